Source: an optimization exercise on an open RTL-to-GDS flow (aim: small area). Production flows keep margins and buffers that such runs may drop.
In this exercise RTL edits were held to simulation tests only and were not proved equivalent to the original.
Runs are listed by start time; runs that overlapped did not see each other's results, and the first one shown may already differ from the original design.
Some runs may be left out. An edit can pass the tests and still lose a function that they never use.
Power is estimated from default activity; no workload was simulated.

--- config.mk ---
export PLATFORM = sky130hd
export DESIGN_NAME = mbf_engine
export DESIGN_NICKNAME = mbf_engine
export VERILOG_FILES = /design/flow/design.v
export SDC_FILE = /design/flow/constraint.sdc
export NUM_CORES = 4
export LEC_CHECK = 0
export CAP_MARGIN = 20
export CORE_MARGIN = 2
export CORE_UTILIZATION = 40
export PLACE_DENSITY = 0.6
export SLEW_MARGIN = 20
--- run.sh ---
#!/bin/bash
# synth_recipe.tcl (not shown) runs the flow's synth.tcl, then flattens the netlist and writes it again
# the make line also repeats each setting of config.mk as NAME=value (left out here)
make -C /OpenROAD-flow-scripts/flow DESIGN_CONFIG=/design/flow/config.mk WORK_HOME=/design/flow/orfs CLKGATE_MAP_FILE= SYNTH_SCRIPT=/design/flow/synth_recipe.tcl finish
--- design.v ---
module mbf_engine #(
    parameter NCH   = 3,
    parameter T_IFD = 8      
) (
    input  wire        clk,
    input  wire        rst,
    input  wire        wr_en,
    input  wire [11:0] wr_addr,
    input  wire [31:0] wr_data,
    input  wire        cmd_valid,
    output wire        cmd_ready,
    input  wire [31:0] cmd_word,
    input  wire [15:0] cmd_arg0,
    input  wire [15:0] cmd_arg1,
    output reg         cmd_done,
    output reg  [3:0]  cmd_result,
    output reg         cmd_tid_valid,
    output reg  [15:0] cmd_tid,
    input  wire        tick,
    input  wire        wm_valid,
    output wire        wm_ready,
    input  wire [15:0] wm_data,
    output wire        tx_valid,
    input  wire        tx_ready,
    output wire [7:0]  tx_data,
    output wire        tx_last,
    output wire [1:0]  tx_ch,
    input  wire        rx_valid,
    input  wire [7:0]  rx_data,
    input  wire        rx_last,
    input  wire        rx_err,
    input  wire        rx_err_io,
    output wire        open_req,
    output wire [1:0]  open_ch,
    output wire        open_kind,
    input  wire        open_ans_valid,
    input  wire [1:0]  open_ans,
    output reg         close_req,
    output reg  [1:0]  close_ch,
    output reg         ev_valid,
    output reg  [1:0]  ev_ch,
    output reg  [3:0]  ev_outcome,
    output reg  [15:0] ev_tid,
    output reg         ev_rsp_valid,
    output reg  [7:0]  ev_rsp_unit,
    output reg  [7:0]  ev_rsp_fc,
    output reg  [15:0] ev_rsp_value,
    output reg  [7:0]  ev_rsp_exc,
    output wire        busy,
    output reg         overrun,
    output reg         fatal,
    output reg         enable,
    output reg         mbx_valid,
    output wire [5:0]  ch_state
);
    localparam [7:0] OP_NOP = 8'h00, OP_OPEN = 8'h01, OP_CLOSE = 8'h02,
                     OP_RD  = 8'h03, OP_WS   = 8'h06, OP_WM    = 8'h10,
                     OP_COMMIT = 8'h20, OP_CYCLE = 8'h21;
    localparam [3:0] O_OK = 4'd0, O_ILLEGAL = 4'd1, O_INVCOUNT = 4'd2,
                     O_BADSTATE = 4'd3, O_BADKIND = 4'd4, O_FATAL = 4'd5,
                     O_CONNERR = 4'd6, O_RESFAIL = 4'd7, O_IOERR = 4'd8,
                     O_TIMEDOUT = 4'd10, O_DECERR = 4'd11, O_UNSOL = 4'd12,
                     O_EXC = 4'd13;
    localparam [1:0] CS_CLOSED = 2'd0, CS_OPENING = 2'd1, CS_READY = 2'd2,
                     CS_FAILED = 2'd3;
    localparam [3:0] S_IDLE   = 4'd0,
                     S_CHECK  = 4'd1,
                     S_OPEN   = 4'd2,
                     S_TX     = 4'd3,
                     S_WMGET  = 4'd4,
                     S_RX     = 4'd5,
                     S_DEC    = 4'd6,
                     S_DONE   = 4'd7,
                     S_DELAY  = 4'd8,
                     S_CYCCH  = 4'd9,
                     S_CYCEND = 4'd10;
    localparam [1:0] ST_ACC = 2'd0, ST_DEC = 2'd1, ST_VEL = 2'd2;
    reg [7:0]  unit_id  [0:NCH-1];
    reg        kind     [0:NCH-1];
    reg [1:0]  cstate   [0:NCH-1];
    reg [15:0] tid      [0:NCH-1];
    reg [15:0] reg_acc  [0:NCH-1];    
    reg [15:0] reg_dec  [0:NCH-1];
    reg [15:0] reg_vel  [0:NCH-1];
    reg [15:0] stg_acc  [0:NCH-1];    
    reg [15:0] stg_dec  [0:NCH-1];
    reg [15:0] stg_vel  [0:NCH-1];
    reg [15:0] mbx_acc  [0:NCH-1];    
    reg [15:0] mbx_dec  [0:NCH-1];
    reg [15:0] mbx_vel  [0:NCH-1];
    reg [15:0] cyc_ra   [0:NCH-1];    
    reg [15:0] cyc_rd   [0:NCH-1];
    reg [15:0] cyc_rv   [0:NCH-1];
    reg [15:0] prev_vel [0:NCH-1];
    reg        prev_valid [0:NCH-1];
    reg        tick_pend;
    reg [3:0]  state;
    reg        in_cycle;      
    reg        cyc_cmd;       
    reg [1:0]  step;          
    reg [1:0]  ch;            
    reg [31:0] cmd_l;
    reg [15:0] arg0_l;
    reg [15:0] arg1_l;
    reg [7:0]  f_fc;
    reg [15:0] f_addr;
    reg [15:0] f_arg;
    reg [15:0] f_tid;
    reg [7:0]  f_unit;
    reg [8:0]  f_idx;
    reg [15:0] f_val;         
    reg [15:0] ifd_cnt;
    reg [8:0]  rx_n;
    reg [7:0]  rx_b0, rx_b1, rx_b6, rx_b7, rx_b8, rx_b9, rx_b10;
    reg        rx_fail;
    reg        rx_fail_io;
    wire [7:0] cmd_op = cmd_l[31:24];
    wire [3:0] cmd_ch = cmd_l[19:16];
    assign busy      = (state != S_IDLE);
    assign cmd_ready = (state == S_IDLE) && !tick_pend;
    assign wm_ready  = (state == S_WMGET);
    genvar gc;
    generate
        for (gc = 0; gc < NCH; gc = gc + 1) begin : g_st
            assign ch_state[2*gc +: 2] = cstate[gc];
        end
    endgenerate
    assign open_req  = (state == S_OPEN);
    assign open_ch   = ch;
    assign open_kind = kind[ch];
    wire        f_is_wm = (f_fc == OP_WM);
    wire [15:0] f_len   = f_is_wm ? (16'd13 + {f_arg[14:0], 1'b0}) : 16'd12;
    wire [15:0] f_lfld  = f_len - 16'd6;
    reg  [7:0]  f_byte;
    always @(*) begin
        case (f_idx)
            9'd0:  f_byte = f_tid[15:8];
            9'd1:  f_byte = f_tid[7:0];
            9'd2:  f_byte = 8'h00;
            9'd3:  f_byte = 8'h00;
            9'd4:  f_byte = f_lfld[15:8];
            9'd5:  f_byte = f_lfld[7:0];
            9'd6:  f_byte = f_unit;
            9'd7:  f_byte = f_fc;
            9'd8:  f_byte = f_addr[15:8];
            9'd9:  f_byte = f_addr[7:0];
            9'd10: f_byte = f_arg[15:8];
            9'd11: f_byte = f_arg[7:0];
            9'd12: f_byte = {f_arg[6:0], 1'b0};
            default: f_byte = f_idx[0] ? f_val[15:8] : f_val[7:0];
        endcase
    end
    assign tx_valid = (state == S_TX);
    assign tx_data  = f_byte;
    assign tx_last  = ({7'd0, f_idx} == f_len - 16'd1);
    assign tx_ch    = ch;
    reg        op_legal;
    reg        op_chan;
    always @(*) begin
        op_legal = 1'b0;
        op_chan  = 1'b0;
        case (cmd_op)
            OP_NOP, OP_COMMIT, OP_CYCLE: op_legal = 1'b1;
            OP_OPEN, OP_CLOSE, OP_RD, OP_WS, OP_WM: begin
                op_legal = 1'b1;
                op_chan  = 1'b1;
            end
            default: ;
        endcase
    end
    wire [1:0] chk_state = cstate[cmd_ch[1:0]];
    wire       is_req    = (cmd_op == OP_RD) || (cmd_op == OP_WS) || (cmd_op == OP_WM);
    reg  [3:0] chk_result;
    always @(*) begin
        chk_result = O_OK;
        if (!op_legal || cmd_l[23:20] != 4'd0 || cmd_l[15:0] != 16'd0 ||
            (!op_chan && cmd_ch != 4'd0) ||
            (op_chan && cmd_ch >= NCH))
            chk_result = O_ILLEGAL;
        else if (fatal && cmd_op != OP_NOP)
            chk_result = O_FATAL;
        else if ((cmd_op == OP_OPEN && chk_state != CS_CLOSED) ||
                 (is_req && chk_state != CS_READY))
            chk_result = O_BADSTATE;
        else if (cmd_op == OP_RD && !kind[cmd_ch[1:0]])
            chk_result = O_BADKIND;
        else if (cmd_op == OP_WM && (arg1_l == 16'd0 || arg1_l > 16'd127))
            chk_result = O_INVCOUNT;
    end
    wire [15:0] r_tid   = {rx_b0, rx_b1};
    wire        r_norm  = (rx_b7 == 8'h06) || (rx_b7 == 8'h03);
    wire        r_exc   = (rx_b7 == 8'h83) || (rx_b7 == 8'h86) || (rx_b7 == 8'h90);
    reg  [3:0]  dec_outcome;
    reg         dec_accept;
    always @(*) begin
        dec_accept = 1'b0;
        if (rx_fail)
            dec_outcome = rx_fail_io ? O_IOERR : O_TIMEDOUT;
        else if (rx_n < 9'd9)
            dec_outcome = O_DECERR;
        else if (r_norm && rx_n < 9'd11)
            dec_outcome = O_DECERR;
        else if (!r_norm && !r_exc)
            dec_outcome = O_DECERR;
        else if (r_tid != f_tid)
            dec_outcome = O_UNSOL;
        else begin
            dec_accept  = 1'b1;
            dec_outcome = r_exc ? O_EXC : O_OK;
        end
    end
    wire send_c = (cstate[ch] == CS_READY) &&
                  (!prev_valid[ch] || mbx_vel[ch] != prev_vel[ch]);
    wire       wr_ch_hit = wr_en && wr_addr[11:8] == 4'h1 && wr_addr[7:6] < NCH;
    wire [1:0] wr_ch     = wr_addr[7:6];
    wire [5:0] wr_off    = wr_addr[5:0];
    integer i;
    always @(posedge clk) begin
        if (rst) begin
            state         <= S_IDLE;
            in_cycle      <= 1'b0;
            cyc_cmd       <= 1'b0;
            step          <= ST_ACC;
            ch            <= 2'd0;
            cmd_l         <= 32'd0;
            arg0_l        <= 16'd0;
            arg1_l        <= 16'd0;
            f_fc          <= 8'd0;
            f_addr        <= 16'd0;
            f_arg         <= 16'd0;
            f_tid         <= 16'd0;
            f_unit        <= 8'd0;
            f_idx         <= 9'd0;
            f_val         <= 16'd0;
            ifd_cnt       <= 16'd0;
            rx_n          <= 9'd0;
            rx_b0         <= 8'd0;
            rx_b1         <= 8'd0;
            rx_b6         <= 8'd0;
            rx_b7         <= 8'd0;
            rx_b8         <= 8'd0;
            rx_b9         <= 8'd0;
            rx_b10        <= 8'd0;
            rx_fail       <= 1'b0;
            rx_fail_io    <= 1'b0;
            tick_pend     <= 1'b0;
            overrun       <= 1'b0;
            fatal         <= 1'b0;
            enable        <= 1'b0;
            mbx_valid     <= 1'b0;
            cmd_done      <= 1'b0;
            cmd_result    <= 4'd0;
            cmd_tid_valid <= 1'b0;
            cmd_tid       <= 16'd0;
            close_req     <= 1'b0;
            close_ch      <= 2'd0;
            ev_valid      <= 1'b0;
            ev_ch         <= 2'd0;
            ev_outcome    <= 4'd0;
            ev_tid        <= 16'd0;
            ev_rsp_valid  <= 1'b0;
            ev_rsp_unit   <= 8'd0;
            ev_rsp_fc     <= 8'd0;
            ev_rsp_value  <= 16'd0;
            ev_rsp_exc    <= 8'd0;
            for (i = 0; i < NCH; i = i + 1) begin
                unit_id[i]    <= 8'd0;
                kind[i]       <= 1'b0;
                cstate[i]     <= CS_CLOSED;
                tid[i]        <= 16'd0;
                reg_acc[i]    <= 16'd0;
                reg_dec[i]    <= 16'd0;
                reg_vel[i]    <= 16'd0;
                stg_acc[i]    <= 16'd0;
                stg_dec[i]    <= 16'd0;
                stg_vel[i]    <= 16'd0;
                mbx_acc[i]    <= 16'd0;
                mbx_dec[i]    <= 16'd0;
                mbx_vel[i]    <= 16'd0;
                cyc_ra[i]     <= 16'd0;
                cyc_rd[i]     <= 16'd0;
                cyc_rv[i]     <= 16'd0;
                prev_vel[i]   <= 16'd0;
                prev_valid[i] <= 1'b0;
            end
        end else begin
            cmd_done  <= 1'b0;
            close_req <= 1'b0;
            ev_valid  <= 1'b0;
            if (wr_en && wr_addr == 12'h000)
                enable <= wr_data[0];
            if (wr_ch_hit) begin
                case (wr_off)
                    6'h00: if (cstate[wr_ch] == CS_CLOSED) begin
                        unit_id[wr_ch] <= wr_data[7:0];
                        kind[wr_ch]    <= wr_data[8];
                    end
                    6'h08: begin
                        reg_acc[wr_ch] <= wr_data[15:0];
                        reg_dec[wr_ch] <= wr_data[31:16];
                    end
                    6'h0C: reg_vel[wr_ch] <= wr_data[15:0];
                    6'h18: begin
                        stg_acc[wr_ch] <= wr_data[15:0];
                        stg_dec[wr_ch] <= wr_data[31:16];
                    end
                    6'h1C: stg_vel[wr_ch] <= wr_data[15:0];
                    default: ;
                endcase
            end
            if (tick && enable && !fatal) begin
                if (tick_pend)
                    overrun <= 1'b1;
                else
                    tick_pend <= 1'b1;
            end
            if (wr_en && wr_addr == 12'h004 && wr_data[1])
                overrun <= 1'b0;
            case (state)
                S_IDLE: begin
                    if (tick_pend) begin
                        tick_pend <= 1'b0;
                        in_cycle  <= 1'b1;
                        cyc_cmd   <= 1'b0;
                        state     <= S_CYCCH;
                        ch        <= 2'd0;
                        step      <= ST_ACC;
                        for (i = 0; i < NCH; i = i + 1) begin
                            cyc_ra[i] <= reg_acc[i];
                            cyc_rd[i] <= reg_dec[i];
                            cyc_rv[i] <= reg_vel[i];
                        end
                        if (!mbx_valid)
                            state <= S_CYCEND;
                    end else if (cmd_valid) begin
                        cmd_l  <= cmd_word;
                        arg0_l <= cmd_arg0;
                        arg1_l <= cmd_arg1;
                        state  <= S_CHECK;
                    end
                end
                S_CHECK: begin
                    if (chk_result != O_OK) begin
                        cmd_done      <= 1'b1;
                        cmd_result    <= chk_result;
                        cmd_tid_valid <= 1'b0;
                        cmd_tid       <= 16'd0;
                        state         <= S_IDLE;
                    end else begin
                        case (cmd_op)
                            OP_OPEN: begin
                                ch                   <= cmd_ch[1:0];
                                cstate[cmd_ch[1:0]]  <= CS_OPENING;
                                state                <= S_OPEN;
                            end
                            OP_CLOSE: begin
                                if (cstate[cmd_ch[1:0]] != CS_CLOSED) begin
                                    close_req                <= 1'b1;
                                    close_ch                 <= cmd_ch[1:0];
                                    cstate[cmd_ch[1:0]]      <= CS_CLOSED;
                                    prev_valid[cmd_ch[1:0]]  <= 1'b0;
                                end
                                cmd_done      <= 1'b1;
                                cmd_result    <= O_OK;
                                cmd_tid_valid <= 1'b0;
                                cmd_tid       <= 16'd0;
                                state         <= S_IDLE;
                            end
                            OP_RD, OP_WS, OP_WM: begin
                                ch         <= cmd_ch[1:0];
                                f_fc       <= cmd_op;
                                f_addr     <= arg0_l;
                                f_arg      <= arg1_l;
                                f_unit     <= unit_id[cmd_ch[1:0]];
                                f_tid      <= tid[cmd_ch[1:0]];
                                tid[cmd_ch[1:0]] <= tid[cmd_ch[1:0]] + 16'd1;
                                f_idx      <= 9'd0;
                                state      <= S_TX;
                            end
                            OP_COMMIT: begin
                                for (i = 0; i < NCH; i = i + 1) begin
                                    mbx_acc[i] <= stg_acc[i];
                                    mbx_dec[i] <= stg_dec[i];
                                    mbx_vel[i] <= stg_vel[i];
                                end
                                mbx_valid     <= 1'b1;
                                cmd_done      <= 1'b1;
                                cmd_result    <= O_OK;
                                cmd_tid_valid <= 1'b0;
                                cmd_tid       <= 16'd0;
                                state         <= S_IDLE;
                            end
                            OP_CYCLE: begin
                                in_cycle <= 1'b1;
                                cyc_cmd  <= 1'b1;
                                ch       <= 2'd0;
                                step     <= ST_ACC;
                                for (i = 0; i < NCH; i = i + 1) begin
                                    cyc_ra[i] <= reg_acc[i];
                                    cyc_rd[i] <= reg_dec[i];
                                    cyc_rv[i] <= reg_vel[i];
                                end
                                state <= mbx_valid ? S_CYCCH : S_CYCEND;
                            end
                            default: begin  
                                cmd_done      <= 1'b1;
                                cmd_result    <= O_OK;
                                cmd_tid_valid <= 1'b0;
                                cmd_tid       <= 16'd0;
                                state         <= S_IDLE;
                            end
                        endcase
                    end
                end
                S_OPEN: begin
                    if (open_ans_valid) begin
                        cmd_done      <= 1'b1;
                        cmd_tid_valid <= 1'b0;
                        cmd_tid       <= 16'd0;
                        state         <= S_IDLE;
                        case (open_ans)
                            2'd0: begin
                                cstate[ch]     <= CS_READY;
                                prev_valid[ch] <= 1'b0;
                                cmd_result     <= O_OK;
                            end
                            2'd1: begin
                                cstate[ch] <= CS_FAILED;
                                cmd_result <= O_CONNERR;
                            end
                            default: begin
                                cstate[ch] <= CS_FAILED;
                                fatal      <= 1'b1;
                                tick_pend  <= 1'b0;
                                cmd_result <= O_RESFAIL;
                            end
                        endcase
                    end
                end
                S_TX: begin
                    if (tx_ready) begin
                        if (tx_last) begin
                            rx_n       <= 9'd0;
                            rx_fail    <= 1'b0;
                            rx_fail_io <= 1'b0;
                            state      <= kind[ch] ? S_RX : S_DONE;
                        end else begin
                            f_idx <= f_idx + 9'd1;
                            if (f_is_wm && f_idx >= 9'd12 && !f_idx[0])
                                state <= S_WMGET;
                        end
                    end
                end
                S_WMGET: begin
                    if (wm_valid) begin
                        f_val <= wm_data;
                        state <= S_TX;
                    end
                end
                S_RX: begin
                    if (rx_err) begin
                        rx_fail    <= 1'b1;
                        rx_fail_io <= rx_err_io;
                        state      <= S_DEC;
                    end else if (rx_valid) begin
                        case (rx_n)
                            9'd0:  rx_b0  <= rx_data;
                            9'd1:  rx_b1  <= rx_data;
                            9'd6:  rx_b6  <= rx_data;
                            9'd7:  rx_b7  <= rx_data;
                            9'd8:  rx_b8  <= rx_data;
                            9'd9:  rx_b9  <= rx_data;
                            9'd10: rx_b10 <= rx_data;
                            default: ;
                        endcase
                        if (rx_n != 9'h1FF)
                            rx_n <= rx_n + 9'd1;
                        if (rx_last)
                            state <= S_DEC;
                    end
                end
                S_DEC: begin
                    ev_valid     <= 1'b1;
                    ev_ch        <= ch;
                    ev_outcome   <= dec_outcome;
                    ev_tid       <= f_tid;
                    ev_rsp_valid <= dec_accept;
                    ev_rsp_unit  <= dec_accept ? rx_b6 : 8'd0;
                    ev_rsp_fc    <= dec_accept ? rx_b7 : 8'd0;
                    ev_rsp_value <= (dec_accept && !r_exc) ? {rx_b9, rx_b10} : 16'd0;
                    ev_rsp_exc   <= (dec_accept && r_exc) ? rx_b8 : 8'd0;
                    if (in_cycle) begin
                        if (step == ST_VEL) begin
                            prev_vel[ch]   <= mbx_vel[ch];
                            prev_valid[ch] <= 1'b1;
                            state          <= S_CYCCH;
                            step           <= ST_ACC;
                            ch             <= ch + 2'd1;
                            if (ch == NCH - 1)
                                state <= S_CYCEND;
                        end else begin
                            ifd_cnt <= T_IFD - 1;
                            state   <= S_DELAY;
                        end
                    end else begin
                        cmd_done      <= 1'b1;
                        cmd_result    <= dec_outcome;
                        cmd_tid_valid <= 1'b1;
                        cmd_tid       <= f_tid;
                        state         <= S_IDLE;
                    end
                end
                S_DONE: begin
                    ev_valid     <= 1'b1;
                    ev_ch        <= ch;
                    ev_outcome   <= O_OK;
                    ev_tid       <= f_tid;
                    ev_rsp_valid <= 1'b0;
                    ev_rsp_unit  <= 8'd0;
                    ev_rsp_fc    <= 8'd0;
                    ev_rsp_value <= 16'd0;
                    ev_rsp_exc   <= 8'd0;
                    if (in_cycle) begin
                        if (step == ST_VEL) begin
                            prev_vel[ch]   <= mbx_vel[ch];
                            prev_valid[ch] <= 1'b1;
                            state          <= S_CYCCH;
                            step           <= ST_ACC;
                            ch             <= ch + 2'd1;
                            if (ch == NCH - 1)
                                state <= S_CYCEND;
                        end else begin
                            ifd_cnt <= T_IFD - 1;
                            state   <= S_DELAY;
                        end
                    end else begin
                        cmd_done      <= 1'b1;
                        cmd_result    <= O_OK;
                        cmd_tid_valid <= 1'b1;
                        cmd_tid       <= f_tid;
                        state         <= S_IDLE;
                    end
                end
                S_DELAY: begin
                    if (ifd_cnt == 16'd0) begin
                        step  <= step + 2'd1;
                        f_fc  <= OP_WS;
                        f_unit <= unit_id[ch];
                        f_tid <= tid[ch];
                        tid[ch] <= tid[ch] + 16'd1;
                        f_idx <= 9'd0;
                        if (step == ST_ACC) begin
                            f_addr <= cyc_rd[ch];
                            f_arg  <= mbx_dec[ch];
                        end else begin
                            f_addr <= cyc_rv[ch];
                            f_arg  <= mbx_vel[ch];
                        end
                        state <= S_TX;
                    end else begin
                        ifd_cnt <= ifd_cnt - 16'd1;
                    end
                end
                S_CYCCH: begin
                    if (send_c) begin
                        step    <= ST_ACC;
                        f_fc    <= OP_WS;
                        f_unit  <= unit_id[ch];
                        f_tid   <= tid[ch];
                        tid[ch] <= tid[ch] + 16'd1;
                        f_idx   <= 9'd0;
                        f_addr  <= cyc_ra[ch];
                        f_arg   <= mbx_acc[ch];
                        state   <= S_TX;
                    end else if (ch == NCH - 1) begin
                        state <= S_CYCEND;
                    end else begin
                        ch <= ch + 2'd1;
                    end
                end
                S_CYCEND: begin
                    in_cycle <= 1'b0;
                    if (cyc_cmd) begin
                        cmd_done      <= 1'b1;
                        cmd_result    <= O_OK;
                        cmd_tid_valid <= 1'b0;
                        cmd_tid       <= 16'd0;
                    end
                    cyc_cmd <= 1'b0;
                    state   <= S_IDLE;
                end
                default: state <= S_IDLE;
            endcase
        end
    end
endmodule
--- constraint.sdc ---
create_clock -name core_clock -period 10.0 [get_ports {clk}]
set_input_delay 2.0000 -clock core_clock [delete_from_list [all_inputs] [get_ports {clk}]]
set_output_delay 2.0000 -clock core_clock [all_outputs]
set_load 0.01 [all_outputs]
==> impl_metrics.toml, run 1 <==
[timing]
worst_pin_slew_ns = 1.173
setup_violations = 0
rsz0062_at_grt = "no"
max_slew_margin_pct = 21.54
setup_tns_ns = 0
drv_slew = 0
max_freq_mhz = 130.6
hold_viol = 0
fin_crit_sh_pct = 76.57
clock-skew-final_ns = 0.08024
final.min_clock_period_ns = 7.657

[worst_hold_path]
holdPathStages = 2
worst_hold_path_type = "reg -> reg"
hold_end = "rx_b10[5]"
hp-start = "rx_b10[5]"

[place]
gp_congestion = 0.9075
dpl.hpwl_mm = 98.81
detailed_place.area_um2 = 51720
portBuffers = 263

[route]
drt-vias-per-instance = 5.594
dr_total_vias = 37348
drc_errors = 0
wl_per_cell_um = 22.91
antenna_left = 0
drt_iter0_markers = 4115
drt_pass1_iterations = 8
wirelength_mm = 152.9

[power]
ir_drop_mv = 0.1647
power_density_nw_per_um2 = 224.7
p_leak_uw = 0.01876

[global_route]
grt_pass1_vias = 34954
gr-usage-met2_pct = 38.75
grtUsageTotal_pct = 24.58
busiest_layer = "met2"
grt_pass1_wl_mm = 227.6
use_met3_pct = 3.604
antenna_found_initial = 10
use_met1_pct = 34.72
grt_overflow = 0
grt_max_degree = 185

[cells_and_area]
post-route-cell-area_um2 = 55720
drive_above_1_share_pct = 8.080
n_fill_cell = 11108
area_growth_pct = 16.59
final_nets = 5200
top_regs = "prev_vel: 64 flops, tid: 64 flops"
regArea_um2 = 26600
multiInputGateArea_um2 = 19770

[cts]
ctsResizeCount = 0
root_buffer = "clkbuf_16"
clkSinkCount = 1096
clkLatencyLatePin_ns = 0.74
cts_buffer_depth = 3
cts_tree = "built"
numCtsBuffers = 116
post_cts_buffers = 0
cts_hold_buf = 0
htreeDepth = 3
clk_pin_slew_ns = 0.06

[floorplan]
die-area_um2 = 122300
fp-row-count = 126
die_w_um = 349.6
ios = 264
core_area_um2 = 118200
start_util_pct = 40.42
fp.dieH_um = 349.6

[synthesis]
synth.top_cell.area_share_pct = 29.16
async_flop_share_pct = 0
yosysWarnings = 7
synth_edf_count = 464
synth_most_common_cell = "nand2_1"
synth_area_leaders = "edfxtp_1 (29%), dfxtp_1 (26%), nand2_1 (8.3%), a21oi_1 (6.2%), and2_1 (4.4%)"
yosys.area.top_type = "edfxtp_1"
ys_seq_area_share_pct = 55.63
synth.avg_cell_area_um2 = 9.676
ys.flop_type = "dfxtp_1"
synth_common_cells = "nand2_1 (1053), dfxtp_1 (632), a21oi_1 (589), edfxtp_1 (464), nor2_1 (385)"
netlist_area_um2 = 47790
synthCells = 4939
synth.ff_latch_count = 1096
synth.distinct_cells = 83

[worst_setup_path]
crit_path_end_kind = "primary output"
r2r_setup_slack_ns = 3.88
critPathSlowestCell = "a2111oi_0"
required_ns = 8.00
startpoint_type = "register"
r2r_start = "ch[1]"
worst_r2r_endpoint = "tid[0][14]"
critical_path.max_fanout = 9
cpPeakStageDelay_ns = 0.71
startpoint = "f_arg[1]"
path_buf_inv = 2
path_cells = "inv_1 > ha_1 > nand4b_1 > nor4_1 > mux2_2 > a2111oi_0 > o2111ai_1 > nor4_2 > nor2b_1 > clkdlybuf4s50_1"
cpLargestDelayFamily = "simple AND/OR/NAND/NOR gates"
reg2reg_depth = 19
worst-setup-path-type = "reg -> out"
arrival_ns = 5.66

[run]
cap_violations = 0

[status]
status = "finished clean"
-- cell families after synthesis --
group                    after synthesis  synth area share [%]
AO/OA/AOI/OAI                       1053                 13.41
XOR/XNOR                              95                 1.770
adder cells (fa/ha/maj)               21                0.5498
buffers and inverters                437                 3.563
flip-flops                          1096                 55.63
multiplexers                         176                 5.598
other                                  1              0.007847
AND/OR/NAND/NOR                     2060                 19.47
-- cell usage in the layout, fill, tap and decap left out, drive strengths merged, types with 69 or more instances in the layout --
master         synthesis  layout
o21ai                 96      96
a21oi                590     590
mux4                  69      69
edfxtp               464     464
a22oi                 92      92
clkdlybuf4s50          0     262
and2                 338     338
clkbuf               309     177
nand2               1053    1053
buf                   55      70
dfxtp                632     632
nor2                 385     385
inv                   72      78
-- how the worst max path moves through the flow --
stage / end / depth (start not counted)
after detailed placement: tx_last / 12
after global placement: tx_last / 12
final: tx_last / 10
after global routing: tx_last / 12
after floorplan: reg_acc[0][0] / 7
after CTS: tx_last / 10
-- metrics by stage --
step                setup WS, ns  utilization [%]  instances  hold WS, ns  power (uW)
floorplan                  4.270                -       4947       0.4315        7008
global placement           3.269            43.74       6450       0.4392        8115
detailed placement         3.263            43.74       6450       0.4436        8134
CTS                        2.481            47.09       6671       0.4519       12570
global route               2.207            47.12       6673       0.4661       13020
finish                     2.343            47.12       6676       0.4484       12520
-- where the power goes --
part | internal, uW | switching, uW | total [uW]
Clock | 2580 | 1870 | 4450
Sequential | 4970 | 439 | 5410
Combinational | 929 | 1730 | 2660
Total | 8480 | 4040 | 12500
-- final cells by class --
cell class | count | share of cell area [%]
multi-input cells | 3414 | 35.48
well taps | 1536 | 3.449
clock inverters | 44 | 1.105
repair buffers | 332 | 5.722
flip-flops and latches | 1096 | 47.73
diodes | 4 | 0.01797
clock buffers | 177 | 5.998
inverters | 73 | 0.4918
-- metal layers --
metal / share of wire (%) / up-vias / wire length (um)
li1: - / 17426 / -
met1: 44 / 18221 / 67160
met2: 45 / 1461 / 69540
met3: 7.5 / 238 / 11420
met4: 3.1 / 2 / 4794
met5: 0.0072 / - / 11
-- worst register-to-register path, delay by kind of cell, from the launching register on --
family	cells	cell delay, ns
DFF	1	0.65
xor gates and xnor gates	2	0.28
muxes	2	0.87
AOI/OAI and AO/OA	3	0.61
adders and majority gates	2	0.92
buffers and inverters	3	1.27
and+or+nand+nor	7	1.23
==> run 2: changes to the inputs <==
==> design.v (replaced) <==
module mbf_engine #(
    parameter NCH   = 3,
    parameter T_IFD = 8      
) (
    input  wire        clk,
    input  wire        rst,
    input  wire        wr_en,
    input  wire [11:0] wr_addr,
    input  wire [31:0] wr_data,
    input  wire        cmd_valid,
    output wire        cmd_ready,
    input  wire [31:0] cmd_word,
    input  wire [15:0] cmd_arg0,
    input  wire [15:0] cmd_arg1,
    output reg         cmd_done,
    output wire [3:0]  cmd_result,
    output wire        cmd_tid_valid,
    output wire [15:0] cmd_tid,
    input  wire        tick,
    input  wire        wm_valid,
    output wire        wm_ready,
    input  wire [15:0] wm_data,
    output wire        tx_valid,
    input  wire        tx_ready,
    output wire [7:0]  tx_data,
    output wire        tx_last,
    output wire [1:0]  tx_ch,
    input  wire        rx_valid,
    input  wire [7:0]  rx_data,
    input  wire        rx_last,
    input  wire        rx_err,
    input  wire        rx_err_io,
    output wire        open_req,
    output wire [1:0]  open_ch,
    output wire        open_kind,
    input  wire        open_ans_valid,
    input  wire [1:0]  open_ans,
    output reg         close_req,
    output wire [1:0]  close_ch,
    output reg         ev_valid,
    output wire [1:0]  ev_ch,
    output wire [3:0]  ev_outcome,
    output wire [15:0] ev_tid,
    output reg         ev_rsp_valid,
    output wire [7:0]  ev_rsp_unit,
    output wire [7:0]  ev_rsp_fc,
    output wire [15:0] ev_rsp_value,
    output wire [7:0]  ev_rsp_exc,
    output wire        busy,
    output reg         overrun,
    output reg         fatal,
    output reg         enable,
    output reg         mbx_valid,
    output wire [5:0]  ch_state
);
    localparam [3:0] O_OK = 4'd0, O_ILLEGAL = 4'd1, O_INVCOUNT = 4'd2,
                     O_BADSTATE = 4'd3, O_BADKIND = 4'd4, O_FATAL = 4'd5,
                     O_CONNERR = 4'd6, O_RESFAIL = 4'd7, O_IOERR = 4'd8,
                     O_TIMEDOUT = 4'd10, O_DECERR = 4'd11, O_UNSOL = 4'd12,
                     O_EXC = 4'd13;
    localparam [1:0] CS_CLOSED = 2'd0, CS_OPENING = 2'd1, CS_READY = 2'd2,
                     CS_FAILED = 2'd3;
    localparam [3:0] S_IDLE   = 4'd0,
                     S_CHECK  = 4'd1,
                     S_OPEN   = 4'd2,
                     S_TX     = 4'd3,
                     S_WMGET  = 4'd4,
                     S_RX     = 4'd5,
                     S_DEC    = 4'd6,
                     S_DELAY  = 4'd7,
                     S_CYCCH  = 4'd8,
                     S_CYCEND = 4'd9;
    localparam [3:0] C_NOP = 4'd0, C_OPEN = 4'd1, C_CLOSE = 4'd2,
                     C_COMMIT = 4'd3, C_RD = 4'd4, C_WS = 4'd5, C_WM = 4'd6,
                     C_CYCT = 4'd8, C_CYCC = 4'd9;
    localparam [1:0] ST_ACC = 2'd0, ST_DEC = 2'd1, ST_VEL = 2'd2;
    localparam [2:0] R_03 = 3'd0, R_06 = 3'd1, R_83 = 3'd2, R_86 = 3'd3,
                     R_90 = 3'd4, R_BAD = 3'd5, R_TMO = 3'd6, R_IOE = 3'd7;
    reg [7:0]  unit_id  [0:NCH-1];
    reg        kind     [0:NCH-1];
    reg [1:0]  cstate   [0:NCH-1];
    reg [15:0] tid      [0:NCH-1];
    reg [15:0] reg_acc  [0:NCH-1];    
    reg [15:0] reg_dec  [0:NCH-1];
    reg [15:0] reg_vel  [0:NCH-1];
    reg [15:0] stg_acc  [0:NCH-1];    
    reg [15:0] stg_dec  [0:NCH-1];
    reg [15:0] stg_vel  [0:NCH-1];
    reg [15:0] mbx_acc  [0:NCH-1];    
    reg [15:0] mbx_dec  [0:NCH-1];
    reg [15:0] mbx_vel  [0:NCH-1];
    reg [15:0] cyc_ra   [1:NCH-1];    
    reg [15:0] cyc_rd   [0:NCH-1];    
    reg [15:0] cyc_rv   [0:NCH-1];    
    reg [15:0] prev_vel [0:NCH-1];
    reg        prev_valid [0:NCH-1];
    reg        tick_pend;
    reg [3:0]  state;
    reg [3:0]  op;            
    reg [3:0]  res;           
    reg [1:0]  step;
    reg [1:0]  ch;
    reg [15:0] f_addr;        
    reg [15:0] f_arg;         
    reg [3:0]  idx;           
    reg        tid_ok;
    reg [2:0]  rcode;
    reg [7:0]  r_unit;
    reg [7:0]  r_x;           
    reg [7:0]  r_y;           
    assign busy      = (state != S_IDLE);
    assign cmd_ready = (state == S_IDLE) && !tick_pend;
    assign wm_ready  = (state == S_WMGET);
    genvar gc;
    generate
        for (gc = 0; gc < NCH; gc = gc + 1) begin : g_st
            assign ch_state[2*gc +: 2] = cstate[gc];
        end
    endgenerate
    wire in_cyc = op[3];
    wire [1:0] evch = (state == S_CYCCH || state == S_CYCEND) ? ch - 2'd1 : ch;
    reg [15:0] tid_m;
    always @(*) begin
        case (evch)
            2'd0:    tid_m = tid[0];
            2'd1:    tid_m = tid[1];
            default: tid_m = tid[2];
        endcase
    end
    wire [7:0] unit_c = unit_id[ch];
    wire       kind_c = kind[ch];
    wire [1:0] cst_c  = cstate[ch];
    assign open_req  = (state == S_OPEN);
    assign open_ch   = ch;
    assign open_kind = kind_c;
    assign close_ch  = ch;
    assign tx_ch     = ch;
    assign ev_ch     = evch;
    assign ev_tid    = tid_m;
    assign cmd_tid   = ev_valid ? tid_m : 16'd0;
    assign cmd_tid_valid = ev_valid;
    assign cmd_result = res;
    assign ev_outcome = res;
    wire       f_wm  = (op == C_WM);
    wire [7:0] f_fc  = (op == C_RD) ? 8'h03 : f_wm ? 8'h10 : 8'h06;
    wire [6:0] f_n   = f_arg[6:0];
    wire [7:0] f_l5  = {f_n, 1'b0} + 8'd7;
    wire       f_l4  = (f_n >= 7'd125);
    reg  [7:0] f_byte;
    always @(*) begin
        case (idx)
            4'd0:  f_byte = tid_m[15:8];
            4'd1:  f_byte = tid_m[7:0];
            4'd4:  f_byte = {7'd0, f_wm & f_l4};
            4'd5:  f_byte = f_wm ? f_l5 : 8'd6;
            4'd6:  f_byte = unit_c;
            4'd7:  f_byte = f_fc;
            4'd8:  f_byte = f_addr[15:8];
            4'd9:  f_byte = f_addr[7:0];
            4'd10: f_byte = f_arg[15:8];
            4'd11: f_byte = f_arg[7:0];
            4'd12: f_byte = {f_n, 1'b0};
            4'd13: f_byte = f_addr[15:8];
            4'd14: f_byte = f_addr[7:0];
            default: f_byte = 8'h00;
        endcase
    end
    assign tx_valid = (state == S_TX);
    assign tx_data  = f_byte;
    assign tx_last  = f_wm ? (idx == 4'd14 && f_n == 7'd0) : (idx == 4'd11);
    wire [7:0] w_op = cmd_word[31:24];
    wire [3:0] w_ch = cmd_word[19:16];
    reg  [3:0] w_cls;
    reg        w_legal, w_chan;
    always @(*) begin
        w_legal = 1'b1;
        w_chan  = 1'b1;
        w_cls   = C_NOP;
        case (w_op)
            8'h00: begin w_cls = C_NOP;    w_chan = 1'b0; end
            8'h01: w_cls = C_OPEN;
            8'h02: w_cls = C_CLOSE;
            8'h03: w_cls = C_RD;
            8'h06: w_cls = C_WS;
            8'h10: w_cls = C_WM;
            8'h20: begin w_cls = C_COMMIT; w_chan = 1'b0; end
            8'h21: begin w_cls = C_CYCC;   w_chan = 1'b0; end
            default: begin w_legal = 1'b0; w_chan = 1'b0; end
        endcase
    end
    wire [1:0] w_cst  = cstate[w_ch[1:0]];
    wire       w_kind = kind[w_ch[1:0]];
    wire       w_req  = (w_cls == C_RD) || (w_cls == C_WS) || (w_cls == C_WM);
    reg  [3:0] w_res;
    always @(*) begin
        w_res = O_OK;
        if (!w_legal || cmd_word[23:20] != 4'd0 || cmd_word[15:0] != 16'd0 ||
            (!w_chan && w_ch != 4'd0) || (w_chan && w_ch >= NCH))
            w_res = O_ILLEGAL;
        else if (fatal && w_cls != C_NOP)
            w_res = O_FATAL;
        else if ((w_cls == C_OPEN && w_cst != CS_CLOSED) ||
                 (w_req && w_cst != CS_READY))
            w_res = O_BADSTATE;
        else if (w_cls == C_RD && !w_kind)
            w_res = O_BADKIND;
        else if (w_cls == C_WM && (cmd_arg1 == 16'd0 || cmd_arg1 > 16'd127))
            w_res = O_INVCOUNT;
    end
    wire r_norm = (rcode == R_03) || (rcode == R_06);
    wire r_exc  = (rcode == R_83) || (rcode == R_86) || (rcode == R_90);
    reg  [3:0] dec_outcome;
    reg        dec_accept;
    always @(*) begin
        dec_accept = 1'b0;
        if (rcode == R_IOE)
            dec_outcome = O_IOERR;
        else if (rcode == R_TMO)
            dec_outcome = O_TIMEDOUT;
        else if (idx < 4'd9)
            dec_outcome = O_DECERR;
        else if (r_norm && idx < 4'd11)
            dec_outcome = O_DECERR;
        else if (!r_norm && !r_exc)
            dec_outcome = O_DECERR;
        else if (!tid_ok)
            dec_outcome = O_UNSOL;
        else begin
            dec_accept  = 1'b1;
            dec_outcome = r_exc ? O_EXC : O_OK;
        end
    end
    reg [7:0] r_fc;
    always @(*) begin
        case (rcode)
            R_03:    r_fc = 8'h03;
            R_06:    r_fc = 8'h06;
            R_83:    r_fc = 8'h83;
            R_86:    r_fc = 8'h86;
            default: r_fc = 8'h90;
        endcase
    end
    assign ev_rsp_unit  = r_unit;
    assign ev_rsp_fc    = r_fc;
    assign ev_rsp_value = r_norm ? {r_x, r_y} : 16'd0;
    assign ev_rsp_exc   = r_exc ? r_x : 8'd0;
    reg [2:0] rx_cls;
    always @(*) begin
        case (rx_data)
            8'h03:   rx_cls = R_03;
            8'h06:   rx_cls = R_06;
            8'h83:   rx_cls = R_83;
            8'h86:   rx_cls = R_86;
            8'h90:   rx_cls = R_90;
            default: rx_cls = R_BAD;
        endcase
    end
    wire [NCH-1:0] vel_new;
    generate
        for (gc = 0; gc < NCH; gc = gc + 1) begin : g_vn
            assign vel_new[gc] = !prev_valid[gc] || mbx_vel[gc] != prev_vel[gc];
        end
    endgenerate
    wire send_c = (cst_c == CS_READY) && vel_new[ch];
    wire take_cmd  = (state == S_IDLE) && !tick_pend && cmd_valid;
    wire start_cyc = ((state == S_IDLE) && tick_pend) ||
                     ((state == S_CHECK) && res == O_OK && op == C_CYCC);
    wire dly_end   = (state == S_DELAY) && (idx == T_IFD - 1);
    wire cyc_send  = (state == S_CYCCH) && send_c;
    wire wm_take   = (state == S_WMGET) && wm_valid;
    wire [1:0] nstep = (state == S_CYCCH) ? ST_ACC : step + 2'd1;
    wire       wr_ch_hit = wr_en && wr_addr[11:8] == 4'h1;
    wire [1:0] wr_ch     = wr_addr[7:6];
    wire [5:0] wr_off    = wr_addr[5:0];
    integer i;
    always @(posedge clk) begin
        if (rst) begin
            state     <= S_IDLE;
            tick_pend <= 1'b0;
            overrun   <= 1'b0;
            fatal     <= 1'b0;
            enable    <= 1'b0;
            mbx_valid <= 1'b0;
            cmd_done  <= 1'b0;
            close_req <= 1'b0;
            ev_valid  <= 1'b0;
            for (i = 0; i < NCH; i = i + 1) begin
                unit_id[i] <= 8'd0;
                kind[i]    <= 1'b0;
                cstate[i]  <= CS_CLOSED;
                tid[i]     <= 16'd0;
                reg_acc[i] <= 16'd0;
                reg_dec[i] <= 16'd0;
                reg_vel[i] <= 16'd0;
                stg_acc[i] <= 16'd0;
                stg_dec[i] <= 16'd0;
                stg_vel[i] <= 16'd0;
            end
        end else begin
            cmd_done  <= 1'b0;
            close_req <= 1'b0;
            ev_valid  <= 1'b0;
            if (wr_en && wr_addr == 12'h000)
                enable <= wr_data[0];
            for (i = 0; i < NCH; i = i + 1) begin
                if (wr_ch_hit && wr_ch == i) begin
                    case (wr_off)
                        6'h00: if (cstate[i] == CS_CLOSED) begin
                            unit_id[i] <= wr_data[7:0];
                            kind[i]    <= wr_data[8];
                        end
                        6'h08: begin
                            reg_acc[i] <= wr_data[15:0];
                            reg_dec[i] <= wr_data[31:16];
                        end
                        6'h0C: reg_vel[i] <= wr_data[15:0];
                        6'h18: begin
                            stg_acc[i] <= wr_data[15:0];
                            stg_dec[i] <= wr_data[31:16];
                        end
                        6'h1C: stg_vel[i] <= wr_data[15:0];
                        default: ;
                    endcase
                end
            end
            if (tick && enable && !fatal) begin
                if (tick_pend)
                    overrun <= 1'b1;
                else
                    tick_pend <= 1'b1;
            end
            if (wr_en && wr_addr == 12'h004 && wr_data[1])
                overrun <= 1'b0;
            if (ev_valid) begin
                for (i = 0; i < NCH; i = i + 1)
                    if (evch == i)
                        tid[i] <= tid_m + 16'd1;
            end
            case (state)
                S_IDLE: begin
                    if (tick_pend) begin
                        tick_pend <= 1'b0;
                        state     <= mbx_valid ? S_CYCCH : S_CYCEND;
                    end else if (cmd_valid) begin
                        state <= S_CHECK;
                    end
                end
                S_CHECK: begin
                    if (res != O_OK) begin
                        cmd_done <= 1'b1;
                        state    <= S_IDLE;
                    end else begin
                        case (op)
                            C_OPEN: begin
                                cstate[ch] <= CS_OPENING;
                                state      <= S_OPEN;
                            end
                            C_CLOSE: begin
                                if (cst_c != CS_CLOSED)
                                    close_req <= 1'b1;
                                cstate[ch] <= CS_CLOSED;
                                cmd_done   <= 1'b1;
                                state      <= S_IDLE;
                            end
                            C_RD, C_WS, C_WM: begin
                                state <= S_TX;
                            end
                            C_COMMIT: begin
                                mbx_valid <= 1'b1;
                                cmd_done  <= 1'b1;
                                state     <= S_IDLE;
                            end
                            C_CYCC: begin
                                state <= mbx_valid ? S_CYCCH : S_CYCEND;
                            end
                            default: begin
                                cmd_done <= 1'b1;
                                state    <= S_IDLE;
                            end
                        endcase
                    end
                end
                S_OPEN: begin
                    if (open_ans_valid) begin
                        cmd_done <= 1'b1;
                        state    <= S_IDLE;
                        case (open_ans)
                            2'd0: cstate[ch] <= CS_READY;
                            2'd1: cstate[ch] <= CS_FAILED;
                            default: begin
                                cstate[ch] <= CS_FAILED;
                                fatal      <= 1'b1;
                                tick_pend  <= 1'b0;
                            end
                        endcase
                    end
                end
                S_TX: begin
                    if (tx_ready) begin
                        if (tx_last)
                            state <= kind_c ? S_RX : S_DEC;
                        else if (f_wm && (idx == 4'd12 || idx == 4'd14))
                            state <= S_WMGET;
                    end
                end
                S_WMGET: begin
                    if (wm_valid)
                        state <= S_TX;
                end
                S_RX: begin
                    if (rx_err || (rx_valid && rx_last))
                        state <= S_DEC;
                end
                S_DEC: begin
                    ev_valid <= 1'b1;
                    if (in_cyc) begin
                        if (step == ST_VEL)
                            state <= (ch == NCH - 1) ? S_CYCEND : S_CYCCH;
                        else
                            state <= S_DELAY;
                    end else begin
                        cmd_done <= 1'b1;
                        state    <= S_IDLE;
                    end
                end
                S_DELAY: begin
                    if (dly_end)
                        state <= S_TX;
                end
                S_CYCCH: begin
                    if (send_c)
                        state <= S_TX;
                    else if (ch == NCH - 1)
                        state <= S_CYCEND;
                end
                S_CYCEND: begin
                    if (op == C_CYCC)
                        cmd_done <= 1'b1;
                    state <= S_IDLE;
                end
                default: state <= S_IDLE;
            endcase
        end
    end
    always @(posedge clk) begin
        if (take_cmd) begin
            op <= w_cls;
            ch <= w_ch[1:0];
        end
        if ((state == S_IDLE) && tick_pend) begin
            op <= C_CYCT;
            ch <= 2'd0;
        end
        if ((state == S_DEC) && in_cyc && step == ST_VEL)
            ch <= ch + 2'd1;
        if ((state == S_CYCCH) && !send_c)
            ch <= ch + 2'd1;
        if (take_cmd)
            res <= w_res;
        if ((state == S_OPEN) && open_ans_valid)
            res <= (open_ans == 2'd0) ? O_OK :
                   (open_ans == 2'd1) ? O_CONNERR : O_RESFAIL;
        if (state == S_DEC)
            res <= kind_c ? dec_outcome : O_OK;
        if (state == S_CYCEND)
            res <= O_OK;
        if (state == S_DEC)
            ev_rsp_valid <= kind_c & dec_accept;
        if (cyc_send || dly_end)
            step <= nstep;
        if (start_cyc) begin
            for (i = 1; i < NCH; i = i + 1)
                cyc_ra[i] <= reg_acc[i];
            for (i = 0; i < NCH; i = i + 1) begin
                cyc_rd[i] <= reg_dec[i];
                cyc_rv[i] <= reg_vel[i];
            end
        end
        if ((state == S_CHECK) && res == O_OK && op == C_COMMIT) begin
            for (i = 0; i < NCH; i = i + 1) begin
                mbx_acc[i] <= stg_acc[i];
                mbx_dec[i] <= stg_dec[i];
                mbx_vel[i] <= stg_vel[i];
            end
        end
        if ((state == S_OPEN) && open_ans_valid && open_ans == 2'd0)
            prev_valid[ch] <= 1'b0;
        if ((state == S_DEC) && in_cyc && step == ST_VEL) begin
            prev_vel[ch]   <= f_arg;
            prev_valid[ch] <= 1'b1;
        end
        if (take_cmd)
            f_addr <= cmd_arg0;
        else if (start_cyc)
            f_addr <= reg_acc[0];
        else if (cyc_send && ch != 2'd0)
            f_addr <= cyc_ra[ch];
        else if (dly_end)
            f_addr <= (step == ST_ACC) ? cyc_rd[ch] : cyc_rv[ch];
        else if (wm_take)
            f_addr <= wm_data;
        if (take_cmd)
            f_arg <= cmd_arg1;
        else if (cyc_send)
            f_arg <= mbx_acc[ch];
        else if (dly_end)
            f_arg <= (step == ST_ACC) ? mbx_dec[ch] : mbx_vel[ch];
        else if (wm_take)
            f_arg[6:0] <= f_n - 7'd1;
        if ((state == S_CHECK) || (state == S_CYCCH) || dly_end || (state == S_DEC))
            idx <= 4'd0;
        else if ((state == S_TX) && tx_ready) begin
            if (tx_last)
                idx <= 4'd0;
            else if (idx == 4'd14)
                idx <= 4'd13;
            else
                idx <= idx + 4'd1;
        end else if ((state == S_RX) && rx_valid && !rx_err) begin
            if (idx != 4'hF)
                idx <= idx + 4'd1;
        end else if (state == S_DELAY)
            idx <= idx + 4'd1;
        if ((state == S_TX) && tx_ready && tx_last)
            rcode <= R_BAD;
        if (state == S_RX) begin
            if (rx_err)
                rcode <= rx_err_io ? R_IOE : R_TMO;
            else if (rx_valid) begin
                case (idx)
                    4'd0:  tid_ok <= (rx_data == f_byte);
                    4'd1:  tid_ok <= tid_ok && (rx_data == f_byte);
                    4'd6:  r_unit <= rx_data;
                    4'd7:  rcode  <= rx_cls;
                    4'd8:  r_x    <= rx_data;
                    4'd9:  if (!r_exc) r_x <= rx_data;
                    4'd10: r_y    <= rx_data;
                    default: ;
                endcase
            end
        end
    end
endmodule
==> run 2 against run 1 <==
Still clean on timing, DRC and antenna. Combinational power shrank 84%. Power shrank 45%. Die area shrank 31%. Hold slack lost 0.026 ns. Synthesized cell count shrank 36%. Design area shrank 30%. Wire length shrank 33%. Count of clock-buffer cells in the layout shrank 55.
==> impl_metrics.toml, run 2 <==
[power]
ir_drop_mv = 0.1304
p_seq_share_pct = 49.4
swShare_pct = 23.33
p_int_uw = 5308
clockPowerShare_pct = 44.5
switching_power_uw = 1615
p_leak_uw = 0.01328
power_frac_comb_pct = 6.1
power_density_nw_per_um2 = 176.8

[synthesis]
yosysWarnings = 32
ys_seq_area_share_pct = 59.60
synth.ff_latch_count = 785
async_flop_share_pct = 0
synth_common_cells = "nand2_1 (573), edfxtp_1 (393), dfxtp_1 (392), a21oi_1 (325), nor2_1 (245)"
synthCells = 3161
synth.top_cell.area_share_pct = 35.80
synth_most_common_cell = "nand2_1"
ys.flop_type = "edfxtp_1"
synth_edf_count = 393
synth.distinct_cells = 82
synth_area_leaders = "edfxtp_1 (36%), dfxtp_1 (24%), nand2_1 (6.5%), a21oi_1 (4.9%), mux2i_1 (4.2%)"
yosys.area.top_type = "edfxtp_1"
synth.avg_cell_area_um2 = 10.43
netlist_area_um2 = 32970

[worst_setup_path]
worst-setup-path-type = "reg -> out"
startpoint_type = "register"
path_buf_inv = 3
cpLargestDelayFamily = "buffers and inverters"
critical_path.max_fanout = 74
critPathSlowestCell = "edfxtp_1"
arrival_ns = 5.00
r2r_setup_slack_ns = 5.24
reg2reg_depth = 10
crit_path_end_kind = "primary output"
r2r_start = "ch[1]"
startpoint = "ch[1]"
worst_r2r_endpoint = "tid[1][15]"
path_cells = "inv_1 > ha_2 > buf_4 > a211oi_1 > a2111oi_0 > o2111ai_1 > clkdlybuf4s50_1"
cpPeakStageDelay_ns = 0.77
required_ns = 8.00

[cells_and_area]
final_cell_mix = "nand2_1 (573), edfxtp_1 (393), dfxtp_1 (392)"
final_core_util_pct = 47.83
n_fill_cell = 7530
final_nets = 3466
drive_above_1_share_pct = 7.117
final_common_cell = "nand2_1"
fin_cells = 4443
area_growth_pct = 18.75

[route]
drt_pass1_iterations = 6
drc_errors = 0
wirelength_mm = 102.5
antenna_left = 0
drt_iter0_markers = 2185
drt-vias-per-instance = 5.598
wl_per_cell_um = 23.08
dr_total_vias = 24871

[floorplan]
fp.dieH_um = 291.1
die-area_um2 = 84730
fp-row-count = 105
core_area_um2 = 81850
ios = 264
die_w_um = 291.1
start_util_pct = 40.28

[cts]
numCtsBuffers = 83
cts_buffer_depth = 3
clkLatencyLatePin_ns = 0.64
post_cts_buffers = 0
cts_hold_buf = 0
clk_pin_slew_ns = 0.06
clkSinkCount = 785
cts_tree = "built"
ctsResizeCount = 0
htreeDepth = 3
root_buffer = "clkbuf_16"

[global_route]
antenna_found_initial = 5
grt_pass1_wl_mm = 152.7
grt_pass1_vias = 23626
grt_max_degree = 113
grt_overflow = 0
grtUsageTotal_pct = 23.65

[place]
post-place-cells = 4287
gp_congestion = 0.8929
portBuffers = 260
dpl.hpwl_mm = 67.54

[timing]
max_freq_mhz = 143.0
max_slew_margin_pct = 22.33
clock-skew-final_ns = 0.02389
rsz0062_at_grt = "no"
fin_crit_sh_pct = 69.95
setup_tns_ns = 0
drv_slew = 0
final.min_clock_period_ns = 6.995
worst_pin_slew_ns = 1.161
hold_viol = 0
setup_violations = 0

[status]
status = "finished clean"

[worst_hold_path]
holdPathStages = 0
hold_end = "mbx_acc[0][8]"
hp-start = "stg_acc[0][8]"
worst_hold_path_type = "reg -> reg"

[run]
cap_violations = 0
## run 2: changes by cell type after synthesis, moves of 65 or more
cell,previous run,this run
and2_1,338,39
a21oi_1,589,325
o21ai_0,93,25
edfxtp_1,464,393
clkbuf_1,309,224
mux4_2,69,4
nor2_1,385,245
mux2i_1,67,138
nand2_1,1053,573
dfxtp_1,632,392
## run 2: area by class of cell
type	instances	area, um^2	share of cell area [%]
sequential	785	19650	50.19
inverter	40	150.1	0.3835
antenna	1	2.502	0.006392
timing repair buffer	308	2963	7.568
clock buffer	122	2382	6.085
tap	1070	1339	3.420
clock inverter	33	355.3	0.9076
multi-input combinational	2084	12310	31.44
## run 2: power groups by stage
stage | Combinational [uW] | Clock, uW | Sequential (uW)
2_1_floorplan | 216 | 0 | 3460
3_3_place_gp | 420 | 0 | 3490
3_5_place_dp | 421 | 0 | 3490
4_1_cts | 422 | 3120 | 3420
5_1_grt | 449 | 3250 | 3420
6_report | 425 | 3080 | 3420
## run 2: how the worst max path moves through the flow
stage | end | cells past startpoint
after global routing | tx_data[6] | 8
after detailed placement | tx_data[6] | 8
after global placement | tx_data[6] | 8
final | tx_data[7] | 7
after CTS | tx_data[6] | 8
after floorplan | f_addr[10] | 5
## run 2: cells by family after synthesis
kind of cell    count (synthesis)  share of synthesized area [%]
compound gates                736                          14.70
xor+xnor                       81                          2.152
fa+ha+maj                      18                         0.6832
buf+inv                       294                          3.511
flops                         785                          59.60
mux                           142                          4.463
other cells                     1                        0.01137
simple gates                 1104                          14.88
## run 2: worst reg2reg max path: stages (launching register included)
cell and delay (ns):
edfxtp_1 0.67, inv_1 0.67, ha_2 0.45, nor4bb_4 0.15, buf_4 0.24, a2bb2oi_2 0.55, o221ai_1 0.34, or4_1 0.70
nor4_4 0.46, nor4_1 0.11, nor4_1 0.33
## run 2: stage by stage
| stage | setup WS (ns) | hold WS (ns) | power, uW | cell area [um^2] |
|---|---|---|---|---|
| 6_report | 3.005 | 0.4224 | 6923 | 39150 |
| 5_1_grt | 2.846 | 0.4252 | 7116 | 39150 |
| 4_1_cts | 3.145 | 0.4184 | 6962 | 39140 |
| 3_5_place_dp | 3.847 | 0.4126 | 3907 | 36410 |
| 3_3_place_gp | 3.924 | 0.4104 | 3907 | 36400 |
| 2_1_floorplan | 3.904 | 0.4076 | 3674 | 32980 |
## run 2: per-layer routing
layer	part of all wire (%)	GRT usage [%]	vias to the layer above
li1	-	-	11671
met4	2.4	6.521	2
met2	48	39.29	858
met1	44	32.23	12185
met3	6.2	3.451	155
met5	0.0098	0	-
==> run 3: changes to the inputs <==
--- a/design.v
+++ b/design.v
@@ -103,11 +103,11 @@
     reg [15:0] f_addr;        
     reg [15:0] f_arg;         
     reg [3:0]  idx;           
-    reg        tid_ok;
-    reg [2:0]  rcode;
-    reg [7:0]  r_unit;
-    reg [7:0]  r_x;           
-    reg [7:0]  r_y;           
+    wire       tid_ok = f_addr[11];
+    wire [2:0] rcode  = f_addr[10:8];
+    wire [7:0] r_unit = f_addr[7:0];
+    wire [7:0] r_x    = f_arg[15:8];    
+    wire [7:0] r_y    = f_arg[7:0];     
     assign busy      = (state != S_IDLE);
     assign cmd_ready = (state == S_IDLE) && !tick_pend;
     assign wm_ready  = (state == S_WMGET);
@@ -284,45 +284,14 @@
             cmd_done  <= 1'b0;
             close_req <= 1'b0;
             ev_valid  <= 1'b0;
-            for (i = 0; i < NCH; i = i + 1) begin
-                unit_id[i] <= 8'd0;
-                kind[i]    <= 1'b0;
+            for (i = 0; i < NCH; i = i + 1)
                 cstate[i]  <= CS_CLOSED;
-                tid[i]     <= 16'd0;
-                reg_acc[i] <= 16'd0;
-                reg_dec[i] <= 16'd0;
-                reg_vel[i] <= 16'd0;
-                stg_acc[i] <= 16'd0;
-                stg_dec[i] <= 16'd0;
-                stg_vel[i] <= 16'd0;
-            end
         end else begin
             cmd_done  <= 1'b0;
             close_req <= 1'b0;
             ev_valid  <= 1'b0;
             if (wr_en && wr_addr == 12'h000)
                 enable <= wr_data[0];
-            for (i = 0; i < NCH; i = i + 1) begin
-                if (wr_ch_hit && wr_ch == i) begin
-                    case (wr_off)
-                        6'h00: if (cstate[i] == CS_CLOSED) begin
-                            unit_id[i] <= wr_data[7:0];
-                            kind[i]    <= wr_data[8];
-                        end
-                        6'h08: begin
-                            reg_acc[i] <= wr_data[15:0];
-                            reg_dec[i] <= wr_data[31:16];
-                        end
-                        6'h0C: reg_vel[i] <= wr_data[15:0];
-                        6'h18: begin
-                            stg_acc[i] <= wr_data[15:0];
-                            stg_dec[i] <= wr_data[31:16];
-                        end
-                        6'h1C: stg_vel[i] <= wr_data[15:0];
-                        default: ;
-                    endcase
-                end
-            end
             if (tick && enable && !fatal) begin
                 if (tick_pend)
                     overrun <= 1'b1;
@@ -331,11 +300,6 @@
             end
             if (wr_en && wr_addr == 12'h004 && wr_data[1])
                 overrun <= 1'b0;
-            if (ev_valid) begin
-                for (i = 0; i < NCH; i = i + 1)
-                    if (evch == i)
-                        tid[i] <= tid_m + 16'd1;
-            end
             case (state)
                 S_IDLE: begin
                     if (tick_pend) begin
@@ -442,6 +406,60 @@
             endcase
         end
     end
+    wire [31:0] wd     = rst ? 32'd0 : wr_data;
+    wire [15:0] tid_nx = rst ? 16'd0 : tid_m + 16'd1;
+    always @(posedge clk) begin
+        for (i = 0; i < NCH; i = i + 1) begin
+            if (rst || (wr_ch_hit && wr_ch == i && wr_off == 6'h00 &&
+                        cstate[i] == CS_CLOSED)) begin
+                unit_id[i] <= wd[7:0];
+                kind[i]    <= wd[8];
+            end
+            if (rst || (wr_ch_hit && wr_ch == i && wr_off == 6'h08)) begin
+                reg_acc[i] <= wd[15:0];
+                reg_dec[i] <= wd[31:16];
+            end
+            if (rst || (wr_ch_hit && wr_ch == i && wr_off == 6'h0C))
+                reg_vel[i] <= wd[15:0];
+            if (rst || (wr_ch_hit && wr_ch == i && wr_off == 6'h18)) begin
+                stg_acc[i] <= wd[15:0];
+                stg_dec[i] <= wd[31:16];
+            end
+            if (rst || (wr_ch_hit && wr_ch == i && wr_off == 6'h1C))
+                stg_vel[i] <= wd[15:0];
+            if (rst || (ev_valid && evch == i))
+                tid[i] <= tid_nx;
+        end
+    end
+    wire        sa_cmd = take_cmd;
+    wire        sa_st  = start_cyc;
+    wire        sa_wm  = wm_take;
+    wire [NCH-1:0] sa_ra, sa_rd, sa_rv;
+    generate
+        for (gc = 0; gc < NCH; gc = gc + 1) begin : g_sel
+            assign sa_ra[gc] = cyc_send && ch == gc;
+            assign sa_rd[gc] = dly_end && ch == gc && step == ST_ACC;
+            assign sa_rv[gc] = dly_end && ch == gc && step != ST_ACC;
+        end
+    endgenerate
+    reg [15:0] addr_d, arg_d;
+    always @(*) begin
+        addr_d = ({16{sa_cmd}} & cmd_arg0) | ({16{sa_st}} & reg_acc[0]) |
+                 ({16{sa_wm}} & wm_data);
+        arg_d  = ({16{sa_cmd}} & cmd_arg1) |
+                 ({16{sa_wm}} & {f_arg[15:7], f_n - 7'd1});
+        for (i = 0; i < NCH; i = i + 1) begin
+            if (i > 0)
+                addr_d = addr_d | ({16{sa_ra[i]}} & cyc_ra[i]);
+            addr_d = addr_d | ({16{sa_rd[i]}} & cyc_rd[i]) |
+                              ({16{sa_rv[i]}} & cyc_rv[i]);
+            arg_d  = arg_d  | ({16{sa_ra[i]}} & mbx_acc[i]) |
+                              ({16{sa_rd[i]}} & mbx_dec[i]) |
+                              ({16{sa_rv[i]}} & mbx_vel[i]);
+        end
+    end
+    wire addr_en = sa_cmd | sa_st | sa_wm | (|sa_ra[NCH-1:1]) | (|sa_rd) | (|sa_rv);
+    wire arg_en  = sa_cmd | sa_wm | (|sa_ra) | (|sa_rd) | (|sa_rv);
     always @(posedge clk) begin
         if (take_cmd) begin
             op <= w_cls;
@@ -486,27 +504,15 @@
         if ((state == S_OPEN) && open_ans_valid && open_ans == 2'd0)
             prev_valid[ch] <= 1'b0;
         if ((state == S_DEC) && in_cyc && step == ST_VEL) begin
-            prev_vel[ch]   <= f_arg;
             prev_valid[ch] <= 1'b1;
+            for (i = 0; i < NCH; i = i + 1)
+                if (ch == i)
+                    prev_vel[i] <= mbx_vel[i];
         end
-        if (take_cmd)
-            f_addr <= cmd_arg0;
-        else if (start_cyc)
-            f_addr <= reg_acc[0];
-        else if (cyc_send && ch != 2'd0)
-            f_addr <= cyc_ra[ch];
-        else if (dly_end)
-            f_addr <= (step == ST_ACC) ? cyc_rd[ch] : cyc_rv[ch];
-        else if (wm_take)
-            f_addr <= wm_data;
-        if (take_cmd)
-            f_arg <= cmd_arg1;
-        else if (cyc_send)
-            f_arg <= mbx_acc[ch];
-        else if (dly_end)
-            f_arg <= (step == ST_ACC) ? mbx_dec[ch] : mbx_vel[ch];
-        else if (wm_take)
-            f_arg[6:0] <= f_n - 7'd1;
+        if (addr_en)
+            f_addr <= addr_d;
+        if (arg_en)
+            f_arg <= arg_d;
         if ((state == S_CHECK) || (state == S_CYCCH) || dly_end || (state == S_DEC))
             idx <= 4'd0;
         else if ((state == S_TX) && tx_ready) begin
@@ -522,19 +528,19 @@
         end else if (state == S_DELAY)
             idx <= idx + 4'd1;
         if ((state == S_TX) && tx_ready && tx_last)
-            rcode <= R_BAD;
+            f_addr[10:8] <= R_BAD;
         if (state == S_RX) begin
             if (rx_err)
-                rcode <= rx_err_io ? R_IOE : R_TMO;
+                f_addr[10:8] <= rx_err_io ? R_IOE : R_TMO;
             else if (rx_valid) begin
                 case (idx)
-                    4'd0:  tid_ok <= (rx_data == f_byte);
-                    4'd1:  tid_ok <= tid_ok && (rx_data == f_byte);
-                    4'd6:  r_unit <= rx_data;
-                    4'd7:  rcode  <= rx_cls;
-                    4'd8:  r_x    <= rx_data;
-                    4'd9:  if (!r_exc) r_x <= rx_data;
-                    4'd10: r_y    <= rx_data;
+                    4'd0:  f_addr[11]   <= (rx_data == f_byte);
+                    4'd1:  f_addr[11]   <= tid_ok && (rx_data == f_byte);
+                    4'd6:  f_addr[7:0]  <= rx_data;
+                    4'd7:  f_addr[10:8] <= rx_cls;
+                    4'd8:  f_arg[15:8]  <= rx_data;
+                    4'd9:  if (!r_exc) f_arg[15:8] <= rx_data;
+                    4'd10: f_arg[7:0]   <= rx_data;
                     default: ;
                 endcase
             end
==> flow/run.sh (new file) <==
#!/bin/bash
# Standard ORFS layout (standard.sh, synthesis unchanged) with two
# layout choices: the port buffers use the smallest buffer, and clock tree
# synthesis uses clkbuf_8 with larger sink clusters and no dummy loads.
set -euo pipefail
cat >> config.mk <<'EOC'
export BUFFER_PORTS_ARGS = -buffer_cell sky130_fd_sc_hd__buf_1
export CTS_ARGS = -sink_clustering_enable -repair_clock_nets -dont_use_dummy_load -buf_list sky130_fd_sc_hd__clkbuf_8 -sink_clustering_size 16 -sink_clustering_max_diameter 60
EOC
bash standard.sh finish > flow_make.log 2>&1
==> standard.sh (new file) <==
#!/bin/bash
# synth_recipe.tcl (not shown) runs the flow's synth.tcl, then flattens the netlist and writes it again
# the make line also repeats each setting of config.mk as NAME=value (left out here)
make -C /OpenROAD-flow-scripts/flow DESIGN_CONFIG=/design/flow/config.mk WORK_HOME=/design/flow/orfs CLKGATE_MAP_FILE= SYNTH_SCRIPT=/design/flow/synth_recipe.tcl "${@:-finish}"
==> config.mk (replaced) <==
export PLATFORM = sky130hd
export DESIGN_NAME = mbf_engine
export DESIGN_NICKNAME = mbf_engine
export VERILOG_FILES = /design/flow/design.v
export SDC_FILE = /design/flow/constraint.sdc
export NUM_CORES = 4
export LEC_CHECK = 0
export CAP_MARGIN = 0
export CORE_MARGIN = 2
export CORE_UTILIZATION = 65
export GPL_TIMING_DRIVEN = 0
export PLACE_DENSITY = 0.75
export SLEW_MARGIN = 0
export BUFFER_PORTS_ARGS = -buffer_cell sky130_fd_sc_hd__buf_1
export CTS_ARGS = -sink_clustering_enable -repair_clock_nets -dont_use_dummy_load -buf_list sky130_fd_sc_hd__clkbuf_8 -sink_clustering_size 16 -sink_clustering_max_diameter 60
removed: run.sh
==> run 3 against run 2 <==
Now fails the layout checks on max-capacitance violations, max-slew violations. Sequential cell count decreased by 28. Register-to-register slack got worse by 0.71 ns. Clock power fell by 54%. Design area is 14% lower. First-iteration DRC count increased by 50%. Critical path type unchanged. Clock skew is 0.11 ns higher. Combinational power is 34% higher.
==> impl_metrics.toml, run 3 <==
[status]
status = "complete, but fails checks"
so_faults = "max-capacitance violations, max-slew violations"

[timing]
max_slew_margin_pct = -5.762
fin_crit_sh_pct = 69.59
final.min_clock_period_ns = 6.959
setup_tns_ns = 0
setup_violations = 0
rsz0062_at_grt = "no"
drv_slew = 29
hold_viol = 0
clock-skew-final_ns = 0.1309
final.setup.worst_slack_ns = 3.041
worst_pin_slew_ns = 1.583
max_freq_mhz = 143.7

[power]
power_density_nw_per_um2 = 170.0
switching_power_uw = 1403
clockPowerShare_pct = 24.9
p_int_uw = 4313
power_frac_comb_pct = 10.0
ir_drop_mv = 0.1557
p_seq_share_pct = 65.1
swShare_pct = 24.54
p_leak_uw = 0.01090

[route]
drt_pass1_iterations = 8
drt_iter0_markers = 3284
wirelength_mm = 94.60
dr_total_vias = 20488
antenna_left = 0
drc_errors = 0
wl_per_cell_um = 31.97
drt-vias-per-instance = 6.924

[floorplan]
start_util_pct = 65.57
die_w_um = 220.0
fp.dieH_um = 220.0
ios = 264
die-area_um2 = 48410
core_area_um2 = 46260
fp-row-count = 79

[cts]
clkSinkCount = 757
cts_hold_buf = 0
clk_pin_slew_ns = 0.11
htreeDepth = 2
clkLatencyLatePin_ns = 0.73
post_cts_buffers = 0
numCtsBuffers = 57
root_buffer = "clkbuf_8"
cts_buffer_depth = 3
ctsResizeCount = 0
cts_tree = "built"

[worst_setup_path]
cpLargestDelayFamily = "buffers and inverters"
reg2reg_depth = 10
path_cells = "clkinv_1 > clkbuf_1 > ha_1 > clkbuf_1 > buf_1 > nor2_1 > a211oi_1 > a221oi_1 > o211ai_1 > a221o_1 > buf_1"
startpoint = "ch[1]"
cpPeakStageDelay_ns = 0.73
critPathSlowestCell = "edfxtp_1"
critical_path.max_fanout = 12
startpoint_type = "register"
worst-setup-path-type = "reg -> out"
path_buf_inv = 5
arrival_ns = 4.96
r2r_start = "ch[1]"
crit_cells = 11
crit_path_end_kind = "primary output"
required_ns = 8.00

[place]
dpl.hpwl_mm = 69.08
gp_congestion = 0.9595
post-place-cells = 2900
pre_cts_ws_ns = 3.907
portBuffers = 252

[global_route]
grt_pass1_wl_mm = 132.1
antenna_found_initial = 4
grtUsageTotal_pct = 39.42
grt_overflow = 0
grt_pass1_vias = 19297
grt_max_degree = 59

[synthesis]
synth_compound_area_share_pct = 11.46
synth.top_cell.area_share_pct = 69.60
synthCells = 2000
synth_fa_ha_area_share_pct = 0.7425
synth_area_leaders = "edfxtp_1 (70%), dfxtp_1 (3.6%), a222oi_1 (1.9%), nor2_1 (1.5%), a22oi_1 (1.5%)"
synthSimpleGateAreaFrac_pct = 9.063
synth.distinct_cells = 97
ys_seq_area_share_pct = 73.17
async_flop_share_pct = 0
synth.ff_latch_count = 757
synth_mux_area_share_pct = 0.6807
ys.flop_type = "edfxtp_1"
synth_common_cells = "edfxtp_1 (703), nor2_1 (122), clkbuf_1 (98), nand2_1 (90), a21oi_1 (69)"
synth_most_common_cell = "edfxtp_1"
yosysWarnings = 17
synth_xor_area_share_pct = 2.310
synth_comb_area_leader = "compound AO/OA/AOI/OAI gates"
synth.avg_cell_area_um2 = 15.17
yosys.area.top_type = "edfxtp_1"
netlist_area_um2 = 30330
synth_edf_count = 703

[cells_and_area]
fin_cells = 2959
area_growth_pct = 10.87
regArea_um2 = 22190
final_cell_mix = "edfxtp_1 (703), buf_1 (256), nor2_1 (122)"
final_common_cell = "edfxtp_1"
multiInputGateArea_um2 = 7562
final_nets = 2516
drive_above_1_share_pct = 8.979
n_fill_cell = 3006

[worst_hold_path]
worst_hold_path_type = "reg -> reg"
holdPathStages = 0
hp-start = "reg_acc[2][3]"

[run]
cap_violations = 2
[run 3: changes by cell type after synthesis, moves of 126 or more]
cell / delta
nand2_1: -483
dfxtp_1: -338
edfxtp_1: +310
a21oi_1: -256
mux2i_1: -132
clkbuf_1: -126
[run 3: cells by family (layout without fill, tap and decap cells)]
family / count (synthesis) / in the layout
AO/OA/AOI/OAI: 441 / 441
multiplexers: 15 / 15
adder cells (fa/ha/maj): 18 / 18
other: 1 / 5
AND/OR/NAND/NOR: 515 / 515
XOR/XNOR: 80 / 80
flip-flops: 757 / 757
buffers and inverters: 173 / 521
[run 3: area by class of cell]
| type | count | area share (%) |
|---|---|---|
| flip-flops and latches | 757 | 65.99 |
| multi-input cells | 1072 | 22.49 |
| repair buffers | 291 | 4.591 |
| clock buffers | 57 | 2.333 |
| well taps | 607 | 2.259 |
| plain buffers | 132 | 1.857 |
| inverters | 41 | 0.4651 |
| diodes | 2 | 0.01488 |
[run 3: metrics by stage]
stage | total power (uW) | hold WS, ns | instance area, um^2 | utilization, %
3_3_place_gp | 4309 | 0.4002 | 32050 | 69.28
4_1_cts | 5695 | 0.3631 | 33620 | 72.68
6_report | 5716 | 0.3679 | 33630 | 72.69
2_1_floorplan | 4048 | 0.4003 | 30340 | -
3_5_place_dp | 4342 | 0.4045 | 32840 | 70.98
5_1_grt | 5853 | 0.3593 | 33630 | 72.69
[run 3: layer usage]
layer / GRT usage (%) / up-vias / part of all wire (%) / wire length (um)
li1: - / 8531 / - / -
met2: 59.57 / 1623 / 45 / 42130
met4: 22.13 / 2 / 6.5 / 6150
met1: 53.48 / 10063 / 36 / 34000
met3: 9.041 / 269 / 13 / 12310
met5: 0 / - / 0.011 / 10
[run 3: final timing paths]
kind / endpoint / slack [ns]
setup / recovery: tx_data[7] / 3.04
hold / removal: cyc_ra[2][3] / 0.37
setup reg to reg: f_arg[2] / 4.53
hold reg to reg: cyc_ra[2][3] / 0.37
[run 3: power groups by stage]
| stage | Sequential, uW | Clock (uW) | Combinational (uW) |
|---|---|---|---|
| 2_1_floorplan | 3740 | 0 | 308 |
| 3_3_place_gp | 3790 | 0 | 523 |
| 3_5_place_dp | 3790 | 0 | 555 |
| 4_1_cts | 3710 | 1420 | 557 |
| 5_1_grt | 3730 | 1520 | 602 |
| 6_report | 3720 | 1420 | 571 |
==> run 4: changes to the inputs <==
--- a/config.mk
+++ b/config.mk
@@ -5,11 +5,11 @@
 export SDC_FILE = /design/flow/constraint.sdc
 export NUM_CORES = 4
 export LEC_CHECK = 0
-export CAP_MARGIN = 0
+export CAP_MARGIN = 20
 export CORE_MARGIN = 2
 export CORE_UTILIZATION = 65
 export GPL_TIMING_DRIVEN = 0
 export PLACE_DENSITY = 0.75
-export SLEW_MARGIN = 0
+export SLEW_MARGIN = 20
 export BUFFER_PORTS_ARGS = -buffer_cell sky130_fd_sc_hd__buf_1
 export CTS_ARGS = -sink_clustering_enable -repair_clock_nets -dont_use_dummy_load -buf_list sky130_fd_sc_hd__clkbuf_8 -sink_clustering_size 16 -sink_clustering_max_diameter 60
==> run 4 against run 3 <==
Now clean on timing, DRC and antenna. Global-route usage up 0.49 points. Synthesized area did not move. Clock power about the same. Design area is 0.58% higher. Die area did not move. First-iteration DRC count up 4.2%.
==> impl_metrics.toml, run 4 <==
[synthesis]
synth_common_cells = "edfxtp_1 (703), nor2_1 (122), clkbuf_1 (98), nand2_1 (90), a21oi_1 (69)"
synth_xor_area_share_pct = 2.310
synth.top_cell.area_share_pct = 69.60
synth_mux_area_share_pct = 0.6807
synth.distinct_cells = 97
synth.ff_latch_count = 757
ys_seq_area_share_pct = 73.17
synth_edf_count = 703
synth_most_common_cell = "edfxtp_1"
synth_area_leaders = "edfxtp_1 (70%), dfxtp_1 (3.6%), a222oi_1 (1.9%), nor2_1 (1.5%), a22oi_1 (1.5%)"
async_flop_share_pct = 0
synthSimpleGateAreaFrac_pct = 9.063
yosys.area.top_type = "edfxtp_1"
ys.flop_type = "edfxtp_1"
netlist_area_um2 = 30330
yosysWarnings = 17
synth_compound_area_share_pct = 11.46
synthCells = 2000
synth.avg_cell_area_um2 = 15.17
synth_fa_ha_area_share_pct = 0.7425
synth_comb_area_leader = "compound AO/OA/AOI/OAI gates"

[cells_and_area]
post-route-cell-area_um2 = 33820
n_antenna_cell = 0
area_growth_pct = 11.51
fin_cells = 2966
final_nets = 2525
n_fill_cell = 2938
final_common_cell = "edfxtp_1"
final_cell_mix = "edfxtp_1 (703), buf_1 (256), nor2_1 (120)"
drive_above_1_share_pct = 9.750

[cts]
cts_buffer_depth = 3
cts_hold_buf = 0
clkSinkCount = 757
post_cts_buffers = 0
cts_tree = "built"
numCtsBuffers = 55
root_buffer = "clkbuf_8"
clk_pin_slew_ns = 0.10
clkLatencyLatePin_ns = 0.71
htreeDepth = 2
ctsResizeCount = 0

[place]
gp_congestion = 0.9595
post-place-cells = 2911
detailed_place.area_um2 = 33050
pre_cts_ws_ns = 3.936
dpl.hpwl_mm = 70.65
portBuffers = 252

[timing]
clock-skew-final_ns = 0.08035
max_slew_margin_pct = 17.09
setup_violations = 0
worst_hold_slack_ns = 0.3968
rsz0062_at_grt = "no"
worst_pin_slew_ns = 1.244
drv_slew = 0
max_freq_mhz = 145.3
hold_viol = 0
final.min_clock_period_ns = 6.880
final.setup.worst_slack_ns = 3.120
fin_crit_sh_pct = 68.80

[power]
switching_power_uw = 1396
clockPowerShare_pct = 24.5
p_int_uw = 4304
total_power_uw = 5699
swShare_pct = 24.49
p_seq_share_pct = 65.3
power_density_nw_per_um2 = 168.5
ir_drop_mv = 0.1648
p_leak_uw = 0.01099
power_frac_comb_pct = 10.2

[worst_hold_path]
holdPathStages = 0
hp-start = "stg_vel[1][0]"
hold_end = "mbx_vel[1][0]"
worst_hold_path_type = "reg -> reg"

[floorplan]
fp-row-count = 79
fp.dieH_um = 220.0
die_w_um = 220.0
start_util_pct = 65.57
ios = 264
core_area_um2 = 46260
die-area_um2 = 48410

[worst_setup_path]
startpoint_type = "register"
crit_path_end_kind = "primary output"
critical_path.max_fanout = 12
arrival_ns = 4.88
r2r_start = "ch[1]"
worst_r2r_endpoint = "f_addr[14]"
reg2reg_depth = 12
required_ns = 8.00
r2r_setup_slack_ns = 4.57
worst-setup-path-type = "reg -> out"

[route]
drt_iter0_markers = 3422
antenna_left = 0
drc_errors = 0
wl_per_cell_um = 32.21
drt_pass1_iterations = 6
dr_total_vias = 20645
drt-vias-per-instance = 6.961
wirelength_mm = 95.54

[global_route]
grt_overflow = 0
grt_max_degree = 51
grt_pass1_vias = 19494
grt_pass1_wl_mm = 133.7
antenna_found_initial = 1
grtUsageTotal_pct = 39.91

[status]
status = "finished clean"

[run]
cap_violations = 0
-- run 4: cell counts after synthesis --
Identical to the previous run, type by type.
-- run 4: kinds of logic (layout without fill, tap and decap cells) --
group,after synthesis,in the layout
DFF,757,757
and+or+nand+nor,515,515
AOI/OAI and AO/OA,441,441
buffers and inverters,173,530
xor gates and xnor gates,80,80
adders and majority gates,18,18
muxes,15,15
other,1,3
-- run 4: per-layer routing --
metal,global-route usage [%],share of wire [%]
met5,0,0
met4,22.64,6.7
met3,8.806,13
met2,60.94,45
met1,53.72,35
-- run 4: worst max-delay path by stage --
| stage | start | end | slack [ns] | depth (start not counted) |
|---|---|---|---|---|
| after CTS | ch[1] | tx_data[7] | 3.20 | 10 |
| after global placement | state[0] | mbx_acc[0][2] | -3.65 | 5 |
| after floorplan | state[0] | mbx_acc[0][0] | 0.24 | 5 |
| after detailed placement | ch[1] | tx_data[7] | 3.94 | 10 |
| after global routing | ch[1] | tx_data[7] | 2.90 | 10 |
| final | ch[1] | tx_data[4] | 3.12 | 10 |
-- run 4: area by class of cell --
class / count / area, um^2 / area share (%)
clock buffers: 55 / 757.0 / 2.238
multi-input cells: 1072 / 7614 / 22.51
flip-flops and latches: 757 / 22190 / 65.61
well taps: 607 / 759.5 / 2.246
inverters: 41 / 156.4 / 0.4624
plain buffers: 132 / 624.3 / 1.846
repair buffers: 302 / 1719 / 5.083
-- run 4: worst max-delay path, cell delays in order (launching register included) --
cell and delay (ns):
edfxtp_1 0.73, clkinv_1 0.52, clkbuf_1 0.48, ha_1 0.45, clkbuf_1 0.31, buf_1 0.50, a211oi_1 0.27, a221oi_1 0.29
o211ai_1 0.18, a221o_1 0.33, buf_1 0.15
-- run 4: power by group through the flow --
stage | clock network [uW] | registers, uW | logic [uW]
after CTS | 1400 | 3720 | 567
after floorplan | 0 | 3740 | 308
after global placement | 0 | 3790 | 523
after detailed placement | 0 | 3790 | 565
final | 1400 | 3720 | 582
after global routing | 1490 | 3730 | 613
-- run 4: per-stage QoR --
step / TNS [ns] / utilization, %
after global placement: -525.79 / 69.28
after CTS: 0 / 73.09
final: 0 / 73.11
after floorplan: 0 / -
after detailed placement: 0 / 71.45
after global routing: 0 / 73.11
==> run 5: changes to the inputs <==
--- a/design.v
+++ b/design.v
@@ -102,7 +102,8 @@
     reg [1:0]  ch;
     reg [15:0] f_addr;        
     reg [15:0] f_arg;         
-    reg [3:0]  idx;           
+    localparam IW = (T_IFD > 16) ? 16 : 4;
+    reg [IW-1:0] idx;         
     wire       tid_ok = f_addr[11];
     wire [2:0] rcode  = f_addr[10:8];
     wire [7:0] r_unit = f_addr[7:0];
@@ -460,6 +461,30 @@
     end
     wire addr_en = sa_cmd | sa_st | sa_wm | (|sa_ra[NCH-1:1]) | (|sa_rd) | (|sa_rv);
     wire arg_en  = sa_cmd | sa_wm | (|sa_ra) | (|sa_rd) | (|sa_rv);
+    wire rx_take = (state == S_RX) && rx_valid && !rx_err;
+    wire rx_fail = (state == S_RX) && rx_err;
+    wire tx_end  = (state == S_TX) && tx_ready && tx_last;
+    wire rc0  = rx_take && idx == 4'd0;
+    wire rc1  = rx_take && idx == 4'd1;
+    wire rc6  = rx_take && idx == 4'd6;
+    wire rc7  = rx_take && idx == 4'd7;
+    wire rc8  = rx_take && (idx == 4'd8 || (idx == 4'd9 && !r_exc));
+    wire rc10 = rx_take && idx == 4'd10;
+    wire tid_eq = (rx_data == f_byte);
+    wire [15:0] addr_hold = {{4{~addr_en}},
+                             ~(addr_en | rc0 | rc1),
+                             {3{~(addr_en | tx_end | rx_fail | rc7)}},
+                             {8{~(addr_en | rc6)}}};
+    wire [15:0] addr_nx = addr_d | (addr_hold & f_addr) |
+                          {4'd0,
+                           (rc0 & tid_eq) | (rc1 & tid_ok & tid_eq),
+                           ({3{tx_end}} & R_BAD) |
+                           ({3{rx_fail}} & (rx_err_io ? R_IOE : R_TMO)) |
+                           ({3{rc7}} & rx_cls),
+                           {8{rc6}} & rx_data};
+    wire [15:0] arg_hold = {{8{~(arg_en | rc8)}}, {8{~(arg_en | rc10)}}};
+    wire [15:0] arg_nx = arg_d | (arg_hold & f_arg) |
+                         {{8{rc8}} & rx_data, {8{rc10}} & rx_data};
     always @(posedge clk) begin
         if (take_cmd) begin
             op <= w_cls;
@@ -509,41 +534,21 @@
                 if (ch == i)
                     prev_vel[i] <= mbx_vel[i];
         end
-        if (addr_en)
-            f_addr <= addr_d;
-        if (arg_en)
-            f_arg <= arg_d;
+        f_addr <= addr_nx;
+        f_arg  <= arg_nx;
         if ((state == S_CHECK) || (state == S_CYCCH) || dly_end || (state == S_DEC))
-            idx <= 4'd0;
+            idx <= {IW{1'b0}};
         else if ((state == S_TX) && tx_ready) begin
             if (tx_last)
-                idx <= 4'd0;
+                idx <= {IW{1'b0}};
             else if (idx == 4'd14)
                 idx <= 4'd13;
             else
-                idx <= idx + 4'd1;
+                idx <= idx + 1'b1;
         end else if ((state == S_RX) && rx_valid && !rx_err) begin
             if (idx != 4'hF)
-                idx <= idx + 4'd1;
+                idx <= idx + 1'b1;
         end else if (state == S_DELAY)
-            idx <= idx + 4'd1;
-        if ((state == S_TX) && tx_ready && tx_last)
-            f_addr[10:8] <= R_BAD;
-        if (state == S_RX) begin
-            if (rx_err)
-                f_addr[10:8] <= rx_err_io ? R_IOE : R_TMO;
-            else if (rx_valid) begin
-                case (idx)
-                    4'd0:  f_addr[11]   <= (rx_data == f_byte);
-                    4'd1:  f_addr[11]   <= tid_ok && (rx_data == f_byte);
-                    4'd6:  f_addr[7:0]  <= rx_data;
-                    4'd7:  f_addr[10:8] <= rx_cls;
-                    4'd8:  f_arg[15:8]  <= rx_data;
-                    4'd9:  if (!r_exc) f_arg[15:8] <= rx_data;
-                    4'd10: f_arg[7:0]   <= rx_data;
-                    default: ;
-                endcase
-            end
-        end
+            idx <= idx + 1'b1;
     end
 endmodule
==> run 5 against run 4 <==
Still clean on timing, DRC and antenna. Global-route usage shrank 1.2 points. Sequential power about the same. Final cell count is 1.1% lower. Sequential cell count stayed put. Non-clock buffer count fell by 11. Clock skew shrank 0.0027 ns. Largest cell class unchanged. Largest power group unchanged. Highest routed layer is now met5.
==> impl_metrics.toml, run 5 <==
[status]
status = "finished clean"

[floorplan]
die_w_um = 219.0
die-area_um2 = 47980
start_util_pct = 66.09
core_area_um2 = 45480
fp-row-count = 78
ios = 264
fp.dieH_um = 219.0

[global_route]
grt_overflow = 0
grt_pass1_vias = 19038
grt_pass1_wl_mm = 129.5
grt_max_degree = 53
grtUsageTotal_pct = 38.74
antenna_found_initial = 5

[place]
gp_congestion = 1.006
portBuffers = 256
dpl.hpwl_mm = 67.53
detailed_place.area_um2 = 32690

[power]
power_density_nw_per_um2 = 169.7
p_leak_uw = 0.01090
ir_drop_mv = 0.2022

[route]
drc_errors = 0
drt_pass1_iterations = 9
dr_wl_met2_mm = 42.03
drt-vias-per-instance = 6.905
drt-met1-wl_mm = 33.39
wirelength_mm = 93.02
top_layer = "met5"
wl_per_cell_um = 31.72
wl_met3_mm = 12.78
drt_iter0_markers = 3157
antenna_left = 0
dr_total_vias = 20244

[synthesis]
async_flop_share_pct = 0
ys_seq_area_share_pct = 73.70
synth_common_cells = "edfxtp_1 (699), nor2_1 (98), nand2_1 (93), clkbuf_1 (82), nand3_1 (70)"
yosys.area.top_type = "edfxtp_1"
synth.ff_latch_count = 757
synth_most_common_cell = "edfxtp_1"
netlist_area_um2 = 30060
yosysWarnings = 17
synth.top_cell.area_share_pct = 69.83
synthCells = 1973
synth_edf_count = 699
synth_area_leaders = "edfxtp_1 (70%), dfxtp_1 (3.9%), a222oi_1 (1.9%), xor2_1 (1.5%), a22oi_1 (1.4%)"
ys.flop_type = "edfxtp_1"
synth.avg_cell_area_um2 = 15.23
synth.distinct_cells = 87

[worst_setup_path]
critical_path.max_fanout = 11
startpoint_type = "register"
crit_top_cell = "buf_1"
required_ns = 8.00
arrival_ns = 5.26
crit_path_end_kind = "primary output"
path_cells = "buf_2 > clkinv_1 > buf_1 > ha_1 > clkbuf_1 > inv_1 > mux2i_4 > buf_6 > nor2_1 > a21oi_1 > a221o_1 > buf_1"
worst-setup-path-type = "reg -> out"
r2r_setup_slack_ns = 4.44
critPathSlowestCell = "edfxtp_1"
cpPeakStageDelay_ns = 0.53

[timing]
worst_pin_slew_ns = 1.248
fin_crit_sh_pct = 72.62
max_slew_margin_pct = 16.62
setup_violations = 0
rsz0062_at_grt = "no"
drv_slew = 0
hold_viol = 0
final.min_clock_period_ns = 7.262
clock-skew-final_ns = 0.07768
setup_tns_ns = 0
max_freq_mhz = 137.7

[run]
cap_violations = 0

[cells_and_area]
final_cell_mix = "edfxtp_1 (699), buf_1 (265), nor2_1 (97)"
drive_above_1_share_pct = 8.927
post-route-cell-area_um2 = 33490
regArea_um2 = 22150
n_fill_cell = 2939
final_common_cell = "edfxtp_1"
area_growth_pct = 11.41
final_nets = 2497
multiInputGateArea_um2 = 7473

[cts]
root_buffer = "clkbuf_8"
cts_tree = "built"
clkSinkCount = 757
ctsResizeCount = 0
clk_pin_slew_ns = 0.10
numCtsBuffers = 56
post_cts_buffers = 0
cts_buffer_depth = 3
cts_hold_buf = 0
clkLatencyLatePin_ns = 0.72
htreeDepth = 2

[worst_hold_path]
worst_hold_path_type = "reg -> reg"
-- run 5: logic make-up (layout without fill, tap and decap cells) --
| family | Yosys count | in the layout | synth area share [%] |
|---|---|---|---|
| compound gates | 421 | 421 | 10.86 |
| xor+xnor | 82 | 82 | 2.389 |
| fa+ha+maj | 19 | 19 | 0.7909 |
| buf+inv | 158 | 513 | 2.339 |
| flops | 757 | 757 | 73.70 |
| mux | 9 | 9 | 0.5120 |
| other cells | 1 | 5 | 0.01248 |
| simple gates | 526 | 526 | 9.395 |
-- run 5: cell type report --
cell class,instances,area share [%]
clock buffers,56,2.302
flip-flops and latches,757,66.15
multi-input cells,1060,22.32
plain buffers,124,1.737
inverters,34,0.3811
well taps,600,2.242
diodes,2,0.01494
repair buffers,299,4.861
-- run 5: metrics by stage --
step / total power, uW / hold slack [ns] / util (%) / setup WS, ns / std cells
final: 5682 / 0.3950 / 73.64 / 2.738 / 2932
after global placement: 4276 / 0.4001 / 69.87 / 0.9273 / 2831
after CTS: 5656 / 0.3931 / 73.58 / 2.746 / 2930
after global routing: 5811 / 0.4117 / 73.63 / 2.581 / 2931
after detailed placement: 4321 / 0.4045 / 71.89 / 3.465 / 2874
after floorplan: 4021 / 0.4003 / - / 3.806 / 1975
-- run 5: where the power goes --
part / total, uW / switching (uW) / internal (uW)
Sequential: 3720 / 94.2 / 3620
Combinational: 555 / 382 / 173
Clock: 1410 / 911 / 499
Total: 5680 / 1390 / 4290
-- run 5: worst paths after layout --
kind / startpoint / cells past startpoint / to
setup reg to reg: ch[0] / 11 / f_arg[0]
hold reg to reg: reg_dec[2][11] / 0 / cyc_rd[2][11]
setup / recovery: ch[0] / 12 / tx_data[5]
hold / removal: reg_dec[2][11] / 0 / cyc_rd[2][11]
-- run 5: worst max-delay path: cells and delay by family, from the launching register on --
kind,cells,cell delay (ns)
muxes,1,0.50
adders and majority gates,1,0.41
and+or+nand+nor,1,0.05
AOI/OAI and AO/OA,2,0.72
DFF,1,0.53
buffers and inverters,7,2.35
-- run 5: layer usage --
metal  global-route usage (%)  up-vias
li1                         -     8466
met4                    17.66        4
met2                    59.29     1603
met1                    52.82     9912
met3                    10.15      259
met5                        0        -
==> run 6: changes to the inputs <==
--- a/config.mk
+++ b/config.mk
@@ -7,9 +7,9 @@
 export LEC_CHECK = 0
 export CAP_MARGIN = 20
 export CORE_MARGIN = 2
-export CORE_UTILIZATION = 65
+export CORE_UTILIZATION = 70
 export GPL_TIMING_DRIVEN = 0
-export PLACE_DENSITY = 0.75
+export PLACE_DENSITY = 0.8
 export SLEW_MARGIN = 20
 export BUFFER_PORTS_ARGS = -buffer_cell sky130_fd_sc_hd__buf_1
 export CTS_ARGS = -sink_clustering_enable -repair_clock_nets -dont_use_dummy_load -buf_list sky130_fd_sc_hd__clkbuf_8 -sink_clustering_size 16 -sink_clustering_max_diameter 60
==> run 6 against run 5 <==
Still clean. Synthesized area did not move. Design area shrank 0.32%. First-iteration DRC count grew 20%. Clock skew up 0.026 ns. Final cell count fell by 2.0%. Fmax down 1.4%. Power is 0.62% higher. Critical endpoint is now tx_data[7].
==> impl_metrics.toml, run 6 <==
[cts]
root_buffer = "clkbuf_8"
clk_pin_slew_ns = 0.10
cts_hold_buf = 0
ctsResizeCount = 0
cts_tree = "built"
clkLatencyLatePin_ns = 0.74
cts_buffer_depth = 3
numCtsBuffers = 57
htreeDepth = 2
post_cts_buffers = 0
clkSinkCount = 757

[worst_setup_path]
critPathSlowestCell = "edfxtp_1"
cpPeakStageDelay_ns = 0.53
cpLargestDelayFamily = "buffers and inverters"
arrival_ns = 5.36
r2r_start = "ch[0]"
worst_r2r_endpoint = "f_arg[0]"
worst-setup-path-type = "reg -> out"
path_cells = "buf_2 > clkinv_1 > buf_1 > ha_1 > clkbuf_1 > inv_1 > mux2i_4 > buf_6 > nor2_1 > a21oi_1 > a221o_1 > buf_1"
path_buf_inv = 7
critical_path.max_fanout = 11
r2r_setup_slack_ns = 4.17
required_ns = 8.00
reg2reg_depth = 11
crit_path_end_kind = "primary output"
startpoint_type = "register"
crit_top_cell = "buf_1"

[global_route]
grtUsageTotal_pct = 44.70
grt_overflow = 0
grt_max_degree = 59
grt_pass1_wl_mm = 139.2
grt_pass1_vias = 20600
antenna_found_initial = 6

[timing]
worst_hold_slack_ns = 0.4125
hold_viol = 0
setup_tns_ns = 0
final.min_clock_period_ns = 7.361
worst_pin_slew_ns = 1.293
max_freq_mhz = 135.8
setup_violations = 0
drv_slew = 0
fin_crit_sh_pct = 73.61
rsz0062_at_grt = "no"
clock-skew-final_ns = 0.1036
max_slew_margin_pct = 13.63

[power]
power_density_nw_per_um2 = 171.3
p_leak_uw = 0.01088
ir_drop_mv = 0.2461

[cells_and_area]
final_nets = 2495
regArea_um2 = 22150
final_core_util_pct = 79.22
post-route-cell-area_um2 = 33380
final_common_cell = "edfxtp_1"
multiInputGateArea_um2 = 7478
drive_above_1_share_pct = 8.978
fin_cells = 2874
area_growth_pct = 11.06
n_fill_cell = 2271
final_cell_mix = "edfxtp_1 (699), buf_1 (265), nor2_1 (97)"

[synthesis]
synth.distinct_cells = 87
synth_fa_ha_area_share_pct = 0.7909
synth_common_cells = "edfxtp_1 (699), nor2_1 (98), nand2_1 (93), clkbuf_1 (82), nand3_1 (70)"
synthCells = 1973
synth_most_common_cell = "edfxtp_1"
synth_compound_area_share_pct = 10.86
synth.ff_latch_count = 757
async_flop_share_pct = 0
ys.flop_type = "edfxtp_1"
synth.top_cell.area_share_pct = 69.83
synth_comb_area_leader = "compound AO/OA/AOI/OAI gates"
netlist_area_um2 = 30060
synth_xor_area_share_pct = 2.389
synth.avg_cell_area_um2 = 15.23
synth_area_leaders = "edfxtp_1 (70%), dfxtp_1 (3.9%), a222oi_1 (1.9%), xor2_1 (1.5%), a22oi_1 (1.4%)"
synth_edf_count = 699
synthSimpleGateAreaFrac_pct = 9.395
yosys.area.top_type = "edfxtp_1"
synth_mux_area_share_pct = 0.5120
ys_seq_area_share_pct = 73.70
yosysWarnings = 17

[floorplan]
ios = 264
core_area_um2 = 42130
fp-row-count = 75
die_w_um = 211.2
fp.dieH_um = 211.2
start_util_pct = 71.34
die-area_um2 = 44610

[place]
post-place-cells = 2809
detailed_place.area_um2 = 32540
portBuffers = 256
gp_congestion = 0.9897
dpl.hpwl_mm = 69.03

[route]
drt_iter0_markers = 3785
wirelength_mm = 98.75
drt_pass1_iterations = 7
drc_errors = 0
wl_per_cell_um = 34.36
dr_total_vias = 21293
drt-vias-per-instance = 7.409
antenna_left = 0

[worst_hold_path]
hold_end = "mbx_acc[1][4]"
worst_hold_path_type = "reg -> reg"
hp-start = "stg_acc[1][4]"
holdPathStages = 0

[run]
cap_violations = 0

[status]
status = "finished clean"
run 6: cell counts after synthesis:
Identical to the previous run, type by type.
run 6: worst register-to-register path, cell delays in order (launching register included):
cell      delay [ns]
edfxtp_1        0.53
buf_2           0.28
clkinv_1        0.31
buf_1           0.57
ha_1            0.27
clkbuf_1        0.39
inv_1           0.37
nor4_2          0.78
clkbuf_1        0.75
clkbuf_1        0.83
a22oi_1         0.47
nand3_1         0.21
run 6: stage by stage:
stage	total power [uW]	worst slack, ns
after floorplan	4021	3.806
after global placement	4267	1.265
after detailed placement	4315	3.454
after CTS	5674	2.719
after global routing	5822	2.555
final	5717	2.639
run 6: cells by family (layout without fill, tap and decap cells):
family / count (synthesis) / count (layout)
AOI/OAI and AO/OA: 421 / 421
xor gates and xnor gates: 82 / 82
adders and majority gates: 19 / 19
buffers and inverters: 158 / 511
DFF: 757 / 757
muxes: 9 / 9
other: 1 / 10
and+or+nand+nor: 526 / 526
run 6: layout make-up:
type,instances,share of cell area (%)
flip-flops and latches,757,66.36
diodes,7,0.05248
clock buffers,57,2.350
multi-input cells,1060,22.40
inverters,34,0.3823
well taps,539,2.020
plain buffers,124,1.747
repair buffers,296,4.685
run 6: where the power goes:
group	switching [uW]	total, uW	internal (uW)
registers	100	3720	3620
clock network	930	1440	508
logic	383	555	171
total	1410	5720	4300
run 6: layer usage:
metal	global-route usage [%]	vias up	routed length, um
li1	-	8448	-
met1	58.39	10216	32000
met2	67.93	2212	44440
met3	12.91	417	15710
met4	25.91	0	6601
met5	0	-	0
run 6: worst max path at each step:
stage | endpoint | cells after the start | start | slack, ns
after floorplan | f_addr[7] | 8 | res[0] | 3.81
after global placement | f_addr[7] | 8 | res[0] | 1.27
after detailed placement | tx_data[6] | 11 | ch[0] | 3.45
after CTS | tx_data[6] | 11 | ch[0] | 2.72
after global routing | tx_data[5] | 12 | ch[0] | 2.56
final | tx_data[7] | 12 | ch[0] | 2.64
==> run 7: changes to the inputs <==
--- a/config.mk
+++ b/config.mk
@@ -5,11 +5,11 @@
 export SDC_FILE = /design/flow/constraint.sdc
 export NUM_CORES = 4
 export LEC_CHECK = 0
-export CAP_MARGIN = 20
+export CAP_MARGIN = 10
 export CORE_MARGIN = 2
 export CORE_UTILIZATION = 70
 export GPL_TIMING_DRIVEN = 0
 export PLACE_DENSITY = 0.8
-export SLEW_MARGIN = 20
+export SLEW_MARGIN = 10
 export BUFFER_PORTS_ARGS = -buffer_cell sky130_fd_sc_hd__buf_1
 export CTS_ARGS = -sink_clustering_enable -repair_clock_nets -dont_use_dummy_load -buf_list sky130_fd_sc_hd__clkbuf_8 -sink_clustering_size 16 -sink_clustering_max_diameter 60
==> run 7 against run 6 <==
Wire length is 3.5% lower. Critical path type unchanged. Critical path depth is the same. Register-to-register slack lost 0.34 ns. Non-clock buffer count shrank 9. Clock power about the same. Combinational power decreased by 2%. Highest routed layer is now met5. Design area shrank 0.43%.
==> impl_metrics.toml, run 7 <==
[status]
status = "finished clean"

[timing]
setup_tns_ns = 0
final.min_clock_period_ns = 7.375
setup_violations = 0
max_freq_mhz = 135.6
hold_viol = 0
clock-skew-final_ns = 0.1046
fin_crit_sh_pct = 73.75
worst_pin_slew_ns = 1.432
rsz0062_at_grt = "no"
max_slew_margin_pct = 4.502
drv_slew = 0
worst_hold_slack_ns = 0.3852

[route]
drt-vias-per-instance = 7.330
dr_total_vias = 20956
drt_pass1_iterations = 6
drc_errors = 0
drt_iter0_markers = 3774
antenna_left = 0
wirelength_mm = 95.33
wl_per_cell_um = 33.34

[run]
cap_violations = 0

[cts]
post_cts_buffers = 0
ctsResizeCount = 0
root_buffer = "clkbuf_8"
clkLatencyLatePin_ns = 0.72
cts_hold_buf = 0
numCtsBuffers = 57
cts_tree = "built"
clk_pin_slew_ns = 0.10
clkSinkCount = 757
cts_buffer_depth = 3
htreeDepth = 2

[worst_setup_path]
arrival_ns = 5.37
crit_top_cell = "buf_1"
required_ns = 8.00
path_cells = "buf_2 > clkinv_1 > buf_1 > ha_1 > clkbuf_1 > inv_1 > mux2i_4 > buf_6 > nor2_1 > a21oi_1 > a221o_1 > buf_1"
cpPeakStageDelay_ns = 0.55
crit_path_end_kind = "primary output"
critPathSlowestCell = "edfxtp_1"
worst-setup-path-type = "reg -> out"
critical_path.max_fanout = 11
startpoint_type = "register"

[floorplan]
core_area_um2 = 42130
die_w_um = 211.2
fp-row-count = 75
fp.dieH_um = 211.2
start_util_pct = 71.34
die-area_um2 = 44610
ios = 264

[power]
p_leak_uw = 0.01081
total_power_uw = 5687
power_density_nw_per_um2 = 171.1
ir_drop_mv = 0.1943

[global_route]
grt_pass1_vias = 19971
grt_pass1_wl_mm = 133.5
grtUsageTotal_pct = 42.90
antenna_found_initial = 7
grt_max_degree = 67
grt_overflow = 0

[synthesis]
ys_seq_area_share_pct = 73.70
netlist_area_um2 = 30060
ys.flop_type = "edfxtp_1"
yosysWarnings = 17
synth.avg_cell_area_um2 = 15.23
synth.ff_latch_count = 757
synth_common_cells = "edfxtp_1 (699), nor2_1 (98), nand2_1 (93), clkbuf_1 (82), nand3_1 (70)"
synth_edf_count = 699
yosys.area.top_type = "edfxtp_1"
synth.distinct_cells = 87
synthCells = 1973
synth_area_leaders = "edfxtp_1 (70%), dfxtp_1 (3.9%), a222oi_1 (1.9%), xor2_1 (1.5%), a22oi_1 (1.4%)"
synth_most_common_cell = "edfxtp_1"
synth.top_cell.area_share_pct = 69.83
async_flop_share_pct = 0

[place]
detailed_place.area_um2 = 32440
dpl.hpwl_mm = 68.71
gp_congestion = 0.9897
post-place-cells = 2801
portBuffers = 256

[worst_hold_path]
worst_hold_path_type = "reg -> reg"

[cells_and_area]
post-route-cell-area_um2 = 33240
drive_above_1_share_pct = 8.236
fin_cells = 2859
area_growth_pct = 10.57
final_common_cell = "edfxtp_1"
n_fill_cell = 2321
final_nets = 2486
final_cell_mix = "edfxtp_1 (699), buf_1 (265), nor2_1 (97)"
[run 7: cell types whose count changed in the layout (fill, tap and decap cells not counted), sizes merged]
cell and delta:
buf -9, diode -6
[run 7: cell type report]
| type | count | area (um^2) | area share (%) |
|---|---|---|---|
| antenna | 1 | 2.502 | 0.007529 |
| clock buffer | 57 | 784.5 | 2.360 |
| timing repair buffer | 287 | 1464 | 4.405 |
| sequential | 757 | 22150 | 66.65 |
| tap | 539 | 674.4 | 2.029 |
| buffer | 124 | 579.3 | 1.743 |
| multi-input combinational | 1060 | 7452 | 22.42 |
| inverter | 34 | 127.6 | 0.3840 |
[run 7: logic make-up after synthesis]
group                    synth area share (%)
multiplexers                           0.5120
AO/OA/AOI/OAI                           10.86
buffers and inverters                   2.339
flip-flops                              73.70
XOR/XNOR                                2.389
AND/OR/NAND/NOR                         9.395
adder cells (fa/ha/maj)                0.7909
other                                 0.01248
[run 7: critical path: cells and delay by family (launching register included)]
kind	cells	cell delay, ns
multiplexers	1	0.50
AND/OR/NAND/NOR	1	0.05
flip-flops	1	0.55
AO/OA/AOI/OAI	2	0.77
buffers and inverters	7	2.41
adder cells (fa/ha/maj)	1	0.39
[run 7: per-layer routing]
layer	GRT usage, %	part of all wire [%]
met1	56.97	32
met2	66.10	45
met3	11.98	17
met4	21.61	5.8
met5	0	0.016
[run 7: final timing paths]
check / startpoint / to / slack [ns] / cells past startpoint
worst max-delay path: ch[0] / tx_data[7] / 2.63 / 12
worst min-delay path: reg_vel[0][1] / cyc_rv[0][1] / 0.39 / 0
worst max register to register: ch[0] / f_arg[0] / 3.83 / 11
worst min register to register: reg_vel[0][1] / cyc_rv[0][1] / 0.39 / 0
[run 7: power breakdown]
group | internal, uW | switching (uW)
sequential | 3620 | 98.4
combinational | 167 | 378
clock | 508 | 912
total | 4300 | 1390
[run 7: metrics by stage]
stage | util [%] | setup WS (ns)
after CTS | 78.85 | 2.719
after global placement | 75.24 | 1.265
after global routing | 78.87 | 2.613
after floorplan | - | 3.806
after detailed placement | 76.99 | 3.436
final | 78.88 | 2.625
==> run 8: changes to the inputs <==
==> flow/run.sh (replaced) <==
#!/bin/bash
# Standard ORFS layout (standard.sh, synthesis unchanged) with two
# layout choices: the port buffers use the smallest buffer, and clock tree
# synthesis uses clkbuf_8 with larger sink clusters and no dummy loads.
set -euo pipefail
cat >> config.mk <<'EOC'
export BUFFER_PORTS_ARGS = -buffer_cell sky130_fd_sc_hd__buf_1
export CTS_ARGS = -sink_clustering_enable -repair_clock_nets -dont_use_dummy_load -buf_list sky130_fd_sc_hd__clkbuf_8 -sink_clustering_size 20 -sink_clustering_max_diameter 70
EOC
bash standard.sh finish > flow_make.log 2>&1
==> config.mk (replaced) <==
export PLATFORM = sky130hd
export DESIGN_NAME = mbf_engine
export DESIGN_NICKNAME = mbf_engine
export VERILOG_FILES = /design/flow/design.v
export SDC_FILE = /design/flow/constraint.sdc
export NUM_CORES = 4
export LEC_CHECK = 0
export CAP_MARGIN = 20
export CORE_MARGIN = 2
export CORE_UTILIZATION = 70
export GPL_TIMING_DRIVEN = 0
export PLACE_DENSITY = 0.8
export SLEW_MARGIN = 20
export BUFFER_PORTS_ARGS = -buffer_cell sky130_fd_sc_hd__buf_1
export CTS_ARGS = -sink_clustering_enable -repair_clock_nets -dont_use_dummy_load -buf_list sky130_fd_sc_hd__clkbuf_8 -sink_clustering_size 20 -sink_clustering_max_diameter 70
==> run 8 against run 7 <==
Core utilization hardly changed. Synthesized area unchanged. Still clean on timing, DRC and antenna. Power is 1.7% lower. Count of clock-buffer cells in the layout shrank 11. Synthesized cell count unchanged. Combinational power grew 1%.
==> impl_metrics.toml, run 8 <==
[timing]
setup_violations = 0
fin_crit_sh_pct = 73.66
clock-skew-final_ns = 0.09562
final.min_clock_period_ns = 7.366
hold_viol = 0
rsz0062_at_grt = "no"
drv_slew = 0
worst_pin_slew_ns = 1.291
worst_hold_slack_ns = 0.3926
max_freq_mhz = 135.8
max_slew_margin_pct = 13.78
setup_tns_ns = 0

[place]
dpl.hpwl_mm = 69.03
detailed_place.area_um2 = 32540
portBuffers = 256
gp_congestion = 0.9897

[cells_and_area]
area_growth_pct = 10.53
final_common_cell = "edfxtp_1"
post-route-cell-area_um2 = 33220
final_cell_mix = "edfxtp_1 (699), buf_1 (265), nor2_1 (97)"
drive_above_1_share_pct = 8.459
n_fill_cell = 2308
final_nets = 2484

[power]
p_seq_share_pct = 66.5
clockPowerShare_pct = 23.6
p_int_uw = 4210
power_density_nw_per_um2 = 168.3
power_frac_comb_pct = 9.9
ir_drop_mv = 0.1830
p_leak_uw = 0.01079
switching_power_uw = 1383
swShare_pct = 24.73

[route]
drc_errors = 0
dr_total_vias = 20954
drt-vias-per-instance = 7.324
antenna_left = 0
wl_per_cell_um = 33.60
drt_pass1_iterations = 9
wirelength_mm = 96.12
drt_iter0_markers = 3738

[synthesis]
synth.avg_cell_area_um2 = 15.23
synthCells = 1973
synth_most_common_cell = "edfxtp_1"
netlist_area_um2 = 30060
synth_common_cells = "edfxtp_1 (699), nor2_1 (98), nand2_1 (93), clkbuf_1 (82), nand3_1 (70)"
ys_seq_area_share_pct = 73.70
synth.top_cell.area_share_pct = 69.83
ys.flop_type = "edfxtp_1"
synth.ff_latch_count = 757
yosysWarnings = 17
synth_area_leaders = "edfxtp_1 (70%), dfxtp_1 (3.9%), a222oi_1 (1.9%), xor2_1 (1.5%), a22oi_1 (1.4%)"
yosys.area.top_type = "edfxtp_1"
synth_edf_count = 699
synth.distinct_cells = 87
async_flop_share_pct = 0

[floorplan]
die-area_um2 = 44610
fp-row-count = 75
ios = 264
die_w_um = 211.2
start_util_pct = 71.34
fp.dieH_um = 211.2
core_area_um2 = 42130

[worst_setup_path]
crit_path_end_kind = "primary output"
critical_path.max_fanout = 11
worst-setup-path-type = "reg -> out"
required_ns = 8.00
arrival_ns = 5.37
startpoint_type = "register"
r2r_setup_slack_ns = 4.16

[cts]
clk_pin_slew_ns = 0.12
cts_hold_buf = 0
numCtsBuffers = 46
root_buffer = "clkbuf_8"
post_cts_buffers = 0
ctsResizeCount = 0
clkLatencyLatePin_ns = 0.71
clkSinkCount = 757
cts_tree = "built"
cts_buffer_depth = 3
htreeDepth = 2

[global_route]
grt_pass1_vias = 20067
grt_pass1_wl_mm = 135.2
grt_max_degree = 59
grt_overflow = 0
grtUsageTotal_pct = 43.39
antenna_found_initial = 4

[worst_hold_path]
worst_hold_path_type = "reg -> reg"

[run]
cap_violations = 0

[status]
status = "finished clean"
-- run 8: cell counts after synthesis --
No cell type changed its count.
-- run 8: worst paths after layout --
kind / depth (start not counted) / end / startpoint
worst max register to register: 11 / f_arg[0] / ch[0]
worst max-delay path: 12 / tx_data[7] / ch[0]
worst min register to register: 0 / cyc_rv[0][1] / reg_vel[0][1]
worst min-delay path: 0 / cyc_rv[0][1] / reg_vel[0][1]
-- run 8: final cells by class --
class / instances / area, um^2 / share of cell area [%]
flip-flops and latches: 757 / 22150 / 66.68
multi-input cells: 1060 / 7478 / 22.51
repair buffers: 296 / 1564 / 4.708
well taps: 539 / 674.4 / 2.030
clock buffers: 46 / 633.1 / 1.906
plain buffers: 124 / 580.6 / 1.748
inverters: 34 / 127.6 / 0.3842
diodes: 5 / 12.51 / 0.03766
-- run 8: kinds of logic after synthesis --
kind of cell               after synthesis  share of synthesized area (%)
DFF                                    757                          73.70
and+or+nand+nor                        526                          9.395
buffers and inverters                  158                          2.339
AOI/OAI and AO/OA                      421                          10.86
other                                    1                        0.01248
adders and majority gates               19                         0.7909
muxes                                    9                         0.5120
xor gates and xnor gates                82                          2.389
-- run 8: metal layers --
layer | part of all wire, % | global-route usage, % | up-vias
li1 | - | - | 8435
met1 | 33 | 57.73 | 10005
met2 | 45 | 66.37 | 2154
met3 | 16 | 10.85 | 358
met4 | 6.4 | 24.62 | 2
met5 | 0.028 | 0 | -
-- run 8: per-stage QoR --
stage / setup slack, ns / instances / power [uW] / utilization [%]
floorplan: 3.806 / 1975 / 4021 / -
global placement: 1.265 / 2770 / 4267 / 75.24
detailed placement: 3.454 / 2809 / 4315 / 77.23
CTS: 2.731 / 2855 / 5547 / 78.73
global route: 2.514 / 2856 / 5695 / 78.82
finish: 2.634 / 2861 / 5593 / 78.85
-- run 8: worst max-delay path: stages (launching register included) --
cell and delay [ns]:
edfxtp_1 0.54, buf_2 0.33, clkinv_1 0.46, buf_1 0.45
ha_1 0.40, clkbuf_1 0.49, inv_1 0.31, mux2i_4 0.50
buf_6 0.24, nor2_1 0.05, a21oi_1 0.41, a221o_1 0.33
buf_1 0.18
-- run 8: power by group through the flow --
stage                     clock network, uW  registers, uW  logic [uW]
after CTS                              1300           3710         534
final                                  1320           3720         551
after floorplan                           0           3740         284
after global routing                   1390           3730         577
after global placement                    0           3780         489
after detailed placement                  0           3780         531
==> run 9: changes to the inputs <==
--- a/design.v
+++ b/design.v
@@ -99,7 +99,8 @@
     reg [3:0]  op;            
     reg [3:0]  res;           
     reg [1:0]  step;
-    reg [1:0]  ch;
+    reg [2:0]  choh;          
+    wire [1:0] ch = {choh[2], choh[1]};
     reg [15:0] f_addr;        
     reg [15:0] f_arg;         
     localparam IW = (T_IFD > 16) ? 16 : 4;
@@ -119,18 +120,16 @@
         end
     endgenerate
     wire in_cyc = op[3];
-    wire [1:0] evch = (state == S_CYCCH || state == S_CYCEND) ? ch - 2'd1 : ch;
-    reg [15:0] tid_m;
-    always @(*) begin
-        case (evch)
-            2'd0:    tid_m = tid[0];
-            2'd1:    tid_m = tid[1];
-            default: tid_m = tid[2];
-        endcase
-    end
-    wire [7:0] unit_c = unit_id[ch];
-    wire       kind_c = kind[ch];
-    wire [1:0] cst_c  = cstate[ch];
+    wire [2:0] evoh = (state == S_CYCCH || state == S_CYCEND) ?
+                      {choh[0], choh[2], choh[1]} : choh;
+    wire [1:0] evch = {evoh[2], evoh[1]};
+    wire [15:0] tid_m = ({16{evoh[0]}} & tid[0]) | ({16{evoh[1]}} & tid[1]) |
+                        ({16{evoh[2]}} & tid[2]);
+    wire [7:0] unit_c = ({8{choh[0]}} & unit_id[0]) | ({8{choh[1]}} & unit_id[1]) |
+                        ({8{choh[2]}} & unit_id[2]);
+    wire       kind_c = (choh[0] & kind[0]) | (choh[1] & kind[1]) | (choh[2] & kind[2]);
+    wire [1:0] cst_c  = ({2{choh[0]}} & cstate[0]) | ({2{choh[1]}} & cstate[1]) |
+                        ({2{choh[2]}} & cstate[2]);
     assign open_req  = (state == S_OPEN);
     assign open_ch   = ch;
     assign open_kind = kind_c;
@@ -262,7 +261,7 @@
             assign vel_new[gc] = !prev_valid[gc] || mbx_vel[gc] != prev_vel[gc];
         end
     endgenerate
-    wire send_c = (cst_c == CS_READY) && vel_new[ch];
+    wire send_c = (cst_c == CS_READY) && |(vel_new & choh);
     wire take_cmd  = (state == S_IDLE) && !tick_pend && cmd_valid;
     wire start_cyc = ((state == S_IDLE) && tick_pend) ||
                      ((state == S_CHECK) && res == O_OK && op == C_CYCC);
@@ -317,13 +316,13 @@
                     end else begin
                         case (op)
                             C_OPEN: begin
-                                cstate[ch] <= CS_OPENING;
+                                for (i = 0; i < NCH; i = i + 1) if (choh[i]) cstate[i] <= CS_OPENING;
                                 state      <= S_OPEN;
                             end
                             C_CLOSE: begin
                                 if (cst_c != CS_CLOSED)
                                     close_req <= 1'b1;
-                                cstate[ch] <= CS_CLOSED;
+                                for (i = 0; i < NCH; i = i + 1) if (choh[i]) cstate[i] <= CS_CLOSED;
                                 cmd_done   <= 1'b1;
                                 state      <= S_IDLE;
                             end
@@ -350,10 +349,10 @@
                         cmd_done <= 1'b1;
                         state    <= S_IDLE;
                         case (open_ans)
-                            2'd0: cstate[ch] <= CS_READY;
-                            2'd1: cstate[ch] <= CS_FAILED;
+                            2'd0: for (i = 0; i < NCH; i = i + 1) if (choh[i]) cstate[i] <= CS_READY;
+                            2'd1: for (i = 0; i < NCH; i = i + 1) if (choh[i]) cstate[i] <= CS_FAILED;
                             default: begin
-                                cstate[ch] <= CS_FAILED;
+                                for (i = 0; i < NCH; i = i + 1) if (choh[i]) cstate[i] <= CS_FAILED;
                                 fatal      <= 1'b1;
                                 tick_pend  <= 1'b0;
                             end
@@ -380,7 +379,7 @@
                     ev_valid <= 1'b1;
                     if (in_cyc) begin
                         if (step == ST_VEL)
-                            state <= (ch == NCH - 1) ? S_CYCEND : S_CYCCH;
+                            state <= choh[2] ? S_CYCEND : S_CYCCH;
                         else
                             state <= S_DELAY;
                     end else begin
@@ -395,7 +394,7 @@
                 S_CYCCH: begin
                     if (send_c)
                         state <= S_TX;
-                    else if (ch == NCH - 1)
+                    else if (choh[2])
                         state <= S_CYCEND;
                 end
                 S_CYCEND: begin
@@ -428,7 +427,7 @@
             end
             if (rst || (wr_ch_hit && wr_ch == i && wr_off == 6'h1C))
                 stg_vel[i] <= wd[15:0];
-            if (rst || (ev_valid && evch == i))
+            if (rst || (ev_valid && evoh[i]))
                 tid[i] <= tid_nx;
         end
     end
@@ -438,9 +437,9 @@
     wire [NCH-1:0] sa_ra, sa_rd, sa_rv;
     generate
         for (gc = 0; gc < NCH; gc = gc + 1) begin : g_sel
-            assign sa_ra[gc] = cyc_send && ch == gc;
-            assign sa_rd[gc] = dly_end && ch == gc && step == ST_ACC;
-            assign sa_rv[gc] = dly_end && ch == gc && step != ST_ACC;
+            assign sa_ra[gc] = cyc_send && choh[gc];
+            assign sa_rd[gc] = dly_end && choh[gc] && step == ST_ACC;
+            assign sa_rv[gc] = dly_end && choh[gc] && step != ST_ACC;
         end
     endgenerate
     reg [15:0] addr_d, arg_d;
@@ -488,16 +487,16 @@
     always @(posedge clk) begin
         if (take_cmd) begin
             op <= w_cls;
-            ch <= w_ch[1:0];
+            choh <= {w_ch[1:0] == 2'd2, w_ch[1:0] == 2'd1, w_ch[1:0] == 2'd0};
         end
         if ((state == S_IDLE) && tick_pend) begin
             op <= C_CYCT;
-            ch <= 2'd0;
+            choh <= 3'b001;
         end
         if ((state == S_DEC) && in_cyc && step == ST_VEL)
-            ch <= ch + 2'd1;
+            choh <= {choh[1], choh[0], choh[2]};
         if ((state == S_CYCCH) && !send_c)
-            ch <= ch + 2'd1;
+            choh <= {choh[1], choh[0], choh[2]};
         if (take_cmd)
             res <= w_res;
         if ((state == S_OPEN) && open_ans_valid)
@@ -527,11 +526,11 @@
             end
         end
         if ((state == S_OPEN) && open_ans_valid && open_ans == 2'd0)
-            prev_valid[ch] <= 1'b0;
+            for (i = 0; i < NCH; i = i + 1) if (choh[i]) prev_valid[i] <= 1'b0;
         if ((state == S_DEC) && in_cyc && step == ST_VEL) begin
-            prev_valid[ch] <= 1'b1;
+            for (i = 0; i < NCH; i = i + 1) if (choh[i]) prev_valid[i] <= 1'b1;
             for (i = 0; i < NCH; i = i + 1)
-                if (ch == i)
+                if (choh[i])
                     prev_vel[i] <= mbx_vel[i];
         end
         f_addr <= addr_nx;
==> flow/run.sh (replaced) <==
#!/bin/bash
# Standard ORFS layout (standard.sh, synthesis unchanged) with two
# layout choices: the port buffers use the smallest buffer, and clock tree
# synthesis uses clkbuf_8 with larger sink clusters and no dummy loads.
set -euo pipefail
cat >> config.mk <<'EOC'
export BUFFER_PORTS_ARGS = -buffer_cell sky130_fd_sc_hd__buf_1
export CTS_ARGS = -sink_clustering_enable -repair_clock_nets -dont_use_dummy_load -buf_list sky130_fd_sc_hd__clkbuf_8 -sink_clustering_size 16 -sink_clustering_max_diameter 60
EOC
bash standard.sh finish > flow_make.log 2>&1
==> config.mk (replaced) <==
export PLATFORM = sky130hd
export DESIGN_NAME = mbf_engine
export DESIGN_NICKNAME = mbf_engine
export VERILOG_FILES = /design/flow/design.v
export SDC_FILE = /design/flow/constraint.sdc
export NUM_CORES = 4
export LEC_CHECK = 0
export CAP_MARGIN = 10
export CORE_MARGIN = 2
export CORE_UTILIZATION = 70
export GPL_TIMING_DRIVEN = 0
export PLACE_DENSITY = 0.8
export SLEW_MARGIN = 10
export BUFFER_PORTS_ARGS = -buffer_cell sky130_fd_sc_hd__buf_1
export CTS_ARGS = -sink_clustering_enable -repair_clock_nets -dont_use_dummy_load -buf_list sky130_fd_sc_hd__clkbuf_8 -sink_clustering_size 16 -sink_clustering_max_diameter 60
==> run 9 against run 8 <==
Still clean on timing, DRC and antenna. Via count is 1.5% lower. Clock skew is 0.0029 ns lower. Fmax is 19% higher. Core utilization is 0.071 points lower. Global-route usage is 0.25 points lower. Sequential share of layout area hardly changed. Die area is 0.90% lower. Hold slack better by 0.013 ns. Non-clock buffer count is 2 lower. Synthesized cell count is 1.2% lower. Critical path type unchanged. Largest power group unchanged.
==> impl_metrics.toml, run 9 <==
[timing]
fin_crit_sh_pct = 61.80
max_freq_mhz = 161.8
max_slew_margin_pct = 12.82
clock-skew-final_ns = 0.09269
rsz0062_at_grt = "no"
setup_violations = 0
setup_tns_ns = 0
hold_viol = 0
drv_slew = 0
final.min_clock_period_ns = 6.180
worst_pin_slew_ns = 1.308

[worst_setup_path]
arrival_ns = 4.18
cpPeakStageDelay_ns = 1.11
reg2reg_depth = 9
path_cells = "clkbuf_1 > inv_1 > mux2i_1 > buf_2 > a221oi_1 > o221ai_1 > buf_1"
startpoint_type = "register"
r2r_setup_slack_ns = 5.63
path_buf_inv = 4
required_ns = 8.00
cpLargestDelayFamily = "compound AO/OA/AOI/OAI gates"
worst_r2r_endpoint = "tid[1][13]"
r2r_start = "choh[1]"
worst-setup-path-type = "reg -> out"
critPathSlowestCell = "a221oi_1"
crit_cells = 7
crit_path_end_kind = "primary output"
critical_path.max_fanout = 10

[power]
swShare_pct = 24.16
ir_drop_mv = 0.1700
power_frac_comb_pct = 9.5
p_seq_share_pct = 65.4
switching_power_uw = 1361
p_leak_uw = 0.01083
clockPowerShare_pct = 25.0
power_density_nw_per_um2 = 170.5
p_int_uw = 4274

[cells_and_area]
multiInputGateArea_um2 = 7193
final_core_util_pct = 78.78
final_common_cell = "edfxtp_1"
n_fill_cell = 2309
area_growth_pct = 10.95
final_cell_mix = "edfxtp_1 (692), buf_1 (259), a222oi_1 (93)"
drive_above_1_share_pct = 8.471
final_nets = 2464
regArea_um2 = 22020

[synthesis]
yosysWarnings = 19
synth_common_cells = "edfxtp_1 (692), a222oi_1 (93), clkbuf_1 (92), nand2_1 (84), nor2_1 (84)"
synth.avg_cell_area_um2 = 15.28
synth_most_common_cell = "edfxtp_1"
ys.flop_type = "edfxtp_1"
synth_area_leaders = "edfxtp_1 (70%), dfxtp_1 (4.2%), a222oi_1 (3.1%), xor2_1 (1.6%), a22oi_1 (1.5%)"
synthCells = 1949
synth_edf_count = 692
ys_seq_area_share_pct = 73.94
synth.top_cell.area_share_pct = 69.77
synth.distinct_cells = 77
yosys.area.top_type = "edfxtp_1"
synth.ff_latch_count = 754
netlist_area_um2 = 29780
async_flop_share_pct = 0

[route]
wirelength_mm = 95.00
drt_iter0_markers = 4484
drt_pass1_iterations = 9
drt-vias-per-instance = 7.261
drc_errors = 0
dr_total_vias = 20637
wl_per_cell_um = 33.43
antenna_left = 0

[run]
cap_violations = 0

[cts]
cts_buffer_depth = 3
clk_pin_slew_ns = 0.10
root_buffer = "clkbuf_8"
cts_hold_buf = 0
htreeDepth = 2
numCtsBuffers = 57
cts_tree = "built"
clkLatencyLatePin_ns = 0.72
clkSinkCount = 754
ctsResizeCount = 0
post_cts_buffers = 0

[worst_hold_path]
holdPathStages = 0
worst_hold_path_type = "reg -> reg"
hp-start = "reg_vel[1][9]"
hold_end = "cyc_rv[1][9]"

[global_route]
grt_pass1_vias = 19556
grt_overflow = 0
grt_max_degree = 68
antenna_found_initial = 4
grtUsageTotal_pct = 43.14
grt_pass1_wl_mm = 132.6

[floorplan]
die-area_um2 = 44210
start_util_pct = 71.00
fp-row-count = 75
die_w_um = 210.3
core_area_um2 = 41950
ios = 264
fp.dieH_um = 210.3

[place]
dpl.hpwl_mm = 69.85
portBuffers = 255
gp_congestion = 0.9916

[status]
status = "finished clean"
==> run 9: worst max path at each step <==
stage | startpoint | endpoint | slack [ns]
floorplan | state[0] | mbx_acc[0][0] | 2.09
global placement | state[0] | mbx_dec[0][13] | -0.74
detailed placement | choh[1] | tx_data[3] | 4.73
CTS | choh[1] | tx_data[3] | 4.01
global route | choh[1] | tx_data[6] | 3.80
finish | choh[1] | tx_data[2] | 3.82
==> run 9: final cells by class <==
| cell class | count | area share, % |
|---|---|---|
| Clock buffer | 57 | 2.374 |
| Sequential cell | 754 | 66.64 |
| Timing Repair Buffer | 294 | 4.797 |
| Inverter | 53 | 0.6020 |
| Tap cell | 539 | 2.041 |
| Buffer | 124 | 1.768 |
| Antenna cell | 1 | 0.007573 |
| Multi-Input combinational cell | 1020 | 21.77 |
==> run 9: per-stage QoR <==
stage | std cells | power (uW) | setup slack (ns) | area (um^2) | hold WS [ns]
after global placement | 2745 | 4219 | -0.7448 | 31420 | 0.4003
after global routing | 2841 | 5738 | 3.802 | 33040 | 0.3985
after detailed placement | 2783 | 4264 | 4.728 | 32220 | 0.4045
after CTS | 2840 | 5595 | 4.014 | 33010 | 0.3909
after floorplan | 1951 | 3978 | 2.086 | 29790 | 0.4003
final | 2842 | 5635 | 3.820 | 33040 | 0.4058
==> run 9: cell families after synthesis <==
logic type | count (synthesis) | synth area share, %
DFF | 754 | 73.94
and+or+nand+nor | 491 | 8.952
AOI/OAI and AO/OA | 410 | 10.70
buffers and inverters | 177 | 2.617
xor gates and xnor gates | 70 | 2.058
muxes | 32 | 1.134
adders and majority gates | 14 | 0.5881
other | 1 | 0.01259
==> run 9: power groups by stage <==
stage | combinational, uW | clock [uW] | sequential, uW
CTS | 514 | 1400 | 3680
finish | 537 | 1410 | 3690
detailed placement | 512 | 0 | 3750
floorplan | 266 | 0 | 3710
global placement | 476 | 0 | 3740
global route | 553 | 1490 | 3690
==> run 9: per-layer routing <==
metal  up-vias  GRT usage, %  share of wire [%]
met4         2         23.14                5.8
met1      9927         57.73                 33
met2      2011         65.88                 45
met3       300         11.46                 16
met5         -             0              0.015
li1       8397             -                  -
==> run 10: changes to the inputs <==
==> flow/run.sh (replaced) <==
#!/bin/bash
# Standard ORFS layout (standard.sh, synthesis unchanged) with two
# layout choices: the port buffers use the smallest buffer, and clock tree
# synthesis uses clkbuf_4 with larger sink clusters and no dummy loads.
set -euo pipefail
cat >> config.mk <<'EOC'
export BUFFER_PORTS_ARGS = -buffer_cell sky130_fd_sc_hd__buf_1
export CTS_ARGS = -sink_clustering_enable -repair_clock_nets -dont_use_dummy_load -buf_list sky130_fd_sc_hd__clkbuf_4 -sink_clustering_size 10 -sink_clustering_max_diameter 50
EOC
bash standard.sh finish > flow_make.log 2>&1
--- a/config.mk
+++ b/config.mk
@@ -12,4 +12,4 @@
 export PLACE_DENSITY = 0.8
 export SLEW_MARGIN = 10
 export BUFFER_PORTS_ARGS = -buffer_cell sky130_fd_sc_hd__buf_1
-export CTS_ARGS = -sink_clustering_enable -repair_clock_nets -dont_use_dummy_load -buf_list sky130_fd_sc_hd__clkbuf_8 -sink_clustering_size 16 -sink_clustering_max_diameter 60
+export CTS_ARGS = -sink_clustering_enable -repair_clock_nets -dont_use_dummy_load -buf_list sky130_fd_sc_hd__clkbuf_4 -sink_clustering_size 10 -sink_clustering_max_diameter 50
==> run 10 against run 9 <==
Still clean on timing, DRC and antenna. Fmax decreased by 2.6%. Design area is 0.31% lower. Count of clock-buffer cells in the layout grew 32. Clock skew up 0.048 ns. Via count up 1.7%. Sequential share of layout area grew 0.21 points.
==> impl_metrics.toml, run 10 <==
[global_route]
grt_max_degree = 68
antenna_found_initial = 5
grt_pass1_vias = 19982
grt_overflow = 0
grt_pass1_wl_mm = 134.3
grtUsageTotal_pct = 43.73

[timing]
rsz0062_at_grt = "no"
max_freq_mhz = 157.6
clock-skew-final_ns = 0.1409
final.min_clock_period_ns = 6.344
setup_violations = 0
final.setup.worst_slack_ns = 3.656
max_slew_margin_pct = 10.40
hold_viol = 0
drv_slew = 0
fin_crit_sh_pct = 63.44
setup_tns_ns = 0
worst_pin_slew_ns = 1.344

[cts]
clkSinkCount = 754
post_cts_buffers = 0
clkLatencyLatePin_ns = 0.91
cts_hold_buf = 0
root_buffer = "clkbuf_4"
htreeDepth = 3
numCtsBuffers = 89
clk_pin_slew_ns = 0.11
ctsResizeCount = 0
cts_tree = "built"
cts_buffer_depth = 3

[route]
dr_total_vias = 20984
wl_per_cell_um = 33.25
antenna_left = 0
drt-vias-per-instance = 7.291
drc_errors = 0
drt_pass1_iterations = 9
drt_iter0_markers = 4464
wirelength_mm = 95.69

[place]
post-place-cells = 2783
gp_congestion = 0.9916
portBuffers = 255
pre_cts_ws_ns = 4.728
dpl.hpwl_mm = 69.85

[cells_and_area]
final_common_cell = "edfxtp_1"
final_cell_mix = "edfxtp_1 (692), buf_1 (259), a222oi_1 (93)"
regArea_um2 = 22020
area_growth_pct = 10.61
fin_cells = 2878
final_core_util_pct = 78.54
drive_above_1_share_pct = 9.769
multiInputGateArea_um2 = 7198
final_nets = 2496
n_fill_cell = 2342

[synthesis]
synth_common_cells = "edfxtp_1 (692), a222oi_1 (93), clkbuf_1 (92), nand2_1 (84), nor2_1 (84)"
yosysWarnings = 19
netlist_area_um2 = 29780
synth.top_cell.area_share_pct = 69.77
ys.flop_type = "edfxtp_1"
synthCells = 1949
yosys.area.top_type = "edfxtp_1"
synth.avg_cell_area_um2 = 15.28
synth.ff_latch_count = 754
synth.distinct_cells = 77
synth_area_leaders = "edfxtp_1 (70%), dfxtp_1 (4.2%), a222oi_1 (3.1%), xor2_1 (1.6%), a22oi_1 (1.5%)"
ys_seq_area_share_pct = 73.94
synth_most_common_cell = "edfxtp_1"
synth_edf_count = 692
async_flop_share_pct = 0

[status]
status = "finished clean"

[worst_setup_path]
arrival_ns = 4.34
crit_path_end_kind = "primary output"
required_ns = 8.00
startpoint_type = "register"
critical_path.max_fanout = 10
worst-setup-path-type = "reg -> out"

[floorplan]
die_w_um = 210.3
core_area_um2 = 41950
ios = 264
start_util_pct = 71.00
fp.dieH_um = 210.3
die-area_um2 = 44210
fp-row-count = 75

[power]
power_density_nw_per_um2 = 169.0
total_power_uw = 5566
ir_drop_mv = 0.1535
p_leak_uw = 0.01083

[worst_hold_path]
worst_hold_path_type = "reg -> reg"

[run]
cap_violations = 0
[run 10: critical path: stages (launching register included)]
cell and delay (ns):
edfxtp_1 0.46, clkbuf_1 0.27, inv_1 0.36, mux2i_1 0.32, buf_2 0.32, a221oi_1 1.11
o221ai_1 0.43, buf_1 0.23
[run 10: final timing paths]
check,from,endpoint,slack (ns),cells after the start
worst max-delay path,choh[1],tx_data[2],3.66,7
worst min-delay path,reg_dec[1][15],cyc_rd[1][15],0.39,0
worst max register to register,choh[2],tid[1][12],5.57,9
worst min register to register,reg_dec[1][15],cyc_rd[1][15],0.39,0
[run 10: kinds of logic after synthesis]
group	Yosys count	share of synthesized area [%]
buffers and inverters	177	2.617
XOR/XNOR	70	2.058
AND/OR/NAND/NOR	491	8.952
other	1	0.01259
AO/OA/AOI/OAI	410	10.70
adder cells (fa/ha/maj)	14	0.5881
multiplexers	32	1.134
flip-flops	754	73.94
[run 10: report_power, final]
part / total, uW / internal (uW) / leakage, uW / switching [uW]
clock network: 1340 / 408 / 0.000409 / 933
logic: 537 / 163 / 0.00342 / 374
registers: 3690 / 3600 / 0.00700 / 84.9
total: 5570 / 4170 / 0.0108 / 1390
[run 10: stage by stage]
step | hold WS [ns] | cell area [um^2]
after CTS | 0.3894 | 32890
after detailed placement | 0.4045 | 32220
after global placement | 0.4003 | 31420
after global routing | 0.3981 | 32940
after floorplan | 0.4003 | 29790
final | 0.3881 | 32940
[run 10: final cells by class]
type	count	area share [%]
tap	539	2.047
buffer	124	1.774
timing repair buffer	294	4.812
antenna	5	0.03798
multi-input combinational	1020	21.85
sequential	754	66.85
clock buffer	89	2.028
inverter	53	0.6039
[run 10: routing by layer]
layer  vias to the layer above  GRT usage [%]  part of all wire [%]
li1                       8510              -                     -
met1                     10073          58.37                    33
met2                      2026          66.35                    45
met3                       371          12.71                    16
met4                         4          22.94                   6.2
met5                         -              0                 0.034
==> run 11: changes to the inputs <==
==> flow/run.sh (replaced) <==
#!/bin/bash
# Standard ORFS layout (standard.sh, synthesis unchanged) with two
# layout choices: the port buffers use the smallest buffer, and clock tree
# synthesis uses clkbuf_8 with larger sink clusters and no dummy loads.
set -euo pipefail
cat >> config.mk <<'EOC'
export BUFFER_PORTS_ARGS = -buffer_cell sky130_fd_sc_hd__buf_1
export CTS_ARGS = -sink_clustering_enable -repair_clock_nets -dont_use_dummy_load -buf_list sky130_fd_sc_hd__clkbuf_8 -sink_clustering_size 16 -sink_clustering_max_diameter 60
EOC
bash standard.sh finish > flow_make.log 2>&1
==> config.mk (replaced) <==
export PLATFORM = sky130hd
export DESIGN_NAME = mbf_engine
export DESIGN_NICKNAME = mbf_engine
export VERILOG_FILES = /design/flow/design.v
export SDC_FILE = /design/flow/constraint.sdc
export NUM_CORES = 4
export LEC_CHECK = 0
export CAP_MARGIN = 10
export CORE_MARGIN = 2
export CORE_UTILIZATION = 75
export GPL_TIMING_DRIVEN = 0
export PLACE_DENSITY = 0.85
export SLEW_MARGIN = 10
export BUFFER_PORTS_ARGS = -buffer_cell sky130_fd_sc_hd__buf_1
export CTS_ARGS = -sink_clustering_enable -repair_clock_nets -dont_use_dummy_load -buf_list sky130_fd_sc_hd__clkbuf_8 -sink_clustering_size 16 -sink_clustering_max_diameter 60
==> run 11 against run 10 <==
Fmax grew 3.9%. Critical path depth is 1 higher. Design area is the same. Synthesized cell count stayed put.
==> impl_metrics.toml, run 11 <==
[floorplan]
fp-row-count = 72
die-area_um2 = 41320
ios = 264
core_area_um2 = 38920
start_util_pct = 76.53
fp.dieH_um = 203.3
die_w_um = 203.3

[timing]
max_freq_mhz = 163.7
max_slew_margin_pct = 6.024
rsz0062_at_grt = "no"
drv_slew = 0
fin_crit_sh_pct = 61.07
setup_violations = 0
hold_viol = 0
clock-skew-final_ns = 0.1021
worst_pin_slew_ns = 1.407
final.min_clock_period_ns = 6.107

[power]
power_density_nw_per_um2 = 173.0
ir_drop_mv = 0.1842
swShare_pct = 25.34
switching_power_uw = 1444
p_seq_share_pct = 65.0
p_leak_uw = 0.01079
power_frac_comb_pct = 9.7
total_power_uw = 5699
clockPowerShare_pct = 25.3
p_int_uw = 4255

[global_route]
antenna_found_initial = 5
grt_max_degree = 54
grtUsageTotal_pct = 49.98
grt_pass1_vias = 20985
grt_pass1_wl_mm = 143.1
grt_overflow = 0

[synthesis]
synthCells = 1949
yosysWarnings = 19
ys.flop_type = "edfxtp_1"
synth.ff_latch_count = 754
synth.avg_cell_area_um2 = 15.28
synth.distinct_cells = 77
synth.top_cell.area_share_pct = 69.77
yosys.area.top_type = "edfxtp_1"
async_flop_share_pct = 0
synth_edf_count = 692
ys_seq_area_share_pct = 73.94
netlist_area_um2 = 29780
synth_most_common_cell = "edfxtp_1"
synth_common_cells = "edfxtp_1 (692), a222oi_1 (93), clkbuf_1 (92), nand2_1 (84), nor2_1 (84)"
synth_area_leaders = "edfxtp_1 (70%), dfxtp_1 (4.2%), a222oi_1 (3.1%), xor2_1 (1.6%), a22oi_1 (1.5%)"

[worst_setup_path]
worst-setup-path-type = "reg -> out"
r2r_setup_slack_ns = 5.33
crit_path_end_kind = "primary output"
critical_path.max_fanout = 10
arrival_ns = 4.11
crit_cells = 8
required_ns = 8.00
startpoint_type = "register"
cpPeakStageDelay_ns = 0.49
reg2reg_depth = 11
cpLargestDelayFamily = "buffers and inverters"
critPathSlowestCell = "clkbuf_1"
path_buf_inv = 4
path_cells = "clkbuf_1 > buf_1 > clkbuf_1 > a222oi_1 > o32ai_1 > nor4_1 > o221ai_1 > buf_1"

[route]
wl_met3_mm = 19.55
wl_per_cell_um = 36.52
drt_iter0_markers = 5106
dr_total_vias = 21913
wirelength_mm = 103.0
top_layer = "met5"
drt_pass1_iterations = 10
drt-vias-per-instance = 7.768
drt-met1-wl_mm = 29.50
antenna_left = 0
dr_wl_met2_mm = 44.06
drc_errors = 0

[cts]
ctsResizeCount = 0
clkLatencyLatePin_ns = 0.74
cts_tree = "built"
root_buffer = "clkbuf_8"
htreeDepth = 2
cts_hold_buf = 0
clkSinkCount = 754
post_cts_buffers = 0
cts_buffer_depth = 3
clk_pin_slew_ns = 0.10
numCtsBuffers = 55

[worst_hold_path]
holdPathStages = 0
worst_hold_path_type = "reg -> reg"

[place]
portBuffers = 255
gp_congestion = 0.9771
dpl.hpwl_mm = 71.56
post-place-cells = 2756

[cells_and_area]
area_growth_pct = 10.61
fin_cells = 2821
n_fill_cell = 1749
drive_above_1_share_pct = 8.272
final_common_cell = "edfxtp_1"
final_nets = 2459
multiInputGateArea_um2 = 7198
regArea_um2 = 22020
final_cell_mix = "edfxtp_1 (692), buf_1 (259), a222oi_1 (93)"

[run]
cap_violations = 0

[status]
status = "finished clean"
==> run 11: layer usage <==
| layer | global-route usage (%) | up-vias |
|---|---|---|
| met3 | 20.82 | 688 |
| met2 | 73.49 | 2744 |
| met1 | 60.20 | 10085 |
| met4 | 34.91 | 5 |
| met5 | 3.333 | - |
| li1 | - | 8391 |
==> run 11: path summary, 6_finish.rpt <==
path                                      from       endpoint
worst max-delay path                   choh[1]     tx_data[2]
worst min-delay path            reg_vel[2][15]  cyc_rv[2][15]
worst max register to register        state[0]     f_addr[11]
worst min register to register  reg_vel[2][15]  cyc_rv[2][15]
==> run 11: through the flow <==
step	hold slack, ns	cell area (um^2)	setup TNS [ns]	utilization [%]	worst slack (ns)
2_1_floorplan	0.4003	29790	0	-	2.086
3_3_place_gp	0.4002	31400	-52.45	80.67	-0.3960
3_5_place_dp	0.4045	32110	0	82.50	4.872
4_1_cts	0.4066	32870	0	84.45	4.157
5_1_grt	0.4141	32930	0	84.61	3.968
6_report	0.4001	32940	0	84.65	3.893
==> run 11: cell families after synthesis <==
| group | synth area share (%) |
|---|---|
| flip-flops | 73.94 |
| AND/OR/NAND/NOR | 8.952 |
| AO/OA/AOI/OAI | 10.70 |
| buffers and inverters | 2.617 |
| XOR/XNOR | 2.058 |
| multiplexers | 1.134 |
| adder cells (fa/ha/maj) | 0.5881 |
| other | 0.01259 |
==> run 11: power groups by stage <==
stage	logic [uW]	registers, uW	clock network [uW]
finish	551	3710	1440
global route	559	3710	1490
CTS	515	3690	1400
detailed placement	509	3760	0
global placement	468	3750	0
floorplan	266	3710	0
==> run 11: area by class of cell <==
class,instances,share of cell area (%)
diodes,6,0.04558
plain buffers,124,1.774
clock buffers,55,2.298
inverters,53,0.6039
multi-input cells,1020,21.85
flip-flops and latches,754,66.85
well taps,518,1.967
repair buffers,291,4.615
==> run 12: changes to the inputs <==
--- a/design.v
+++ b/design.v
@@ -121,7 +121,8 @@
     endgenerate
     wire in_cyc = op[3];
     wire [2:0] evoh = (state == S_CYCCH || state == S_CYCEND) ?
-                      {choh[0], choh[2], choh[1]} : choh;
+                      {choh[0], choh[2], choh[1]} :
+                      (state == S_IDLE && !ev_valid) ? 3'b000 : choh;
     wire [1:0] evch = {evoh[2], evoh[1]};
     wire [15:0] tid_m = ({16{evoh[0]}} & tid[0]) | ({16{evoh[1]}} & tid[1]) |
                         ({16{evoh[2]}} & tid[2]);
@@ -137,7 +138,7 @@
     assign tx_ch     = ch;
     assign ev_ch     = evch;
     assign ev_tid    = tid_m;
-    assign cmd_tid   = ev_valid ? tid_m : 16'd0;
+    assign cmd_tid   = tid_m;
     assign cmd_tid_valid = ev_valid;
     assign cmd_result = res;
     assign ev_outcome = res;
==> flow/run.sh (replaced) <==
#!/bin/bash
# Standard ORFS layout (standard.sh, synthesis unchanged) with two
# layout choices: the port buffers use the smallest buffer, and clock tree
# synthesis uses clkbuf_8 with sized sink clusters and no dummy loads.
set -euo pipefail
cat >> config.mk <<'EOC'
export BUFFER_PORTS_ARGS = -buffer_cell sky130_fd_sc_hd__buf_1
export CTS_ARGS = -sink_clustering_enable -repair_clock_nets -dont_use_dummy_load -buf_list sky130_fd_sc_hd__clkbuf_8 -sink_clustering_size 12 -sink_clustering_max_diameter 50
EOC
bash standard.sh finish > flow_make.log 2>&1
==> config.mk (replaced) <==
export PLATFORM = sky130hd
export DESIGN_NAME = mbf_engine
export DESIGN_NICKNAME = mbf_engine
export VERILOG_FILES = /design/flow/design.v
export SDC_FILE = /design/flow/constraint.sdc
export NUM_CORES = 4
export LEC_CHECK = 0
export CAP_MARGIN = 20
export CORE_MARGIN = 2
export CORE_UTILIZATION = 70
export GPL_TIMING_DRIVEN = 0
export PLACE_DENSITY = 0.8
export SLEW_MARGIN = 20
export BUFFER_PORTS_ARGS = -buffer_cell sky130_fd_sc_hd__buf_1
export CTS_ARGS = -sink_clustering_enable -repair_clock_nets -dont_use_dummy_load -buf_list sky130_fd_sc_hd__clkbuf_8 -sink_clustering_size 12 -sink_clustering_max_diameter 50
==> run 12 against run 11 <==
Still clean. Fmax rose by 3.9%. Register-to-register slack got worse by 0.40 ns. Non-clock buffer count up 9. Setup slack better by 0.23 ns. Clock power is 12% higher. Count of clock-buffer cells in the layout up 20. Critical path type unchanged. Highest routed layer unchanged.
==> impl_metrics.toml, run 12 <==
[status]
status = "finished clean"

[worst_setup_path]
crit_path_end_kind = "primary output"
r2r_start = "idx[0]"
required_ns = 8.00
worst-setup-path-type = "reg -> out"
r2r_setup_slack_ns = 4.93
critical_path.max_fanout = 10
worst_r2r_endpoint = "f_addr[9]"
startpoint_type = "register"
reg2reg_depth = 10
arrival_ns = 3.88

[cts]
cts_hold_buf = 0
clkSinkCount = 754
htreeDepth = 3
cts_tree = "built"
post_cts_buffers = 0
numCtsBuffers = 75
clk_pin_slew_ns = 0.08
root_buffer = "clkbuf_8"
clkLatencyLatePin_ns = 0.66
cts_buffer_depth = 3
ctsResizeCount = 0

[route]
dr_total_vias = 20240
drc_errors = 0
drt-vias-per-instance = 7.124
wl_per_cell_um = 32.29
drt-met1-wl_mm = 29.68
drt_iter0_markers = 3719
antenna_left = 0
wl_met3_mm = 13.91
wirelength_mm = 91.74
drt_pass1_iterations = 7
top_layer = "met5"
dr_wl_met2_mm = 42.30

[global_route]
grt_pass1_vias = 19506
grt_pass1_wl_mm = 128.9
antenna_found_initial = 3
grt_max_degree = 55
grtUsageTotal_pct = 42.15
grt_overflow = 0

[timing]
max_slew_margin_pct = 19.05
setup_violations = 0
max_freq_mhz = 170.1
rsz0062_at_grt = "no"
fin_crit_sh_pct = 58.80
drv_slew = 0
hold_viol = 0
clock-skew-final_ns = 0.06648
worst_pin_slew_ns = 1.214
final.min_clock_period_ns = 5.880

[floorplan]
die_w_um = 209.1
fp-row-count = 75
core_area_um2 = 41760
start_util_pct = 70.49
fp.dieH_um = 209.1
die-area_um2 = 43710
ios = 264

[cells_and_area]
final_common_cell = "edfxtp_1"
area_growth_pct = 12.26
final_core_util_pct = 79.13
multiInputGateArea_um2 = 6783
drive_above_1_share_pct = 9.822
final_nets = 2464
n_fill_cell = 2277
regArea_um2 = 22020
final_cell_mix = "edfxtp_1 (692), buf_1 (261), nand2_1 (144)"

[synthesis]
synth.ff_latch_count = 754
synth_most_common_cell = "edfxtp_1"
synth.top_cell.area_share_pct = 70.59
yosys.area.top_type = "edfxtp_1"
synthCells = 1931
ys_seq_area_share_pct = 74.81
async_flop_share_pct = 0
netlist_area_um2 = 29440
synth.avg_cell_area_um2 = 15.24
synth.distinct_cells = 74
synth_edf_count = 692
yosysWarnings = 19
ys.flop_type = "edfxtp_1"
synth_area_leaders = "edfxtp_1 (71%), dfxtp_1 (4.2%), a222oi_1 (2.2%), nand2_1 (1.8%), a22oi_1 (1.5%)"
synth_common_cells = "edfxtp_1 (692), nand2_1 (144), nor2_1 (102), clkbuf_1 (75), a222oi_1 (64)"

[worst_hold_path]
hp-start = "stg_vel[1][1]"
hold_end = "mbx_vel[1][1]"
holdPathStages = 0
worst_hold_path_type = "reg -> reg"

[place]
portBuffers = 256
dpl.hpwl_mm = 64.59
gp_congestion = 0.9583

[run]
cap_violations = 0

[power]
total_power_uw = 5797
ir_drop_mv = 0.1684
power_density_nw_per_um2 = 175.4
p_leak_uw = 0.01096
==> run 12: cell count changes after synthesis, moves of 18 or more <==
cell / change
nand2_1: +60
a222oi_1: -29
xnor2_1: +23
a221oi_1: +21
nor2b_1: -21
a21oi_1: -18
and2_1: -18
nor2_1: +18
xor2_1: -18
==> run 12: layer usage <==
layer / vias up / track usage, %
met5: - / 0
met4: 4 / 24.06
met3: 372 / 12.74
li1: 8262 / -
met1: 9673 / 53.43
met2: 1929 / 65.62
==> run 12: final cells by class <==
type	instances	area share (%)
well taps	539	2.041
inverters	54	0.6134
repair buffers	293	5.002
plain buffers	131	2.048
diodes	1	0.007573
flip-flops and latches	754	66.64
multi-input cells	994	20.53
clock buffers	75	3.124
==> run 12: worst max-delay path by stage <==
stage / cells after the start / startpoint / to
floorplan: 6 / state[1] / mbx_acc[0][0]
global placement: 6 / state[2] / mbx_dec[2][7]
detailed placement: 4 / rst / tid[1][9]
CTS: 7 / choh[1] / tx_data[2]
global route: 7 / choh[1] / tx_data[2]
finish: 7 / choh[1] / tx_data[2]
==> run 12: per-stage QoR <==
step | hold slack (ns) | cell area [um^2] | TNS [ns] | setup WS (ns) | instances
CTS | 0.3894 | 33040 | 0 | 4.096 | 2840
detailed placement | 0.4045 | 32010 | 0 | 4.634 | 2765
global route | 0.3793 | 33040 | 0 | 4.058 | 2840
global placement | 0.4001 | 31080 | -188.80 | -1.318 | 2728
floorplan | 0.4003 | 29440 | 0 | 1.761 | 1933
finish | 0.3804 | 33050 | 0 | 4.120 | 2841
==> run 12: logic make-up after synthesis <==
kind of cell | count (synthesis) | synth area share (%)
other cells | 1 | 0.01274
mux | 9 | 0.3061
buf+inv | 185 | 2.963
xor+xnor | 75 | 2.232
fa+ha+maj | 15 | 0.6376
flops | 754 | 74.81
compound gates | 389 | 10.44
simple gates | 503 | 8.603
==> run 12: power breakdown <==
group / switching [uW] / internal [uW] / total (uW)
registers: 77.0 / 3600 / 3680
clock network: 947 / 669 / 1620
logic: 343 / 161 / 505
total: 1370 / 4430 / 5800
==> run 12: critical path, cell delays in order (launching register included) <==
cell	delay [ns]
edfxtp_1	0.58
clkbuf_1	0.34
clkbuf_1	0.32
a222oi_1	0.62
o32ai_1	0.20
a2111oi_0	0.58
o221ai_1	0.40
buf_1	0.22
==> run 13: changes to the inputs <==
--- a/design.v
+++ b/design.v
@@ -121,8 +121,7 @@
     endgenerate
     wire in_cyc = op[3];
     wire [2:0] evoh = (state == S_CYCCH || state == S_CYCEND) ?
-                      {choh[0], choh[2], choh[1]} :
-                      (state == S_IDLE && !ev_valid) ? 3'b000 : choh;
+                      {choh[0], choh[2], choh[1]} : choh;
     wire [1:0] evch = {evoh[2], evoh[1]};
     wire [15:0] tid_m = ({16{evoh[0]}} & tid[0]) | ({16{evoh[1]}} & tid[1]) |
                         ({16{evoh[2]}} & tid[2]);
@@ -138,7 +137,7 @@
     assign tx_ch     = ch;
     assign ev_ch     = evch;
     assign ev_tid    = tid_m;
-    assign cmd_tid   = tid_m;
+    assign cmd_tid   = ev_valid ? tid_m : 16'd0;
     assign cmd_tid_valid = ev_valid;
     assign cmd_result = res;
     assign ev_outcome = res;
--- a/config.mk
+++ b/config.mk
@@ -7,9 +7,9 @@
 export LEC_CHECK = 0
 export CAP_MARGIN = 20
 export CORE_MARGIN = 2
-export CORE_UTILIZATION = 70
+export CORE_UTILIZATION = 75
 export GPL_TIMING_DRIVEN = 0
-export PLACE_DENSITY = 0.8
+export PLACE_DENSITY = 0.85
 export SLEW_MARGIN = 20
 export BUFFER_PORTS_ARGS = -buffer_cell sky130_fd_sc_hd__buf_1
 export CTS_ARGS = -sink_clustering_enable -repair_clock_nets -dont_use_dummy_load -buf_list sky130_fd_sc_hd__clkbuf_8 -sink_clustering_size 12 -sink_clustering_max_diameter 50
==> run 13 against run 12 <==
First-iteration DRC count up 60%. Setup slack worse by 0.32 ns. Sequential share of layout area down 0.41 points. Register-to-register slack better by 0.30 ns. Critical path type unchanged. Clock power up 5%. Die area down 5.5%. Synthesized area up 1.2%. Core utilization up 6.3 points. Critical path depth up 1.
==> impl_metrics.toml, run 13 <==
[synthesis]
netlist_area_um2 = 29780
async_flop_share_pct = 0
yosys.area.top_type = "edfxtp_1"
synth_most_common_cell = "edfxtp_1"
synth.avg_cell_area_um2 = 15.28
synth.distinct_cells = 77
ys.flop_type = "edfxtp_1"
synth_area_leaders = "edfxtp_1 (70%), dfxtp_1 (4.2%), a222oi_1 (3.1%), xor2_1 (1.6%), a22oi_1 (1.5%)"
synth.top_cell.area_share_pct = 69.77
synth_common_cells = "edfxtp_1 (692), a222oi_1 (93), clkbuf_1 (92), nand2_1 (84), nor2_1 (84)"
synth_edf_count = 692
synthCells = 1949
yosysWarnings = 19
synth.ff_latch_count = 754
ys_seq_area_share_pct = 73.94

[timing]
final.setup.worst_slack_ns = 3.803
fin_crit_sh_pct = 61.97
clock-skew-final_ns = 0.1095
drv_slew = 0
worst_hold_slack_ns = 0.3853
max_freq_mhz = 161.4
max_slew_margin_pct = 15.87
final.min_clock_period_ns = 6.197
worst_pin_slew_ns = 1.262
rsz0062_at_grt = "no"
setup_violations = 0
hold_viol = 0

[place]
gp_congestion = 0.9771
portBuffers = 255
detailed_place.area_um2 = 32160
dpl.hpwl_mm = 71.64
pre_cts_ws_ns = 4.829

[floorplan]
die-area_um2 = 41320
fp.dieH_um = 203.3
core_area_um2 = 38920
die_w_um = 203.3
start_util_pct = 76.53
fp-row-count = 72
ios = 264

[cells_and_area]
drive_above_1_share_pct = 9.244
final_nets = 2477
n_fill_cell = 1678
area_growth_pct = 11.63
final_common_cell = "edfxtp_1"
post-route-cell-area_um2 = 33250
final_cell_mix = "edfxtp_1 (692), buf_1 (259), a222oi_1 (93)"

[route]
drt_pass1_iterations = 17
wl_per_cell_um = 37.54
dr_total_vias = 22424
drt-vias-per-instance = 7.899
antenna_left = 0
drc_errors = 0
drt_iter0_markers = 5945
wirelength_mm = 106.6

[cts]
cts_buffer_depth = 3
ctsResizeCount = 0
cts_hold_buf = 0
numCtsBuffers = 75
htreeDepth = 3
root_buffer = "clkbuf_8"
cts_tree = "built"
clkSinkCount = 754
clk_pin_slew_ns = 0.11
post_cts_buffers = 0
clkLatencyLatePin_ns = 0.72

[worst_hold_path]
worst_hold_path_type = "reg -> reg"
hp-start = "reg_vel[2][11]"
holdPathStages = 0
hold_end = "cyc_rv[2][11]"

[worst_setup_path]
cpPeakStageDelay_ns = 0.52
path_cells = "clkbuf_1 > buf_1 > clkbuf_1 > a222oi_1 > o32ai_1 > nor4_1 > o221ai_1 > buf_1"
worst-setup-path-type = "reg -> out"
startpoint = "choh[1]"
crit_path_end_kind = "primary output"
critPathSlowestCell = "nor4_1"
arrival_ns = 4.20
startpoint_type = "register"
reg2reg_depth = 9
critical_path.max_fanout = 10
required_ns = 8.00
r2r_start = "choh[1]"
r2r_setup_slack_ns = 5.23
worst_r2r_endpoint = "f_arg[13]"

[power]
p_leak_uw = 0.01093
power_density_nw_per_um2 = 179.5
ir_drop_mv = 0.2090

[run]
cap_violations = 0

[global_route]
grt_max_degree = 54
grtUsageTotal_pct = 51.72
grt_overflow = 0
grt_pass1_vias = 21388
grt_pass1_wl_mm = 147.5
antenna_found_initial = 11

[status]
status = "finished clean"
-- run 13: changes by cell type after synthesis, moves of 18 or more --
cell,delta
a21oi_1,+18
a221oi_1,-21
a222oi_1,+29
and2_1,+18
nand2_1,-60
nor2_1,-18
nor2b_1,+21
xnor2_1,-23
xor2_1,+18
-- run 13: kinds of logic after synthesis --
kind of cell | synth area share, %
AO/OA/AOI/OAI | 10.70
AND/OR/NAND/NOR | 8.952
flip-flops | 73.94
multiplexers | 1.134
buffers and inverters | 2.617
XOR/XNOR | 2.058
adder cells (fa/ha/maj) | 0.5881
other | 0.01259
-- run 13: through the flow --
| stage | cells | utilization, % | power, uW | setup TNS [ns] |
|---|---|---|---|---|
| 2_1_floorplan | 1951 | - | 3978 | 0 |
| 3_3_place_gp | 2724 | 80.67 | 4214 | -52.45 |
| 3_5_place_dp | 2756 | 82.63 | 4268 | 0 |
| 4_1_cts | 2831 | 85.28 | 5860 | 0 |
| 5_1_grt | 2833 | 85.39 | 6011 | 0 |
| 6_report | 2839 | 85.43 | 5967 | 0 |
-- run 13: critical path, delay by kind of cell (launching register included) --
family	cells	cell delay (ns)
compound gates	3	1.15
buf+inv	4	1.42
flops	1	0.48
simple gates	1	0.52
-- run 13: cell type report --
class,instances,area (um^2),share of cell area [%]
clock buffers,75,1032,3.105
diodes,6,15.01,0.04516
flip-flops and latches,754,22020,66.23
plain buffers,124,584.3,1.757
multi-input cells,1020,7243,21.79
repair buffers,289,1505,4.527
well taps,518,648.1,1.949
inverters,53,198.9,0.5984
-- run 13: worst max-delay path by stage --
| stage | end | slack (ns) | cells past startpoint |
|---|---|---|---|
| 2_1_floorplan | mbx_acc[0][0] | 2.09 | 5 |
| 3_3_place_gp | mbx_acc[0][7] | -0.40 | 5 |
| 3_5_place_dp | tx_data[2] | 4.83 | 8 |
| 4_1_cts | tx_data[2] | 4.15 | 8 |
| 5_1_grt | tx_data[2] | 3.89 | 8 |
| 6_report | tx_data[2] | 3.80 | 8 |
-- run 13: report_power, final --
group | total (uW) | switching, uW | internal, uW | leakage, uW
registers | 3710 | 103 | 3610 | 0.00700
logic | 563 | 401 | 161 | 0.00339
clock network | 1700 | 1030 | 670 | 0.000539
-- run 13: layer usage --
metal	track usage [%]	vias to the layer above	part of all wire, %
met4	37.28	6	10
li1	-	8423	-
met1	62.64	10324	28
met3	22.87	759	20
met5	0	-	0.068
met2	74.48	2912	42
==> run 14: changes to the inputs <==
--- a/design.v
+++ b/design.v
@@ -121,7 +121,8 @@
     endgenerate
     wire in_cyc = op[3];
     wire [2:0] evoh = (state == S_CYCCH || state == S_CYCEND) ?
-                      {choh[0], choh[2], choh[1]} : choh;
+                      {choh[0], choh[2], choh[1]} :
+                      (state == S_IDLE && !ev_valid) ? 3'b000 : choh;
     wire [1:0] evch = {evoh[2], evoh[1]};
     wire [15:0] tid_m = ({16{evoh[0]}} & tid[0]) | ({16{evoh[1]}} & tid[1]) |
                         ({16{evoh[2]}} & tid[2]);
@@ -137,7 +138,7 @@
     assign tx_ch     = ch;
     assign ev_ch     = evch;
     assign ev_tid    = tid_m;
-    assign cmd_tid   = ev_valid ? tid_m : 16'd0;
+    assign cmd_tid   = tid_m;
     assign cmd_tid_valid = ev_valid;
     assign cmd_result = res;
     assign ev_outcome = res;
==> run 14 against run 13 <==
Combinational power down 9.8%. Still clean on timing, DRC and antenna. Fmax up 8.4%. Sequential power hardly changed.
==> impl_metrics.toml, run 14 <==
[status]
status = "finished clean"

[cells_and_area]
final_nets = 2457
area_growth_pct = 11.76
final_core_util_pct = 84.92
final_common_cell = "edfxtp_1"
n_fill_cell = 1729
drive_above_1_share_pct = 9.547
final_cell_mix = "edfxtp_1 (692), buf_1 (261), nand2_1 (144)"

[power]
power_density_nw_per_um2 = 177.8
switching_power_uw = 1425
ir_drop_mv = 0.1960
clockPowerShare_pct = 28.3
power_frac_comb_pct = 8.7
p_leak_uw = 0.01088
p_seq_share_pct = 63.0
swShare_pct = 24.36
p_int_uw = 4424

[floorplan]
core_area_um2 = 38740
die-area_um2 = 40850
ios = 264
fp-row-count = 72
die_w_um = 202.1
start_util_pct = 75.99
fp.dieH_um = 202.1

[place]
gp_congestion = 0.9875
dpl.hpwl_mm = 66.79
portBuffers = 256

[timing]
worst_pin_slew_ns = 1.303
final.min_clock_period_ns = 5.714
max_freq_mhz = 175.0
max_slew_margin_pct = 12.96
hold_viol = 0
setup_tns_ns = 0
setup_violations = 0
rsz0062_at_grt = "no"
clock-skew-final_ns = 0.07990
drv_slew = 0
fin_crit_sh_pct = 57.14

[global_route]
grt_max_degree = 52
grt_pass1_wl_mm = 135.6
grt_overflow = 0
antenna_found_initial = 3
grtUsageTotal_pct = 47.03
grt_pass1_vias = 20625

[route]
wl_per_cell_um = 34.17
dr_total_vias = 21094
antenna_left = 0
drc_errors = 0
drt-vias-per-instance = 7.491
drt_pass1_iterations = 10
drt_iter0_markers = 4470
wirelength_mm = 96.21

[cts]
clkLatencyLatePin_ns = 0.67
ctsResizeCount = 0
cts_tree = "built"
numCtsBuffers = 75
clk_pin_slew_ns = 0.07
htreeDepth = 3
clkSinkCount = 754
cts_buffer_depth = 3
root_buffer = "clkbuf_8"
cts_hold_buf = 0
post_cts_buffers = 0

[synthesis]
synth.distinct_cells = 74
synth_fa_ha_area_share_pct = 0.6376
synth_xor_area_share_pct = 2.232
synth_edf_count = 692
synthSimpleGateAreaFrac_pct = 8.603
synth.top_cell.area_share_pct = 70.59
synth.avg_cell_area_um2 = 15.24
yosys.area.top_type = "edfxtp_1"
synth_most_common_cell = "edfxtp_1"
synth_compound_area_share_pct = 10.44
ys_seq_area_share_pct = 74.81
synth_mux_area_share_pct = 0.3060
synthCells = 1931
synth_comb_area_leader = "compound AO/OA/AOI/OAI gates"
yosysWarnings = 19
ys.flop_type = "edfxtp_1"
synth_area_leaders = "edfxtp_1 (71%), dfxtp_1 (4.2%), a222oi_1 (2.2%), nand2_1 (1.8%), a22oi_1 (1.5%)"
synth_common_cells = "edfxtp_1 (692), nand2_1 (144), nor2_1 (102), clkbuf_1 (75), a222oi_1 (64)"
synth.ff_latch_count = 754
async_flop_share_pct = 0
netlist_area_um2 = 29440

[worst_setup_path]
worst-setup-path-type = "reg -> out"
startpoint_type = "register"
critical_path.max_fanout = 10
crit_path_end_kind = "primary output"
startpoint = "choh[2]"
required_ns = 8.00
arrival_ns = 3.71
r2r_start = "idx[1]"

[worst_hold_path]
worst_hold_path_type = "reg -> reg"
hp-start = "stg_dec[2][11]"

[run]
cap_violations = 0
==> run 14: critical path, cell delays in order (launching register included) <==
cell	delay [ns]
edfxtp_1	0.44
buf_2	0.23
nor4bb_1	0.15
a211o_1	0.28
buf_2	0.22
buf_2	0.25
a222oi_1	0.86
nand2b_1	0.22
o2111ai_1	0.23
buf_1	0.21
==> run 14: worst paths after layout <==
kind,cells past startpoint,slack [ns],endpoint
worst max-delay path,9,4.29,tx_data[6]
worst min-delay path,0,0.40,mbx_dec[2][11]
worst max register to register,10,4.72,f_arg[13]
worst min register to register,0,0.40,mbx_dec[2][11]
==> run 14: cells by family after synthesis <==
kind of cell,count (synthesis)
adders and majority gates,15
buffers and inverters,185
AOI/OAI and AO/OA,389
xor gates and xnor gates,75
muxes,9
and+or+nand+nor,503
other,1
DFF,754
==> run 14: metal layers <==
metal / global-route usage, % / up-vias / part of all wire [%] / wire length (um)
met2: 71.56 / 2462 / 45 / 43660
met1: 61.10 / 9899 / 30 / 29170
met5: 0 / - / 0.0083 / 8
met3: 14.22 / 479 / 18 / 17000
met4: 27.48 / 2 / 6.6 / 6378
li1: - / 8252 / - / -
==> run 14: final cells by class <==
class                      count  area (um^2)  area share [%]
clock buffer                  75         1032           3.138
sequential                   754        22020           66.94
buffer                       131        673.1           2.046
tap                          518        648.1           1.970
timing repair buffer         286         1520           4.621
multi-input combinational    994         6789           20.64
antenna                        4        10.01         0.03043
inverter                      54        202.7          0.6162
==> run 14: power by group through the flow <==
stage | combinational [uW] | sequential (uW) | clock, uW
global placement | 437 | 3730 | 0
finish | 508 | 3680 | 1660
floorplan | 254 | 3700 | 0
CTS | 481 | 3680 | 1620
detailed placement | 477 | 3740 | 0
global route | 519 | 3690 | 1730
==> run 14: metrics by stage <==
step	hold WS [ns]	cells	cell area, um^2	total power, uW	worst slack (ns)
6_report	0.4042	2816	32900	5849	4.286
3_3_place_gp	0.4001	2707	31050	4171	-1.195
4_1_cts	0.4067	2812	32850	5779	4.421
5_1_grt	0.4104	2812	32890	5932	4.151
2_1_floorplan	0.4003	1933	29440	3958	1.761
3_5_place_dp	0.4045	2737	31820	4220	4.897

==> afterwards: timing with drivers on the ports <==
No port has a modelled driver above. Below, the same layouts with a new extraction and two added sets of constraints. Step 1 assumes that a clkbuf_16 drives the clock port and a buf_2 every other input. Step 2 moves the port delays by t, midway between the first and last clock arrival at a register: inputs arrive t later, outputs are due t later. That takes back most of the time a late clock gives input paths. Three values: no drivers, after step 1, after step 2; two values: the first two.
run | shift t [ns] | slack for setup (ns) | worst setup path at the end | latest minus earliest clock arrival (ns) | worst slew at a driven data input, ns
run 1 | 0.782 | 2.343 / 2.264 / 3.046 | register to output | 0.081 / 0.080 | 0.11
run 2 | 0.693 | 3.005 / 2.944 / 3.637 | register to output | 0.029 / 0.028 | 0.13
run 3 | 0.730 | 3.041 / 2.981 / 3.711 | register to output | 0.131 / 0.131 | 0.10
run 4 | 0.733 | 3.120 / 3.058 / 3.791 | register to output | 0.081 / 0.080 | 0.10
run 5 | 0.733 | 2.738 / 2.682 / 3.415 | register to output | 0.078 / 0.078 | 0.07
run 6 | 0.742 | 2.639 / 2.585 / 3.327 | register to output | 0.105 / 0.106 | 0.09
run 7 | 0.725 | 2.625 / 2.571 / 3.295 | register to output | 0.105 / 0.105 | 0.08
run 8 | 0.721 | 2.634 / 2.579 / 3.299 | register to output | 0.099 / 0.099 | 0.08
run 9 | 0.729 | 3.820 / 3.762 / 4.491 | register to output | 0.093 / 0.092 | 0.06
run 10 | 0.894 | 3.656 / 3.601 / 4.496 | register to output | 0.141 / 0.141 | 0.06
run 11 | 0.748 | 3.893 / 3.834 / 4.582 | register to output | 0.103 / 0.102 | 0.06
run 12 | 0.689 | 4.120 / 4.060 / 4.466 | input to register | 0.066 / 0.067 | 0.05
run 13 | 0.720 | 3.803 / 3.745 / 4.464 | register to output | 0.109 / 0.109 | 0.07
run 14 | 0.686 | 4.286 / 4.231 / 4.597 | input to register | 0.081 / 0.081 | 0.08
